Source: an optimization exercise on an open RTL-to-GDS flow (aim: small area, a short achievable clock period and few clock cycles per item). Production flows keep margins and buffers that such runs may drop.
At most, simulation tests tie the RTL to the original design; equivalence was not proved.
Order is by start time. A run may have started before the one above it ended, and the first run may already hold edits.
The series may have gaps, and a smaller design here may also do less where the tests do not look.
Only the layout flow was run in runs 2, 3, 5 to 7, 11, 12, 20, 21 and 24; the RTL was not checked for function there. The flow treats the clock pin as an ideal source, which a real chip does not have.

==> flow/design.v <==
module grad_stream (
    input  wire       clk,
    input  wire       rst,
    input  wire       in_valid,
    output wire       in_ready,
    input  wire       in_sof,
    input  wire [6:0] in_width,
    input  wire [1:0] in_preset,
    input  wire [7:0] in_pix,
    output reg        out_valid,
    input  wire       out_ready,
    output reg  [7:0] out_mag
);
    localparam MAXW = 64;
    reg [6:0] width;
    reg [1:0] preset;
    reg [6:0] x;           
    reg [1:0] yrow;        
    reg [7:0] lb0 [0:MAXW-1];
    reg [7:0] lb1 [0:MAXW-1];
    reg [7:0] c0_0, c0_1, c0_2;
    reg [7:0] c1_0, c1_1, c1_2;
    wire accept = in_valid && in_ready;
    wire [6:0] px     = in_sof ? 7'd0 : x;
    wire [1:0] py     = in_sof ? 2'd0 : yrow;
    wire [6:0] pwidth = in_sof ? in_width : width;
    wire [1:0] ppre   = in_sof ? in_preset : preset;
    wire [7:0] c2_0 = lb1[px[5:0]];
    wire [7:0] c2_1 = lb0[px[5:0]];
    wire [7:0] c2_2 = in_pix;
    wire signed [11:0] p00 = {4'b0, c0_0}, p01 = {4'b0, c1_0}, p02 = {4'b0, c2_0};
    wire signed [11:0] p10 = {4'b0, c0_1}, p11 = {4'b0, c1_1}, p12 = {4'b0, c2_1};
    wire signed [11:0] p20 = {4'b0, c0_2}, p21 = {4'b0, c1_2}, p22 = {4'b0, c2_2};
    reg signed [11:0] sx, sy;
    always @(*) begin
        case (ppre)
            2'd2: begin    
                sx = (p02 + p12 + p22) - (p00 + p10 + p20);
                sy = (p20 + p21 + p22) - (p00 + p01 + p02);
            end
            2'd3: begin    
                sx = p12 - p10;
                sy = p21 - p01;
            end
            default: begin  
                sx = (p02 + 12'sd2 * p12 + p22) - (p00 + 12'sd2 * p10 + p20);
                sy = (p20 + 12'sd2 * p21 + p22) - (p00 + 12'sd2 * p01 + p02);
            end
        endcase
    end
    wire [10:0] ax = sx[11] ? -sx[10:0] : sx[10:0];
    wire [10:0] ay = sy[11] ? -sy[10:0] : sy[10:0];
    wire [21:0] sumsq = ax * ax + ay * ay;
    function automatic [7:0] isqrt16(input [15:0] v);
        reg [17:0] rem;
        reg [7:0]  root;
        reg [9:0]  trial;
        integer i;
        begin
            rem  = 18'd0;
            root = 8'd0;
            for (i = 7; i >= 0; i = i - 1) begin
                rem   = {rem[15:0], v[2*i+1], v[2*i]};
                trial = {root, 2'b01};
                if (rem >= {8'd0, trial}) begin
                    rem  = rem - {8'd0, trial};
                    root = {root[6:0], 1'b1};
                end else
                    root = {root[6:0], 1'b0};
            end
            isqrt16 = root;
        end
    endfunction
    wire [7:0] mag = (sumsq >= 22'd65536) ? 8'd255 : isqrt16(sumsq[15:0]);
    wire interior = (py == 2'd2) && (px >= 7'd2);
    assign in_ready = !out_valid || out_ready;
    always @(posedge clk) begin
        if (accept) begin
            lb1[px[5:0]] <= lb0[px[5:0]];
            lb0[px[5:0]] <= in_pix;
            c0_0 <= c1_0; c0_1 <= c1_1; c0_2 <= c1_2;
            c1_0 <= c2_0; c1_1 <= c2_1; c1_2 <= c2_2;
        end
    end
    always @(posedge clk) begin
        if (rst) begin
            x         <= 7'd0;
            yrow      <= 2'd0;
            width     <= 7'd3;
            preset    <= 2'd1;
            out_valid <= 1'b0;
            out_mag   <= 8'd0;
        end else begin
            if (out_valid && out_ready)
                out_valid <= 1'b0;
            if (accept) begin
                width  <= pwidth;
                preset <= ppre;
                if (px == pwidth - 7'd1) begin
                    x <= 7'd0;
                    if (py != 2'd2) yrow <= py + 2'd1;
                    else            yrow <= py;
                end else begin
                    x    <= px + 7'd1;
                    yrow <= py;
                end
                if (interior) begin
                    out_valid <= 1'b1;
                    out_mag   <= mag;
                end
            end
        end
    end
endmodule
==> flow/run.sh <==
#!/bin/bash
# synth_recipe.tcl (not shown) runs the flow's synth.tcl, then flattens the netlist and writes it again
# the make line also repeats each setting of config.mk as NAME=value (left out here)
make -C /OpenROAD-flow-scripts/flow DESIGN_CONFIG=/design/flow/config.mk WORK_HOME=/design/flow/orfs CLKGATE_MAP_FILE= SYNTH_SCRIPT=/design/flow/synth_recipe.tcl finish
==> flow/config.mk <==
export PLATFORM = sky130hd
export DESIGN_NAME = grad_stream
export DESIGN_NICKNAME = grad_stream
export VERILOG_FILES = /design/flow/design.v
export SDC_FILE = /design/flow/constraint.sdc
export NUM_CORES = 4
export LEC_CHECK = 0
export CAP_MARGIN = 20
export CORE_MARGIN = 2
export CORE_UTILIZATION = 40
export SLEW_MARGIN = 20
==> flow/constraint.sdc <==
create_clock -name core_clock -period 30.0 [get_ports {clk}]
set_input_delay 6.0000 -clock core_clock [delete_from_list [all_inputs] [get_ports {clk}]]
set_output_delay 6.0000 -clock core_clock [all_outputs]
set_load 0.01 [all_outputs]
==> summary.txt, run 1 <==
----------------------------------------------------
[Clocking]
  Clock-pin slew of the registers on the worst-case setup and hold paths ... 0.06 ns
  Number of H-tree branching levels ... 3
  Clock latency of the later-clocked register in the worst-skew pair ... 0.76 ns
  CTS Root Cell ... sky130_fd_sc_hd__clkbuf_16
  Total clock buffers created by CTS ... 109
  Sink count of the clock tree ... 1099
  Max clock buf depth ... 3
  Clock tree from TritonCTS ... built

[Placed design]
  Number of input and output port buffers inserted ... 31
  Half-perimeter wire length of the detailed placement result ... 114000 µm
  Area after detailed placement ... 62900 µm²
  RePlAce Congestion ... 0.939
  Pre-CTS WS ... -0.00620 ns

[Global routing]
  GRT Total Usage ... 23.0%
  Number of antenna violations at the first check in global routing ... 4
  Residual overflow from global routing ... 0
  Number of global-route vias before repair ... 38.8k
  Maximum number of pins on one net before global-route repair ... 71
  First-pass GRT wire length ... 252000 µm

[Detailed routing]
  Routed Wire Length ... 173000 µm
  Iteration-0 DRC Markers ... 4150
  Uppermost signal routing layer after detailed routing ... met5
  Metal-1 WL ... 71000 µm
  Drc violations ... 0
  Met3 wire length ... 14200 µm
  Remaining antenna violation count after routing ... 0
  Drt wl/cell ... 25.0 µm
  Via count normalized by instance count ... 5.68
  First-pass DRT Iterations ... 7
  Count of vias placed by the detailed router ... 39.3k
  DR WL met2 ... 81600 µm

[Worst setup path]
  Library cell appearing most often on the critical path ... sky130_fd_sc_hd__fa_1
  Startpoint type of the worst setup path ... primary input
  Endpoint type of the worst setup path ... register
  Worst Path Arrival ... 29.25 ns
  Buf+Inv Stages, Crit Path ... 24
  Crit-path max cell delay ... 0.55 ns
  CP top delay family ... adder cells
  Flop-to-flop setup slack ... 5.36 ns
  Crit Path Category ... primary input to register
  Worst path slowest cell ... sky130_fd_sc_hd__fa_1
  Crit path required time ... 30.60 ns
  Crit Path Max Fanout ... 17

[Outcome]
  Run status ... no timing/DRC/antenna violations

[Cells and area]
  P&R area growth vs syn ... 17.6%
  Share of layout cells above drive strength 1 ... 17.9%
  NumNets Final ... 5460
  Final core utilization ... 47.4%
  Number of filler instances in the final layout ... 12.6k
  Area of all placed cells without fillers ... 67200 µm²

[Timing]
  Crit share post-route ... 95.5%
  Fin worst setup slack ... 1.35 ns
  RSZ-0062 raised after global routing ... false
  Worst slew margin relative to its limit ... 29.9%
  Hold violation total from the final report ... 0
  Final critical delay including setup and external delays ... 28.65 ns
  Slew Limit Fails ... 0
  Final setup violation count ... 0
  Final worst clock skew ... 0.0798 ns
  Max Fclk ... 0.0349 GHz
  Least-Margin Pin Slew ... 1.05 ns

[Synthesis]
  Warnings from Yosys ... 1
  Primary FF master, synth ... sky130_fd_sc_hd__edfxtp_1
  Gate count after technology mapping ... 4523
  Synth unique cells ... 108
  Syn_area_per_cell ... 12.6 µm²
  Total of flip-flops plus latches after synthesis ... 1099
  Netlist Area Pre-Place ... 57100 µm²
  Post-synthesis sequential area ratio ... 57.3%
  Async SR Flop Fraction ... 0%
  Number of synthesized flops with an enable pin ... 1072

[Floorplanning]
  Vertical die dimension ... 382 µm
  Number of rows in the core area ... 138
  I/O pin total ... 32
  Die area ... 146000 µm²
  Die W ... 382 µm
  Placeable core region ... 142000 µm²
  Starting Density ... 40.4%

[Worst hold path]
  Class of the tightest hold or removal check ... register to register

[Job]
  Maximum capacitance violations ... 0

----------------------------------------------------
==> metrics by stage <==
| stage | cells | setup TNS [ns] | hold WS [ns] |
|---|---|---|---|
| 5_1_grt | 6912 | 0 | 0.415 |
| 2_1_floorplan | 4524 | 0 | 0.400 |
| 3_3_place_gp | 6685 | 0 | 0.401 |
| 3_5_place_dp | 6685 | -0.00620 | 0.405 |
| 4_1_cts | 6876 | 0 | 0.389 |
| 6_report | 6913 | 0 | 0.401 |
==> cell usage after synthesis (all sizes together), types with 9 or more instances <==
master  number  share of area, %
nor2       379               2.5
nand4        9             0.099
nand2      386               2.5
o22ai      146               1.6
o21a         9              0.12
ha         204               4.5
buf         46              0.38
mux2i       32              0.57
xnor2       68               1.1
nor2b       23              0.25
nor4        14              0.18
a222oi       9              0.16
a211oi      22              0.32
o211ai      22              0.32
a221oi      16              0.25
mux2        74               1.5
o21bai      14              0.18
o22a        11              0.17
edfxtp    1072                56
a21o        26              0.35
or3         19              0.21
and3        19              0.22
a22oi       18              0.24
o311ai      12              0.18
nand3       91              0.82
a31oi       93               1.0
clkbuf     161               1.1
inv        434               2.9
o221ai     107               1.6
fa         292                10
and2        17              0.19
nand2b      48              0.53
or2         27              0.30
o21ai      126               1.1
nor3       100              0.97
dfxtp       27              0.95
a21oi      194               1.7
xor2        32              0.49
==> cell usage in the layout (no fill, tap or decap), drive strengths merged, types with 11 or more instances in the layout <==
master / n
or3: 19
a221oi: 16
o22ai: 146
o221ai: 107
mux2: 74
and3: 19
clkinv: 43
nor3: 100
mux2i: 32
nand2b: 48
buf: 482
nor4: 14
and2: 17
a211oi: 22
o21bai: 14
clkdlybuf4s50: 22
dfxtp: 27
a22oi: 18
a21oi: 194
edfxtp: 1072
xor2: 32
a21o: 26
or2: 27
a31oi: 93
clkbuf: 145
xnor2: 68
o22a: 11
ha: 204
fa: 292
o21ai: 126
o311ai: 12
nand3: 91
nor2: 379
nand2: 386
inv: 440
o211ai: 22
nor2b: 23
==> area by class of cell <==
type / instances / area (µm²) / share of cell area (%)
flip-flops and latches: 1099 / 32700 / 48.7
well taps: 1890 / 2360 / 3.52
diodes: 1 / 2.50 / 0.00373
multi-input cells: 2781 / 22600 / 33.7
repair buffers: 514 / 4370 / 6.50
clock inverters: 56 / 568 / 0.846
clock buffers: 135 / 2830 / 4.21
inverters: 437 / 1660 / 2.47
==> logic make-up (layout without fill, tap and decap cells) <==
family / Yosys count / after routing / share of synthesized area, %
adder cells (fa/ha/maj): 496 / 496 / 14.7
multiplexers: 108 / 108 / 2.11
flip-flops: 1099 / 1099 / 57.3
XOR/XNOR: 100 / 100 / 1.55
buffers and inverters: 644 / 1142 / 4.33
other: 1 / 3 / 0.00656
AO/OA/AOI/OAI: 909 / 909 / 10.7
AND/OR/NAND/NOR: 1166 / 1166 / 9.29
==> worst paths after layout <==
path	start	to	depth (start not counted)
setup / recovery	in_sof	out_mag[0]	121
hold / removal	c1_1[7]	c0_1[7]	0
setup reg to reg	x[0]	out_mag[0]	122
hold reg to reg	c1_1[7]	c0_1[7]	0
==> metal layers <==
metal  vias up  GRT usage, %
met2      1773          37.5
met3       300          3.60
met1     19900          31.3
li1      17300             -
met5         -             0
met4         4          7.82
==> registers in the layout, summed over array words and instances, names as in the netlist, 7 cells and up <==
| signal | cells |
|---|---|
| width | 7 |
| x | 7 |
| c0_0 | 8 |
| lb0 | 512 |
| lb1 | 512 |
| c1_1 | 8 |
| c0_2 | 8 |
| c1_2 | 8 |
| c0_1 | 8 |
| c1_0 | 8 |
| out_mag | 8 |
==> timing repair <==
item / CTS / global route
gates resized for setup: 0 / 100
hold buffers: 0 / 0
endpoints found under the setup margin: 0 / 1
setup buffers: 0 / 27
Testbench counts, summed over its fixed seeds: cycles 48,007, items 48,000.
Power of run 1 is left out: the tool's default activity adds up to more than one toggle a clock period on the data nets, which glitch-free logic cannot reach.
==> run 2, diff against run 1 <==
==> flow/design.v (replaced) <==
module grad_stream (
    input  wire       clk,
    input  wire       rst,
    input  wire       in_valid,
    output wire       in_ready,
    input  wire       in_sof,
    input  wire [6:0] in_width,
    input  wire [1:0] in_preset,
    input  wire [7:0] in_pix,
    output reg        out_valid,
    input  wire       out_ready,
    output reg  [7:0] out_mag
);
    reg       rdy;
    reg       acc_r;
    reg       sof_r;
    reg [6:0] w_r;
    reg [1:0] pre_r;
    reg [7:0] pix_r;
    assign in_ready = rdy;
    wire accept = in_valid && rdy;
    always @(posedge clk) begin
        acc_r <= accept && !rst;
        sof_r <= in_sof;
        w_r   <= in_width;
        pre_r <= in_preset;
        pix_r <= in_pix;
    end
    reg [6:0] x;           
    reg [1:0] y;           
    reg [6:0] wm1;         
    reg [1:0] preset;
    reg [5:0] seg;         
    wire last     = !sof_r && (x == wm1);
    wire interior = !sof_r && (y == 2'd2) && (x >= 7'd2);
    wire [6:0] vlen  = w_r - 7'd3;
    wire       use30 = (vlen >= 7'd30);
    wire [6:0] vrest = use30 ? vlen - 7'd30 : vlen;
    always @(posedge clk) begin
        if (acc_r) begin
            if (sof_r) begin
                wm1    <= w_r - 7'd1;
                preset <= pre_r;
                seg    <= {use30, vrest[4:0]};
                x      <= 7'd1;
                y      <= 2'd0;
            end else if (last) begin
                x <= 7'd0;
                if (y != 2'd2) y <= y + 2'd1;
            end else
                x <= x + 7'd1;
        end
    end
    reg [7:0] s0, s1, s2;
    reg [7:0] t0, t1, t2;
    reg [7:0] u0, u1, u2;
    reg [7:0] a1  [0:0];
    reg [7:0] a2  [0:1];
    reg [7:0] a4  [0:3];
    reg [7:0] a8  [0:7];
    reg [7:0] a16 [0:15];
    reg [7:0] a30 [0:29];
    reg [7:0] b1  [0:0];
    reg [7:0] b2  [0:1];
    reg [7:0] b4  [0:3];
    reg [7:0] b8  [0:7];
    reg [7:0] b16 [0:15];
    reg [7:0] b30 [0:29];
    wire [7:0] a1o  = seg[0] ? a1[0]   : s2;
    wire [7:0] a2o  = seg[1] ? a2[1]   : a1o;
    wire [7:0] a4o  = seg[2] ? a4[3]   : a2o;
    wire [7:0] a8o  = seg[3] ? a8[7]   : a4o;
    wire [7:0] a16o = seg[4] ? a16[15] : a8o;
    wire [7:0] a30o = seg[5] ? a30[29] : a16o;
    wire [7:0] b1o  = seg[0] ? b1[0]   : t2;
    wire [7:0] b2o  = seg[1] ? b2[1]   : b1o;
    wire [7:0] b4o  = seg[2] ? b4[3]   : b2o;
    wire [7:0] b8o  = seg[3] ? b8[7]   : b4o;
    wire [7:0] b16o = seg[4] ? b16[15] : b8o;
    wire [7:0] b30o = seg[5] ? b30[29] : b16o;
    integer k;
    always @(posedge clk) begin
        if (acc_r) begin
            s0 <= pix_r; s1 <= s0; s2 <= s1;
            a1[0] <= s2;
            a2[0] <= a1o;  a2[1] <= a2[0];
            a4[0] <= a2o;  for (k = 1; k < 4;  k = k + 1) a4[k]  <= a4[k-1];
            a8[0] <= a4o;  for (k = 1; k < 8;  k = k + 1) a8[k]  <= a8[k-1];
            a16[0] <= a8o; for (k = 1; k < 16; k = k + 1) a16[k] <= a16[k-1];
            a30[0] <= a16o; for (k = 1; k < 30; k = k + 1) a30[k] <= a30[k-1];
            t0 <= a30o; t1 <= t0; t2 <= t1;
            b1[0] <= t2;
            b2[0] <= b1o;  b2[1] <= b2[0];
            b4[0] <= b2o;  for (k = 1; k < 4;  k = k + 1) b4[k]  <= b4[k-1];
            b8[0] <= b4o;  for (k = 1; k < 8;  k = k + 1) b8[k]  <= b8[k-1];
            b16[0] <= b8o; for (k = 1; k < 16; k = k + 1) b16[k] <= b16[k-1];
            b30[0] <= b16o; for (k = 1; k < 30; k = k + 1) b30[k] <= b30[k-1];
            u0 <= b30o; u1 <= u0; u2 <= u1;
        end
    end
    reg winv;    
    wire [7:0] p00 = u2, p01 = u1, p02 = u0;
    wire [7:0] p10 = t2, p11 = t1, p12 = t0;
    wire [7:0] p20 = s2, p21 = s1, p22 = s0;
    wire signed [9:0] dxa = $signed({2'b0, p02}) - $signed({2'b0, p00});
    wire signed [9:0] dxb = $signed({2'b0, p12}) - $signed({2'b0, p10});
    wire signed [9:0] dxc = $signed({2'b0, p22}) - $signed({2'b0, p20});
    wire signed [9:0] dya = $signed({2'b0, p20}) - $signed({2'b0, p00});
    wire signed [9:0] dyb = $signed({2'b0, p21}) - $signed({2'b0, p01});
    wire signed [9:0] dyc = $signed({2'b0, p22}) - $signed({2'b0, p02});
    wire edge_on = (preset != 2'd3);
    wire sobel   = (preset != 2'd2) && (preset != 2'd3);
    wire signed [11:0] sx_c = (edge_on ? dxa + dxc : 12'sd0) + (sobel ? 2 * dxb : dxb);
    wire signed [11:0] sy_c = (edge_on ? dya + dyc : 12'sd0) + (sobel ? 2 * dyb : dyb);
    reg               v1;
    reg signed [11:0] sx1, sy1;
    wire       nx = sx1[11], ny = sy1[11];
    wire [7:0] mx = sx1[7:0] ^ {8{nx}};
    wire [7:0] my = sy1[7:0] ^ {8{ny}};
    wire       bigx = nx ? !((sx1[11:8] == 4'hf) && (sx1[7:0] != 8'd0)) : (sx1[11:8] != 4'h0);
    wire       bigy = ny ? !((sy1[11:8] == 4'hf) && (sy1[7:0] != 8'd0)) : (sy1[11:8] != 4'h0);
    wire [16:0] sq_c = mx * mx + my * my
                     + (nx ? {mx, 1'b1} : 9'd0) + (ny ? {my, 1'b1} : 9'd0);
    reg        v2;
    reg        sat2;
    reg [16:0] sq2;
    wire       sat2w = sat2 || sq2[16];
    reg  [2:0] r3;       
    reg  [3:0] rem3;
    reg  [9:0] n3;       
    reg        v3, sat3;
    function automatic [17:0] sq_step(input [7:0] root, input [9:0] rem, input [1:0] bits);
        reg [11:0] r;
        reg [11:0] t;
        begin
            r = {rem, bits};
            t = {2'b0, root, 2'b01};
            if (r >= t)
                sq_step = {root[6:0], 1'b1, r[9:0] - t[9:0]};
            else
                sq_step = {root[6:0], 1'b0, r[9:0]};
        end
    endfunction
    reg [7:0]  rt_a;
    reg [9:0]  rm_a;
    reg [17:0] st_a;
    integer ia;
    always @(*) begin
        rt_a = 8'd0; rm_a = 10'd0;
        for (ia = 7; ia >= 5; ia = ia - 1) begin
            st_a = sq_step(rt_a, rm_a, sq2[2*ia +: 2]);
            rt_a = st_a[17:10];
            rm_a = st_a[9:0];
        end
    end
    reg  [5:0] r4;
    reg  [6:0] rem4;
    reg  [3:0] n4;
    reg        v4, sat4;
    reg [7:0]  rt_b;
    reg [9:0]  rm_b;
    reg [17:0] st_b;
    integer ib;
    always @(*) begin
        rt_b = {5'd0, r3}; rm_b = {6'd0, rem3};
        for (ib = 4; ib >= 2; ib = ib - 1) begin
            st_b = sq_step(rt_b, rm_b, n3[2*ib +: 2]);
            rt_b = st_b[17:10];
            rm_b = st_b[9:0];
        end
    end
    reg [7:0]  rt_c;
    reg [9:0]  rm_c;
    reg [17:0] st_c;
    integer ic;
    always @(*) begin
        rt_c = {2'd0, r4}; rm_c = {3'd0, rem4};
        for (ic = 1; ic >= 0; ic = ic - 1) begin
            st_c = sq_step(rt_c, rm_c, n4[2*ic +: 2]);
            rt_c = st_c[17:10];
            rm_c = st_c[9:0];
        end
    end
    wire [7:0] mag_c = sat4 ? 8'd255 : rt_c;
    always @(posedge clk) begin
        sx1  <= sx_c;
        sy1  <= sy_c;
        sq2  <= sq_c;
        sat2 <= bigx || bigy;
        r3   <= rt_a[2:0];
        rem3 <= rm_a[3:0];
        n3   <= sq2[9:0];
        sat3 <= sat2w;
        r4   <= rt_b[5:0];
        rem4 <= rm_b[6:0];
        n4   <= n3[3:0];
        sat4 <= sat3;
    end
    localparam QD = 8;
    reg [7:0] q [0:QD-1];
    reg [2:0] wp, rp;
    reg [3:0] qn;           
    reg [3:0] nout;         
    wire pop   = out_valid && out_ready;
    wire ofree = !out_valid || out_ready;
    wire load  = ofree && (qn != 4'd0);
    wire push  = v4;
    always @(posedge clk) begin
        if (push) q[wp] <= mag_c;
        if (load) out_mag <= q[rp];
    end
    wire [3:0] nbase = nout - {3'd0, acc_r && !interior};
    wire [3:0] nnext = nbase + {3'd0, accept} - {3'd0, pop};
    always @(posedge clk) begin
        if (rst) begin
            winv <= 1'b0;
            v1 <= 1'b0; v2 <= 1'b0; v3 <= 1'b0; v4 <= 1'b0;
            wp <= 3'd0; rp <= 3'd0; qn <= 4'd0;
            out_valid <= 1'b0;
            nout <= 4'd0;
            rdy <= 1'b1;
        end else begin
            winv <= acc_r && interior;
            v1 <= winv;
            v2 <= v1;
            v3 <= v2;
            v4 <= v3;
            if (push) wp <= wp + 3'd1;
            if (load) rp <= rp + 3'd1;
            qn <= qn + {3'd0, push} - {3'd0, load};
            if (ofree) out_valid <= (qn != 4'd0);
            nout <= nnext;
            rdy  <= (nnext <= QD);
        end
    end
endmodule
==> run 2 against run 1 <==
- cell count fell by 32%
- largest cell class unchanged
- sequential cell count up 162
- count of clock-buffer cells in the layout increased by 22
- synthesized area is 14% lower
- hold slack lost 0.080 ns
- global-route usage decreased by 11 points
- routed wire length shrank 57%
- clock skew down 0.055 ns
- highest routed layer is now met4
- first-iteration DRC count decreased by 59%
- setup slack better by 21 ns
==> summary.txt, run 2 <==
----------------------------------------------------
[Global routing]
  Number of global-route vias before repair ... 22.0k (-43%)
  Maximum number of pins on one net before global-route repair ... 185 (+160%)
  Residual overflow from global routing ... 0 (unchanged)
  GRT Total Usage ... 12.0% (-11 points)
  Number of antenna violations at the first check in global routing ... 0 (-4)
  First-pass GRT wire length ... 119000 µm (-53%)

[Worst setup path]
  RR Startpoint ... r3[2]
  Flop-to-flop setup slack ... 23.52 ns (+18.16 ns)
  Endpoint type of the worst setup path ... register
  Worst Path Arrival ... 8.32 ns (-20.93 ns)
  Crit Path Category ... primary input to register
  Last element of the critical path ... rdy
  Crit Path Max Fanout ... 2 (-15)
  Depth of the most critical reg-to-reg path ... 24 (-80%)
  Crit. Startpoint ... out_ready
  Crit path required time ... 30.62 ns (+0.02 ns)
  Startpoint type of the worst setup path ... primary input
  Worst flop-to-flop path endpoint ... rem4[4]

[Detailed routing]
  Routed Wire Length ... 74600 µm (-57%)
  Remaining antenna violation count after routing ... 0 (unchanged)
  First-pass DRT Iterations ... 5 (-2)
  Count of vias placed by the detailed router ... 21.9k (-44%)
  Met3 wire length ... 2680 µm (-81%)
  Iteration-0 DRC Markers ... 1706 (-59%)
  DR WL met2 ... 32300 µm (-60%)
  Uppermost signal routing layer after detailed routing ... met4
  Metal-1 WL ... 38200 µm (-46%)
  Via count normalized by instance count ... 4.66 (-18%)
  Drt wl/cell ... 15.9 µm (-36%)
  Drc violations ... 0 (unchanged)

[Clocking]
  Clock latency of the later-clocked register in the worst-skew pair ... 0.73 ns (-0.03 ns)
  # hold bufs at CTS ... 0 (unchanged)
  CTS Root Cell ... sky130_fd_sc_hd__clkbuf_16
  Resized cells post-CTS ... 0 (unchanged)
  Clock tree from TritonCTS ... built
  Total clock buffers created by CTS ... 131 (+20%)
  Number of post-CTS setup repair buffers ... 0 (unchanged)
  Number of H-tree branching levels ... 4 (+1)
  Max clock buf depth ... 3 (unchanged)
  Sink count of the clock tree ... 1261 (+15%)
  Clock-pin slew of the registers on the worst-case setup and hold paths ... 0.06 ns (about the same)

[Timing]
  Crit share post-route ... 25.7% (-70 points)
  Final critical delay including setup and external delays ... 7.70 ns (-20.95 ns)
  Max Fclk ... 0.130 GHz (+270%)
  Hold violation total from the final report ... 0 (unchanged)
  Least-Margin Pin Slew ... 1.07 ns (+0.0226 ns)
  Slew Limit Fails ... 0 (unchanged)
  Final worst clock skew ... 0.0246 ns (-0.0552 ns)
  RSZ-0062 raised after global routing ... false
  Final setup violation count ... 0 (unchanged)
  Worst slew margin relative to its limit ... 28.5% (-1.3 points)
  Total negative setup slack ... 0 ns (unchanged)

[Synthesis]
  Adder and majority cell fraction of the synthesized area ... 9.83% (-4.9 points)
  Fraction of the mapped netlist area in simple logic gates ... 3.44% (-5.8 points)
  Dominant combinational cell family by area after synthesis ... adder cells
  Warnings from Yosys ... 13 (+12)
  Syn_area_per_cell ... 17.4 µm² (+38%)
  Gate count after technology mapping ... 2813 (-38%)
  Number of synthesized flops with an enable pin ... 1143 (+6.6%)
  Primary FF master, synth ... sky130_fd_sc_hd__edfxtp_1
  Cell taking the most area after synthesis ... sky130_fd_sc_hd__edfxtp_1
  Share of cell area taken by muxes after synthesis ... 3.13% (+1.0 points)
  Synth top area share ... 69.9% (+14 points)
  Total of flip-flops plus latches after synthesis ... 1261 (+15%)
  Synth unique cells ... 75 (-31%)
  Most frequent cell after synthesis ... sky130_fd_sc_hd__edfxtp_1
  Post-synthesis sequential area ratio ... 74.7% (+17 points)
  Synth top area cells ... sky130_fd_sc_hd__edfxtp_1 70%, sky130_fd_sc_hd__ha_1 5.5%, sky130_fd_sc_hd__dfxtp_1 4.8%
  Parity-gate share of the synthesized area counting xor and xnor cells ... 2.41% (+0.86 points)
  Async SR Flop Fraction ... 0% (unchanged)
  Most instantiated cells after synthesis ... 1143 x sky130_fd_sc_hd__edfxtp_1, 304 x sky130_fd_sc_hd__inv_1, 216 x sky130_fd_sc_hd__ha_1, 129 x sky130_fd_sc_hd__nor2_1, 118 x sky130_fd_sc_hd__dfxtp_1
  Compound-cell area share of the yosys netlist ... 3.81% (-6.9 points)
  Netlist Area Pre-Place ... 49100 µm² (-14%)

[Cells and area]
  Area of the multi-input gates ... 11100 µm² (-51%)
  Most used cells in the layout excluding fill and tap cells ... 1143 x sky130_fd_sc_hd__edfxtp_1, 304 x sky130_fd_sc_hd__inv_1, 216 x sky130_fd_sc_hd__ha_1
  P&R area growth vs syn ... 13.9%
  Commonest non-fill, non-tap cell in the layout ... sky130_fd_sc_hd__edfxtp_1
  ANT cells ... 0 (-1)
  NumNets Final ... 3300 (-40%)
  Share of layout cells above drive strength 1 ... 12.5% (-5.5 points)
  Number of filler instances in the final layout ... 10.4k (-17%)
  Footprint of the flip-flops and latches ... 36700 µm² (+12%)

[Job]
  Maximum capacitance violations ... 0 (unchanged)

[Placed design]
  RePlAce Congestion ... 0.808 (-14%)
  Number of input and output port buffers inserted ... 31 (unchanged)
  Half-perimeter wire length of the detailed placement result ... 45700 µm (-60%)

[Floorplanning]
  Placeable core region ... 122000 µm² (-14%)
  Vertical die dimension ... 354 µm (-7.2%)
  Number of rows in the core area ... 128 (-7.2%)
  I/O pin total ... 32 (unchanged)
  Die W ... 354 µm (-7.2%)
  Die area ... 126000 µm² (-14%)
  Starting Density ... 40.3% (about the same)

[Worst hold path]
  Class of the tightest hold or removal check ... register to register
  Worst hold path cell count ... 0 (unchanged)

[Outcome]
  Run status ... no timing/DRC/antenna violations

----------------------------------------------------
-- run 2: changes by cell type in the layout (fill, tap and decap cells not counted), sizes merged, moves of 75 or more --
| cell | delta |
|---|---|
| dfxtp | +91 |
| nand3 | -75 |
| nand2 | -323 |
| nor2 | -249 |
| a31oi | -87 |
| fa | -186 |
| nor3 | -82 |
| buf | -464 |
| inv | -123 |
| o22ai | -144 |
| o221ai | -104 |
| a21oi | -86 |
-- run 2: logic make-up (layout without fill, tap and decap cells) --
family | count (synthesis) | count (layout)
buffers and inverters | 344 | 594
adder cells (fa/ha/maj) | 322 | 322
multiplexers | 121 | 121
AO/OA/AOI/OAI | 287 | 287
XOR/XNOR | 135 | 135
flip-flops | 1261 | 1261
AND/OR/NAND/NOR | 343 | 343
-- run 2: cell type report --
class | instances | area share [%]
multi-input cells | 1208 | 19.9
well taps | 1625 | 3.64
repair buffers | 49 | 0.848
flip-flops and latches | 1261 | 65.6
inverters | 305 | 2.05
clock buffers | 157 | 6.15
clock inverters | 83 | 1.86
-- run 2: metrics by stage --
stage | cell area (µm²) | worst slack, ns | hold slack (ns) | utilization, % | instances
finish | 55900 | 22.30 | 0.321 | 45.9 | 4688
global route | 55900 | 22.16 | 0.330 | 45.9 | 4688
floorplan | 49100 | 3.49 | 0.310 | - | 2813
CTS | 55900 | 22.05 | 0.324 | 45.9 | 4688
detailed placement | 51400 | 21.24 | 0.312 | 42.3 | 4448
global placement | 51400 | 21.25 | 0.311 | 42.3 | 4448
-- run 2: routing by layer --
metal,up-vias,global-route usage [%]
li1,10500,-
met1,11000,18.3
met2,274,17.2
met3,106,2.58
met4,0,3.83
met5,-,0
-- run 2: worst min-delay path by stage --
stage                       from  slack (ns)    end
after floorplan           sq2[0]        0.31  n3[0]
after global placement    sq2[8]        0.31  n3[8]
after detailed placement  sq2[6]        0.31  n3[6]
after CTS                 sq2[6]        0.32  n3[6]
after global routing       n3[1]        0.33  n4[1]
final                     sq2[6]        0.32  n3[6]
-- run 2: critical path, cell delays in order --
cell                              delay, ns
sky130_fd_sc_hd__clkdlybuf4s50_1       0.41
sky130_fd_sc_hd__and2_1                0.18
sky130_fd_sc_hd__fa_1                  0.39
sky130_fd_sc_hd__ha_1                  0.27
sky130_fd_sc_hd__inv_1                 0.06
sky130_fd_sc_hd__ha_1                  0.13
sky130_fd_sc_hd__inv_1                 0.05
sky130_fd_sc_hd__fa_1                  0.37
sky130_fd_sc_hd__xor2_1                0.16
sky130_fd_sc_hd__xnor2_1               0.12
sky130_fd_sc_hd__nor2_1                0.12
sky130_fd_sc_hd__nand2_1               0.07
Power of run 2 is left out for the same reason.
==> run 3, diff against run 2 <==
==> flow/design.v (replaced) <==
module grad_stream (
    input  wire       clk,
    input  wire       rst,
    input  wire       in_valid,
    output wire       in_ready,
    input  wire       in_sof,
    input  wire [6:0] in_width,
    input  wire [1:0] in_preset,
    input  wire [7:0] in_pix,
    output reg        out_valid,
    input  wire       out_ready,
    output reg  [7:0] out_mag
);
    localparam QD = 6;      
    reg       rdy;
    reg       acc_r;
    reg       sof_r;
    reg [6:0] w_r;
    reg [1:0] pre_r;
    reg [7:0] pix_r;
    assign in_ready = rdy;
    always @(posedge clk) begin
        acc_r <= in_valid && rdy && !rst;
        sof_r <= in_sof;
        w_r   <= in_width;
        pre_r <= in_preset;
        pix_r <= in_pix;
    end
    reg [6:0] x;           
    reg [1:0] y;           
    reg [6:0] wm1;         
    reg       eo;          
    reg       sb;          
    reg [5:0] seg;         
    wire last     = !sof_r && (x == wm1);
    wire interior = !sof_r && (y == 2'd2) && (x >= 7'd2);
    wire [6:0] vlen  = w_r - 7'd3;
    wire       use30 = (vlen >= 7'd30);
    wire [6:0] vrest = use30 ? vlen - 7'd30 : vlen;
    always @(posedge clk) begin
        if (acc_r) begin
            if (sof_r) begin
                wm1 <= w_r - 7'd1;
                eo  <= (pre_r != 2'd3);
                sb  <= (pre_r != 2'd2) && (pre_r != 2'd3);
                seg <= {use30, vrest[4:0]};
                x   <= 7'd1;
                y   <= 2'd0;
            end else if (last) begin
                x <= 7'd0;
                if (y != 2'd2) y <= y + 2'd1;
            end else
                x <= x + 7'd1;
        end
    end
    reg [7:0] a1  [0:0];
    reg [7:0] a2  [0:1];
    reg [7:0] a4  [0:3];
    reg [7:0] a8  [0:7];
    reg [7:0] a16 [0:15];
    reg [7:0] a30 [0:29];
    reg [7:0] af  [0:2];
    reg [7:0] b1  [0:0];
    reg [7:0] b2  [0:1];
    reg [7:0] b4  [0:3];
    reg [7:0] b8  [0:7];
    reg [7:0] b16 [0:15];
    reg [7:0] b30 [0:29];
    reg [7:0] bf  [0:2];
    wire [7:0] ain = pix_r;
    wire [7:0] a1o  = seg[0] ? a1[0]   : ain;
    wire [7:0] a2o  = seg[1] ? a2[1]   : a1o;
    wire [7:0] a4o  = seg[2] ? a4[3]   : a2o;
    wire [7:0] a8o  = seg[3] ? a8[7]   : a4o;
    wire [7:0] a16o = seg[4] ? a16[15] : a8o;
    wire [7:0] a30o = seg[5] ? a30[29] : a16o;
    wire [7:0] bin = af[2];
    wire [7:0] b1o  = seg[0] ? b1[0]   : bin;
    wire [7:0] b2o  = seg[1] ? b2[1]   : b1o;
    wire [7:0] b4o  = seg[2] ? b4[3]   : b2o;
    wire [7:0] b8o  = seg[3] ? b8[7]   : b4o;
    wire [7:0] b16o = seg[4] ? b16[15] : b8o;
    wire [7:0] b30o = seg[5] ? b30[29] : b16o;
    integer k;
    always @(posedge clk) begin
        if (acc_r) begin
            a1[0] <= ain;
            a2[0] <= a1o;  a2[1] <= a2[0];
            a4[0] <= a2o;  for (k = 1; k < 4;  k = k + 1) a4[k]  <= a4[k-1];
            a8[0] <= a4o;  for (k = 1; k < 8;  k = k + 1) a8[k]  <= a8[k-1];
            a16[0] <= a8o; for (k = 1; k < 16; k = k + 1) a16[k] <= a16[k-1];
            a30[0] <= a16o; for (k = 1; k < 30; k = k + 1) a30[k] <= a30[k-1];
            af[0] <= a30o; af[1] <= af[0]; af[2] <= af[1];
            b1[0] <= bin;
            b2[0] <= b1o;  b2[1] <= b2[0];
            b4[0] <= b2o;  for (k = 1; k < 4;  k = k + 1) b4[k]  <= b4[k-1];
            b8[0] <= b4o;  for (k = 1; k < 8;  k = k + 1) b8[k]  <= b8[k-1];
            b16[0] <= b8o; for (k = 1; k < 16; k = k + 1) b16[k] <= b16[k-1];
            b30[0] <= b16o; for (k = 1; k < 30; k = k + 1) b30[k] <= b30[k-1];
            bf[0] <= b30o; bf[1] <= bf[0]; bf[2] <= bf[1];
        end
    end
    wire [7:0] cp = pix_r;
    wire [7:0] ct = af[2];
    wire [7:0] cu = bf[2];
    wire [9:0]        col_v = (eo ? {2'b0, cu} + {2'b0, cp} : 10'd0)
                            + (sb ? {1'b0, ct, 1'b0} : {2'b0, ct});
    wire signed [8:0] col_d = $signed({1'b0, cp}) - $signed({1'b0, cu});
    reg [9:0]        v0, v1c, v2c;    
    reg signed [8:0] d0, d1c, d2c;    
    always @(posedge clk) begin
        if (acc_r) begin
            v0 <= col_v; v1c <= v0; v2c <= v1c;
            d0 <= col_d; d1c <= d0; d2c <= d1c;
        end
    end
    reg winv;    
    wire signed [11:0] sx_c = $signed({2'b0, v0}) - $signed({2'b0, v2c});
    wire signed [11:0] sy_c = (eo ? d2c + d0 : 12'sd0) + (sb ? 2 * d1c : d1c);
    wire bigx_c = sx_c[11] ? !((sx_c[10:8] == 3'h7) && (sx_c[7:0] != 8'd0)) : (sx_c[10:8] != 3'h0);
    wire bigy_c = sy_c[11] ? !((sy_c[10:8] == 3'h7) && (sy_c[7:0] != 8'd0)) : (sy_c[10:8] != 3'h0);
    reg       pv1, nx, ny, big1;
    reg [7:0] mx, my;
    always @(posedge clk) begin
        nx   <= sx_c[11];
        ny   <= sy_c[11];
        mx   <= sx_c[7:0] ^ {8{sx_c[11]}};
        my   <= sy_c[7:0] ^ {8{sy_c[11]}};
        big1 <= bigx_c || bigy_c;
    end
    wire [16:0] sq_c = mx * mx + my * my
                     + (nx ? {mx, 1'b1} : 9'd0) + (ny ? {my, 1'b1} : 9'd0);
    reg        pv2, sat2;
    reg [16:0] sq2;
    always @(posedge clk) begin
        sq2  <= sq_c;
        sat2 <= big1;
    end
    wire [8:0] rem_w  [0:8];
    wire [7:0] root_w [0:8];
    reg        pv3, sat3;
    reg [3:0]  root3;
    reg [4:0]  rem3;
    reg [7:0]  low3;
    assign rem_w[0]  = 9'd0;
    assign root_w[0] = 8'd0;
    genvar n;
    generate for (n = 0; n < 8; n = n + 1) begin : it
        wire [8:0] rin;
        wire [7:0] qin;
        wire [1:0] bb;
        if (n == 4) begin : cut
            assign rin = {4'd0, rem3};
            assign qin = {4'd0, root3};
        end else begin : nocut
            assign rin = rem_w[n];
            assign qin = root_w[n];
        end
        if (n < 4) begin : hi
            assign bb = sq2[2*(7-n) +: 2];
        end else begin : lo
            assign bb = low3[2*(7-n) +: 2];
        end
        wire [n+2:0] r  = {rin[n:0], bb};
        wire [n+2:0] t  = {1'b0, qin[n:0], 2'b01};
        wire [n+3:0] d  = {1'b0, r} - {1'b0, t};
        wire         ok = !d[n+3];
        wire [n+1:0] nr = ok ? d[n+1:0] : r[n+1:0];
        assign rem_w[n+1]  = {{(8-n){1'b0}}, nr};
        assign root_w[n+1] = {qin[6:0], ok};
    end endgenerate
    always @(posedge clk) begin
        sat3  <= sat2 || sq2[16];
        root3 <= root_w[4][3:0];
        rem3  <= rem_w[4][4:0];
        low3  <= sq2[7:0];
    end
    wire [7:0] mag_c = sat3 ? 8'd255 : root_w[8];
    reg [7:0] q [0:QD-1];
    reg [2:0] wp, rp;
    reg [3:0] qn;           
    reg [3:0] nout;         
    wire qe    = (qn == 4'd0);
    wire ofree = !out_valid || out_ready;
    wire loadq = ofree && !qe;                
    wire loadd = ofree && qe && pv3;          
    wire push  = pv3 && !(ofree && qe);       
    wire [2:0] wp1 = (wp == QD - 1) ? 3'd0 : wp + 3'd1;
    wire [2:0] rp1 = (rp == QD - 1) ? 3'd0 : rp + 3'd1;
    always @(posedge clk) begin
        if (push) q[wp] <= mag_c;
        if (loadq)      out_mag <= q[rp];
        else if (loadd) out_mag <= mag_c;
    end
    wire [3:0] nb  = nout - {3'd0, acc_r && !interior};
    wire [3:0] nbp = nb + 4'd1;
    wire [3:0] nbm = nb - 4'd1;
    wire       inc = in_valid && rdy;
    wire       dec = out_valid && out_ready;
    wire [3:0] nnext = inc ? (dec ? nb : nbp) : (dec ? nbm : nb);
    wire       rnext = inc ? (dec ? (nb <= QD) : (nbp <= QD)) : (dec ? (nbm <= QD) : (nb <= QD));
    wire [3:0] qn_free = qe ? 4'd0 : qn - 4'd1 + {3'd0, pv3};
    wire [3:0] qn_hold = qn + {3'd0, pv3};
    always @(posedge clk) begin
        if (rst) begin
            winv <= 1'b0;
            pv1 <= 1'b0; pv2 <= 1'b0; pv3 <= 1'b0;
            wp <= 3'd0; rp <= 3'd0; qn <= 4'd0;
            out_valid <= 1'b0;
            nout <= 4'd0;
            rdy <= 1'b1;
        end else begin
            winv <= acc_r && interior;
            pv1 <= winv;
            pv2 <= pv1;
            pv3 <= pv2;
            if (push)  wp <= wp1;
            if (loadq) rp <= rp1;
            qn <= ofree ? qn_free : qn_hold;
            out_valid <= ofree ? (!qe || pv3) : 1'b1;
            nout <= nnext;
            rdy  <= rnext;
        end
    end
endmodule
==> run 3 against run 2 <==
- cell count is 6.7% lower
- sequential cell count down 4
- count of clock-buffer cells in the layout decreased by 7
- maximum frequency down 9.2%
- hold slack improved by 0.0049 ns
- sequential share of layout area grew 2.4 points
- synthesized cell count shrank 7.3%
- register-to-register slack lost 2.0 ns
- non-clock buffer count grew 1
- cell area shrank 3.3%
==> summary.txt, run 3 <==
----------------------------------------------------
[Outcome]
  Run status ... no timing/DRC/antenna violations

[Floorplanning]
  Placeable core region ... 118000 µm² (-2.9%)
  Vertical die dimension ... 350 µm (-1.3%)
  I/O pin total ... 32 (unchanged)
  Starting Density ... 40.4% (+0.065 points)
  Number of rows in the core area ... 126 (-1.6%)
  Die W ... 350 µm (-1.3%)
  Die area ... 122000 µm² (-2.7%)

[Cells and area]
  Number of filler instances in the final layout ... 9944 (-4.6%)
  P&R area growth vs syn ... 13.3%
  Final core utilization ... 45.8% (-0.19 points)
  NumNets Final ... 3019 (-8.5%)
  Commonest non-fill, non-tap cell in the layout ... sky130_fd_sc_hd__edfxtp_1
  Share of layout cells above drive strength 1 ... 12.6% (+0.10 points)
  ANT cells ... 0 (unchanged)
  Most used cells in the layout excluding fill and tap cells ... 1160 x sky130_fd_sc_hd__edfxtp_1, 195 x sky130_fd_sc_hd__inv_1, 162 x sky130_fd_sc_hd__ha_1

[Placed design]
  Half-perimeter wire length of the detailed placement result ... 43700 µm (-4.3%)
  Number of input and output port buffers inserted ... 31 (unchanged)
  RePlAce Congestion ... 0.804 (-0.58%)

[Synthesis]
  Synth top area cells ... sky130_fd_sc_hd__edfxtp_1 73%, sky130_fd_sc_hd__ha_1 4.2%, sky130_fd_sc_hd__fa_1 4.2%
  Primary FF master, synth ... sky130_fd_sc_hd__edfxtp_1
  Netlist Area Pre-Place ... 47800 µm² (-2.7%)
  Most instantiated cells after synthesis ... 1160 x sky130_fd_sc_hd__edfxtp_1, 195 x sky130_fd_sc_hd__inv_1, 162 x sky130_fd_sc_hd__ha_1, 113 x sky130_fd_sc_hd__mux2_2, 100 x sky130_fd_sc_hd__fa_1
  Synth top area share ... 72.9% (+3.0 points)
  Syn_area_per_cell ... 18.3 µm² (+4.9%)
  Most frequent cell after synthesis ... sky130_fd_sc_hd__edfxtp_1
  Total of flip-flops plus latches after synthesis ... 1257 (-0.32%)
  Warnings from Yosys ... 15 (+2)
  Synth unique cells ... 78 (+4.0%)
  Number of synthesized flops with an enable pin ... 1160 (+1.5%)
  Async SR Flop Fraction ... 0% (unchanged)
  Gate count after technology mapping ... 2608 (-7.3%)
  Post-synthesis sequential area ratio ... 77.0% (+2.3 points)
  Cell taking the most area after synthesis ... sky130_fd_sc_hd__edfxtp_1

[Timing]
  Final critical delay including setup and external delays ... 8.48 ns (+0.779 ns)
  Final worst clock skew ... 0.0427 ns (+0.0181 ns)
  Slew Limit Fails ... 0 (unchanged)
  Final setup violation count ... 0 (unchanged)
  Crit share post-route ... 28.3% (+2.6 points)
  Worst slew margin relative to its limit ... 28.5% (-0.070 points)
  Total negative setup slack ... 0 ns (unchanged)
  Least-Margin Pin Slew ... 1.07 ns (+0.00105 ns)
  RSZ-0062 raised after global routing ... false
  Hold violation total from the final report ... 0 (unchanged)
  Max Fclk ... 0.118 GHz (-9.2%)

[Clocking]
  Number of post-CTS setup repair buffers ... 0 (unchanged)
  Sink count of the clock tree ... 1257 (-0.32%)
  # hold bufs at CTS ... 0 (unchanged)
  CTS Root Cell ... sky130_fd_sc_hd__clkbuf_16
  Resized cells post-CTS ... 0 (unchanged)
  Clock-pin slew of the registers on the worst-case setup and hold paths ... 0.06 ns (about the same)
  Number of H-tree branching levels ... 3 (-1)
  Max clock buf depth ... 3 (unchanged)
  Clock tree from TritonCTS ... built
  Total clock buffers created by CTS ... 119 (-9.2%)
  Clock latency of the later-clocked register in the worst-skew pair ... 0.70 ns (-0.03 ns)

[Detailed routing]
  Routed Wire Length ... 71600 µm (-4.0%)
  Via count normalized by instance count ... 4.78 (+2.6%)
  Drt wl/cell ... 16.4 µm (+2.9%)
  Count of vias placed by the detailed router ... 20.9k (-4.3%)
  Remaining antenna violation count after routing ... 0 (unchanged)
  First-pass DRT Iterations ... 5 (unchanged)
  Drc violations ... 0 (unchanged)
  Iteration-0 DRC Markers ... 1695 (-0.64%)

[Global routing]
  Maximum number of pins on one net before global-route repair ... 94 (-49%)
  GRT Total Usage ... 11.9% (-0.15 points)
  Number of global-route vias before repair ... 21.6k (-1.7%)
  First-pass GRT wire length ... 117000 µm (-2.4%)
  Residual overflow from global routing ... 0 (unchanged)
  Number of antenna violations at the first check in global routing ... 0 (unchanged)

[Worst setup path]
  Crit Path Category ... register to register
  Crit Path Max Fanout ... 14 (+12)
  Endpoint type of the worst setup path ... register
  Worst path slowest cell ... sky130_fd_sc_hd__a211oi_2
  Depth of the most critical reg-to-reg path ... 30 (+25%)
  Last element of the critical path ... q[3][0]
  Crit path required time ... 30.34 ns (-0.28 ns)
  Crit-path max cell delay ... 0.78 ns (+0.37 ns)
  Flop-to-flop setup slack ... 21.52 ns (-2.00 ns)
  Crit. Startpoint ... root3[0]
  Worst flop-to-flop path endpoint ... q[3][0]
  RR Startpoint ... root3[0]
  Startpoint type of the worst setup path ... register
  Worst Path Arrival ... 8.82 ns (+0.50 ns)

[Worst hold path]
  Class of the tightest hold or removal check ... register to register

[Job]
  Maximum capacitance violations ... 0 (unchanged)

----------------------------------------------------
run 3: cell count changes after synthesis, moves of 14 or more:
cell / previous run / this run
sky130_fd_sc_hd__edfxtp_1: 1143 / 1160
sky130_fd_sc_hd__and2_1: 6 / 59
sky130_fd_sc_hd__nor2_1: 129 / 86
sky130_fd_sc_hd__or2_2: 29 / 13
sky130_fd_sc_hd__mux2_2: 98 / 113
sky130_fd_sc_hd__dfxtp_1: 118 / 97
sky130_fd_sc_hd__o21bai_1: 39 / 17
sky130_fd_sc_hd__a21oi_1: 108 / 76
sky130_fd_sc_hd__ha_1: 216 / 162
sky130_fd_sc_hd__inv_1: 304 / 195
sky130_fd_sc_hd__o21ai_0: 53 / 36
sky130_fd_sc_hd__nand2_1: 62 / 76
run 3: through the flow:
step                worst slack [ns]  instances  hold slack (ns)  area, µm²
floorplan                       2.90       2608            0.310      47800
global placement               21.42       4148            0.320      49900
detailed placement             21.23       4149            0.314      50000
CTS                            21.51       4374            0.328      54100
global route                   20.81       4375            0.334      54100
finish                         21.52       4375            0.326      54100
run 3: logic make-up after synthesis:
family / Yosys count / synth area share [%]
DFF: 1257 / 77.0
and+or+nand+nor: 358 / 3.84
adders and majority gates: 262 / 8.44
buffers and inverters: 240 / 1.91
AOI/OAI and AO/OA: 231 / 3.17
muxes: 134 / 3.33
xor gates and xnor gates: 126 / 2.31
run 3: worst max-delay path, delay by kind of cell, from the launching register on:
family / cells / cell delay, ns
buf+inv: 3 / 0.42
compound gates: 11 / 3.38
mux: 2 / 0.59
flops: 1 / 0.32
fa+ha+maj: 4 / 1.22
xor+xnor: 1 / 0.19
simple gates: 9 / 1.99
run 3: final cells by class:
class	count	area (µm²)	share of cell area [%]
clock buffer	150	3170	5.85
clock inverter	75	941	1.74
inverter	196	736	1.36
multi-input combinational	1111	10100	18.6
sequential	1257	36800	68.0
tap	1536	1920	3.55
timing repair buffer	50	477	0.881
run 3: per-layer routing:
| metal | wire length, µm | GRT usage [%] |
|---|---|---|
| met1 | 34200 | 16.8 |
| met2 | 33300 | 18.7 |
| met3 | 2560 | 2.30 |
| met4 | 1580 | 3.47 |
| met5 | 0 | 0 |
run 3: worst min path at each step:
stage,from,end,slack [ns],depth (start not counted)
floorplan,sq2[0],low3[0],0.31,0
global placement,sq2[1],low3[1],0.32,0
detailed placement,sq2[4],low3[4],0.31,0
CTS,sq2[5],low3[5],0.33,0
global route,sq2[5],low3[5],0.33,0
finish,sq2[5],low3[5],0.33,0
Power of run 3 is left out for the same reason.
==> run 4, diff against run 3 <==
--- a/flow/design.v
+++ b/flow/design.v
@@ -55,47 +55,42 @@
     end
-    reg [7:0] a1  [0:0];
-    reg [7:0] a2  [0:1];
-    reg [7:0] a4  [0:3];
-    reg [7:0] a8  [0:7];
-    reg [7:0] a16 [0:15];
-    reg [7:0] a30 [0:29];
-    reg [7:0] af  [0:2];
-    reg [7:0] b1  [0:0];
-    reg [7:0] b2  [0:1];
-    reg [7:0] b4  [0:3];
-    reg [7:0] b8  [0:7];
-    reg [7:0] b16 [0:15];
-    reg [7:0] b30 [0:29];
-    reg [7:0] bf  [0:2];
-    wire [7:0] ain = pix_r;
-    wire [7:0] a1o  = seg[0] ? a1[0]   : ain;
-    wire [7:0] a2o  = seg[1] ? a2[1]   : a1o;
-    wire [7:0] a4o  = seg[2] ? a4[3]   : a2o;
-    wire [7:0] a8o  = seg[3] ? a8[7]   : a4o;
-    wire [7:0] a16o = seg[4] ? a16[15] : a8o;
-    wire [7:0] a30o = seg[5] ? a30[29] : a16o;
-    wire [7:0] bin = af[2];
-    wire [7:0] b1o  = seg[0] ? b1[0]   : bin;
-    wire [7:0] b2o  = seg[1] ? b2[1]   : b1o;
-    wire [7:0] b4o  = seg[2] ? b4[3]   : b2o;
-    wire [7:0] b8o  = seg[3] ? b8[7]   : b4o;
-    wire [7:0] b16o = seg[4] ? b16[15] : b8o;
-    wire [7:0] b30o = seg[5] ? b30[29] : b16o;
-    integer k;
+    reg [8*1-1:0]  a1,  b1;
+    reg [8*2-1:0]  a2,  b2;
+    reg [8*4-1:0]  a4,  b4;
+    reg [8*8-1:0]  a8,  b8;
+    reg [8*16-1:0] a16, b16;
+    reg [8*30-1:0] a30, b30;
+    reg [7:0]      ah,  bh;      
+    reg [8*2-1:0]  af,  bf;      
+    wire [7:0] ain  = pix_r;
+    wire [7:0] a1o  = seg[0] ? a1[7:0]     : ah;
+    wire [7:0] a2o  = seg[1] ? a2[15:8]    : a1o;
+    wire [7:0] a4o  = seg[2] ? a4[31:24]   : a2o;
+    wire [7:0] a8o  = seg[3] ? a8[63:56]   : a4o;
+    wire [7:0] a16o = seg[4] ? a16[127:120] : a8o;
+    wire [7:0] a30o = seg[5] ? a30[239:232] : a16o;
+    wire [7:0] bin  = af[15:8];
+    wire [7:0] b1o  = seg[0] ? b1[7:0]     : bh;
+    wire [7:0] b2o  = seg[1] ? b2[15:8]    : b1o;
+    wire [7:0] b4o  = seg[2] ? b4[31:24]   : b2o;
+    wire [7:0] b8o  = seg[3] ? b8[63:56]   : b4o;
+    wire [7:0] b16o = seg[4] ? b16[127:120] : b8o;
+    wire [7:0] b30o = seg[5] ? b30[239:232] : b16o;
     always @(posedge clk) begin
         if (acc_r) begin
-            a1[0] <= ain;
-            a2[0] <= a1o;  a2[1] <= a2[0];
-            a4[0] <= a2o;  for (k = 1; k < 4;  k = k + 1) a4[k]  <= a4[k-1];
-            a8[0] <= a4o;  for (k = 1; k < 8;  k = k + 1) a8[k]  <= a8[k-1];
-            a16[0] <= a8o; for (k = 1; k < 16; k = k + 1) a16[k] <= a16[k-1];
-            a30[0] <= a16o; for (k = 1; k < 30; k = k + 1) a30[k] <= a30[k-1];
-            af[0] <= a30o; af[1] <= af[0]; af[2] <= af[1];
-            b1[0] <= bin;
-            b2[0] <= b1o;  b2[1] <= b2[0];
-            b4[0] <= b2o;  for (k = 1; k < 4;  k = k + 1) b4[k]  <= b4[k-1];
-            b8[0] <= b4o;  for (k = 1; k < 8;  k = k + 1) b8[k]  <= b8[k-1];
-            b16[0] <= b8o; for (k = 1; k < 16; k = k + 1) b16[k] <= b16[k-1];
-            b30[0] <= b16o; for (k = 1; k < 30; k = k + 1) b30[k] <= b30[k-1];
-            bf[0] <= b30o; bf[1] <= bf[0]; bf[2] <= bf[1];
+            ah  <= ain;
+            a1  <= ah;
+            a2  <= {a2[7:0], a1o};
+            a4  <= {a4[23:0], a2o};
+            a8  <= {a8[55:0], a4o};
+            a16 <= {a16[119:0], a8o};
+            a30 <= {a30[231:0], a16o};
+            af  <= {af[7:0], a30o};
+            bh  <= bin;
+            b1  <= bh;
+            b2  <= {b2[7:0], b1o};
+            b4  <= {b4[23:0], b2o};
+            b8  <= {b8[55:0], b4o};
+            b16 <= {b16[119:0], b8o};
+            b30 <= {b30[231:0], b16o};
+            bf  <= {bf[7:0], b30o};
         end
@@ -103,7 +98,9 @@
     wire [7:0] cp = pix_r;
-    wire [7:0] ct = af[2];
-    wire [7:0] cu = bf[2];
+    wire [7:0] ct = af[15:8];
+    wire [7:0] cu = bf[15:8];
     wire [9:0]        col_v = (eo ? {2'b0, cu} + {2'b0, cp} : 10'd0)
                             + (sb ? {1'b0, ct, 1'b0} : {2'b0, ct});
-    wire signed [8:0] col_d = $signed({1'b0, cp}) - $signed({1'b0, cu});
+    wire signed [8:0] cps = {1'b0, cp};
+    wire signed [8:0] cus = {1'b0, cu};
+    wire signed [8:0] col_d = cps - cus;
     reg [9:0]        v0, v1c, v2c;    
@@ -117,3 +114,5 @@
     reg winv;    
-    wire signed [11:0] sx_c = $signed({2'b0, v0}) - $signed({2'b0, v2c});
+    wire signed [11:0] v0s = {2'b0, v0};
+    wire signed [11:0] v2s = {2'b0, v2c};
+    wire signed [11:0] sx_c = v0s - v2s;
     wire signed [11:0] sy_c = (eo ? d2c + d0 : 12'sd0) + (sb ? 2 * d1c : d1c);
@@ -130,4 +129,151 @@
     end
-    wire [16:0] sq_c = mx * mx + my * my
-                     + (nx ? {mx, 1'b1} : 9'd0) + (ny ? {my, 1'b1} : 9'd0);
+    wire sqw1 = (mx[0] & mx[5]) ^ (mx[1] & mx[4]);
+    wire sqw2 = (mx[0] & mx[5]) & (mx[1] & mx[4]);
+    wire sqw3 = (mx[0] & mx[7]) ^ (mx[1] & mx[6]) ^ (mx[2] & mx[5]);
+    wire sqw4 = ((mx[0] & mx[7]) & (mx[1] & mx[6])) | ((mx[0] & mx[7]) & (mx[2] & mx[5])) | ((mx[1] & mx[6]) & (mx[2] & mx[5]));
+    wire sqw5 = (mx[3] & mx[4]) ^ mx[4];
+    wire sqw6 = (mx[3] & mx[4]) & mx[4];
+    wire sqw7 = (mx[0] & mx[3]) ^ (mx[1] & mx[2]) ^ mx[2];
+    wire sqw8 = ((mx[0] & mx[3]) & (mx[1] & mx[2])) | ((mx[0] & mx[3]) & mx[2]) | ((mx[1] & mx[2]) & mx[2]);
+    wire sqw9 = (mx[0] & mx[4]) ^ (mx[1] & mx[3]);
+    wire sqw10 = (mx[0] & mx[4]) & (mx[1] & mx[3]);
+    wire sqw11 = (mx[2] & mx[3]) ^ mx[3] ^ (nx & mx[5]);
+    wire sqw12 = ((mx[2] & mx[3]) & mx[3]) | ((mx[2] & mx[3]) & (nx & mx[5])) | (mx[3] & (nx & mx[5]));
+    wire sqw13 = (my[0] & my[5]) ^ (my[1] & my[4]) ^ (my[2] & my[3]);
+    wire sqw14 = ((my[0] & my[5]) & (my[1] & my[4])) | ((my[0] & my[5]) & (my[2] & my[3])) | ((my[1] & my[4]) & (my[2] & my[3]));
+    wire sqw15 = (mx[0] & mx[6]) ^ (mx[1] & mx[5]) ^ (mx[2] & mx[4]);
+    wire sqw16 = ((mx[0] & mx[6]) & (mx[1] & mx[5])) | ((mx[0] & mx[6]) & (mx[2] & mx[4])) | ((mx[1] & mx[5]) & (mx[2] & mx[4]));
+    wire sqw17 = (nx & mx[6]) ^ (my[0] & my[6]) ^ (my[1] & my[5]);
+    wire sqw18 = ((nx & mx[6]) & (my[0] & my[6])) | ((nx & mx[6]) & (my[1] & my[5])) | ((my[0] & my[6]) & (my[1] & my[5]));
+    wire sqw19 = (my[2] & my[4]) ^ (ny & my[6]);
+    wire sqw20 = (my[2] & my[4]) & (ny & my[6]);
+    wire sqw21 = (nx & mx[7]) ^ (my[0] & my[7]) ^ (my[1] & my[6]);
+    wire sqw22 = ((nx & mx[7]) & (my[0] & my[7])) | ((nx & mx[7]) & (my[1] & my[6])) | ((my[0] & my[7]) & (my[1] & my[6]));
+    wire sqw23 = (my[2] & my[5]) ^ (my[3] & my[4]) ^ my[4];
+    wire sqw24 = ((my[2] & my[5]) & (my[3] & my[4])) | ((my[2] & my[5]) & my[4]) | ((my[3] & my[4]) & my[4]);
+    wire sqw25 = (ny & my[7]) ^ sqw3 ^ sqw5;
+    wire sqw26 = ((ny & my[7]) & sqw3) | ((ny & my[7]) & sqw5) | (sqw3 & sqw5);
+    wire sqw27 = (mx[1] & mx[7]) ^ (mx[2] & mx[6]) ^ (mx[3] & mx[5]);
+    wire sqw28 = ((mx[1] & mx[7]) & (mx[2] & mx[6])) | ((mx[1] & mx[7]) & (mx[3] & mx[5])) | ((mx[2] & mx[6]) & (mx[3] & mx[5]));
+    wire sqw29 = (my[1] & my[7]) ^ (my[2] & my[6]) ^ (my[3] & my[5]);
+    wire sqw30 = ((my[1] & my[7]) & (my[2] & my[6])) | ((my[1] & my[7]) & (my[3] & my[5])) | ((my[2] & my[6]) & (my[3] & my[5]));
+    wire sqw31 = sqw4 ^ sqw6;
+    wire sqw32 = sqw4 & sqw6;
+    wire sqw33 = (mx[2] & mx[7]) ^ (mx[3] & mx[6]) ^ (mx[4] & mx[5]);
+    wire sqw34 = ((mx[2] & mx[7]) & (mx[3] & mx[6])) | ((mx[2] & mx[7]) & (mx[4] & mx[5])) | ((mx[3] & mx[6]) & (mx[4] & mx[5]));
+    wire sqw35 = mx[5] ^ (my[2] & my[7]) ^ (my[3] & my[6]);
+    wire sqw36 = (mx[5] & (my[2] & my[7])) | (mx[5] & (my[3] & my[6])) | ((my[2] & my[7]) & (my[3] & my[6]));
+    wire sqw37 = (my[4] & my[5]) ^ my[5];
+    wire sqw38 = (my[4] & my[5]) & my[5];
+    wire sqw39 = (mx[3] & mx[7]) ^ (mx[4] & mx[6]);
+    wire sqw40 = (mx[3] & mx[7]) & (mx[4] & mx[6]);
+    wire sqw41 = (mx[4] & mx[7]) ^ (mx[5] & mx[6]);
+    wire sqw42 = (mx[4] & mx[7]) & (mx[5] & mx[6]);
+    wire sqw43 = (mx[0] & mx[1]) ^ mx[1] ^ (nx & mx[1]);
+    wire sqw44 = ((mx[0] & mx[1]) & mx[1]) | ((mx[0] & mx[1]) & (nx & mx[1])) | (mx[1] & (nx & mx[1]));
+    wire sqw45 = (mx[0] & mx[2]) ^ (nx & mx[2]);
+    wire sqw46 = (mx[0] & mx[2]) & (nx & mx[2]);
+    wire sqw47 = (nx & mx[3]) ^ (my[0] & my[3]) ^ (my[1] & my[2]);
+    wire sqw48 = ((nx & mx[3]) & (my[0] & my[3])) | ((nx & mx[3]) & (my[1] & my[2])) | ((my[0] & my[3]) & (my[1] & my[2]));
+    wire sqw49 = my[2] ^ (ny & my[3]);
+    wire sqw50 = my[2] & (ny & my[3]);
+    wire sqw51 = (nx & mx[4]) ^ (my[0] & my[4]) ^ (my[1] & my[3]);
+    wire sqw52 = ((nx & mx[4]) & (my[0] & my[4])) | ((nx & mx[4]) & (my[1] & my[3])) | ((my[0] & my[4]) & (my[1] & my[3]));
+    wire sqw53 = (ny & my[4]) ^ sqw8 ^ sqw9;
+    wire sqw54 = ((ny & my[4]) & sqw8) | ((ny & my[4]) & sqw9) | (sqw8 & sqw9);
+    wire sqw55 = my[3] ^ (ny & my[5]) ^ sqw1;
+    wire sqw56 = (my[3] & (ny & my[5])) | (my[3] & sqw1) | ((ny & my[5]) & sqw1);
+    wire sqw57 = sqw10 ^ sqw11 ^ sqw13;
+    wire sqw58 = (sqw10 & sqw11) | (sqw10 & sqw13) | (sqw11 & sqw13);
+    wire sqw59 = sqw2 ^ sqw12 ^ sqw14;
+    wire sqw60 = (sqw2 & sqw12) | (sqw2 & sqw14) | (sqw12 & sqw14);
+    wire sqw61 = sqw15 ^ sqw17 ^ sqw19;
+    wire sqw62 = (sqw15 & sqw17) | (sqw15 & sqw19) | (sqw17 & sqw19);
+    wire sqw63 = sqw16 ^ sqw18 ^ sqw20;
+    wire sqw64 = (sqw16 & sqw18) | (sqw16 & sqw20) | (sqw18 & sqw20);
+    wire sqw65 = sqw21 ^ sqw23 ^ sqw25;
+    wire sqw66 = (sqw21 & sqw23) | (sqw21 & sqw25) | (sqw23 & sqw25);
+    wire sqw67 = sqw22 ^ sqw24 ^ sqw26;
+    wire sqw68 = (sqw22 & sqw24) | (sqw22 & sqw26) | (sqw24 & sqw26);
+    wire sqw69 = sqw27 ^ sqw29 ^ sqw31;
+    wire sqw70 = (sqw27 & sqw29) | (sqw27 & sqw31) | (sqw29 & sqw31);
+    wire sqw71 = sqw28 ^ sqw30 ^ sqw32;
+    wire sqw72 = (sqw28 & sqw30) | (sqw28 & sqw32) | (sqw30 & sqw32);
+    wire sqw73 = sqw33 ^ sqw35 ^ sqw37;
+    wire sqw74 = (sqw33 & sqw35) | (sqw33 & sqw37) | (sqw35 & sqw37);
+    wire sqw75 = (my[3] & my[7]) ^ (my[4] & my[6]) ^ sqw34;
+    wire sqw76 = ((my[3] & my[7]) & (my[4] & my[6])) | ((my[3] & my[7]) & sqw34) | ((my[4] & my[6]) & sqw34);
+    wire sqw77 = sqw36 ^ sqw38 ^ sqw39;
+    wire sqw78 = (sqw36 & sqw38) | (sqw36 & sqw39) | (sqw38 & sqw39);
+    wire sqw79 = mx[6] ^ (my[4] & my[7]) ^ (my[5] & my[6]);
+    wire sqw80 = (mx[6] & (my[4] & my[7])) | (mx[6] & (my[5] & my[6])) | ((my[4] & my[7]) & (my[5] & my[6]));
+    wire sqw81 = my[6] ^ sqw40 ^ sqw41;
+    wire sqw82 = (my[6] & sqw40) | (my[6] & sqw41) | (sqw40 & sqw41);
+    wire sqw83 = (mx[5] & mx[7]) ^ (my[5] & my[7]);
+    wire sqw84 = (mx[5] & mx[7]) & (my[5] & my[7]);
+    wire sqw85 = (mx[6] & mx[7]) ^ mx[7];
+    wire sqw86 = (mx[6] & mx[7]) & mx[7];
+    wire sqw87 = mx[0] ^ nx;
+    wire sqw88 = mx[0] & nx;
+    wire sqw89 = (my[0] & my[1]) ^ my[1];
+    wire sqw90 = (my[0] & my[1]) & my[1];
+    wire sqw91 = (my[0] & my[2]) ^ (ny & my[2]) ^ sqw44;
+    wire sqw92 = ((my[0] & my[2]) & (ny & my[2])) | ((my[0] & my[2]) & sqw44) | ((ny & my[2]) & sqw44);
+    wire sqw93 = sqw7 ^ sqw46 ^ sqw47;
+    wire sqw94 = (sqw7 & sqw46) | (sqw7 & sqw47) | (sqw46 & sqw47);
+    wire sqw95 = sqw48 ^ sqw50 ^ sqw51;
+    wire sqw96 = (sqw48 & sqw50) | (sqw48 & sqw51) | (sqw50 & sqw51);
+    wire sqw97 = sqw52 ^ sqw54 ^ sqw55;
+    wire sqw98 = (sqw52 & sqw54) | (sqw52 & sqw55) | (sqw54 & sqw55);
+    wire sqw99 = sqw56 ^ sqw58 ^ sqw59;
+    wire sqw100 = (sqw56 & sqw58) | (sqw56 & sqw59) | (sqw58 & sqw59);
+    wire sqw101 = sqw60 ^ sqw62 ^ sqw63;
+    wire sqw102 = (sqw60 & sqw62) | (sqw60 & sqw63) | (sqw62 & sqw63);
+    wire sqw103 = sqw64 ^ sqw66 ^ sqw67;
+    wire sqw104 = (sqw64 & sqw66) | (sqw64 & sqw67) | (sqw66 & sqw67);
+    wire sqw105 = sqw68 ^ sqw70 ^ sqw71;
+    wire sqw106 = (sqw68 & sqw70) | (sqw68 & sqw71) | (sqw70 & sqw71);
+    wire sqw107 = sqw72 ^ sqw74 ^ sqw75;
+    wire sqw108 = (sqw72 & sqw74) | (sqw72 & sqw75) | (sqw74 & sqw75);
+    wire sqw109 = sqw76 ^ sqw78 ^ sqw79;
+    wire sqw110 = (sqw76 & sqw78) | (sqw76 & sqw79) | (sqw78 & sqw79);
+    wire sqw111 = sqw42 ^ sqw80 ^ sqw82;
+    wire sqw112 = (sqw42 & sqw80) | (sqw42 & sqw82) | (sqw80 & sqw82);
+    wire sqw113 = (my[6] & my[7]) ^ my[7] ^ sqw84;
+    wire sqw114 = ((my[6] & my[7]) & my[7]) | ((my[6] & my[7]) & sqw84) | (my[7] & sqw84);
+    wire sqw115 = my[0] ^ ny;
+    wire sqw116 = my[0] & ny;
+    wire sqw117 = (nx & mx[0]) ^ (ny & my[0]) ^ sqw88;
+    wire sqw118 = ((nx & mx[0]) & (ny & my[0])) | ((nx & mx[0]) & sqw88) | ((ny & my[0]) & sqw88);
+    wire sqw119 = (ny & my[1]) ^ sqw43 ^ sqw89;
+    wire sqw120 = ((ny & my[1]) & sqw43) | ((ny & my[1]) & sqw89) | (sqw43 & sqw89);
+    wire sqw121 = sqw45 ^ sqw90 ^ sqw91;
+    wire sqw122 = (sqw45 & sqw90) | (sqw45 & sqw91) | (sqw90 & sqw91);
+    wire sqw123 = sqw49 ^ sqw92 ^ sqw93;
+    wire sqw124 = (sqw49 & sqw92) | (sqw49 & sqw93) | (sqw92 & sqw93);
+    wire sqw125 = sqw53 ^ sqw94 ^ sqw95;
+    wire sqw126 = (sqw53 & sqw94) | (sqw53 & sqw95) | (sqw94 & sqw95);
+    wire sqw127 = sqw57 ^ sqw96 ^ sqw97;
+    wire sqw128 = (sqw57 & sqw96) | (sqw57 & sqw97) | (sqw96 & sqw97);
+    wire sqw129 = sqw61 ^ sqw98 ^ sqw99;
+    wire sqw130 = (sqw61 & sqw98) | (sqw61 & sqw99) | (sqw98 & sqw99);
+    wire sqw131 = sqw65 ^ sqw100 ^ sqw101;
+    wire sqw132 = (sqw65 & sqw100) | (sqw65 & sqw101) | (sqw100 & sqw101);
+    wire sqw133 = sqw69 ^ sqw102 ^ sqw103;
+    wire sqw134 = (sqw69 & sqw102) | (sqw69 & sqw103) | (sqw102 & sqw103);
+    wire sqw135 = sqw73 ^ sqw104 ^ sqw105;
+    wire sqw136 = (sqw73 & sqw104) | (sqw73 & sqw105) | (sqw104 & sqw105);
+    wire sqw137 = sqw77 ^ sqw106 ^ sqw107;
+    wire sqw138 = (sqw77 & sqw106) | (sqw77 & sqw107) | (sqw106 & sqw107);
+    wire sqw139 = sqw81 ^ sqw108 ^ sqw109;
+    wire sqw140 = (sqw81 & sqw108) | (sqw81 & sqw109) | (sqw108 & sqw109);
+    wire sqw141 = sqw83 ^ sqw110 ^ sqw111;
+    wire sqw142 = (sqw83 & sqw110) | (sqw83 & sqw111) | (sqw110 & sqw111);
+    wire sqw143 = sqw85 ^ sqw112 ^ sqw113;
+    wire sqw144 = (sqw85 & sqw112) | (sqw85 & sqw113) | (sqw112 & sqw113);
+    wire sqw145 = sqw86 ^ sqw114;
+    wire sqw146 = sqw86 & sqw114;
+    wire [16:0] sq_ra = {sqw146, sqw144, sqw142, sqw140, sqw138, sqw136, sqw134, sqw132, sqw130, sqw128, sqw126, sqw124, sqw122, sqw120, sqw118, sqw116, sqw87};
+    wire [16:0] sq_rb = {1'b0, sqw145, sqw143, sqw141, sqw139, sqw137, sqw135, sqw133, sqw131, sqw129, sqw127, sqw125, sqw123, sqw121, sqw119, sqw117, sqw115};
+    wire [16:0] sq_c = sq_ra + sq_rb;
     reg        pv2, sat2;
==> run 4 against run 3 <==
- sequential cell count unchanged
- core utilization down 0.14 points
- cell count decreased by 2.7%
- critical path depth is 25 lower
- global-route usage is 0.27 points lower
- clock skew rose by 0.040 ns
- hold slack worse by 0.0014 ns
- maximum frequency up 4.8%
- via count fell by 3.6%
- cell area decreased by 2.4%
- first-iteration DRC count decreased by 16%
==> summary.txt, run 4 <==
----------------------------------------------------
[Clocking]
  Clock latency of the later-clocked register in the worst-skew pair ... 0.73 ns (+0.03 ns)
  CTS Root Cell ... sky130_fd_sc_hd__clkbuf_16
  Number of H-tree branching levels ... 3 (unchanged)
  Max clock buf depth ... 3 (unchanged)
  Clock-pin slew of the registers on the worst-case setup and hold paths ... 0.06 ns (about the same)
  Clock tree from TritonCTS ... built
  Number of post-CTS setup repair buffers ... 0 (unchanged)
  # hold bufs at CTS ... 0 (unchanged)
  Resized cells post-CTS ... 0 (unchanged)
  Total clock buffers created by CTS ... 121 (+1.7%)
  Sink count of the clock tree ... 1257 (unchanged)

[Timing]
  Final critical delay including setup and external delays ... 8.09 ns (-0.387 ns)
  RSZ-0062 raised after global routing ... false
  Total negative setup slack ... 0 ns (unchanged)
  Final setup violation count ... 0 (unchanged)
  Least-Margin Pin Slew ... 1.11 ns (+0.0419 ns)
  Crit share post-route ... 27.0% (-1.3 points)
  Max Fclk ... 0.124 GHz (+4.8%)
  Hold violation total from the final report ... 0 (unchanged)
  Worst slew margin relative to its limit ... 25.1% (-3.4 points)
  Final worst clock skew ... 0.0831 ns (+0.0404 ns)
  Slew Limit Fails ... 0 (unchanged)

[Synthesis]
  Syn_area_per_cell ... 18.7 µm² (+2.2%)
  Post-synthesis sequential area ratio ... 79.0% (+2.0 points)
  Number of synthesized flops with an enable pin ... 1160 (unchanged)
  Cell taking the most area after synthesis ... sky130_fd_sc_hd__edfxtp_1
  Gate count after technology mapping ... 2485 (-4.7%)
  Most frequent cell after synthesis ... sky130_fd_sc_hd__edfxtp_1
  Synth unique cells ... 78 (unchanged)
  Primary FF master, synth ... sky130_fd_sc_hd__edfxtp_1
  Synth top area share ... 74.9% (+1.9 points)
  Async SR Flop Fraction ... 0% (unchanged)
  Most instantiated cells after synthesis ... 1160 x sky130_fd_sc_hd__edfxtp_1, 167 x sky130_fd_sc_hd__inv_1, 133 x sky130_fd_sc_hd__ha_1, 97 x sky130_fd_sc_hd__dfxtp_1, 92 x sky130_fd_sc_hd__a21oi_1
  Warnings from Yosys ... 1 (-14)
  Synth top area cells ... sky130_fd_sc_hd__edfxtp_1 75%, sky130_fd_sc_hd__dfxtp_1 4.2%, sky130_fd_sc_hd__ha_1 3.6%
  Netlist Area Pre-Place ... 46500 µm² (-2.6%)
  Total of flip-flops plus latches after synthesis ... 1257 (unchanged)

[Cells and area]
  NumNets Final ... 2842 (-5.9%)
  Commonest non-fill, non-tap cell in the layout ... sky130_fd_sc_hd__edfxtp_1
  P&R area growth vs syn ... 13.5%
  Share of layout cells above drive strength 1 ... 12.9% (+0.28 points)
  Number of filler instances in the final layout ... 9795 (-1.5%)
  ANT cells ... 0 (unchanged)
  Area of all placed cells without fillers ... 52800 µm² (-2.4%)
  Most used cells in the layout excluding fill and tap cells ... 1160 x sky130_fd_sc_hd__edfxtp_1, 167 x sky130_fd_sc_hd__inv_1, 133 x sky130_fd_sc_hd__ha_1
  Area of the multi-input gates ... 8970 µm² (-11%)
  Footprint of the flip-flops and latches ... 36800 µm² (unchanged)

[Job]
  Maximum capacitance violations ... 0 (unchanged)

[Worst setup path]
  Endpoint type of the worst setup path ... register
  Flop-to-flop setup slack ... 22.62 ns (+1.10 ns)
  Crit Path Max Fanout ... 9 (-5)
  Depth of the most critical reg-to-reg path ... 31 (+3.3%)
  RR Startpoint ... root3[0]
  Worst Path Arrival ... 8.40 ns (-0.42 ns)
  Crit Path Category ... primary input to register
  Startpoint type of the worst setup path ... primary input
  Crit path required time ... 30.31 ns (-0.03 ns)
  Worst flop-to-flop path endpoint ... out_mag[0]

[Global routing]
  Maximum number of pins on one net before global-route repair ... 95 (+1.1%)
  GRT Total Usage ... 11.6% (-0.27 points)
  First-pass GRT wire length ... 112000 µm (-3.7%)
  Number of antenna violations at the first check in global routing ... 1 (+1)
  Number of global-route vias before repair ... 20.6k (-4.6%)
  Residual overflow from global routing ... 0 (unchanged)

[Detailed routing]
  Drc violations ... 0 (unchanged)
  First-pass DRT Iterations ... 5 (unchanged)
  Count of vias placed by the detailed router ... 20.2k (-3.6%)
  Routed Wire Length ... 69100 µm (-3.5%)
  Drt wl/cell ... 16.2 µm (-0.74%)
  Remaining antenna violation count after routing ... 0 (unchanged)
  Iteration-0 DRC Markers ... 1428 (-16%)
  Via count normalized by instance count ... 4.74 (-0.93%)

[Floorplanning]
  I/O pin total ... 32 (unchanged)
  Vertical die dimension ... 345 µm (-1.3%)
  Starting Density ... 40.2% (-0.19 points)
  Die W ... 345 µm (-1.3%)
  Die area ... 119000 µm² (-2.6%)
  Number of rows in the core area ... 125 (-0.79%)
  Placeable core region ... 116000 µm² (-2.1%)

[Worst hold path]
  Hold path startpoint ... sq2[5]
  End of the worst hold path ... low3[5]
  Class of the tightest hold or removal check ... register to register
  Worst hold path cell count ... 0 (unchanged)

[Placed design]
  Half-perimeter wire length of the detailed placement result ... 41200 µm (-5.8%)
  Number of input and output port buffers inserted ... 31 (unchanged)
  RePlAce Congestion ... 0.772 (-4.0%)
  Area after detailed placement ... 48700 µm² (-2.4%)

[Outcome]
  Run status ... no timing/DRC/antenna violations

----------------------------------------------------
## run 4: cell count changes after synthesis, sizes merged, moves of 15 or more
cell   before  now
ha        162  133
inv       196  168
fa        100   57
a21oi      77   92
nand2      77   60
## run 4: worst max-delay path: stages
cell and delay, ns:
sky130_fd_sc_hd__clkdlybuf4s50_1 0.49, sky130_fd_sc_hd__nor2b_1 0.50, sky130_fd_sc_hd__o21ai_0 0.20, sky130_fd_sc_hd__or2_2 0.35, sky130_fd_sc_hd__nor3_1 0.86
## run 4: worst max path at each step
stage,slack [ns],cells after the start,end,from
finish,21.91,5,q[0][0],out_ready
global route,21.78,5,q[0][0],out_ready
CTS,21.99,5,q[0][0],out_ready
detailed placement,21.22,5,q[0][5],out_ready
global placement,21.42,5,q[0][0],out_ready
floorplan,2.90,9,rdy,acc_r
## run 4: cells by family (layout without fill, tap and decap cells)
logic type                 Yosys count  in the layout  synth area share (%)
AOI/OAI and AO/OA                  237            237                  3.31
xor gates and xnor gates           128            128                  2.41
adders and majority gates          190            190                  6.03
buffers and inverters              199            445                  1.67
DFF                               1257           1257                  79.0
muxes                              130            130                  3.68
and+or+nand+nor                    344            344                  3.85
## run 4: layout make-up
cell class,instances,share of cell area [%]
clock buffers,155,6.27
clock inverters,69,1.26
inverters,168,1.19
multi-input cells,1029,17.0
flip-flops and latches,1257,69.7
well taps,1524,3.61
repair buffers,53,0.998
## run 4: routing by layer
layer / vias up / share of wire, % / global-route usage, %
met5: - / 0 / 0
met4: 0 / 2.6 / 4.14
met3: 154 / 3.6 / 2.28
met2: 304 / 44 / 17.4
met1: 10200 / 49 / 16.9
li1: 9548 / - / -
## run 4: stage by stage
step | utilization, % | hold slack (ns) | setup WS, ns | instances
2_1_floorplan | - | 0.310 | 2.90 | 2485
3_3_place_gp | 42.1 | 0.314 | 21.42 | 4029
3_5_place_dp | 42.1 | 0.312 | 21.22 | 4029
4_1_cts | 45.6 | 0.325 | 21.99 | 4253
5_1_grt | 45.6 | 0.329 | 21.78 | 4255
6_report | 45.6 | 0.324 | 21.91 | 4255
Testbench counts for the RTL of run 4, summed over its fixed seeds: cycles 48,046, items 48,000.
Power of run 4 is left out for the same reason.
==> run 5, diff against run 4 <==
--- a/flow/design.v
+++ b/flow/design.v
@@ -13,3 +13,3 @@
 );
-    localparam QD = 6;      
+    localparam QD = 8;      
     reg       rdy;
@@ -290,2 +290,8 @@
     reg [7:0]  low3;
+    reg        pv4, sat4;
+    reg [5:0]  root4;
+    reg [6:0]  rem4;
+    reg [3:0]  low4;
+    reg        pv5;
+    reg [7:0]  mag5;
     assign rem_w[0]  = 9'd0;
@@ -297,5 +303,8 @@
         wire [1:0] bb;
-        if (n == 4) begin : cut
+        if (n == 4) begin : cut3
             assign rin = {4'd0, rem3};
             assign qin = {4'd0, root3};
+        end else if (n == 6) begin : cut4
+            assign rin = {2'd0, rem4};
+            assign qin = {2'd0, root4};
         end else begin : nocut
@@ -304,6 +313,8 @@
         end
-        if (n < 4) begin : hi
+        if (n < 4) begin : b2
             assign bb = sq2[2*(7-n) +: 2];
-        end else begin : lo
+        end else if (n < 6) begin : b3
             assign bb = low3[2*(7-n) +: 2];
+        end else begin : b4
+            assign bb = low4[2*(7-n) +: 2];
         end
@@ -322,4 +333,8 @@
         low3  <= sq2[7:0];
+        sat4  <= sat3;
+        root4 <= root_w[6][5:0];
+        rem4  <= rem_w[6][6:0];
+        low4  <= low3[3:0];
+        mag5  <= sat4 ? 8'd255 : root_w[8];
     end
-    wire [7:0] mag_c = sat3 ? 8'd255 : root_w[8];
     reg [7:0] q [0:QD-1];
@@ -330,11 +345,6 @@
     wire ofree = !out_valid || out_ready;
-    wire loadq = ofree && !qe;                
-    wire loadd = ofree && qe && pv3;          
-    wire push  = pv3 && !(ofree && qe);       
-    wire [2:0] wp1 = (wp == QD - 1) ? 3'd0 : wp + 3'd1;
-    wire [2:0] rp1 = (rp == QD - 1) ? 3'd0 : rp + 3'd1;
+    wire push  = pv5 && !(ofree && qe);       
     always @(posedge clk) begin
-        if (push) q[wp] <= mag_c;
-        if (loadq)      out_mag <= q[rp];
-        else if (loadd) out_mag <= mag_c;
+        if (pv5) q[wp] <= mag5;
+        if (ofree && (!qe || pv5)) out_mag <= qe ? mag5 : q[rp];
     end
@@ -347,4 +357,4 @@
     wire       rnext = inc ? (dec ? (nb <= QD) : (nbp <= QD)) : (dec ? (nbm <= QD) : (nb <= QD));
-    wire [3:0] qn_free = qe ? 4'd0 : qn - 4'd1 + {3'd0, pv3};
-    wire [3:0] qn_hold = qn + {3'd0, pv3};
+    wire [3:0] qn_free = qe ? 4'd0 : qn - 4'd1 + {3'd0, pv5};
+    wire [3:0] qn_hold = qn + {3'd0, pv5};
     always @(posedge clk) begin
@@ -352,3 +362,3 @@
             winv <= 1'b0;
-            pv1 <= 1'b0; pv2 <= 1'b0; pv3 <= 1'b0;
+            pv1 <= 1'b0; pv2 <= 1'b0; pv3 <= 1'b0; pv4 <= 1'b0; pv5 <= 1'b0;
             wp <= 3'd0; rp <= 3'd0; qn <= 4'd0;
@@ -362,6 +372,8 @@
             pv3 <= pv2;
-            if (push)  wp <= wp1;
-            if (loadq) rp <= rp1;
+            pv4 <= pv3;
+            pv5 <= pv4;
+            if (push)  wp <= wp + 3'd1;
+            if (ofree && !qe) rp <= rp + 3'd1;
             qn <= ofree ? qn_free : qn_hold;
-            out_valid <= ofree ? (!qe || pv3) : 1'b1;
+            out_valid <= ofree ? (!qe || pv5) : 1'b1;
             nout <= nnext;
==> run 5 against run 4 <==
- still clean
- routed wire length up 0.66%
- hold slack about the same
- non-clock buffer count fell by 2
- maximum frequency rose by 5.0%
==> summary.txt, run 5 <==
----------------------------------------------------
[Clocking]
  Clock latency of the later-clocked register in the worst-skew pair ... 0.71 ns (-0.02 ns)
  Clock tree from TritonCTS ... built
  Number of post-CTS setup repair buffers ... 0 (unchanged)
  Resized cells post-CTS ... 0 (unchanged)
  Number of H-tree branching levels ... 4 (+1)
  Clock-pin slew of the registers on the worst-case setup and hold paths ... 0.06 ns (about the same)
  # hold bufs at CTS ... 0 (unchanged)
  Sink count of the clock tree ... 1301 (+3.5%)
  Total clock buffers created by CTS ... 132 (+9.1%)
  CTS Root Cell ... sky130_fd_sc_hd__clkbuf_16
  Max clock buf depth ... 3 (unchanged)

[Global routing]
  Maximum number of pins on one net before global-route repair ... 200 (+110%)
  First-pass GRT wire length ... 114000 µm (+1.2%)
  GRT Total Usage ... 11.6% (+0.024 points)
  Number of global-route vias before repair ... 21.0k (+1.9%)
  Number of antenna violations at the first check in global routing ... 0 (-1)
  Residual overflow from global routing ... 0 (unchanged)

[Timing]
  Worst slack on hold paths ... 0.325 ns (+0.000261 ns)
  Crit share post-route ... 25.7% (-1.3 points)
  Final critical delay including setup and external delays ... 7.71 ns (-0.388 ns)
  Final worst clock skew ... 0.0442 ns (-0.0389 ns)
  Least-Margin Pin Slew ... 1.07 ns (-0.0480 ns)
  Worst slew margin relative to its limit ... 28.9% (+3.8 points)
  RSZ-0062 raised after global routing ... false
  Hold violation total from the final report ... 0 (unchanged)
  Final setup violation count ... 0 (unchanged)
  Slew Limit Fails ... 0 (unchanged)
  Max Fclk ... 0.130 GHz (+5.0%)
  Total negative setup slack ... 0 ns (unchanged)

[Worst setup path]
  Worst path slowest cell ... sky130_fd_sc_hd__clkdlybuf4s50_1
  Crit-path max cell delay ... 0.57 ns (-0.29 ns)
  Endpoint type of the worst setup path ... primary output
  Buf+Inv Stages, Crit Path ... 1 (unchanged)
  Logic depth of the worst path, buffers included ... 1 (-4)
  RR Startpoint ... mx[6]
  Worst flop-to-flop path endpoint ... sq2[16]
  Flop-to-flop setup slack ... 25.24 ns (+2.62 ns)
  Crit Path Max Fanout ... 5 (-4)
  Crit. Startpoint ... out_valid
  Startpoint type of the worst setup path ... register
  Cells along the critical path ... clkdlybuf4s50_1
  Crit path required time ... 24.00 ns (-6.31 ns)
  Depth of the most critical reg-to-reg path ... 16 (-48%)
  Last element of the critical path ... out_valid
  Worst Path Arrival ... 1.71 ns (-6.69 ns)
  Crit Path Category ... register to primary output
  CP top delay family ... buffers and inverters

[Synthesis]
  Fraction of the mapped netlist area in simple logic gates ... 3.81% (-0.047 points)
  Adder and majority cell fraction of the synthesized area ... 5.91% (-0.12 points)
  Primary FF master, synth ... sky130_fd_sc_hd__edfxtp_1
  Synth top area share ... 74.0% (-0.83 points)
  Total of flip-flops plus latches after synthesis ... 1301 (+3.5%)
  Number of synthesized flops with an enable pin ... 1176 (+1.4%)
  Synth top area cells ... sky130_fd_sc_hd__edfxtp_1 74%, sky130_fd_sc_hd__dfxtp_1 5.2%, sky130_fd_sc_hd__ha_1 3.5%
  Syn_area_per_cell ... 18.6 µm² (-0.49%)
  Compound-cell area share of the yosys netlist ... 2.88% (-0.42 points)
  Gate count after technology mapping ... 2560 (+3.0%)
  Post-synthesis sequential area ratio ... 79.3% (+0.25 points)
  Dominant combinational cell family by area after synthesis ... adder cells
  Cell taking the most area after synthesis ... sky130_fd_sc_hd__edfxtp_1
  Async SR Flop Fraction ... 0% (unchanged)
  Most instantiated cells after synthesis ... 1176 x sky130_fd_sc_hd__edfxtp_1, 180 x sky130_fd_sc_hd__inv_1, 134 x sky130_fd_sc_hd__ha_1, 125 x sky130_fd_sc_hd__dfxtp_1, 101 x sky130_fd_sc_hd__nor2_1
  Netlist Area Pre-Place ... 47700 µm² (+2.5%)
  Share of cell area taken by muxes after synthesis ... 4.12% (+0.44 points)
  Parity-gate share of the synthesized area counting xor and xnor cells ... 2.20% (-0.21 points)
  Synth unique cells ... 64 (-18%)
  Most frequent cell after synthesis ... sky130_fd_sc_hd__edfxtp_1
  Warnings from Yosys ... 1 (unchanged)

[Detailed routing]
  DR WL met2 ... 31100 µm (+1.2%)
  Met3 wire length ... 2730 µm (+11%)
  Remaining antenna violation count after routing ... 0 (unchanged)
  Count of vias placed by the detailed router ... 20.6k (+2.0%)
  Iteration-0 DRC Markers ... 1509 (+5.7%)
  Drc violations ... 0 (unchanged)
  First-pass DRT Iterations ... 4 (-1)
  Drt wl/cell ... 16.0 µm (-1.5%)
  Uppermost signal routing layer after detailed routing ... met4
  Metal-1 WL ... 34000 µm (-0.30%)
  Via count normalized by instance count ... 4.73 (-0.19%)
  Routed Wire Length ... 69600 µm (+0.66%)

[Floorplanning]
  Die W ... 349 µm (+1.2%)
  Vertical die dimension ... 349 µm (+1.2%)
  Placeable core region ... 118000 µm² (+2.0%)
  Number of rows in the core area ... 126 (+0.80%)
  Starting Density ... 40.4% (+0.19 points)
  Die area ... 122000 µm² (+2.5%)
  I/O pin total ... 32 (unchanged)

[Cells and area]
  NumNets Final ... 2920 (+2.7%)
  Final core utilization ... 46.0% (+0.39 points)
  Area of the multi-input gates ... 9040 µm² (+0.77%)
  Footprint of the flip-flops and latches ... 37800 µm² (+2.8%)
  Share of layout cells above drive strength 1 ... 13.1% (+0.23 points)
  Most used cells in the layout excluding fill and tap cells ... 1176 x sky130_fd_sc_hd__edfxtp_1, 180 x sky130_fd_sc_hd__inv_1, 134 x sky130_fd_sc_hd__ha_1, 134 x sky130_fd_sc_hd__clkbuf_16, 123 x sky130_fd_sc_hd__dfxtp_1
  ANT cells ... 0 (unchanged)
  P&R area growth vs syn ... 13.9%
  Commonest non-fill, non-tap cell in the layout ... sky130_fd_sc_hd__edfxtp_1
  Number of filler instances in the final layout ... 9879 (+0.86%)

[Placed design]
  Number of input and output port buffers inserted ... 31 (unchanged)
  Half-perimeter wire length of the detailed placement result ... 40500 µm (-1.7%)
  RePlAce Congestion ... 0.805 (+4.3%)

[Worst hold path]
  Class of the tightest hold or removal check ... register to register
  Hold path startpoint ... low3[2]

[Job]
  Maximum capacitance violations ... 0 (unchanged)

[Outcome]
  Run status ... no timing/DRC/antenna violations

----------------------------------------------------
run 5: cell types whose count changed after synthesis, moves of 8 or more:
cell,before,now
sky130_fd_sc_hd__a21oi_1,92,72
sky130_fd_sc_hd__and2_1,71,58
sky130_fd_sc_hd__dfxtp_1,97,125
sky130_fd_sc_hd__edfxtp_1,1160,1176
sky130_fd_sc_hd__inv_1,167,180
sky130_fd_sc_hd__mux4_2,8,16
sky130_fd_sc_hd__nand2_1,57,81
sky130_fd_sc_hd__nor2_1,83,101
sky130_fd_sc_hd__nor3_1,18,27
sky130_fd_sc_hd__o21ai_0,32,44
run 5: kinds of logic after synthesis:
| family | Yosys count |
|---|---|
| adder cells (fa/ha/maj) | 191 |
| XOR/XNOR | 120 |
| AND/OR/NAND/NOR | 368 |
| buffers and inverters | 218 |
| AO/OA/AOI/OAI | 217 |
| flip-flops | 1301 |
| multiplexers | 145 |
run 5: per-layer routing:
layer	vias up	global-route usage [%]
li1	9796	-
met1	10300	16.9
met2	335	17.2
met3	138	2.64
met4	0	4.11
met5	-	0
run 5: per-stage QoR:
step	worst slack [ns]	cell area, µm²	std cells
after floorplan	2.91	47700	2560
after global placement	22.24	49900	4107
after detailed placement	22.25	50000	4109
after CTS	22.23	54300	4349
after global routing	22.20	54300	4349
final	22.29	54300	4349
run 5: layout make-up:
cell class,instances,share of cell area [%]
multi-input cells,1041,16.6
repair buffers,51,0.935
clock buffers,167,6.49
inverters,180,1.24
flip-flops and latches,1301,69.6
clock inverters,73,1.52
well taps,1536,3.54
run 5: how the worst min path moves through the flow:
stage	endpoint	slack, ns	depth (start not counted)
final	low4[2]	0.32	0
after global routing	low3[5]	0.34	0
after CTS	low4[2]	0.33	0
after detailed placement	low4[1]	0.31	0
after global placement	low3[3]	0.31	0
after floorplan	low3[0]	0.31	0
Power of run 5 is not shown: the default activity estimate is doubtful for this run.
==> run 6, diff against run 5 <==
==> flow/flow/run.sh (new file) <==
#!/bin/bash
# Layout: the standard flow, with two changes to how the layout is made:
#  - the port buffers are sky130_fd_sc_hd__buf_2 (buffer_ports otherwise
#    picks a slow delay cell), and every port still gets its buffer;
#  - repair_timing is asked for a large setup margin, so that it sizes and
#    buffers the paths towards the shortest period instead of stopping at
#    the 30 ns clock; the clock, its period and the I/O constraints are
#    the standard flow's own, unchanged.
# Each tool's output goes to a log of its own in this folder.
set -uo pipefail
export BUFFER_PORTS_ARGS="-buffer_cell sky130_fd_sc_hd__buf_2"
export SETUP_SLACK_MARGIN="${FLOW_SETUP_MARGIN:-22.5}"
bash standard.sh > standard.log 2>&1
st=$?
cp -r orfs/logs flow_logs 2>/dev/null || true
exit $st
==> flow/standard.sh (new file) <==
#!/bin/bash
# synth_recipe.tcl (not shown) runs the flow's synth.tcl, then flattens the netlist and writes it again
# the make line also repeats each setting of config.mk as NAME=value (left out here)
make -C /OpenROAD-flow-scripts/flow DESIGN_CONFIG=/design/flow/config.mk WORK_HOME=/design/flow/orfs CLKGATE_MAP_FILE= SYNTH_SCRIPT=/design/flow/synth_recipe.tcl "${@:-finish}"
removed: flow/run.sh
==> run 6 against run 5 <==
- via count shrank 0.21%
- setup slack improved by 0.34 ns
- non-clock buffer count shrank 4
- routed wire length down 0.43%
- cell area shrank 0.39%
- synthesized area is the same
- first-iteration DRC count increased by 18%
- die area unchanged
- global-route usage down 0.094 points
- highest routed layer unchanged
- largest cell class unchanged
- critical path type unchanged
- hold slack got worse by 0.0061 ns
- still clean
==> summary.txt, run 6 <==
----------------------------------------------------
[Outcome]
  Run status ... no timing/DRC/antenna violations

[Clocking]
  Resized cells post-CTS ... 0 (unchanged)
  Number of post-CTS setup repair buffers ... 0 (unchanged)
  # hold bufs at CTS ... 0 (unchanged)
  CTS Root Cell ... sky130_fd_sc_hd__clkbuf_16
  Clock latency of the later-clocked register in the worst-skew pair ... 0.71 ns (about the same)
  Number of H-tree branching levels ... 4 (unchanged)
  Sink count of the clock tree ... 1301 (unchanged)
  Clock-pin slew of the registers on the worst-case setup and hold paths ... 0.06 ns (about the same)
  Max clock buf depth ... 3 (unchanged)
  Clock tree from TritonCTS ... built
  Total clock buffers created by CTS ... 132 (unchanged)

[Global routing]
  GRT Total Usage ... 11.5% (-0.094 points)
  Residual overflow from global routing ... 0 (unchanged)
  Number of global-route vias before repair ... 20.9k (-0.33%)
  Maximum number of pins on one net before global-route repair ... 199 (-0.50%)
  Number of antenna violations at the first check in global routing ... 2 (+2)
  First-pass GRT wire length ... 112000 µm (-1.0%)

[Worst setup path]
  Cells along the critical path ... buf_2
  Buf+Inv Stages, Crit Path ... 1 (unchanged)
  RR Startpoint ... mx[6]
  Crit. Startpoint ... out_valid
  Crit-path max cell delay ... 0.46 ns (-0.11 ns)
  Crit Path Max Fanout ... 5 (unchanged)
  CP top delay family ... flip-flops
  Startpoint type of the worst setup path ... register
  Worst path slowest cell ... sky130_fd_sc_hd__dfxtp_1
  Endpoint type of the worst setup path ... primary output
  Crit path required time ... 24.00 ns (about the same)
  Crit Path Category ... register to primary output
  Worst Path Arrival ... 1.37 ns (-0.34 ns)

[Synthesis]
  Most instantiated cells after synthesis ... 1176 x sky130_fd_sc_hd__edfxtp_1, 180 x sky130_fd_sc_hd__inv_1, 134 x sky130_fd_sc_hd__ha_1, 125 x sky130_fd_sc_hd__dfxtp_1, 101 x sky130_fd_sc_hd__nor2_1
  Async SR Flop Fraction ... 0% (unchanged)
  Synth unique cells ... 64 (unchanged)
  Syn_area_per_cell ... 18.6 µm² (unchanged)
  Primary FF master, synth ... sky130_fd_sc_hd__edfxtp_1
  Most frequent cell after synthesis ... sky130_fd_sc_hd__edfxtp_1
  Post-synthesis sequential area ratio ... 79.3% (unchanged)
  Warnings from Yosys ... 1 (unchanged)
  Total of flip-flops plus latches after synthesis ... 1301 (unchanged)
  Number of synthesized flops with an enable pin ... 1176 (unchanged)
  Netlist Area Pre-Place ... 47700 µm² (unchanged)
  Cell taking the most area after synthesis ... sky130_fd_sc_hd__edfxtp_1
  Synth top area cells ... sky130_fd_sc_hd__edfxtp_1 74%, sky130_fd_sc_hd__dfxtp_1 5.2%, sky130_fd_sc_hd__ha_1 3.5%
  Synth top area share ... 74.0% (unchanged)
  Gate count after technology mapping ... 2560 (unchanged)

[Cells and area]
  Final core utilization ... 45.8% (-0.18 points)
  Most used cells in the layout excluding fill and tap cells ... 1176 x sky130_fd_sc_hd__edfxtp_1, 180 x sky130_fd_sc_hd__inv_1, 135 x sky130_fd_sc_hd__clkbuf_16
  NumNets Final ... 2916 (-0.14%)
  Area of the multi-input gates ... 9100 µm² (+0.61%)
  Area of all placed cells without fillers ... 54100 µm² (-0.39%)
  Footprint of the flip-flops and latches ... 37800 µm² (unchanged)
  Share of layout cells above drive strength 1 ... 14.1% (+1.0 points)
  P&R area growth vs syn ... 13.5%
  Number of filler instances in the final layout ... 9897 (+0.18%)
  Commonest non-fill, non-tap cell in the layout ... sky130_fd_sc_hd__edfxtp_1

[Placed design]
  Half-perimeter wire length of the detailed placement result ... 40400 µm (-0.12%)
  Area after detailed placement ... 49800 µm² (-0.24%)
  Number of input and output port buffers inserted ... 31 (unchanged)
  RePlAce Congestion ... 0.773 (-4.0%)

[Floorplanning]
  Number of rows in the core area ... 126 (unchanged)
  Die W ... 349 µm (unchanged)
  I/O pin total ... 32 (unchanged)
  Starting Density ... 40.4% (unchanged)
  Vertical die dimension ... 349 µm (unchanged)
  Placeable core region ... 118000 µm² (unchanged)
  Die area ... 122000 µm² (unchanged)

[Timing]
  Hold violation total from the final report ... 0 (unchanged)
  RSZ-0062 raised after global routing ... false
  Worst slew margin relative to its limit ... 27.4% (-1.5 points)
  Final critical delay including setup and external delays ... 7.37 ns (-0.335 ns)
  Worst slack on hold paths ... 0.319 ns (-0.00611 ns)
  Total negative setup slack ... 0 ns (unchanged)
  Least-Margin Pin Slew ... 1.09 ns (+0.0218 ns)
  Final worst clock skew ... 0.0517 ns (+0.00752 ns)
  Slew Limit Fails ... 0 (unchanged)
  Final setup violation count ... 0 (unchanged)
  Crit share post-route ... 24.6% (-1.1 points)
  Max Fclk ... 0.136 GHz (+4.5%)

[Detailed routing]
  Routed Wire Length ... 69300 µm (-0.43%)
  Count of vias placed by the detailed router ... 20.5k (-0.21%)
  Drt wl/cell ... 15.9 µm (-0.36%)
  First-pass DRT Iterations ... 6 (+2)
  Remaining antenna violation count after routing ... 0 (unchanged)
  Drc violations ... 0 (unchanged)
  Via count normalized by instance count ... 4.72 (-0.14%)
  Iteration-0 DRC Markers ... 1780 (+18%)

[Job]
  Maximum capacitance violations ... 0 (unchanged)

[Worst hold path]
  Class of the tightest hold or removal check ... register to register
  Hold path startpoint ... root3[0]

----------------------------------------------------
run 6: worst paths after layout:
check | endpoint | slack (ns) | cells past startpoint
worst min-delay path | root4[2] | 0.32 | 0
worst max-delay path | out_valid | 22.63 | 1
worst max register to register | sq2[16] | 25.15 | 16
worst min register to register | root4[2] | 0.32 | 0
run 6: kinds of logic (layout without fill, tap and decap cells):
group / count (synthesis) / after routing / share of synthesized area [%]
compound gates: 217 / 217 / 2.88
xor+xnor: 120 / 120 / 2.20
fa+ha+maj: 191 / 191 / 5.91
buf+inv: 218 / 467 / 1.78
flops: 1301 / 1301 / 79.3
mux: 145 / 145 / 4.12
other cells: 0 / 1 / 0
simple gates: 368 / 368 / 3.81
run 6: final cells by class:
cell class	instances	area share [%]
Antenna cell	1	0.00462
Clock buffer	165	6.51
Clock inverter	75	1.37
Inverter	180	1.25
Multi-Input combinational cell	1041	16.8
Sequential cell	1301	69.9
Tap cell	1536	3.55
Timing Repair Buffer	47	0.608
run 6: routing by layer:
metal / GRT usage (%) / vias up / wire length, µm
met5: 0 / - / 0
met4: 4.29 / 0 / 1720
met3: 2.52 / 143 / 2580
met2: 17.4 / 290 / 31100
met1: 16.5 / 10300 / 33800
li1: - / 9797 / -
run 6: stage by stage:
| step | std cells | worst slack (ns) |
|---|---|---|
| after floorplan | 2560 | 20.61 |
| after global placement | 4105 | 22.67 |
| after detailed placement | 4105 | 22.65 |
| after CTS | 4345 | 22.54 |
| after global routing | 4345 | 22.53 |
| final | 4346 | 22.63 |
Power of run 6 is not shown: the default activity estimate is doubtful for this run.
==> run 7, diff against run 6 <==
==> flow/run.sh (new file) <==
#!/bin/bash
# synth_recipe.tcl (not shown) runs the flow's synth.tcl, then flattens the netlist and writes it again
# the make line also repeats each setting of config.mk as NAME=value (left out here)
make -C /OpenROAD-flow-scripts/flow DESIGN_CONFIG=/design/flow/config.mk WORK_HOME=/design/flow/orfs CLKGATE_MAP_FILE= SYNTH_SCRIPT=/design/flow/synth_recipe.tcl finish
--- a/flow/config.mk
+++ b/flow/config.mk
@@ -10,2 +10,3 @@
 export CORE_UTILIZATION = 40
+export CTS_BUF_LIST = sky130_fd_sc_hd__clkbuf_4 sky130_fd_sc_hd__clkbuf_8
 export SLEW_MARGIN = 20
removed: flow/flow/run.sh
removed: flow/standard.sh
==> run 7 against run 6 <==
- still clean
- cell count up 3.2%
- sequential cell count unchanged
- register-to-register slack better by 0.07 ns
- via count up 1.8%
- core utilization up 0.096 points
- clock skew down 0.0030 ns
- die area unchanged
- count of clock-buffer cells in the layout up 111
- cell area up 0.21%
- setup slack worse by 0.44 ns
==> summary.txt, run 7 <==
----------------------------------------------------
[Global routing]
  Number of antenna violations at the first check in global routing ... 2 (unchanged)
  Global routing's busiest layer ... met2
  Met3 demand-to-capacity share in global routing ... 2.95% (+0.43 points)
  Number of global-route vias before repair ... 21.6k (+3.2%)
  M2 GR Usage ... 17.3% (-0.053 points)
  First-pass GRT wire length ... 116000 µm (+3.0%)
  GRT Total Usage ... 11.8% (+0.31 points)
  Residual overflow from global routing ... 0 (unchanged)
  Global routing met1 resource utilization ... 17.0% (+0.51 points)
  Maximum number of pins on one net before global-route repair ... 200 (+0.50%)

[Worst setup path]
  Crit-path max cell delay ... 0.57 ns (+0.11 ns)
  Endpoint type of the worst setup path ... primary output
  Worst Path Arrival ... 1.81 ns (+0.44 ns)
  Crit Path Category ... register to primary output
  Cells along the critical path ... clkdlybuf4s50_1
  Crit Path Max Fanout ... 5 (unchanged)
  CP top delay family ... buffers and inverters
  Startpoint type of the worst setup path ... register
  Worst path slowest cell ... sky130_fd_sc_hd__clkdlybuf4s50_1
  Crit path required time ... 24.00 ns (about the same)
  Buf+Inv Stages, Crit Path ... 1 (unchanged)

[Timing]
  Least-Margin Pin Slew ... 1.09 ns (-0.000388 ns)
  RSZ-0062 raised after global routing ... false
  Total negative setup slack ... 0 ns (unchanged)
  Hold violation total from the final report ... 0 (unchanged)
  Slew Limit Fails ... 0 (unchanged)
  Final critical delay including setup and external delays ... 7.81 ns (+0.440 ns)
  Worst slew margin relative to its limit ... 27.4% (about the same)
  Final setup violation count ... 0 (unchanged)
  Crit share post-route ... 26.0% (+1.5 points)
  Final worst clock skew ... 0.0487 ns (-0.00299 ns)
  Worst slack on hold paths ... 0.318 ns (-0.000947 ns)
  Max Fclk ... 0.128 GHz (-5.6%)

[Cells and area]
  P&R area growth vs syn ... 13.7%
  Area of all placed cells without fillers ... 54200 µm² (+0.21%)
  Share of layout cells above drive strength 1 ... 17.1% (+3.0 points)
  Most used cells in the layout excluding fill and tap cells ... 1176 x sky130_fd_sc_hd__edfxtp_1, 215 x sky130_fd_sc_hd__clkbuf_8, 180 x sky130_fd_sc_hd__inv_1
  Number of filler instances in the final layout ... 9933 (+0.36%)
  Commonest non-fill, non-tap cell in the layout ... sky130_fd_sc_hd__edfxtp_1
  NumNets Final ... 2987 (+2.4%)

[Synthesis]
  Synth top area cells ... sky130_fd_sc_hd__edfxtp_1 74%, sky130_fd_sc_hd__dfxtp_1 5.2%, sky130_fd_sc_hd__ha_1 3.5%
  Gate count after technology mapping ... 2560 (unchanged)
  Cell taking the most area after synthesis ... sky130_fd_sc_hd__edfxtp_1
  Async SR Flop Fraction ... 0% (unchanged)
  Most frequent cell after synthesis ... sky130_fd_sc_hd__edfxtp_1
  Synth top area share ... 74.0% (unchanged)
  Primary FF master, synth ... sky130_fd_sc_hd__edfxtp_1
  Syn_area_per_cell ... 18.6 µm² (unchanged)
  Number of synthesized flops with an enable pin ... 1176 (unchanged)
  Total of flip-flops plus latches after synthesis ... 1301 (unchanged)
  Post-synthesis sequential area ratio ... 79.3% (unchanged)
  Most instantiated cells after synthesis ... 1176 x sky130_fd_sc_hd__edfxtp_1, 180 x sky130_fd_sc_hd__inv_1, 134 x sky130_fd_sc_hd__ha_1, 125 x sky130_fd_sc_hd__dfxtp_1, 101 x sky130_fd_sc_hd__nor2_1
  Warnings from Yosys ... 1 (unchanged)
  Synth unique cells ... 64 (unchanged)
  Netlist Area Pre-Place ... 47700 µm² (unchanged)

[Floorplanning]
  I/O pin total ... 32 (unchanged)
  Die area ... 122000 µm² (unchanged)
  Placeable core region ... 118000 µm² (unchanged)
  Vertical die dimension ... 349 µm (unchanged)
  Starting Density ... 40.4% (unchanged)
  Die W ... 349 µm (unchanged)
  Number of rows in the core area ... 126 (unchanged)

[Clocking]
  Max clock buf depth ... 3 (unchanged)
  Resized cells post-CTS ... 0 (unchanged)
  Number of H-tree branching levels ... 4 (unchanged)
  Number of post-CTS setup repair buffers ... 0 (unchanged)
  Clock tree from TritonCTS ... built
  Sink count of the clock tree ... 1301 (unchanged)
  Clock-pin slew of the registers on the worst-case setup and hold paths ... 0.06 ns (about the same)
  Clock latency of the later-clocked register in the worst-skew pair ... 0.84 ns (+0.13 ns)
  Total clock buffers created by CTS ... 198 (+50%)
  # hold bufs at CTS ... 0 (unchanged)
  CTS Root Cell ... sky130_fd_sc_hd__clkbuf_8

[Placed design]
  Number of input and output port buffers inserted ... 31 (unchanged)
  Half-perimeter wire length of the detailed placement result ... 40500 µm (+0.13%)
  RePlAce Congestion ... 0.805 (+4.2%)
  Area after detailed placement ... 50000 µm² (+0.24%)

[Detailed routing]
  Routed Wire Length ... 71000 µm (+2.6%)
  Remaining antenna violation count after routing ... 0 (unchanged)
  Via count normalized by instance count ... 4.66 (-1.3%)
  Count of vias placed by the detailed router ... 20.9k (+1.8%)
  Drt wl/cell ... 15.8 µm (-0.58%)
  Iteration-0 DRC Markers ... 1530 (-14%)
  Drc violations ... 0 (unchanged)
  First-pass DRT Iterations ... 5 (-1)

[Worst hold path]
  Class of the tightest hold or removal check ... register to register

[Outcome]
  Run status ... no timing/DRC/antenna violations

[Job]
  Maximum capacitance violations ... 0 (unchanged)

----------------------------------------------------
## run 7: cell counts after synthesis
Identical to the previous run, type by type.
## run 7: per-stage QoR
step | cells | setup slack, ns | utilization [%]
6_report | 4483 | 22.19 | 45.9
5_1_grt | 4483 | 22.05 | 45.9
4_1_cts | 4478 | 22.08 | 45.9
3_5_place_dp | 4109 | 22.25 | 42.3
3_3_place_gp | 4107 | 22.24 | 42.3
2_1_floorplan | 2560 | 2.91 | -
## run 7: cells by family after synthesis
family | Yosys count | share of synthesized area, %
xor gates and xnor gates | 120 | 2.20
buffers and inverters | 218 | 1.78
DFF | 1301 | 79.3
AOI/OAI and AO/OA | 217 | 2.88
muxes | 145 | 4.12
and+or+nand+nor | 368 | 3.81
adders and majority gates | 191 | 5.91
## run 7: worst paths after layout
| path | cells past startpoint | slack [ns] | end | startpoint |
|---|---|---|---|---|
| hold reg to reg | 0 | 0.32 | low3[0] | sq2[0] |
| hold / removal | 0 | 0.32 | low3[0] | sq2[0] |
| setup / recovery | 1 | 22.19 | out_valid | out_valid |
| setup reg to reg | 16 | 25.22 | sq2[16] | mx[6] |
## run 7: layout make-up
| cell class | count | area, µm² | share of cell area [%] |
|---|---|---|---|
| inverter | 180 | 676 | 1.25 |
| clock inverter | 93 | 798 | 1.47 |
| tap | 1536 | 1920 | 3.54 |
| timing repair buffer | 52 | 536 | 0.988 |
| multi-input combinational | 1041 | 9040 | 16.7 |
| clock buffer | 276 | 3420 | 6.30 |
| antenna | 4 | 10.0 | 0.0185 |
| sequential | 1301 | 37800 | 69.8 |
## run 7: per-layer routing
| layer | up-vias | share of wire [%] |
|---|---|---|
| li1 | 9982 | - |
| met1 | 10400 | 49 |
| met2 | 358 | 44 |
| met3 | 164 | 4.1 |
| met4 | 0 | 2.7 |
| met5 | - | 0 |
Power of run 7 is not shown: the default activity estimate is doubtful for this run.
==> run 8, diff against run 7 <==
--- a/flow/design.v
+++ b/flow/design.v
@@ -13,3 +13,3 @@
 );
-    localparam QD = 8;      
+    localparam QD = 6;      
     reg       rdy;
@@ -105,26 +105,25 @@
     wire signed [8:0] col_d = cps - cus;
-    reg [9:0]        v0, v1c, v2c;    
-    reg signed [8:0] d0, d1c, d2c;    
+    reg [9:0]        va, vb;
+    reg signed [8:0] da, db;
     always @(posedge clk) begin
         if (acc_r) begin
-            v0 <= col_v; v1c <= v0; v2c <= v1c;
-            d0 <= col_d; d1c <= d0; d2c <= d1c;
+            va <= col_v; vb <= va;
+            da <= col_d; db <= da;
         end
     end
-    reg winv;    
-    wire signed [11:0] v0s = {2'b0, v0};
-    wire signed [11:0] v2s = {2'b0, v2c};
-    wire signed [11:0] sx_c = v0s - v2s;
-    wire signed [11:0] sy_c = (eo ? d2c + d0 : 12'sd0) + (sb ? 2 * d1c : d1c);
-    wire bigx_c = sx_c[11] ? !((sx_c[10:8] == 3'h7) && (sx_c[7:0] != 8'd0)) : (sx_c[10:8] != 3'h0);
-    wire bigy_c = sy_c[11] ? !((sy_c[10:8] == 3'h7) && (sy_c[7:0] != 8'd0)) : (sy_c[10:8] != 3'h0);
-    reg       pv1, nx, ny, big1;
-    reg [7:0] mx, my;
+    wire signed [11:0] vcs = {2'b0, col_v};
+    wire signed [11:0] vbs = {2'b0, vb};
+    wire signed [11:0] sx_c = vcs - vbs;
+    wire signed [11:0] sy_c = (eo ? db + col_d : 12'sd0) + (sb ? 2 * da : da);
+    reg               pv1;
+    reg signed [11:0] sx1, sy1;
     always @(posedge clk) begin
-        nx   <= sx_c[11];
-        ny   <= sy_c[11];
-        mx   <= sx_c[7:0] ^ {8{sx_c[11]}};
-        my   <= sy_c[7:0] ^ {8{sy_c[11]}};
-        big1 <= bigx_c || bigy_c;
+        sx1 <= sx_c;
+        sy1 <= sy_c;
     end
+    wire       nx = sx1[11], ny = sy1[11];
+    wire [7:0] mx = sx1[7:0] ^ {8{nx}};
+    wire [7:0] my = sy1[7:0] ^ {8{ny}};
+    wire bigx = nx ? !((sx1[10:8] == 3'h7) && (sx1[7:0] != 8'd0)) : (sx1[10:8] != 3'h0);
+    wire bigy = ny ? !((sy1[10:8] == 3'h7) && (sy1[7:0] != 8'd0)) : (sy1[10:8] != 3'h0);
     wire sqw1 = (mx[0] & mx[5]) ^ (mx[1] & mx[4]);
@@ -282,3 +281,3 @@
         sq2  <= sq_c;
-        sat2 <= big1;
+        sat2 <= bigx || bigy;
     end
@@ -287,11 +286,7 @@
     reg        pv3, sat3;
-    reg [3:0]  root3;
-    reg [4:0]  rem3;
-    reg [7:0]  low3;
-    reg        pv4, sat4;
-    reg [5:0]  root4;
-    reg [6:0]  rem4;
-    reg [3:0]  low4;
-    reg        pv5;
-    reg [7:0]  mag5;
+    reg [4:0]  root3;
+    reg [5:0]  rem3;
+    reg [5:0]  low3;
+    reg        pv4;
+    reg [7:0]  mag4;
     assign rem_w[0]  = 9'd0;
@@ -303,8 +298,5 @@
         wire [1:0] bb;
-        if (n == 4) begin : cut3
-            assign rin = {4'd0, rem3};
-            assign qin = {4'd0, root3};
-        end else if (n == 6) begin : cut4
-            assign rin = {2'd0, rem4};
-            assign qin = {2'd0, root4};
+        if (n == 5) begin : cut3
+            assign rin = {3'd0, rem3};
+            assign qin = {3'd0, root3};
         end else begin : nocut
@@ -313,8 +305,6 @@
         end
-        if (n < 4) begin : b2
+        if (n < 5) begin : b2
             assign bb = sq2[2*(7-n) +: 2];
-        end else if (n < 6) begin : b3
+        end else begin : b3
             assign bb = low3[2*(7-n) +: 2];
-        end else begin : b4
-            assign bb = low4[2*(7-n) +: 2];
         end
@@ -330,10 +320,6 @@
         sat3  <= sat2 || sq2[16];
-        root3 <= root_w[4][3:0];
-        rem3  <= rem_w[4][4:0];
-        low3  <= sq2[7:0];
-        sat4  <= sat3;
-        root4 <= root_w[6][5:0];
-        rem4  <= rem_w[6][6:0];
-        low4  <= low3[3:0];
-        mag5  <= sat4 ? 8'd255 : root_w[8];
+        root3 <= root_w[5][4:0];
+        rem3  <= rem_w[5][5:0];
+        low3  <= sq2[5:0];
+        mag4  <= sat3 ? 8'd255 : root_w[8];
     end
@@ -345,6 +331,6 @@
     wire ofree = !out_valid || out_ready;
-    wire push  = pv5 && !(ofree && qe);       
+    wire push  = pv4 && !(ofree && qe);       
     always @(posedge clk) begin
-        if (pv5) q[wp] <= mag5;
-        if (ofree && (!qe || pv5)) out_mag <= qe ? mag5 : q[rp];
+        if (pv4) q[wp] <= mag4;
+        if (ofree && (!qe || pv4)) out_mag <= qe ? mag4 : q[rp];
     end
@@ -357,8 +343,7 @@
     wire       rnext = inc ? (dec ? (nb <= QD) : (nbp <= QD)) : (dec ? (nbm <= QD) : (nb <= QD));
-    wire [3:0] qn_free = qe ? 4'd0 : qn - 4'd1 + {3'd0, pv5};
-    wire [3:0] qn_hold = qn + {3'd0, pv5};
+    wire [3:0] qn_free = qe ? 4'd0 : qn - 4'd1 + {3'd0, pv4};
+    wire [3:0] qn_hold = qn + {3'd0, pv4};
     always @(posedge clk) begin
         if (rst) begin
-            winv <= 1'b0;
-            pv1 <= 1'b0; pv2 <= 1'b0; pv3 <= 1'b0; pv4 <= 1'b0; pv5 <= 1'b0;
+            pv1 <= 1'b0; pv2 <= 1'b0; pv3 <= 1'b0; pv4 <= 1'b0;
             wp <= 3'd0; rp <= 3'd0; qn <= 4'd0;
@@ -368,4 +353,3 @@
         end else begin
-            winv <= acc_r && interior;
-            pv1 <= winv;
+            pv1 <= acc_r && interior;
             pv2 <= pv1;
@@ -373,7 +357,6 @@
             pv4 <= pv3;
-            pv5 <= pv4;
-            if (push)  wp <= wp + 3'd1;
-            if (ofree && !qe) rp <= rp + 3'd1;
+            if (push)  wp <= (wp == QD - 1) ? 3'd0 : wp + 3'd1;
+            if (ofree && !qe) rp <= (rp == QD - 1) ? 3'd0 : rp + 3'd1;
             qn <= ofree ? qn_free : qn_hold;
-            out_valid <= ofree ? (!qe || pv5) : 1'b1;
+            out_valid <= ofree ? (!qe || pv4) : 1'b1;
             nout <= nnext;
==> flow/flow/run.sh (new file) <==
#!/bin/bash
# Layout: the standard flow (standard.sh), with these changes to how the
# layout is made:
#  - the port buffers are sky130_fd_sc_hd__buf_2 (buffer_ports otherwise
#    picks a slow delay cell); every port still gets its buffer;
#  - repair_timing is asked for a large setup margin, so that it sizes the
#    paths towards a short period instead of stopping at the 30 ns clock;
#    the clock, its period and the I/O constraints are the standard flow's, unchanged.
# standard.sh's output is kept in standard.log and the tools' own logs are
# copied to flow_logs/.
set -uo pipefail
export BUFFER_PORTS_ARGS="-buffer_cell sky130_fd_sc_hd__buf_2"
export SETUP_SLACK_MARGIN=22.5
bash standard.sh > standard.log 2>&1
st=$?
cp -r orfs/logs flow_logs 2>/dev/null || true
exit $st
==> flow/standard.sh (new file) <==
#!/bin/bash
# synth_recipe.tcl (not shown) runs the flow's synth.tcl, then flattens the netlist and writes it again
# the make line also repeats each setting of config.mk as NAME=value (left out here)
make -C /OpenROAD-flow-scripts/flow DESIGN_CONFIG=/design/flow/config.mk WORK_HOME=/design/flow/orfs CLKGATE_MAP_FILE= SYNTH_SCRIPT=/design/flow/synth_recipe.tcl "${@:-finish}"
--- a/flow/config.mk
+++ b/flow/config.mk
@@ -10,3 +10,2 @@
 export CORE_UTILIZATION = 40
-export CTS_BUF_LIST = sky130_fd_sc_hd__clkbuf_4 sky130_fd_sc_hd__clkbuf_8
 export SLEW_MARGIN = 20
removed: flow/run.sh
==> run 8 against run 7 <==
- cell area down 2.4%
- critical path depth unchanged
- still clean on timing, DRC and antenna
- synthesized cell count down 0.70%
==> summary.txt, run 8 <==
----------------------------------------------------
[Floorplanning]
  Number of rows in the core area ... 124 (-1.6%)
  Die W ... 344 µm (-1.4%)
  Placeable core region ... 115000 µm² (-2.9%)
  I/O pin total ... 32 (unchanged)
  Starting Density ... 40.4% (+0.058 points)
  Vertical die dimension ... 344 µm (-1.4%)
  Die area ... 119000 µm² (-2.7%)

[Worst setup path]
  Crit Path Max Fanout ... 6 (+1)
  Buf+Inv Stages, Crit Path ... 1 (unchanged)
  Worst Path Arrival ... 1.25 ns (-0.56 ns)
  Crit Path Category ... register to primary output
  Crit-path max cell delay ... 0.40 ns (-0.17 ns)
  CP top delay family ... flip-flops
  Worst path slowest cell ... sky130_fd_sc_hd__dfxtp_1
  Cells along the critical path ... buf_2
  Endpoint type of the worst setup path ... primary output
  Crit path required time ... 24.00 ns (about the same)
  Startpoint type of the worst setup path ... register

[Synthesis]
  Parity-gate share of the synthesized area counting xor and xnor cells ... 1.85% (-0.35 points)
  Dominant combinational cell family by area after synthesis ... adder cells
  Share of cell area taken by muxes after synthesis ... 3.98% (-0.14 points)
  Most instantiated cells after synthesis ... 1141 x sky130_fd_sc_hd__edfxtp_1, 212 x sky130_fd_sc_hd__inv_1, 147 x sky130_fd_sc_hd__ha_1, 129 x sky130_fd_sc_hd__nor2_1, 109 x sky130_fd_sc_hd__dfxtp_1
  Synth top area share ... 73.9% (-0.16 points)
  Fraction of the mapped netlist area in simple logic gates ... 3.91% (+0.11 points)
  Cell taking the most area after synthesis ... sky130_fd_sc_hd__edfxtp_1
  Number of synthesized flops with an enable pin ... 1141 (-3.0%)
  Synth top area cells ... sky130_fd_sc_hd__edfxtp_1 74%, sky130_fd_sc_hd__dfxtp_1 4.7%, sky130_fd_sc_hd__ha_1 4.0%
  Warnings from Yosys ... 1 (unchanged)
  Post-synthesis sequential area ratio ... 78.6% (-0.70 points)
  Gate count after technology mapping ... 2542 (-0.70%)
  Netlist Area Pre-Place ... 46400 µm² (-2.8%)
  Synth unique cells ... 68 (+6.3%)
  Adder and majority cell fraction of the synthesized area ... 6.43% (+0.52 points)
  Syn_area_per_cell ... 18.2 µm² (-2.1%)
  Most frequent cell after synthesis ... sky130_fd_sc_hd__edfxtp_1
  Primary FF master, synth ... sky130_fd_sc_hd__edfxtp_1
  Async SR Flop Fraction ... 0% (unchanged)
  Compound-cell area share of the yosys netlist ... 3.18% (+0.30 points)
  Total of flip-flops plus latches after synthesis ... 1250 (-3.9%)

[Timing]
  RSZ-0062 raised after global routing ... false
  Final worst clock skew ... 0.0655 ns (+0.0168 ns)
  Least-Margin Pin Slew ... 1.10 ns (+0.0154 ns)
  Hold violation total from the final report ... 0 (unchanged)
  Worst slew margin relative to its limit ... 26.4% (-1.0 points)
  Crit share post-route ... 24.2% (-1.9 points)
  Final setup violation count ... 0 (unchanged)
  Max Fclk ... 0.138 GHz (+7.7%)
  Slew Limit Fails ... 0 (unchanged)
  Total negative setup slack ... 0 ns (unchanged)
  Final critical delay including setup and external delays ... 7.25 ns (-0.559 ns)

[Job]
  Maximum capacitance violations ... 0 (unchanged)

[Global routing]
  Residual overflow from global routing ... 0 (unchanged)
  Maximum number of pins on one net before global-route repair ... 218 (+9.0%)
  GRT Total Usage ... 11.8% (-0.086 points)
  Number of global-route vias before repair ... 20.7k (-4.3%)
  Number of antenna violations at the first check in global routing ... 1 (-1)
  First-pass GRT wire length ... 112000 µm (-3.7%)

[Outcome]
  Run status ... no timing/DRC/antenna violations

[Clocking]
  Number of H-tree branching levels ... 3 (-1)
  Clock latency of the later-clocked register in the worst-skew pair ... 0.73 ns (-0.11 ns)
  CTS Root Cell ... sky130_fd_sc_hd__clkbuf_16
  Clock tree from TritonCTS ... built
  Clock-pin slew of the registers on the worst-case setup and hold paths ... 0.06 ns (about the same)
  Sink count of the clock tree ... 1250 (-3.9%)
  Total clock buffers created by CTS ... 121 (-39%)
  # hold bufs at CTS ... 0 (unchanged)
  Resized cells post-CTS ... 0 (unchanged)
  Number of post-CTS setup repair buffers ... 0 (unchanged)
  Max clock buf depth ... 3 (unchanged)

[Placed design]
  RePlAce Congestion ... 0.777 (-3.5%)
  Number of input and output port buffers inserted ... 31 (unchanged)
  Half-perimeter wire length of the detailed placement result ... 40700 µm (+0.42%)

[Detailed routing]
  Drt wl/cell ... 16.0 µm (+0.82%)
  Remaining antenna violation count after routing ... 0 (unchanged)
  First-pass DRT Iterations ... 5 (unchanged)
  Drc violations ... 0 (unchanged)
  Via count normalized by instance count ... 4.70 (+0.87%)
  Routed Wire Length ... 68800 µm (-3.2%)
  Iteration-0 DRC Markers ... 1483 (-3.1%)
  Count of vias placed by the detailed router ... 20.2k (-3.1%)

[Cells and area]
  Final core utilization ... 46.1% (+0.21 points)
  ANT cells ... 0 (-4)
  NumNets Final ... 2912 (-2.5%)
  Share of layout cells above drive strength 1 ... 15.5% (-1.6 points)
  P&R area growth vs syn ... 14.1%
  Most used cells in the layout excluding fill and tap cells ... 1141 x sky130_fd_sc_hd__edfxtp_1, 210 x sky130_fd_sc_hd__inv_1, 142 x sky130_fd_sc_hd__ha_1
  Commonest non-fill, non-tap cell in the layout ... sky130_fd_sc_hd__edfxtp_1

[Worst hold path]
  Class of the tightest hold or removal check ... register to register

----------------------------------------------------
[run 8: cells by family (layout without fill, tap and decap cells)]
kind of cell               Yosys count  count (layout)
AOI/OAI and AO/OA                  235             235
xor gates and xnor gates            98              98
adders and majority gates          204             204
buffers and inverters              245             497
DFF                               1250            1250
muxes                              142             142
and+or+nand+nor                    368             368
[run 8: metal layers]
metal / GRT usage, % / share of wire, %
met1: 17.1 / 49
met2: 17.8 / 45
met3: 2.09 / 3.2
met4: 4.33 / 2.8
met5: 0 / 0
[run 8: worst paths after layout]
path               endpoint  cells after the start  slack (ns)       from
hold / removal      low3[1]                      0        0.33     sq2[1]
hold reg to reg     low3[1]                      0        0.33     sq2[1]
setup reg to reg    sq2[15]                     17       24.25    sx1[10]
setup / recovery  out_valid                      1       22.75  out_valid
[run 8: layout make-up]
class | instances | area (µm²)
multi-input combinational | 1047 | 9050
clock inverter | 89 | 1070
timing repair buffer | 54 | 400
clock buffer | 142 | 3240
sequential | 1250 | 36400
tap | 1512 | 1890
inverter | 212 | 801
fill | 9537 | 61800
[run 8: worst register-to-register path: stages (launching register included)]
cell                       delay, ns
sky130_fd_sc_hd__dfxtp_1        0.56
sky130_fd_sc_hd__ha_1           0.42
sky130_fd_sc_hd__or2_2          0.36
sky130_fd_sc_hd__fa_1           0.51
sky130_fd_sc_hd__fa_1           0.44
sky130_fd_sc_hd__fa_1           0.50
sky130_fd_sc_hd__inv_1          0.05
sky130_fd_sc_hd__fa_1           0.47
sky130_fd_sc_hd__inv_1          0.05
sky130_fd_sc_hd__fa_1           0.47
sky130_fd_sc_hd__inv_1          0.04
sky130_fd_sc_hd__ha_1           0.34
sky130_fd_sc_hd__and3_1         0.20
sky130_fd_sc_hd__a21oi_1        0.14
sky130_fd_sc_hd__o21ai_0        0.14
sky130_fd_sc_hd__or4_1          0.46
sky130_fd_sc_hd__a2111o_1       0.42
sky130_fd_sc_hd__o211ai_1       0.10
[run 8: stage by stage]
| step | cells | setup WS [ns] | cell area [µm²] | hold WS (ns) |
|---|---|---|---|---|
| after floorplan | 2542 | 20.82 | 46400 | 0.310 |
| after global placement | 4073 | 22.81 | 48500 | 0.314 |
| after detailed placement | 4074 | 22.70 | 48600 | 0.313 |
| after CTS | 4305 | 22.67 | 52900 | 0.327 |
| after global routing | 4306 | 22.65 | 52900 | 0.336 |
| final | 4306 | 22.75 | 52900 | 0.326 |
Testbench counts for the RTL of run 8, summed over its fixed seeds: cycles 48,046, items 48,000.
Power of run 8 is left out: the tool's default activity adds up to more than one toggle a clock period on the data nets, which glitch-free logic cannot reach.
==> run 9, diff against run 8 <==
--- a/flow/flow/run.sh
+++ b/flow/flow/run.sh
@@ -13,2 +13,3 @@
 export SETUP_SLACK_MARGIN=22.5
+export CTS_ARGS="-sink_clustering_enable -repair_clock_nets -sink_clustering_size 30 -sink_clustering_max_diameter 120 -dont_use_dummy_load -buf_list {sky130_fd_sc_hd__clkbuf_8 sky130_fd_sc_hd__clkbuf_16}"
 bash standard.sh > standard.log 2>&1
==> run 9 against run 8 <==
- still clean on timing, DRC and antenna
- critical path depth unchanged
- setup slack improved by 0.092 ns
- clock skew increased by 0.041 ns
- global-route usage decreased by 0.52 points
- non-clock buffer count unchanged
- first-iteration DRC count increased by 2.2%
- routed wire length decreased by 3.3%
- cell count decreased by 4.2%
- sequential cell count unchanged
- count of clock-buffer cells in the layout decreased by 94
- critical endpoint unchanged
- highest routed layer unchanged
==> summary.txt, run 9 <==
----------------------------------------------------
[Synthesis]
  Primary FF master, synth ... sky130_fd_sc_hd__edfxtp_1
  Dominant combinational cell family by area after synthesis ... adder cells
  Netlist Area Pre-Place ... 46400 µm² (unchanged)
  Cell taking the most area after synthesis ... sky130_fd_sc_hd__edfxtp_1
  Gate count after technology mapping ... 2542 (unchanged)
  Async SR Flop Fraction ... 0% (unchanged)
  Share of cell area taken by muxes after synthesis ... 3.98% (unchanged)
  Compound-cell area share of the yosys netlist ... 3.18% (unchanged)
  Fraction of the mapped netlist area in simple logic gates ... 3.91% (unchanged)
  Syn_area_per_cell ... 18.2 µm² (unchanged)
  Most instantiated cells after synthesis ... 1141 x sky130_fd_sc_hd__edfxtp_1, 212 x sky130_fd_sc_hd__inv_1, 147 x sky130_fd_sc_hd__ha_1, 129 x sky130_fd_sc_hd__nor2_1, 109 x sky130_fd_sc_hd__dfxtp_1
  Synth unique cells ... 68 (unchanged)
  Synth top area share ... 73.9% (unchanged)
  Number of synthesized flops with an enable pin ... 1141 (unchanged)
  Most frequent cell after synthesis ... sky130_fd_sc_hd__edfxtp_1
  Parity-gate share of the synthesized area counting xor and xnor cells ... 1.85% (unchanged)
  Total of flip-flops plus latches after synthesis ... 1250 (unchanged)
  Adder and majority cell fraction of the synthesized area ... 6.43% (unchanged)
  Synth top area cells ... sky130_fd_sc_hd__edfxtp_1 74%, sky130_fd_sc_hd__dfxtp_1 4.7%, sky130_fd_sc_hd__ha_1 4.0%
  Post-synthesis sequential area ratio ... 78.6% (unchanged)
  Warnings from Yosys ... 1 (unchanged)

[Worst hold path]
  Class of the tightest hold or removal check ... register to register
  Worst hold path cell count ... 0 (unchanged)

[Detailed routing]
  Count of vias placed by the detailed router ... 19.6k (-3.3%)
  Via count normalized by instance count ... 4.75 (+1.0%)
  Routed Wire Length ... 66500 µm (-3.3%)
  Iteration-0 DRC Markers ... 1516 (+2.2%)
  First-pass DRT Iterations ... 5 (unchanged)
  Drc violations ... 0 (unchanged)
  Drt wl/cell ... 16.1 µm (+0.96%)
  Remaining antenna violation count after routing ... 0 (unchanged)

[Outcome]
  Run status ... no timing/DRC/antenna violations

[Timing]
  Crit share post-route ... 23.9% (-0.31 points)
  Hold violation total from the final report ... 0 (unchanged)
  Slew Limit Fails ... 0 (unchanged)
  Total negative setup slack ... 0 ns (unchanged)
  Worst slew margin relative to its limit ... 27.4% (+0.98 points)
  RSZ-0062 raised after global routing ... false
  Final setup violation count ... 0 (unchanged)
  Final critical delay including setup and external delays ... 7.16 ns (-0.0923 ns)
  Least-Margin Pin Slew ... 1.09 ns (-0.0147 ns)
  Fin worst setup slack ... 22.84 ns (+0.0923 ns)
  Final worst clock skew ... 0.106 ns (+0.0406 ns)
  Max Fclk ... 0.140 GHz (+1.3%)

[Global routing]
  GRT Total Usage ... 11.2% (-0.52 points)
  Maximum number of pins on one net before global-route repair ... 218 (unchanged)
  Number of antenna violations at the first check in global routing ... 1 (unchanged)
  Number of global-route vias before repair ... 19.8k (-4.3%)
  Residual overflow from global routing ... 0 (unchanged)
  First-pass GRT wire length ... 107000 µm (-3.6%)

[Cells and area]
  NumNets Final ... 2839 (-2.5%)
  Final instance count without filler cells ... 4123 (-4.2%)
  Share of layout cells above drive strength 1 ... 10.6% (-4.8 points)
  ANT cells ... 0 (unchanged)
  Number of filler instances in the final layout ... 9823 (+3.0%)
  Commonest non-fill, non-tap cell in the layout ... sky130_fd_sc_hd__edfxtp_1
  Most used cells in the layout excluding fill and tap cells ... 1141 x sky130_fd_sc_hd__edfxtp_1, 210 x sky130_fd_sc_hd__inv_1, 142 x sky130_fd_sc_hd__ha_1
  P&R area growth vs syn ... 7.37%

[Clocking]
  Sink count of the clock tree ... 1250 (unchanged)
  Resized cells post-CTS ... 0 (unchanged)
  Clock tree from TritonCTS ... built
  Max clock buf depth ... 3 (unchanged)
  CTS Root Cell ... sky130_fd_sc_hd__clkbuf_16
  Clock latency of the later-clocked register in the worst-skew pair ... 0.68 ns (-0.05 ns)
  Clock-pin slew of the registers on the worst-case setup and hold paths ... 0.11 ns (+0.05 ns)
  Number of post-CTS setup repair buffers ... 0 (unchanged)
  Total clock buffers created by CTS ... 48 (-60%)
  Number of H-tree branching levels ... 2 (-1)
  # hold bufs at CTS ... 0 (unchanged)

[Floorplanning]
  Die W ... 344 µm (unchanged)
  I/O pin total ... 32 (unchanged)
  Vertical die dimension ... 344 µm (unchanged)
  Starting Density ... 40.4% (unchanged)
  Placeable core region ... 115000 µm² (unchanged)
  Number of rows in the core area ... 124 (unchanged)
  Die area ... 119000 µm² (unchanged)

[Placed design]
  Number of input and output port buffers inserted ... 31 (unchanged)
  Pre-CTS WS ... 22.70 ns (unchanged)
  Half-perimeter wire length of the detailed placement result ... 40700 µm (unchanged)
  Number of instances in the placed design ... 4074 (unchanged)
  RePlAce Congestion ... 0.777 (unchanged)

[Worst setup path]
  Startpoint type of the worst setup path ... register
  Buf+Inv Stages, Crit Path ... 1 (unchanged)
  Endpoint type of the worst setup path ... primary output
  Worst path slowest cell ... sky130_fd_sc_hd__dfxtp_1
  CP top delay family ... flip-flops
  Flop-to-flop setup slack ... 24.16 ns (-0.09 ns)
  Crit Path Max Fanout ... 6 (unchanged)
  Crit Path Category ... register to primary output
  Cells along the critical path ... buf_2
  Logic depth of the worst path, buffers included ... 1 (unchanged)
  Crit path required time ... 24.00 ns (about the same)
  Crit-path max cell delay ... 0.42 ns (+0.02 ns)
  Worst Path Arrival ... 1.16 ns (-0.09 ns)
  Depth of the most critical reg-to-reg path ... 17 (unchanged)

[Job]
  Maximum capacitance violations ... 0 (unchanged)

----------------------------------------------------
[run 9: logic make-up after synthesis]
family          count (synthesis)
xor+xnor                       98
fa+ha+maj                     204
flops                        1250
mux                           142
compound gates                235
simple gates                  368
buf+inv                       245
[run 9: path summary, 6_finish.rpt]
kind	from	endpoint
worst max-delay path	out_valid	out_valid
worst min-delay path	sq2[4]	low3[4]
worst max register to register	sx1[10]	sq2[15]
worst min register to register	sq2[4]	low3[4]
[run 9: stage by stage]
stage | hold slack, ns | instance area, µm² | utilization [%]
2_1_floorplan | 0.310 | 46400 | -
3_5_place_dp | 0.313 | 48600 | 42.3
6_report | 0.333 | 49800 | 43.4
3_3_place_gp | 0.314 | 48500 | 42.3
5_1_grt | 0.347 | 49800 | 43.4
4_1_cts | 0.337 | 49800 | 43.4
[run 9: per-layer routing]
layer / wire, µm / part of all wire (%) / global-route usage, %
met5: 0 / 0 / 0
met4: 1280 / 1.9 / 2.86
met3: 1780 / 2.7 / 1.60
met2: 30000 / 45 / 17.5
met1: 33500 / 50 / 16.7
[run 9: area by class of cell]
cell class	count	area, µm²	share of cell area (%)
clock buffer	48	1200	2.41
inverter	212	801	1.61
multi-input combinational	1047	9050	18.2
sequential	1250	36400	73.2
tap	1512	1890	3.80
timing repair buffer	54	400	0.804
Power of run 9 is left out for the same reason.
==> run 10, diff against run 9 <==
--- a/flow/config.mk
+++ b/flow/config.mk
@@ -7,2 +7,3 @@
 export LEC_CHECK = 0
+export ABC_AREA = 1
 export CAP_MARGIN = 20
==> run 10 against run 9 <==
- first-iteration DRC count rose by 13%
- setup slack better by 0.032 ns
- synthesized area decreased by 0.38%
- register-to-register slack better by 0.78 ns
- critical path type unchanged
- sequential share of layout area up 0.40 points
- critical path depth did not move
==> summary.txt, run 10 <==
----------------------------------------------------
[Synthesis]
  Primary FF master, synth ... sky130_fd_sc_hd__edfxtp_1
  Netlist Area Pre-Place ... 46200 µm² (-0.38%)
  Cell taking the most area after synthesis ... sky130_fd_sc_hd__edfxtp_1
  Most instantiated cells after synthesis ... 1141 x sky130_fd_sc_hd__edfxtp_1, 360 x sky130_fd_sc_hd__nand2_1, 320 x sky130_fd_sc_hd__inv_1, 191 x sky130_fd_sc_hd__nor2_1, 147 x sky130_fd_sc_hd__ha_1
  Warnings from Yosys ... 1 (unchanged)
  Syn_area_per_cell ... 16.1 µm² (-12%)
  Async SR Flop Fraction ... 0% (unchanged)
  Total of flip-flops plus latches after synthesis ... 1250 (unchanged)
  Gate count after technology mapping ... 2868 (+13%)
  Synth top area share ... 74.2% (+0.28 points)
  Synth unique cells ... 57 (-16%)
  Number of synthesized flops with an enable pin ... 1141 (unchanged)
  Post-synthesis sequential area ratio ... 78.9% (+0.30 points)
  Most frequent cell after synthesis ... sky130_fd_sc_hd__edfxtp_1
  Synth top area cells ... sky130_fd_sc_hd__edfxtp_1 74%, sky130_fd_sc_hd__dfxtp_1 4.7%, sky130_fd_sc_hd__ha_1 4.0%

[Clocking]
  Sink count of the clock tree ... 1250 (unchanged)
  Resized cells post-CTS ... 0 (unchanged)
  # hold bufs at CTS ... 0 (unchanged)
  Total clock buffers created by CTS ... 48 (unchanged)
  Number of post-CTS setup repair buffers ... 0 (unchanged)
  Clock-pin slew of the registers on the worst-case setup and hold paths ... 0.11 ns (about the same)
  Max clock buf depth ... 3 (unchanged)
  Clock latency of the later-clocked register in the worst-skew pair ... 0.64 ns (-0.04 ns)
  CTS Root Cell ... sky130_fd_sc_hd__clkbuf_16
  Clock tree from TritonCTS ... built
  Number of H-tree branching levels ... 2 (unchanged)

[Worst setup path]
  Buf+Inv Stages, Crit Path ... 1 (unchanged)
  Endpoint type of the worst setup path ... primary output
  Crit path required time ... 24.00 ns (about the same)
  Startpoint type of the worst setup path ... register
  Worst path slowest cell ... sky130_fd_sc_hd__edfxtp_1
  Crit-path max cell delay ... 0.37 ns (-0.05 ns)
  Crit. Startpoint ... out_mag[0]
  Cells along the critical path ... buf_2
  Worst Path Arrival ... 1.13 ns (-0.03 ns)
  CP top delay family ... flip-flops
  Crit Path Category ... register to primary output
  RR Startpoint ... sx1[10]
  Crit Path Max Fanout ... 1 (-5)

[Worst hold path]
  Class of the tightest hold or removal check ... register to register
  Hold path startpoint ... sq2[3]

[Detailed routing]
  Drc violations ... 0 (unchanged)
  Drt wl/cell ... 15.6 µm (-3.4%)
  First-pass DRT Iterations ... 5 (unchanged)
  Iteration-0 DRC Markers ... 1718 (+13%)
  Via count normalized by instance count ... 4.66 (-1.8%)
  Count of vias placed by the detailed router ... 20.7k (+5.9%)
  Routed Wire Length ... 69300 µm (+4.2%)
  Remaining antenna violation count after routing ... 0 (unchanged)

[Placed design]
  RePlAce Congestion ... 0.835 (+7.4%)
  Half-perimeter wire length of the detailed placement result ... 43700 µm (+7.5%)
  Number of input and output port buffers inserted ... 31 (unchanged)
  Area after detailed placement ... 48300 µm² (-0.48%)

[Cells and area]
  Share of layout cells above drive strength 1 ... 5.93% (-4.7 points)
  Most used cells in the layout excluding fill and tap cells ... 1141 x sky130_fd_sc_hd__edfxtp_1, 358 x sky130_fd_sc_hd__nand2_1, 318 x sky130_fd_sc_hd__inv_1
  ANT cells ... 0 (unchanged)
  P&R area growth vs syn ... 7.20%
  Final core utilization ... 43.3% (-0.17 points)
  Number of filler instances in the final layout ... 10.2k (+3.5%)
  Area of all placed cells without fillers ... 49500 µm² (-0.54%)
  Commonest non-fill, non-tap cell in the layout ... sky130_fd_sc_hd__edfxtp_1
  NumNets Final ... 3163 (+11%)

[Timing]
  Worst slew margin relative to its limit ... 26.1% (-1.3 points)
  Final worst clock skew ... 0.0778 ns (-0.0283 ns)
  Final critical delay including setup and external delays ... 7.13 ns (-0.0318 ns)
  Total negative setup slack ... 0 ns (unchanged)
  Slew Limit Fails ... 0 (unchanged)
  Crit share post-route ... 23.8% (-0.11 points)
  Hold violation total from the final report ... 0 (unchanged)
  Final setup violation count ... 0 (unchanged)
  Worst slack on hold paths ... 0.336 ns (+0.00214 ns)
  RSZ-0062 raised after global routing ... false
  Least-Margin Pin Slew ... 1.11 ns (+0.0200 ns)
  Max Fclk ... 0.140 GHz (+0.45%)

[Floorplanning]
  Number of rows in the core area ... 124 (unchanged)
  Starting Density ... 40.3% (-0.10 points)
  Vertical die dimension ... 344 µm (-0.19%)
  Placeable core region ... 115000 µm² (-0.14%)
  I/O pin total ... 32 (unchanged)
  Die area ... 118000 µm² (-0.38%)
  Die W ... 344 µm (-0.19%)

[Global routing]
  M2 GR Usage ... 17.3% (-0.19 points)
  First-pass GRT wire length ... 109000 µm (+1.9%)
  Global routing's busiest layer ... met1
  Global routing met1 resource utilization ... 18.1% (+1.5 points)
  GRT Total Usage ... 11.7% (+0.43 points)
  Maximum number of pins on one net before global-route repair ... 203 (-6.9%)
  Number of global-route vias before repair ... 19.9k (+0.75%)
  Number of antenna violations at the first check in global routing ... 0 (-1)
  Residual overflow from global routing ... 0 (unchanged)
  Met3 demand-to-capacity share in global routing ... 1.50% (-0.11 points)

[Job]
  Maximum capacitance violations ... 0 (unchanged)

[Outcome]
  Run status ... no timing/DRC/antenna violations

----------------------------------------------------
## run 10: cell families (layout without fill, tap and decap cells)
logic type / count (synthesis) / in the layout / share of synthesized area [%]
AO/OA/AOI/OAI: 279 / 279 / 3.49
XOR/XNOR: 89 / 89 / 1.70
adder cells (fa/ha/maj): 204 / 204 / 6.45
buffers and inverters: 365 / 432 / 3.02
flip-flops: 1250 / 1250 / 78.9
multiplexers: 18 / 18 / 0.436
AND/OR/NAND/NOR: 663 / 663 / 6.00
## run 10: final cells by class
type / instances / area (µm²) / area share, %
multi-input cells: 1253 / 8400 / 17.0
well taps: 1512 / 1890 / 3.82
clock buffers: 48 / 1200 / 2.43
flip-flops and latches: 1250 / 36400 / 73.6
inverters: 329 / 1240 / 2.50
repair buffers: 55 / 348 / 0.702
## run 10: final timing paths
path / endpoint / slack, ns / depth (start not counted)
max: out_mag[0] / 22.87 / 1
min: low3[3] / 0.34 / 0
max reg2reg: sq2[14] / 24.94 / 19
min reg2reg: low3[3] / 0.34 / 0
## run 10: worst register-to-register path: stages (launching register included)
cell and delay, ns:
sky130_fd_sc_hd__dfxtp_1 0.55, sky130_fd_sc_hd__ha_1 0.36, sky130_fd_sc_hd__inv_1 0.23, sky130_fd_sc_hd__nand2_1 0.11, sky130_fd_sc_hd__fa_1 0.46, sky130_fd_sc_hd__fa_1 0.42
sky130_fd_sc_hd__fa_1 0.49, sky130_fd_sc_hd__inv_1 0.05, sky130_fd_sc_hd__fa_1 0.47, sky130_fd_sc_hd__inv_1 0.04, sky130_fd_sc_hd__fa_1 0.47, sky130_fd_sc_hd__inv_1 0.04
sky130_fd_sc_hd__ha_1 0.34, sky130_fd_sc_hd__a21oi_1 0.19, sky130_fd_sc_hd__a21boi_0 0.31, sky130_fd_sc_hd__o21ai_1 0.14, sky130_fd_sc_hd__nand2_1 0.09, sky130_fd_sc_hd__nand2_1 0.05
sky130_fd_sc_hd__nand2_1 0.06, sky130_fd_sc_hd__nand2_1 0.04
## run 10: stage by stage
stage | worst slack (ns) | std cells
final | 22.87 | 4447
after floorplan | 20.62 | 2868
after global placement | 22.73 | 4399
after global routing | 22.78 | 4447
after CTS | 22.81 | 4447
after detailed placement | 22.67 | 4399
## run 10: metal layers
metal	routed length, µm	up-vias
met5	0	-
met4	1520	0
met3	2360	86
met2	30000	274
met1	35400	10200
li1	-	10200
Power of run 10 is left out for the same reason.
==> run 11, diff against run 10 <==
--- a/flow/design.v
+++ b/flow/design.v
@@ -13,3 +13,3 @@
 );
-    localparam QD = 6;      
+    localparam QD = 5;      
     reg       rdy;
@@ -17,5 +17,5 @@
     reg       sof_r;
-    reg [6:0] w_r;
-    reg [1:0] pre_r;
     reg [7:0] pix_r;
+    reg [6:0] wreg;        
+    reg [1:0] preg;        
     assign in_ready = rdy;
@@ -24,17 +24,17 @@
         sof_r <= in_sof;
-        w_r   <= in_width;
-        pre_r <= in_preset;
         pix_r <= in_pix;
+        if (in_valid && rdy && in_sof) begin
+            wreg <= in_width;
+            preg <= in_preset;
+        end
     end
-    reg [6:0] x;           
+    reg [6:0] xn;          
     reg [1:0] y;           
-    reg [6:0] wm1;         
-    reg       eo;          
-    reg       sb;          
-    reg [5:0] seg;         
-    wire last     = !sof_r && (x == wm1);
-    wire interior = !sof_r && (y == 2'd2) && (x >= 7'd2);
-    wire [6:0] vlen  = w_r - 7'd3;
-    wire       use30 = (vlen >= 7'd30);
-    wire [6:0] vrest = use30 ? vlen - 7'd30 : vlen;
+    wire eo = (preg != 2'd3);                     
+    wire sb = (preg != 2'd2) && (preg != 2'd3);   
+    wire last     = !sof_r && (xn == wreg);
+    wire interior = !sof_r && (y == 2'd2) && (xn >= 7'd3);
+    wire       use30 = (wreg >= 7'd33);
+    wire [6:0] vrest = wreg - (use30 ? 7'd33 : 7'd3);
+    wire [5:0] seg   = {use30, vrest[4:0]};
     always @(posedge clk) begin
@@ -42,13 +42,9 @@
             if (sof_r) begin
-                wm1 <= w_r - 7'd1;
-                eo  <= (pre_r != 2'd3);
-                sb  <= (pre_r != 2'd2) && (pre_r != 2'd3);
-                seg <= {use30, vrest[4:0]};
-                x   <= 7'd1;
-                y   <= 2'd0;
+                xn <= 7'd2;
+                y  <= 2'd0;
             end else if (last) begin
-                x <= 7'd0;
+                xn <= 7'd1;
                 if (y != 2'd2) y <= y + 2'd1;
             end else
-                x <= x + 7'd1;
+                xn <= xn + 7'd1;
         end
@@ -289,4 +285,2 @@
     reg [5:0]  low3;
-    reg        pv4;
-    reg [7:0]  mag4;
     assign rem_w[0]  = 9'd0;
@@ -323,3 +317,2 @@
         low3  <= sq2[5:0];
-        mag4  <= sat3 ? 8'd255 : root_w[8];
     end
@@ -331,6 +324,7 @@
     wire ofree = !out_valid || out_ready;
-    wire push  = pv4 && !(ofree && qe);       
+    wire push  = pv3 && !(ofree && qe);       
+    wire [7:0] mag_c = sat3 ? 8'd255 : root_w[8];
     always @(posedge clk) begin
-        if (pv4) q[wp] <= mag4;
-        if (ofree && (!qe || pv4)) out_mag <= qe ? mag4 : q[rp];
+        if (pv3) q[wp] <= mag_c;
+        if (ofree && (!qe || pv3)) out_mag <= qe ? mag_c : q[rp];
     end
@@ -343,7 +337,7 @@
     wire       rnext = inc ? (dec ? (nb <= QD) : (nbp <= QD)) : (dec ? (nbm <= QD) : (nb <= QD));
-    wire [3:0] qn_free = qe ? 4'd0 : qn - 4'd1 + {3'd0, pv4};
-    wire [3:0] qn_hold = qn + {3'd0, pv4};
+    wire [3:0] qn_free = qe ? 4'd0 : qn - 4'd1 + {3'd0, pv3};
+    wire [3:0] qn_hold = qn + {3'd0, pv3};
     always @(posedge clk) begin
         if (rst) begin
-            pv1 <= 1'b0; pv2 <= 1'b0; pv3 <= 1'b0; pv4 <= 1'b0;
+            pv1 <= 1'b0; pv2 <= 1'b0; pv3 <= 1'b0;
             wp <= 3'd0; rp <= 3'd0; qn <= 4'd0;
@@ -356,3 +350,2 @@
             pv3 <= pv2;
-            pv4 <= pv3;
             if (push)  wp <= (wp == QD - 1) ? 3'd0 : wp + 3'd1;
@@ -360,3 +353,3 @@
             qn <= ofree ? qn_free : qn_hold;
-            out_valid <= ofree ? (!qe || pv4) : 1'b1;
+            out_valid <= ofree ? (!qe || pv3) : 1'b1;
             nout <= nnext;
--- a/flow/config.mk
+++ b/flow/config.mk
@@ -10,3 +10,3 @@
 export CORE_MARGIN = 2
-export CORE_UTILIZATION = 40
+export CORE_UTILIZATION = 65
 export SLEW_MARGIN = 20
==> run 11 against run 10 <==
- die area is 39% lower
- cell count decreased by 16%
- routed wire length shrank 2.9%
- clock skew down 0.028 ns
- count of clock-buffer cells in the layout is 2 lower
- non-clock buffer count decreased by 2
- global-route usage is 7.4 points higher
- setup slack lost 0.031 ns
==> summary.txt, run 11 <==
----------------------------------------------------
[Clocking]
  Number of H-tree branching levels ... 2 (unchanged)
  CTS Root Cell ... sky130_fd_sc_hd__clkbuf_16
  Number of post-CTS setup repair buffers ... 0 (unchanged)
  Clock-pin slew of the registers on the worst-case setup and hold paths ... 0.11 ns (about the same)
  Clock tree from TritonCTS ... built
  Resized cells post-CTS ... 0 (unchanged)
  Clock latency of the later-clocked register in the worst-skew pair ... 0.62 ns (-0.02 ns)
  Total clock buffers created by CTS ... 46 (-4.2%)
  # hold bufs at CTS ... 0 (unchanged)
  Max clock buf depth ... 3 (unchanged)
  Sink count of the clock tree ... 1219 (-2.5%)

[Synthesis]
  Number of synthesized flops with an enable pin ... 1128 (-1.1%)
  Async SR Flop Fraction ... 0% (unchanged)
  Synth unique cells ... 52 (-8.8%)
  Netlist Area Pre-Place ... 45200 µm² (-2.2%)
  Syn_area_per_cell ... 16.6 µm² (+2.9%)
  Total of flip-flops plus latches after synthesis ... 1219 (-2.5%)
  Post-synthesis sequential area ratio ... 79.0% (+0.13 points)
  Gate count after technology mapping ... 2724 (-5.0%)
  Synth top area share ... 75.0% (+0.82 points)
  Most frequent cell after synthesis ... sky130_fd_sc_hd__edfxtp_1
  Primary FF master, synth ... sky130_fd_sc_hd__edfxtp_1
  Synth top area cells ... sky130_fd_sc_hd__edfxtp_1 75%, sky130_fd_sc_hd__ha_1 4.1%, sky130_fd_sc_hd__dfxtp_1 4.0%
  Warnings from Yosys ... 1 (unchanged)
  Cell taking the most area after synthesis ... sky130_fd_sc_hd__edfxtp_1
  Most instantiated cells after synthesis ... 1128 x sky130_fd_sc_hd__edfxtp_1, 324 x sky130_fd_sc_hd__nand2_1, 288 x sky130_fd_sc_hd__inv_1, 165 x sky130_fd_sc_hd__nor2_1, 148 x sky130_fd_sc_hd__ha_1

[Cells and area]
  Number of filler instances in the final layout ... 4558 (-55%)
  Area of all placed cells without fillers ... 47700 µm² (-3.6%)
  P&R area growth vs syn ... 5.71%
  Share of layout cells above drive strength 1 ... 6.40% (+0.47 points)
  NumNets Final ... 3027 (-4.3%)
  ANT cells ... 0 (unchanged)
  Commonest non-fill, non-tap cell in the layout ... sky130_fd_sc_hd__edfxtp_1
  Most used cells in the layout excluding fill and tap cells ... 1128 x sky130_fd_sc_hd__edfxtp_1, 323 x sky130_fd_sc_hd__nand2_1, 286 x sky130_fd_sc_hd__inv_1

[Global routing]
  Maximum number of pins on one net before global-route repair ... 97 (-52%)
  First-pass GRT wire length ... 106000 µm (-2.9%)
  Residual overflow from global routing ... 0 (unchanged)
  GRT Total Usage ... 19.0% (+7.4 points)
  Number of antenna violations at the first check in global routing ... 1 (+1)
  Number of global-route vias before repair ... 20.1k (+0.67%)

[Floorplanning]
  Number of rows in the core area ... 96 (-23%)
  I/O pin total ... 32 (unchanged)
  Placeable core region ... 68700 µm² (-40%)
  Vertical die dimension ... 268 µm (-22%)
  Starting Density ... 65.7% (+25 points)
  Die area ... 71600 µm² (-39%)
  Die W ... 268 µm (-22%)

[Detailed routing]
  Drt wl/cell ... 18.1 µm (+16%)
  Routed Wire Length ... 67300 µm (-2.9%)
  Remaining antenna violation count after routing ... 0 (unchanged)
  Iteration-0 DRC Markers ... 1520 (-12%)
  Metal-1 WL ... 32500 µm (-8.1%)
  First-pass DRT Iterations ... 5 (unchanged)
  Uppermost signal routing layer after detailed routing ... met4
  DR WL met2 ... 31200 µm (+4.2%)
  Via count normalized by instance count ... 5.50 (+18%)
  Count of vias placed by the detailed router ... 20.5k (-1.2%)
  Met3 wire length ... 2380 µm (+1.1%)
  Drc violations ... 0 (unchanged)

[Worst setup path]
  Worst path slowest cell ... sky130_fd_sc_hd__edfxtp_1
  Crit path required time ... 24.00 ns (about the same)
  Crit Path Category ... register to primary output
  Crit-path max cell delay ... 0.39 ns (+0.02 ns)
  CP top delay family ... flip-flops
  Buf+Inv Stages, Crit Path ... 1 (unchanged)
  Crit Path Max Fanout ... 1 (unchanged)
  Cells along the critical path ... buf_2
  Worst Path Arrival ... 1.16 ns (+0.03 ns)
  Endpoint type of the worst setup path ... primary output
  Startpoint type of the worst setup path ... register

[Timing]
  Max Fclk ... 0.140 GHz (-0.44%)
  RSZ-0062 raised after global routing ... false
  Hold violation total from the final report ... 0 (unchanged)
  Final setup violation count ... 0 (unchanged)
  Worst slack on hold paths ... 0.291 ns (-0.0451 ns)
  Final critical delay including setup and external delays ... 7.16 ns (+0.0312 ns)
  Crit share post-route ... 23.9% (+0.10 points)
  Total negative setup slack ... 0 ns (unchanged)
  Final worst clock skew ... 0.0498 ns (-0.0280 ns)
  Least-Margin Pin Slew ... 1.02 ns (-0.0910 ns)
  Slew Limit Fails ... 0 (unchanged)
  Worst slew margin relative to its limit ... 32.1% (+6.1 points)

[Placed design]
  Number of input and output port buffers inserted ... 31 (unchanged)
  Area after detailed placement ... 46600 µm² (-3.6%)
  RePlAce Congestion ... 0.832 (-0.31%)
  Half-perimeter wire length of the detailed placement result ... 43400 µm (-0.72%)

[Worst hold path]
  Class of the tightest hold or removal check ... register to register

[Job]
  Maximum capacitance violations ... 0 (unchanged)

[Outcome]
  Run status ... no timing/DRC/antenna violations

----------------------------------------------------
## run 11: changes by cell type in the layout (fill, tap and decap cells not counted), sizes merged, moves of 18 or more
| cell | change |
|---|---|
| inv | -32 |
| mux2 | +31 |
| nand2 | -45 |
| a31oi | -18 |
| dfxtp | -18 |
| nor2 | -28 |
## run 11: final timing paths
| check | startpoint | endpoint | slack, ns | cells past startpoint |
|---|---|---|---|---|
| worst max register to register | sx1[10] | sq2[14] | 24.79 | 19 |
| worst min register to register | sq2[4] | low3[4] | 0.29 | 0 |
| worst max-delay path | out_mag[4] | out_mag[4] | 22.84 | 1 |
| worst min-delay path | sq2[4] | low3[4] | 0.29 | 0 |
## run 11: layout make-up
cell class                 count  area [µm²]  area share (%)
tap                          931        1160            2.44
sequential                  1219       35700            74.8
inverter                     298        1120            2.35
multi-input combinational   1181        8280            17.3
clock buffer                  46        1150            2.41
timing repair buffer          53         333           0.697
## run 11: cell families after synthesis
kind of cell    count (synthesis)  share of synthesized area (%)
compound gates                259                           3.23
fa+ha+maj                     206                           6.67
simple gates                  591                           5.32
xor+xnor                       76                           1.51
mux                            49                           1.47
buf+inv                       324                           2.78
flops                        1219                           79.0
## run 11: through the flow
stage          cells  setup WS, ns  util [%]
6_report        3728         22.84      69.5
5_1_grt         3728         22.77      69.5
4_1_cts         3728         22.79      69.5
3_5_place_dp    3682         22.78      67.8
3_3_place_gp    3681         22.84      67.8
2_1_floorplan   2724         20.90         -
## run 11: routing by layer
metal  vias up  global-route usage [%]
li1       9796                       -
met1     10300                    29.3
met2       306                    29.9
met3        73                    2.45
met4         0                    4.08
met5         -                       0
Power of run 11 is left out for the same reason.
==> run 12, diff against run 11 <==
--- a/flow/config.mk
+++ b/flow/config.mk
@@ -10,3 +10,3 @@
 export CORE_MARGIN = 2
-export CORE_UTILIZATION = 65
+export CORE_UTILIZATION = 40
 export SLEW_MARGIN = 20
==> run 12 against run 11 <==
- still clean
- setup slack worse by 0.048 ns
- core utilization down 26 points
- clock skew is 0.029 ns higher
- via count down 1.0%
- synthesized area unchanged
- highest routed layer unchanged
==> summary.txt, run 12 <==
----------------------------------------------------
[Job]
  Maximum capacitance violations ... 0 (unchanged)

[Floorplanning]
  Placeable core region ... 112000 µm² (+63%)
  Vertical die dimension ... 340 µm (+27%)
  Die area ... 116000 µm² (+61%)
  Number of rows in the core area ... 123 (+28%)
  Die W ... 340 µm (+27%)
  Starting Density ... 40.3% (-25 points)
  I/O pin total ... 32 (unchanged)

[Cells and area]
  P&R area growth vs syn ... 7.43%
  Area of all placed cells without fillers ... 48500 µm² (+1.6%)
  Number of filler instances in the final layout ... 9724 (+110%)
  NumNets Final ... 3029 (+0.066%)
  Commonest non-fill, non-tap cell in the layout ... sky130_fd_sc_hd__edfxtp_1
  Most used cells in the layout excluding fill and tap cells ... 1128 x sky130_fd_sc_hd__edfxtp_1, 323 x sky130_fd_sc_hd__nand2_1, 286 x sky130_fd_sc_hd__inv_1
  Share of layout cells above drive strength 1 ... 6.47% (+0.067 points)

[Worst setup path]
  Crit Path Max Fanout ... 2 (+1)
  Flop-to-flop setup slack ... 24.70 ns (-0.09 ns)
  CP top delay family ... flip-flops
  Depth of the most critical reg-to-reg path ... 19 (unchanged)
  Worst path slowest cell ... sky130_fd_sc_hd__dfxtp_1
  Buf+Inv Stages, Crit Path ... 1 (unchanged)
  Crit Path Category ... register to primary output
  Worst flop-to-flop path endpoint ... sq2[14]
  Worst Path Arrival ... 1.21 ns (+0.05 ns)
  Startpoint type of the worst setup path ... register
  Crit-path max cell delay ... 0.42 ns (+0.03 ns)
  RR Startpoint ... sx1[10]
  Crit path required time ... 24.00 ns (about the same)
  Cells along the critical path ... buf_2
  Endpoint type of the worst setup path ... primary output

[Detailed routing]
  Count of vias placed by the detailed router ... 20.3k (-1.0%)
  Remaining antenna violation count after routing ... 0 (unchanged)
  Iteration-0 DRC Markers ... 1613 (+6.1%)
  Via count normalized by instance count ... 4.72 (-14%)
  Routed Wire Length ... 68800 µm (+2.2%)
  First-pass DRT Iterations ... 7 (+2)
  Drc violations ... 0 (unchanged)
  Drt wl/cell ... 16.0 µm (-11%)

[Timing]
  Max Fclk ... 0.139 GHz (-0.67%)
  Slew Limit Fails ... 0 (unchanged)
  Least-Margin Pin Slew ... 1.05 ns (+0.0358 ns)
  Worst slew margin relative to its limit ... 29.7% (-2.4 points)
  RSZ-0062 raised after global routing ... false
  Total negative setup slack ... 0 ns (unchanged)
  Final setup violation count ... 0 (unchanged)
  Hold violation total from the final report ... 0 (unchanged)
  Crit share post-route ... 24.0% (+0.16 points)
  Final worst clock skew ... 0.0785 ns (+0.0287 ns)
  Final critical delay including setup and external delays ... 7.21 ns (+0.0482 ns)

[Synthesis]
  Syn_area_per_cell ... 16.6 µm² (unchanged)
  Synth top area share ... 75.0% (unchanged)
  Total of flip-flops plus latches after synthesis ... 1219 (unchanged)
  Compound-cell area share of the yosys netlist ... 3.23% (unchanged)
  Cell taking the most area after synthesis ... sky130_fd_sc_hd__edfxtp_1
  Fraction of the mapped netlist area in simple logic gates ... 5.32% (unchanged)
  Number of synthesized flops with an enable pin ... 1128 (unchanged)
  Primary FF master, synth ... sky130_fd_sc_hd__edfxtp_1
  Synth unique cells ... 52 (unchanged)
  Warnings from Yosys ... 1 (unchanged)
  Dominant combinational cell family by area after synthesis ... adder cells
  Gate count after technology mapping ... 2724 (unchanged)
  Most frequent cell after synthesis ... sky130_fd_sc_hd__edfxtp_1
  Netlist Area Pre-Place ... 45200 µm² (unchanged)
  Most instantiated cells after synthesis ... 1128 x sky130_fd_sc_hd__edfxtp_1, 324 x sky130_fd_sc_hd__nand2_1, 288 x sky130_fd_sc_hd__inv_1, 165 x sky130_fd_sc_hd__nor2_1, 148 x sky130_fd_sc_hd__ha_1
  Share of cell area taken by muxes after synthesis ... 1.47% (unchanged)
  Synth top area cells ... sky130_fd_sc_hd__edfxtp_1 75%, sky130_fd_sc_hd__ha_1 4.1%, sky130_fd_sc_hd__dfxtp_1 4.0%
  Async SR Flop Fraction ... 0% (unchanged)
  Adder and majority cell fraction of the synthesized area ... 6.67% (unchanged)
  Post-synthesis sequential area ratio ... 79.0% (unchanged)
  Parity-gate share of the synthesized area counting xor and xnor cells ... 1.51% (unchanged)

[Clocking]
  Clock latency of the later-clocked register in the worst-skew pair ... 0.66 ns (+0.04 ns)
  CTS Root Cell ... sky130_fd_sc_hd__clkbuf_16
  Sink count of the clock tree ... 1219 (unchanged)
  Max clock buf depth ... 3 (unchanged)
  Clock-pin slew of the registers on the worst-case setup and hold paths ... 0.09 ns (-0.02 ns)
  Total clock buffers created by CTS ... 49 (+6.5%)
  Number of H-tree branching levels ... 2 (unchanged)
  Clock tree from TritonCTS ... built
  Number of post-CTS setup repair buffers ... 0 (unchanged)
  # hold bufs at CTS ... 0 (unchanged)
  Resized cells post-CTS ... 0 (unchanged)

[Worst hold path]
  End of the worst hold path ... low3[4]
  Hold path startpoint ... sq2[4]
  Worst hold path cell count ... 0 (unchanged)
  Class of the tightest hold or removal check ... register to register

[Global routing]
  Maximum number of pins on one net before global-route repair ... 98 (+1.0%)
  Residual overflow from global routing ... 0 (unchanged)
  Number of antenna violations at the first check in global routing ... 1 (unchanged)
  GRT Total Usage ... 11.9% (-7.1 points)
  First-pass GRT wire length ... 111000 µm (+4.4%)
  Number of global-route vias before repair ... 20.3k (+1.1%)

[Placed design]
  RePlAce Congestion ... 0.817 (-1.8%)
  Area after detailed placement ... 47300 µm² (+1.5%)
  Number of input and output port buffers inserted ... 31 (unchanged)
  Half-perimeter wire length of the detailed placement result ... 43900 µm (+1.2%)

[Outcome]
  Run status ... no timing/DRC/antenna violations

----------------------------------------------------
-- run 12: cell count changes in the layout (fill, tap and decap cells not counted) --
cell | before | now
sky130_fd_sc_hd__buf_6 | 4 | 2
sky130_fd_sc_hd__clkbuf_16 | 46 | 49
sky130_fd_sc_hd__diode_2 | 0 | 1
sky130_fd_sc_hd__buf_4 | 17 | 18
-- run 12: layout make-up --
cell class,instances,area (µm²),area share [%]
flip-flops and latches,1219,35700,73.6
multi-input cells,1181,8280,17.1
well taps,1500,1880,3.87
clock buffers,49,1230,2.53
inverters,298,1120,2.31
repair buffers,52,318,0.655
diodes,1,2.50,0.00516
-- run 12: cells by family after synthesis --
family,count (synthesis)
flip-flops,1219
AND/OR/NAND/NOR,591
buffers and inverters,324
AO/OA/AOI/OAI,259
adder cells (fa/ha/maj),206
XOR/XNOR,76
multiplexers,49
-- run 12: how the worst max path moves through the flow --
stage               startpoint  endpoint  slack [ns]  cells after the start
finish                     rdy  in_ready       22.79                      1
global route               rdy  in_ready       22.72                      1
CTS                        rdy  in_ready       22.71                      1
detailed placement    in_valid   preg[0]       22.36                      3
global placement      in_valid   preg[0]       22.47                      3
floorplan                acc_r       rdy       20.90                     14
-- run 12: per-stage QoR --
stage	setup WS [ns]	hold WS (ns)	utilization (%)	instances
2_1_floorplan	20.90	0.310	-	2724
3_3_place_gp	22.47	0.316	42.1	4249
3_5_place_dp	22.36	0.314	42.1	4250
4_1_cts	22.71	0.337	43.2	4299
5_1_grt	22.72	0.342	43.2	4299
6_report	22.79	0.335	43.3	4300
-- run 12: per-layer routing --
layer,GRT usage [%],wire [µm]
met2,18.4,30900
met4,3.24,1480
met5,0,0
met3,1.49,1980
met1,17.9,34500
Power of run 12 is left out for the same reason.
==> run 13, diff against run 12 <==
--- a/flow/design.v
+++ b/flow/design.v
@@ -114,12 +114,12 @@
     reg               pv1;
-    reg signed [11:0] sx1, sy1;
+    reg signed [10:0] sx1, sy1;     
     always @(posedge clk) begin
-        sx1 <= sx_c;
-        sy1 <= sy_c;
+        sx1 <= sx_c[10:0];
+        sy1 <= sy_c[10:0];
     end
-    wire       nx = sx1[11], ny = sy1[11];
+    wire       nx = sx1[10], ny = sy1[10];
     wire [7:0] mx = sx1[7:0] ^ {8{nx}};
     wire [7:0] my = sy1[7:0] ^ {8{ny}};
-    wire bigx = nx ? !((sx1[10:8] == 3'h7) && (sx1[7:0] != 8'd0)) : (sx1[10:8] != 3'h0);
-    wire bigy = ny ? !((sy1[10:8] == 3'h7) && (sy1[7:0] != 8'd0)) : (sy1[10:8] != 3'h0);
+    wire bigx = nx ? !((sx1[9:8] == 2'h3) && (sx1[7:0] != 8'd0)) : (sx1[9:8] != 2'h0);
+    wire bigy = ny ? !((sy1[9:8] == 2'h3) && (sy1[7:0] != 8'd0)) : (sy1[9:8] != 2'h0);
     wire sqw1 = (mx[0] & mx[5]) ^ (mx[1] & mx[4]);
--- a/flow/config.mk
+++ b/flow/config.mk
@@ -10,3 +10,3 @@
 export CORE_MARGIN = 2
-export CORE_UTILIZATION = 40
+export CORE_UTILIZATION = 65
 export SLEW_MARGIN = 20
==> run 13 against run 12 <==
- count of clock-buffer cells in the layout is 3 lower
- via count is 0.27% higher
- maximum frequency is 0.93% higher
- hold slack worse by 0.055 ns
- non-clock buffer count is 3 lower
- synthesized area hardly changed
- core utilization is 26 points higher
==> summary.txt, run 13 <==
----------------------------------------------------
[Outcome]
  Run status ... no timing/DRC/antenna violations

[Worst setup path]
  Startpoint type of the worst setup path ... register
  Endpoint type of the worst setup path ... primary output
  Crit Path Max Fanout ... 1 (-1)
  Worst Path Arrival ... 1.14 ns (-0.07 ns)
  Crit Path Category ... register to primary output
  Crit path required time ... 24.00 ns (about the same)
  Buf+Inv Stages, Crit Path ... 1 (unchanged)
  Cells along the critical path ... buf_2
  Crit-path max cell delay ... 0.38 ns (-0.04 ns)
  Worst path slowest cell ... sky130_fd_sc_hd__edfxtp_1
  CP top delay family ... flip-flops

[Clocking]
  Total clock buffers created by CTS ... 46 (-6.1%)
  Clock latency of the later-clocked register in the worst-skew pair ... 0.65 ns (about the same)
  # hold bufs at CTS ... 0 (unchanged)
  CTS Root Cell ... sky130_fd_sc_hd__clkbuf_16
  Max clock buf depth ... 3 (unchanged)
  Resized cells post-CTS ... 0 (unchanged)
  Clock tree from TritonCTS ... built
  Sink count of the clock tree ... 1218 (-0.082%)
  Number of post-CTS setup repair buffers ... 0 (unchanged)
  Clock-pin slew of the registers on the worst-case setup and hold paths ... 0.11 ns (+0.02 ns)
  Number of H-tree branching levels ... 2 (unchanged)

[Detailed routing]
  Routed Wire Length ... 67700 µm (-1.6%)
  Via count normalized by instance count ... 5.47 (+16%)
  Drt wl/cell ... 18.2 µm (+14%)
  Remaining antenna violation count after routing ... 0 (unchanged)
  Count of vias placed by the detailed router ... 20.3k (+0.27%)
  Drc violations ... 0 (unchanged)
  Iteration-0 DRC Markers ... 1641 (+1.7%)
  First-pass DRT Iterations ... 5 (-2)

[Synthesis]
  Gate count after technology mapping ... 2720 (-0.15%)
  Async SR Flop Fraction ... 0% (unchanged)
  Total of flip-flops plus latches after synthesis ... 1218 (-0.082%)
  Netlist Area Pre-Place ... 45200 µm² (about the same)
  Primary FF master, synth ... sky130_fd_sc_hd__edfxtp_1
  Post-synthesis sequential area ratio ... 79.0% (about the same)
  Synth unique cells ... 53 (+1.9%)
  Syn_area_per_cell ... 16.6 µm² (+0.18%)
  Warnings from Yosys ... 1 (unchanged)
  Synth top area cells ... sky130_fd_sc_hd__edfxtp_1 75%, sky130_fd_sc_hd__ha_1 4.1%, sky130_fd_sc_hd__dfxtp_1 4.0%
  Cell taking the most area after synthesis ... sky130_fd_sc_hd__edfxtp_1
  Number of synthesized flops with an enable pin ... 1128 (unchanged)
  Most instantiated cells after synthesis ... 1128 x sky130_fd_sc_hd__edfxtp_1, 301 x sky130_fd_sc_hd__nand2_1, 299 x sky130_fd_sc_hd__inv_1, 162 x sky130_fd_sc_hd__nor2_1, 148 x sky130_fd_sc_hd__ha_1
  Most frequent cell after synthesis ... sky130_fd_sc_hd__edfxtp_1
  Synth top area share ... 75.0% (about the same)

[Global routing]
  Number of antenna violations at the first check in global routing ... 2 (+1)
  Residual overflow from global routing ... 0 (unchanged)
  Number of global-route vias before repair ... 19.9k (-2.1%)
  GRT Total Usage ... 19.2% (+7.3 points)
  Maximum number of pins on one net before global-route repair ... 191 (+95%)
  First-pass GRT wire length ... 106000 µm (-4.3%)

[Placed design]
  Number of input and output port buffers inserted ... 31 (unchanged)
  RePlAce Congestion ... 0.836 (+2.3%)
  Half-perimeter wire length of the detailed placement result ... 43700 µm (-0.48%)

[Cells and area]
  Commonest non-fill, non-tap cell in the layout ... sky130_fd_sc_hd__edfxtp_1
  ANT cells ... 0 (-1)
  P&R area growth vs syn ... 5.74%
  Footprint of the flip-flops and latches ... 35700 µm² (about the same)
  Number of filler instances in the final layout ... 4512 (-54%)
  NumNets Final ... 3019 (-0.33%)
  Area of the multi-input gates ... 8300 µm² (+0.21%)
  Most used cells in the layout excluding fill and tap cells ... 1128 x sky130_fd_sc_hd__edfxtp_1, 300 x sky130_fd_sc_hd__nand2_1, 297 x sky130_fd_sc_hd__inv_1
  Share of layout cells above drive strength 1 ... 6.70% (+0.24 points)

[Timing]
  Final setup violation count ... 0 (unchanged)
  Final worst clock skew ... 0.0683 ns (-0.0102 ns)
  Worst slew margin relative to its limit ... 23.6% (-6.1 points)
  Total negative setup slack ... 0 ns (unchanged)
  Max Fclk ... 0.140 GHz (+0.93%)
  Least-Margin Pin Slew ... 1.15 ns (+0.0920 ns)
  Hold violation total from the final report ... 0 (unchanged)
  Slew Limit Fails ... 0 (unchanged)
  Final critical delay including setup and external delays ... 7.14 ns (-0.0666 ns)
  Crit share post-route ... 23.8% (-0.22 points)
  RSZ-0062 raised after global routing ... false

[Floorplanning]
  Starting Density ... 65.8% (+26 points)
  Die W ... 268 µm (-21%)
  Number of rows in the core area ... 96 (-22%)
  Die area ... 71600 µm² (-38%)
  Placeable core region ... 68700 µm² (-39%)
  Vertical die dimension ... 268 µm (-21%)
  I/O pin total ... 32 (unchanged)

[Job]
  Maximum capacitance violations ... 0 (unchanged)

[Worst hold path]
  Class of the tightest hold or removal check ... register to register

----------------------------------------------------
run 13: area by class of cell:
class,instances,area share (%)
flip-flops and latches,1218,74.7
multi-input cells,1169,17.4
well taps,931,2.44
inverters,307,2.42
clock buffers,46,2.41
repair buffers,49,0.694
run 13: worst paths after layout:
kind                            slack, ns  startpoint         end  depth (start not counted)
worst min register to register       0.28      sq2[5]     low3[5]                          0
worst max-delay path                22.86  out_mag[4]  out_mag[4]                          1
worst max register to register      24.60     sx1[10]     sq2[16]                         22
worst min-delay path                 0.28      sq2[5]     low3[5]                          0
run 13: layer usage:
layer	wire, µm	share of wire, %	global-route usage (%)
met3	2180	3.2	2.42
met5	0	0	0
met4	1520	2.2	4.76
met2	31700	47	30.6
met1	32300	48	28.8
run 13: cells by family after synthesis:
kind of cell / share of synthesized area (%)
DFF: 79.0
AOI/OAI and AO/OA: 3.26
and+or+nand+nor: 5.28
muxes: 1.47
xor gates and xnor gates: 1.55
adders and majority gates: 6.67
buffers and inverters: 2.82
run 13: stage by stage:
step	utilization, %	setup slack [ns]	hold slack (ns)	instance area (µm²)	std cells
after floorplan	-	20.90	0.310	45200	2720
after global placement	67.8	22.87	0.311	46600	3674
after detailed placement	67.9	22.67	0.314	46600	3674
after CTS	69.5	22.81	0.277	47800	3720
after global routing	69.5	22.79	0.296	47800	3720
final	69.5	22.86	0.279	47800	3720
Testbench counts for the RTL of run 13, summed over its fixed seeds: cycles 48,038, items 48,000.
Power of run 13 is left out for the same reason.
==> run 14, diff against run 13 <==
--- a/flow/flow/run.sh
+++ b/flow/flow/run.sh
@@ -13,3 +13,3 @@
 export SETUP_SLACK_MARGIN=22.5
-export CTS_ARGS="-sink_clustering_enable -repair_clock_nets -sink_clustering_size 30 -sink_clustering_max_diameter 120 -dont_use_dummy_load -buf_list {sky130_fd_sc_hd__clkbuf_8 sky130_fd_sc_hd__clkbuf_16}"
+export CTS_ARGS="-sink_clustering_enable -repair_clock_nets -sink_clustering_size 25 -sink_clustering_max_diameter 100 -dont_use_dummy_load -buf_list {sky130_fd_sc_hd__clkbuf_8 sky130_fd_sc_hd__clkbuf_16}"
 bash standard.sh > standard.log 2>&1
==> run 14 against run 13 <==
- still clean
- count of clock-buffer cells in the layout rose by 8
- cell count grew 0.22%
- synthesized cell count stayed put
- cell area grew 0.42%
- non-clock buffer count did not move
- critical endpoint is now out_mag[2]
==> summary.txt, run 14 <==
----------------------------------------------------
[Synthesis]
  Most frequent cell after synthesis ... sky130_fd_sc_hd__edfxtp_1
  Gate count after technology mapping ... 2720 (unchanged)
  Netlist Area Pre-Place ... 45200 µm² (unchanged)
  Primary FF master, synth ... sky130_fd_sc_hd__edfxtp_1
  Warnings from Yosys ... 1 (unchanged)
  Cell taking the most area after synthesis ... sky130_fd_sc_hd__edfxtp_1
  Synth unique cells ... 53 (unchanged)
  Parity-gate share of the synthesized area counting xor and xnor cells ... 1.55% (unchanged)
  Dominant combinational cell family by area after synthesis ... adder cells
  Number of synthesized flops with an enable pin ... 1128 (unchanged)
  Synth top area share ... 75.0% (unchanged)
  Async SR Flop Fraction ... 0% (unchanged)
  Post-synthesis sequential area ratio ... 79.0% (unchanged)
  Syn_area_per_cell ... 16.6 µm² (unchanged)
  Total of flip-flops plus latches after synthesis ... 1218 (unchanged)
  Adder and majority cell fraction of the synthesized area ... 6.67% (unchanged)
  Fraction of the mapped netlist area in simple logic gates ... 5.28% (unchanged)
  Share of cell area taken by muxes after synthesis ... 1.47% (unchanged)
  Synth top area cells ... sky130_fd_sc_hd__edfxtp_1 75%, sky130_fd_sc_hd__ha_1 4.1%, sky130_fd_sc_hd__dfxtp_1 4.0%
  Compound-cell area share of the yosys netlist ... 3.26% (unchanged)
  Most instantiated cells after synthesis ... 1128 x sky130_fd_sc_hd__edfxtp_1, 301 x sky130_fd_sc_hd__nand2_1, 299 x sky130_fd_sc_hd__inv_1, 162 x sky130_fd_sc_hd__nor2_1, 148 x sky130_fd_sc_hd__ha_1

[Timing]
  Max Fclk ... 0.140 GHz (about the same)
  Least-Margin Pin Slew ... 1.10 ns (-0.0473 ns)
  Final worst clock skew ... 0.0749 ns (+0.00662 ns)
  Worst slack on hold paths ... 0.282 ns (+0.00213 ns)
  Final critical delay including setup and external delays ... 7.14 ns (+0.000800 ns)
  Fin worst setup slack ... 22.86 ns (-0.000800 ns)
  Total negative setup slack ... 0 ns (unchanged)
  RSZ-0062 raised after global routing ... false
  Slew Limit Fails ... 0 (unchanged)
  Hold violation total from the final report ... 0 (unchanged)
  Final setup violation count ... 0 (unchanged)
  Worst slew margin relative to its limit ... 26.8% (+3.2 points)
  Crit share post-route ... 23.8% (about the same)

[Placed design]
  Half-perimeter wire length of the detailed placement result ... 43700 µm (unchanged)
  Number of input and output port buffers inserted ... 31 (unchanged)
  RePlAce Congestion ... 0.836 (unchanged)
  Pre-CTS WS ... 22.67 ns (unchanged)

[Cells and area]
  P&R area growth vs syn ... 6.19%
  Commonest non-fill, non-tap cell in the layout ... sky130_fd_sc_hd__edfxtp_1
  Most used cells in the layout excluding fill and tap cells ... 1128 x sky130_fd_sc_hd__edfxtp_1, 300 x sky130_fd_sc_hd__nand2_1, 297 x sky130_fd_sc_hd__inv_1
  NumNets Final ... 3027 (+0.26%)
  Final core utilization ... 69.8% (+0.29 points)
  Share of layout cells above drive strength 1 ... 6.97% (+0.27 points)
  ANT cells ... 0 (unchanged)

[Worst setup path]
  Depth of the most critical reg-to-reg path ... 22 (unchanged)
  Crit path required time ... 24.00 ns (about the same)
  Logic depth of the worst path, buffers included ... 1 (unchanged)
  Buf+Inv Stages, Crit Path ... 1 (unchanged)
  Flop-to-flop setup slack ... 24.64 ns (+0.04 ns)
  Cells along the critical path ... buf_2
  Crit-path max cell delay ... 0.37 ns (about the same)
  Worst flop-to-flop path endpoint ... sq2[16]
  Crit. Startpoint ... out_mag[2]
  Worst Path Arrival ... 1.14 ns (about the same)
  CP top delay family ... flip-flops
  Crit Path Max Fanout ... 1 (unchanged)
  RR Startpoint ... sx1[10]
  Crit Path Category ... register to primary output
  Last element of the critical path ... out_mag[2]
  Endpoint type of the worst setup path ... primary output
  Worst path slowest cell ... sky130_fd_sc_hd__edfxtp_1
  Startpoint type of the worst setup path ... register

[Floorplanning]
  Die area ... 71600 µm² (unchanged)
  I/O pin total ... 32 (unchanged)
  Vertical die dimension ... 268 µm (unchanged)
  Number of rows in the core area ... 96 (unchanged)
  Placeable core region ... 68700 µm² (unchanged)
  Die W ... 268 µm (unchanged)
  Starting Density ... 65.8% (unchanged)

[Clocking]
  CTS Root Cell ... sky130_fd_sc_hd__clkbuf_16
  # hold bufs at CTS ... 0 (unchanged)
  Clock latency of the later-clocked register in the worst-skew pair ... 0.65 ns (about the same)
  Number of H-tree branching levels ... 2 (unchanged)
  Number of post-CTS setup repair buffers ... 0 (unchanged)
  Max clock buf depth ... 3 (unchanged)
  Clock-pin slew of the registers on the worst-case setup and hold paths ... 0.10 ns (about the same)
  Resized cells post-CTS ... 0 (unchanged)
  Total clock buffers created by CTS ... 54 (+17%)
  Clock tree from TritonCTS ... built
  Sink count of the clock tree ... 1218 (unchanged)

[Detailed routing]
  First-pass DRT Iterations ... 5 (unchanged)
  Remaining antenna violation count after routing ... 0 (unchanged)
  Via count normalized by instance count ... 5.49 (+0.39%)
  Drt wl/cell ... 18.3 µm (+0.57%)
  Drc violations ... 0 (unchanged)
  Routed Wire Length ... 68200 µm (+0.78%)
  Count of vias placed by the detailed router ... 20.5k (+0.60%)
  Iteration-0 DRC Markers ... 1956 (+19%)

[Global routing]
  First-pass GRT wire length ... 107000 µm (+0.92%)
  Number of antenna violations at the first check in global routing ... 2 (unchanged)
  Number of global-route vias before repair ... 20.0k (+0.63%)
  GRT Total Usage ... 19.4% (+0.18 points)
  Maximum number of pins on one net before global-route repair ... 191 (unchanged)
  Residual overflow from global routing ... 0 (unchanged)

[Outcome]
  Run status ... no timing/DRC/antenna violations

[Job]
  Maximum capacitance violations ... 0 (unchanged)

[Worst hold path]
  Class of the tightest hold or removal check ... register to register

----------------------------------------------------
## run 14: cell counts after synthesis
No cell type changed its count.
## run 14: final cells by class
cell class                      count  area, µm²
Sequential cell                  1218      35700
Fill cell                        4488      20700
Multi-Input combinational cell   1169       8300
Tap cell                          931       1160
Timing Repair Buffer               49        332
Clock buffer                       54       1350
Inverter                          307       1150
## run 14: worst min path at each step
stage,startpoint,to,slack [ns],cells past startpoint
after floorplan,sq2[0],low3[0],0.31,0
after global placement,sq2[1],low3[1],0.31,0
after detailed placement,sq2[1],low3[1],0.31,0
after CTS,sq2[5],low3[5],0.28,0
after global routing,sq2[5],low3[5],0.31,0
final,sq2[5],low3[5],0.28,0
## run 14: cell families (layout without fill, tap and decap cells)
group	Yosys count	count (layout)
and+or+nand+nor	575	575
AOI/OAI and AO/OA	261	261
DFF	1218	1218
adders and majority gates	206	206
buffers and inverters	333	410
muxes	49	49
xor gates and xnor gates	78	78
## run 14: through the flow
step	area [µm²]	instances
5_1_grt	48000	3728
6_report	48000	3728
3_3_place_gp	46600	3674
2_1_floorplan	45200	2720
3_5_place_dp	46600	3674
4_1_cts	48000	3728
## run 14: per-layer routing
| layer | track usage [%] | share of wire (%) | wire length, µm |
|---|---|---|---|
| met5 | 0 | 0 | 0 |
| met4 | 4.24 | 1.8 | 1230 |
| met3 | 2.41 | 3.6 | 2490 |
| met2 | 30.9 | 47 | 32000 |
| met1 | 29.3 | 48 | 32500 |
Power of run 14 is left out for the same reason.
==> run 15, diff against run 14 <==
--- a/flow/flow/run.sh
+++ b/flow/flow/run.sh
@@ -12,4 +12,4 @@
 export BUFFER_PORTS_ARGS="-buffer_cell sky130_fd_sc_hd__buf_2"
-export SETUP_SLACK_MARGIN=22.5
-export CTS_ARGS="-sink_clustering_enable -repair_clock_nets -sink_clustering_size 25 -sink_clustering_max_diameter 100 -dont_use_dummy_load -buf_list {sky130_fd_sc_hd__clkbuf_8 sky130_fd_sc_hd__clkbuf_16}"
+# no setup margin
+export CTS_ARGS="-sink_clustering_enable -repair_clock_nets -sink_clustering_size 30 -sink_clustering_max_diameter 120 -dont_use_dummy_load -buf_list {sky130_fd_sc_hd__clkbuf_8 sky130_fd_sc_hd__clkbuf_16}"
 bash standard.sh > standard.log 2>&1
==> run 15 against run 14 <==
- routed wire length is 2.2% lower
- non-clock buffer count is 1 higher
- setup slack better by 0.0029 ns
- critical path depth stayed put
- global-route usage is 0.37 points lower
- sequential cell count stayed put
- cell area is 0.47% lower
- first-iteration DRC count is 14% lower
- maximum frequency hardly changed
- via count is 1.3% lower
==> summary.txt, run 15 <==
----------------------------------------------------
[Global routing]
  Number of global-route vias before repair ... 19.7k (-1.4%)
  Residual overflow from global routing ... 0 (unchanged)
  GRT Total Usage ... 19.0% (-0.37 points)
  Met3 demand-to-capacity share in global routing ... 2.15% (-0.26 points)
  Global routing met1 resource utilization ... 29.4% (+0.10 points)
  Number of antenna violations at the first check in global routing ... 3 (+1)
  Maximum number of pins on one net before global-route repair ... 209 (+9.4%)
  Global routing's busiest layer ... met2
  First-pass GRT wire length ... 105000 µm (-1.6%)
  M2 GR Usage ... 29.5% (-1.4 points)

[Floorplanning]
  Vertical die dimension ... 268 µm (unchanged)
  Number of rows in the core area ... 96 (unchanged)
  Placeable core region ... 68700 µm² (unchanged)
  I/O pin total ... 32 (unchanged)
  Die W ... 268 µm (unchanged)
  Starting Density ... 65.8% (unchanged)
  Die area ... 71600 µm² (unchanged)

[Synthesis]
  Syn_area_per_cell ... 16.6 µm² (unchanged)
  Primary FF master, synth ... sky130_fd_sc_hd__edfxtp_1
  Gate count after technology mapping ... 2720 (unchanged)
  Synth top area cells ... sky130_fd_sc_hd__edfxtp_1 75%, sky130_fd_sc_hd__ha_1 4.1%, sky130_fd_sc_hd__dfxtp_1 4.0%
  Most instantiated cells after synthesis ... 1128 x sky130_fd_sc_hd__edfxtp_1, 301 x sky130_fd_sc_hd__nand2_1, 299 x sky130_fd_sc_hd__inv_1, 162 x sky130_fd_sc_hd__nor2_1, 148 x sky130_fd_sc_hd__ha_1
  Most frequent cell after synthesis ... sky130_fd_sc_hd__edfxtp_1
  Number of synthesized flops with an enable pin ... 1128 (unchanged)
  Netlist Area Pre-Place ... 45200 µm² (unchanged)
  Async SR Flop Fraction ... 0% (unchanged)
  Total of flip-flops plus latches after synthesis ... 1218 (unchanged)
  Warnings from Yosys ... 1 (unchanged)
  Synth top area share ... 75.0% (unchanged)
  Cell taking the most area after synthesis ... sky130_fd_sc_hd__edfxtp_1
  Post-synthesis sequential area ratio ... 79.0% (unchanged)
  Synth unique cells ... 53 (unchanged)

[Timing]
  Hold violation total from the final report ... 0 (unchanged)
  Final setup violation count ... 0 (unchanged)
  Crit share post-route ... 23.8% (about the same)
  Total negative setup slack ... 0 ns (unchanged)
  Max Fclk ... 0.140 GHz (about the same)
  Worst slew margin relative to its limit ... 30.7% (+4.0 points)
  Slew Limit Fails ... 0 (unchanged)
  Final worst clock skew ... 0.0675 ns (-0.00747 ns)
  Final critical delay including setup and external delays ... 7.14 ns (-0.00290 ns)
  Least-Margin Pin Slew ... 1.04 ns (-0.0597 ns)
  RSZ-0062 raised after global routing ... false

[Job]
  Maximum capacitance violations ... 0 (unchanged)

[Worst setup path]
  Buf+Inv Stages, Crit Path ... 1 (unchanged)
  Depth of the most critical reg-to-reg path ... 22 (unchanged)
  Worst Path Arrival ... 1.14 ns (about the same)
  Endpoint type of the worst setup path ... primary output
  Cells along the critical path ... buf_2
  Crit path required time ... 24.00 ns (about the same)
  Crit Path Category ... register to primary output
  Flop-to-flop setup slack ... 24.59 ns (-0.05 ns)
  Worst path slowest cell ... sky130_fd_sc_hd__dfxtp_1
  CP top delay family ... flip-flops
  RR Startpoint ... sx1[10]
  Worst flop-to-flop path endpoint ... sq2[16]
  Crit Path Max Fanout ... 2 (+1)
  Crit-path max cell delay ... 0.40 ns (+0.03 ns)
  Startpoint type of the worst setup path ... register

[Detailed routing]
  Iteration-0 DRC Markers ... 1690 (-14%)
  Drt wl/cell ... 17.9 µm (-2.0%)
  First-pass DRT Iterations ... 5 (unchanged)
  Remaining antenna violation count after routing ... 0 (unchanged)
  Via count normalized by instance count ... 5.43 (-1.1%)
  Drc violations ... 0 (unchanged)
  Count of vias placed by the detailed router ... 20.2k (-1.3%)
  Routed Wire Length ... 66700 µm (-2.2%)

[Cells and area]
  Share of layout cells above drive strength 1 ... 6.49% (-0.48 points)
  P&R area growth vs syn ... 5.69%
  Commonest non-fill, non-tap cell in the layout ... sky130_fd_sc_hd__edfxtp_1
  ANT cells ... 0 (unchanged)
  NumNets Final ... 3020 (-0.23%)
  Most used cells in the layout excluding fill and tap cells ... 1128 x sky130_fd_sc_hd__edfxtp_1, 301 x sky130_fd_sc_hd__nand2_1, 299 x sky130_fd_sc_hd__inv_1

[Placed design]
  Half-perimeter wire length of the detailed placement result ... 43100 µm (-1.4%)
  Number of input and output port buffers inserted ... 31 (unchanged)
  RePlAce Congestion ... 0.810 (-3.1%)

[Worst hold path]
  Worst hold path cell count ... 0 (unchanged)
  End of the worst hold path ... low3[4]
  Class of the tightest hold or removal check ... register to register
  Hold path startpoint ... sq2[4]

[Clocking]
  Sink count of the clock tree ... 1218 (unchanged)
  Number of H-tree branching levels ... 2 (unchanged)
  CTS Root Cell ... sky130_fd_sc_hd__clkbuf_16
  Max clock buf depth ... 3 (unchanged)
  Clock tree from TritonCTS ... built
  Number of post-CTS setup repair buffers ... 0 (unchanged)
  # hold bufs at CTS ... 0 (unchanged)
  Clock latency of the later-clocked register in the worst-skew pair ... 0.63 ns (-0.02 ns)
  Clock-pin slew of the registers on the worst-case setup and hold paths ... 0.11 ns (about the same)
  Total clock buffers created by CTS ... 46 (-15%)
  Resized cells post-CTS ... 0 (unchanged)

[Outcome]
  Run status ... no timing/DRC/antenna violations

----------------------------------------------------
run 15: cell counts after synthesis:
No cell type changed its count.
run 15: cells by family (layout without fill, tap and decap cells):
logic type / Yosys count / in the layout / share of synthesized area (%)
multiplexers: 49 / 49 / 1.47
flip-flops: 1218 / 1218 / 79.0
AND/OR/NAND/NOR: 575 / 575 / 5.28
buffers and inverters: 333 / 403 / 2.82
AO/OA/AOI/OAI: 261 / 261 / 3.26
adder cells (fa/ha/maj): 206 / 206 / 6.67
XOR/XNOR: 78 / 78 / 1.55
run 15: per-stage QoR:
| step | setup slack [ns] | hold WS, ns | area [µm²] | util [%] | cells |
|---|---|---|---|---|---|
| 5_1_grt | 22.80 | 0.348 | 47800 | 69.5 | 3721 |
| 3_5_place_dp | 22.26 | 0.313 | 46600 | 67.8 | 3674 |
| 2_1_floorplan | 3.87 | 0.310 | 45200 | - | 2720 |
| 4_1_cts | 22.81 | 0.341 | 47700 | 69.4 | 3720 |
| 6_report | 22.86 | 0.338 | 47800 | 69.5 | 3721 |
| 3_3_place_gp | 22.38 | 0.312 | 46600 | 67.8 | 3674 |
run 15: layout make-up:
class,instances,area [µm²]
Fill cell,4488,21000
Clock buffer,46,1150
Timing Repair Buffer,50,338
Inverter,307,1150
Tap cell,931,1160
Sequential cell,1218,35700
Multi-Input combinational cell,1169,8270
run 15: worst max path at each step:
stage / slack, ns / end / from / depth (start not counted)
final: 22.86 / in_ready / rdy / 1
after global routing: 22.80 / in_ready / rdy / 1
after CTS: 22.81 / out_mag[1] / out_mag[1] / 1
after detailed placement: 22.26 / preg[0] / in_valid / 3
after global placement: 22.38 / preg[0] / in_valid / 3
after floorplan: 3.87 / rdy / acc_r / 14
run 15: worst register-to-register path: stages, from the launching register on:
cell and delay, ns:
sky130_fd_sc_hd__dfxtp_1 0.56, sky130_fd_sc_hd__ha_1 0.42, sky130_fd_sc_hd__inv_1 0.18, sky130_fd_sc_hd__nand2_1 0.09, sky130_fd_sc_hd__fa_1 0.47, sky130_fd_sc_hd__fa_1 0.51, sky130_fd_sc_hd__inv_1 0.04, sky130_fd_sc_hd__fa_1 0.39
sky130_fd_sc_hd__fa_1 0.51, sky130_fd_sc_hd__inv_1 0.06, sky130_fd_sc_hd__fa_1 0.48, sky130_fd_sc_hd__inv_1 0.04, sky130_fd_sc_hd__ha_1 0.32, sky130_fd_sc_hd__nand2_1 0.06, sky130_fd_sc_hd__nor2_1 0.12, sky130_fd_sc_hd__nand4_1 0.08
sky130_fd_sc_hd__o21ai_0 0.36, sky130_fd_sc_hd__nand3_1 0.15, sky130_fd_sc_hd__nand2_1 0.12, sky130_fd_sc_hd__a21oi_1 0.07, sky130_fd_sc_hd__nor2_1 0.09, sky130_fd_sc_hd__nor2_1 0.05, sky130_fd_sc_hd__xnor2_1 0.12
run 15: per-layer routing:
metal | part of all wire [%] | up-vias
met5 | 0 | -
met1 | 48 | 10000
met3 | 3.6 | 77
met2 | 46 | 312
met4 | 2.2 | 0
li1 | - | 9776
Power of run 15 is left out for the same reason.
==> run 16, diff against run 15 <==
--- a/flow/flow/run.sh
+++ b/flow/flow/run.sh
@@ -13,3 +13,3 @@
 # no setup margin
-export CTS_ARGS="-sink_clustering_enable -repair_clock_nets -sink_clustering_size 30 -sink_clustering_max_diameter 120 -dont_use_dummy_load -buf_list {sky130_fd_sc_hd__clkbuf_8 sky130_fd_sc_hd__clkbuf_16}"
+export CTS_ARGS="-sink_clustering_enable -repair_clock_nets -sink_clustering_size 30 -sink_clustering_max_diameter 250 -dont_use_dummy_load -buf_list {sky130_fd_sc_hd__clkbuf_8 sky130_fd_sc_hd__clkbuf_16}"
 bash standard.sh > standard.log 2>&1
==> run 16 against run 15 <==
- sequential share of layout area hardly changed
- critical path depth stayed put
- critical endpoint unchanged
- register-to-register slack hardly changed
- setup slack worse by 0.016 ns
- synthesized cell count stayed put
- sequential cell count stayed put
- cell count hardly changed
- clock skew is 0.0031 ns higher
- count of clock-buffer cells in the layout stayed put
- highest routed layer unchanged
==> summary.txt, run 16 <==
----------------------------------------------------
[Outcome]
  Run status ... no timing/DRC/antenna violations

[Detailed routing]
  Count of vias placed by the detailed router ... 20.2k (+0.18%)
  Iteration-0 DRC Markers ... 1643 (-2.8%)
  First-pass DRT Iterations ... 5 (unchanged)
  Routed Wire Length ... 66900 µm (+0.31%)
  Remaining antenna violation count after routing ... 0 (unchanged)
  Drc violations ... 0 (unchanged)
  Drt wl/cell ... 18.0 µm (+0.34%)
  Via count normalized by instance count ... 5.44 (+0.21%)

[Synthesis]
  Netlist Area Pre-Place ... 45200 µm² (unchanged)
  Total of flip-flops plus latches after synthesis ... 1218 (unchanged)
  Synth top area share ... 75.0% (unchanged)
  Post-synthesis sequential area ratio ... 79.0% (unchanged)
  Cell taking the most area after synthesis ... sky130_fd_sc_hd__edfxtp_1
  Parity-gate share of the synthesized area counting xor and xnor cells ... 1.55% (unchanged)
  Most frequent cell after synthesis ... sky130_fd_sc_hd__edfxtp_1
  Syn_area_per_cell ... 16.6 µm² (unchanged)
  Synth unique cells ... 53 (unchanged)
  Fraction of the mapped netlist area in simple logic gates ... 5.28% (unchanged)
  Synth top area cells ... sky130_fd_sc_hd__edfxtp_1 75%, sky130_fd_sc_hd__ha_1 4.1%, sky130_fd_sc_hd__dfxtp_1 4.0%
  Compound-cell area share of the yosys netlist ... 3.26% (unchanged)
  Warnings from Yosys ... 1 (unchanged)
  Primary FF master, synth ... sky130_fd_sc_hd__edfxtp_1
  Async SR Flop Fraction ... 0% (unchanged)
  Number of synthesized flops with an enable pin ... 1128 (unchanged)
  Most instantiated cells after synthesis ... 1128 x sky130_fd_sc_hd__edfxtp_1, 301 x sky130_fd_sc_hd__nand2_1, 299 x sky130_fd_sc_hd__inv_1, 162 x sky130_fd_sc_hd__nor2_1, 148 x sky130_fd_sc_hd__ha_1
  Share of cell area taken by muxes after synthesis ... 1.47% (unchanged)
  Adder and majority cell fraction of the synthesized area ... 6.67% (unchanged)
  Gate count after technology mapping ... 2720 (unchanged)
  Dominant combinational cell family by area after synthesis ... adder cells

[Global routing]
  First-pass GRT wire length ... 106000 µm (+0.20%)
  Maximum number of pins on one net before global-route repair ... 209 (unchanged)
  GRT Total Usage ... 19.1% (+0.056 points)
  Number of global-route vias before repair ... 19.8k (+0.56%)
  Residual overflow from global routing ... 0 (unchanged)
  Number of antenna violations at the first check in global routing ... 3 (unchanged)

[Placed design]
  Half-perimeter wire length of the detailed placement result ... 43100 µm (unchanged)
  RePlAce Congestion ... 0.810 (unchanged)
  Number of input and output port buffers inserted ... 31 (unchanged)

[Floorplanning]
  Starting Density ... 65.8% (unchanged)
  Vertical die dimension ... 268 µm (unchanged)
  Number of rows in the core area ... 96 (unchanged)
  I/O pin total ... 32 (unchanged)
  Die area ... 71600 µm² (unchanged)
  Die W ... 268 µm (unchanged)
  Placeable core region ... 68700 µm² (unchanged)

[Clocking]
  Sink count of the clock tree ... 1218 (unchanged)
  Clock-pin slew of the registers on the worst-case setup and hold paths ... 0.11 ns (about the same)
  Clock tree from TritonCTS ... built
  Clock latency of the later-clocked register in the worst-skew pair ... 0.64 ns (about the same)
  Total clock buffers created by CTS ... 46 (unchanged)
  Resized cells post-CTS ... 0 (unchanged)
  CTS Root Cell ... sky130_fd_sc_hd__clkbuf_16
  Number of H-tree branching levels ... 2 (unchanged)
  Number of post-CTS setup repair buffers ... 0 (unchanged)
  Max clock buf depth ... 3 (unchanged)
  # hold bufs at CTS ... 0 (unchanged)

[Cells and area]
  P&R area growth vs syn ... 5.63% (about the same)
  ANT cells ... 0 (unchanged)
  Most used cells in the layout excluding fill and tap cells ... 1128 x sky130_fd_sc_hd__edfxtp_1, 301 x sky130_fd_sc_hd__nand2_1, 299 x sky130_fd_sc_hd__inv_1
  NumNets Final ... 3019 (-0.033%)
  Commonest non-fill, non-tap cell in the layout ... sky130_fd_sc_hd__edfxtp_1
  Share of layout cells above drive strength 1 ... 6.45% (-0.034 points)

[Worst setup path]
  Startpoint type of the worst setup path ... register
  Crit Path Max Fanout ... 2 (unchanged)
  Cells along the critical path ... buf_2
  Worst path slowest cell ... sky130_fd_sc_hd__dfxtp_1
  CP top delay family ... flip-flops
  Crit path required time ... 24.00 ns (about the same)
  Endpoint type of the worst setup path ... primary output
  Buf+Inv Stages, Crit Path ... 1 (unchanged)
  Worst Path Arrival ... 1.15 ns (about the same)
  Crit Path Category ... register to primary output
  Crit-path max cell delay ... 0.40 ns (about the same)

[Timing]
  Final critical delay including setup and external delays ... 7.15 ns (+0.0157 ns)
  Least-Margin Pin Slew ... 1.15 ns (+0.116 ns)
  Crit share post-route ... 23.8% (+0.052 points)
  Total negative setup slack ... 0 ns (unchanged)
  Max Fclk ... 0.140 GHz (-0.22%)
  Final setup violation count ... 0 (unchanged)
  RSZ-0062 raised after global routing ... false
  Hold violation total from the final report ... 0 (unchanged)
  Worst slew margin relative to its limit ... 23.0% (-7.7 points)
  Final worst clock skew ... 0.0706 ns (+0.00312 ns)
  Slew Limit Fails ... 0 (unchanged)

[Worst hold path]
  Class of the tightest hold or removal check ... register to register

[Job]
  Maximum capacitance violations ... 0 (unchanged)

----------------------------------------------------
-- run 16: cell counts after synthesis --
No cell type changed its count.
-- run 16: kinds of logic after synthesis --
kind of cell / count (synthesis)
buf+inv: 333
mux: 49
fa+ha+maj: 206
xor+xnor: 78
simple gates: 575
flops: 1218
compound gates: 261
-- run 16: final cells by class --
class | count | area [µm²]
fill | 4502 | 21000
sequential | 1218 | 35700
multi-input combinational | 1169 | 8270
clock buffer | 46 | 1150
inverter | 307 | 1150
tap | 931 | 1160
timing repair buffer | 49 | 310
-- run 16: worst paths after layout --
kind / start / endpoint / slack (ns) / cells past startpoint
min: sq2[0] / low3[0] / 0.34 / 0
min reg2reg: sq2[0] / low3[0] / 0.34 / 0
max: rdy / in_ready / 22.85 / 1
max reg2reg: sx1[10] / sq2[16] / 24.60 / 22
-- run 16: through the flow --
stage	utilization, %	cell area, µm²	hold slack (ns)	instances	setup WS (ns)
finish	69.5	47700	0.339	3720	22.85
global route	69.5	47700	0.342	3720	22.78
CTS	69.4	47700	0.338	3720	22.80
detailed placement	67.8	46600	0.313	3674	22.26
global placement	67.8	46600	0.312	3674	22.38
floorplan	-	45200	0.310	2720	3.87
-- run 16: layer usage --
| layer | GRT usage (%) | vias up | share of wire, % |
|---|---|---|---|
| met5 | 0 | - | 0 |
| met4 | 4.76 | 0 | 2.2 |
| met3 | 2.43 | 91 | 4.0 |
| met2 | 29.7 | 343 | 46 |
| met1 | 29.3 | 10000 | 47 |
| li1 | - | 9769 | - |
Power of run 16 is left out for the same reason.
==> run 17, diff against run 16 <==
--- a/flow/flow/run.sh
+++ b/flow/flow/run.sh
@@ -13,3 +13,3 @@
 # no setup margin
-export CTS_ARGS="-sink_clustering_enable -repair_clock_nets -sink_clustering_size 30 -sink_clustering_max_diameter 250 -dont_use_dummy_load -buf_list {sky130_fd_sc_hd__clkbuf_8 sky130_fd_sc_hd__clkbuf_16}"
+export CTS_ARGS="-sink_clustering_enable -repair_clock_nets -sink_clustering_size 30 -sink_clustering_max_diameter 120 -dont_use_dummy_load -distance_between_buffers 1000 -buf_list {sky130_fd_sc_hd__clkbuf_8 sky130_fd_sc_hd__clkbuf_16}"
 bash standard.sh > standard.log 2>&1
==> run 17 against run 16 <==
- still clean
- via count shrank 0.18%
- sequential share of layout area about the same
- hold slack about the same
- core utilization about the same
- maximum frequency increased by 0.22%
- clock skew decreased by 0.0031 ns
- first-iteration DRC count up 2.9%
- cell area hardly changed
- global-route usage down 0.056 points
- die area did not move
- synthesized area is the same
==> summary.txt, run 17 <==
----------------------------------------------------
[Worst setup path]
  Cells along the critical path ... buf_2
  Crit Path Max Fanout ... 2 (unchanged)
  Endpoint type of the worst setup path ... primary output
  Worst Path Arrival ... 1.14 ns (about the same)
  Startpoint type of the worst setup path ... register
  Crit-path max cell delay ... 0.40 ns (about the same)
  Crit Path Category ... register to primary output
  Worst path slowest cell ... sky130_fd_sc_hd__dfxtp_1
  Crit path required time ... 24.00 ns (about the same)
  CP top delay family ... flip-flops
  Buf+Inv Stages, Crit Path ... 1 (unchanged)

[Floorplanning]
  Die W ... 268 µm (unchanged)
  I/O pin total ... 32 (unchanged)
  Vertical die dimension ... 268 µm (unchanged)
  Placeable core region ... 68700 µm² (unchanged)
  Starting Density ... 65.8% (unchanged)
  Number of rows in the core area ... 96 (unchanged)
  Die area ... 71600 µm² (unchanged)

[Timing]
  Max Fclk ... 0.140 GHz (+0.22%)
  Final critical delay including setup and external delays ... 7.14 ns (-0.0157 ns)
  Final worst clock skew ... 0.0675 ns (-0.00312 ns)
  Slew Limit Fails ... 0 (unchanged)
  Crit share post-route ... 23.8% (-0.052 points)
  Least-Margin Pin Slew ... 1.04 ns (-0.116 ns)
  Hold violation total from the final report ... 0 (unchanged)
  Total negative setup slack ... 0 ns (unchanged)
  RSZ-0062 raised after global routing ... false
  Final setup violation count ... 0 (unchanged)
  Worst slew margin relative to its limit ... 30.7% (+7.7 points)

[Global routing]
  First-pass GRT wire length ... 105000 µm (-0.20%)
  GRT Total Usage ... 19.0% (-0.056 points)
  Maximum number of pins on one net before global-route repair ... 209 (unchanged)
  Number of global-route vias before repair ... 19.7k (-0.56%)
  Residual overflow from global routing ... 0 (unchanged)
  Number of antenna violations at the first check in global routing ... 3 (unchanged)

[Clocking]
  Max clock buf depth ... 3 (unchanged)
  Clock-pin slew of the registers on the worst-case setup and hold paths ... 0.11 ns (about the same)
  Clock tree from TritonCTS ... built
  CTS Root Cell ... sky130_fd_sc_hd__clkbuf_16
  Number of post-CTS setup repair buffers ... 0 (unchanged)
  Resized cells post-CTS ... 0 (unchanged)
  Number of H-tree branching levels ... 2 (unchanged)
  Total clock buffers created by CTS ... 46 (unchanged)
  Clock latency of the later-clocked register in the worst-skew pair ... 0.63 ns (about the same)
  Sink count of the clock tree ... 1218 (unchanged)
  # hold bufs at CTS ... 0 (unchanged)

[Synthesis]
  Compound-cell area share of the yosys netlist ... 3.26% (unchanged)
  Gate count after technology mapping ... 2720 (unchanged)
  Cell taking the most area after synthesis ... sky130_fd_sc_hd__edfxtp_1
  Netlist Area Pre-Place ... 45200 µm² (unchanged)
  Fraction of the mapped netlist area in simple logic gates ... 5.28% (unchanged)
  Most instantiated cells after synthesis ... 1128 x sky130_fd_sc_hd__edfxtp_1, 301 x sky130_fd_sc_hd__nand2_1, 299 x sky130_fd_sc_hd__inv_1, 162 x sky130_fd_sc_hd__nor2_1, 148 x sky130_fd_sc_hd__ha_1
  Warnings from Yosys ... 1 (unchanged)
  Total of flip-flops plus latches after synthesis ... 1218 (unchanged)
  Number of synthesized flops with an enable pin ... 1128 (unchanged)
  Synth top area share ... 75.0% (unchanged)
  Parity-gate share of the synthesized area counting xor and xnor cells ... 1.55% (unchanged)
  Post-synthesis sequential area ratio ... 79.0% (unchanged)
  Syn_area_per_cell ... 16.6 µm² (unchanged)
  Async SR Flop Fraction ... 0% (unchanged)
  Synth top area cells ... sky130_fd_sc_hd__edfxtp_1 75%, sky130_fd_sc_hd__ha_1 4.1%, sky130_fd_sc_hd__dfxtp_1 4.0%
  Dominant combinational cell family by area after synthesis ... adder cells
  Primary FF master, synth ... sky130_fd_sc_hd__edfxtp_1
  Share of cell area taken by muxes after synthesis ... 1.47% (unchanged)
  Most frequent cell after synthesis ... sky130_fd_sc_hd__edfxtp_1
  Adder and majority cell fraction of the synthesized area ... 6.67% (unchanged)
  Synth unique cells ... 53 (unchanged)

[Cells and area]
  Most used cells in the layout excluding fill and tap cells ... 1128 x sky130_fd_sc_hd__edfxtp_1, 301 x sky130_fd_sc_hd__nand2_1, 299 x sky130_fd_sc_hd__inv_1
  Share of layout cells above drive strength 1 ... 6.49% (+0.034 points)
  P&R area growth vs syn ... 5.69% (about the same)
  ANT cells ... 0 (unchanged)
  Commonest non-fill, non-tap cell in the layout ... sky130_fd_sc_hd__edfxtp_1
  NumNets Final ... 3020 (+0.033%)
  Number of filler instances in the final layout ... 4488 (-0.31%)

[Detailed routing]
  Routed Wire Length ... 66700 µm (-0.31%)
  Count of vias placed by the detailed router ... 20.2k (-0.18%)
  First-pass DRT Iterations ... 5 (unchanged)
  Iteration-0 DRC Markers ... 1690 (+2.9%)
  Via count normalized by instance count ... 5.43 (-0.20%)
  Remaining antenna violation count after routing ... 0 (unchanged)
  Drt wl/cell ... 17.9 µm (-0.33%)
  Drc violations ... 0 (unchanged)

[Outcome]
  Run status ... no timing/DRC/antenna violations

[Placed design]
  RePlAce Congestion ... 0.810 (unchanged)
  Number of input and output port buffers inserted ... 31 (unchanged)
  Half-perimeter wire length of the detailed placement result ... 43100 µm (unchanged)

[Worst hold path]
  Class of the tightest hold or removal check ... register to register

[Job]
  Maximum capacitance violations ... 0 (unchanged)

----------------------------------------------------
run 17: cell count changes in the layout (fill, tap and decap cells not counted), sizes merged:
cell / delta
buf: +1
run 17: kinds of logic (layout without fill, tap and decap cells):
group / count (synthesis) / count (layout)
xor+xnor: 78 / 78
compound gates: 261 / 261
simple gates: 575 / 575
mux: 49 / 49
flops: 1218 / 1218
buf+inv: 333 / 403
fa+ha+maj: 206 / 206
run 17: final timing paths:
kind            from  endpoint  slack [ns]  cells past startpoint
max reg2reg  sx1[10]   sq2[16]       24.59                     22
min           sq2[4]   low3[4]        0.34                      0
min reg2reg   sq2[4]   low3[4]        0.34                      0
max              rdy  in_ready       22.86                      1
run 17: layout make-up:
cell class	instances	area [µm²]	area share [%]
Multi-Input combinational cell	1169	8270	17.3
Tap cell	931	1160	2.44
Inverter	307	1150	2.41
Timing Repair Buffer	50	338	0.707
Clock buffer	46	1150	2.41
Sequential cell	1218	35700	74.7
run 17: metal layers:
layer	vias to the layer above	track usage (%)	wire length [µm]
met3	77	2.15	2420
met1	10000	29.4	32000
met4	0	4.77	1460
li1	9776	-	-
met2	312	29.5	30900
met5	-	0	0
run 17: stage by stage:
stage	cells	hold WS (ns)	cell area, µm²	utilization, %	setup slack [ns]
after detailed placement	3674	0.313	46600	67.8	22.26
final	3721	0.338	47800	69.5	22.86
after global placement	3674	0.312	46600	67.8	22.38
after global routing	3721	0.348	47800	69.5	22.80
after CTS	3720	0.341	47700	69.4	22.81
after floorplan	2720	0.310	45200	-	3.87
Power of run 17 is left out for the same reason.
==> run 18, diff against run 17 <==
--- a/flow/flow/run.sh
+++ b/flow/flow/run.sh
@@ -13,3 +13,3 @@
 # no setup margin
-export CTS_ARGS="-sink_clustering_enable -repair_clock_nets -sink_clustering_size 30 -sink_clustering_max_diameter 120 -dont_use_dummy_load -distance_between_buffers 1000 -buf_list {sky130_fd_sc_hd__clkbuf_8 sky130_fd_sc_hd__clkbuf_16}"
+export CTS_ARGS="-sink_clustering_enable -repair_clock_nets -sink_clustering_size 30 -sink_clustering_max_diameter 120 -dont_use_dummy_load -sink_clustering_levels 1 -buf_list {sky130_fd_sc_hd__clkbuf_8 sky130_fd_sc_hd__clkbuf_16}"
 bash standard.sh > standard.log 2>&1
==> run 18 against run 17 <==
- sequential cell count unchanged
- synthesized area is the same
- synthesized cell count unchanged
- routed wire length unchanged
- non-clock buffer count is the same
- setup slack unchanged
- die area unchanged
- global-route usage unchanged
- clock skew is the same
- register-to-register slack hardly changed
- critical path type unchanged
==> summary.txt, run 18 <==
----------------------------------------------------
[Synthesis]
  Synth top area cells ... sky130_fd_sc_hd__edfxtp_1 75%, sky130_fd_sc_hd__ha_1 4.1%, sky130_fd_sc_hd__dfxtp_1 4.0%
  Most frequent cell after synthesis ... sky130_fd_sc_hd__edfxtp_1
  Total of flip-flops plus latches after synthesis ... 1218 (unchanged)
  Number of synthesized flops with an enable pin ... 1128 (unchanged)
  Gate count after technology mapping ... 2720 (unchanged)
  Most instantiated cells after synthesis ... 1128 x sky130_fd_sc_hd__edfxtp_1, 301 x sky130_fd_sc_hd__nand2_1, 299 x sky130_fd_sc_hd__inv_1, 162 x sky130_fd_sc_hd__nor2_1, 148 x sky130_fd_sc_hd__ha_1
  Post-synthesis sequential area ratio ... 79.0% (unchanged)
  Cell taking the most area after synthesis ... sky130_fd_sc_hd__edfxtp_1
  Primary FF master, synth ... sky130_fd_sc_hd__edfxtp_1
  Async SR Flop Fraction ... 0% (unchanged)
  Synth top area share ... 75.0% (unchanged)
  Netlist Area Pre-Place ... 45200 µm² (unchanged)
  Synth unique cells ... 53 (unchanged)
  Syn_area_per_cell ... 16.6 µm² (unchanged)
  Warnings from Yosys ... 1 (unchanged)

[Timing]
  Hold violation total from the final report ... 0 (unchanged)
  Final worst clock skew ... 0.0675 ns (unchanged)
  Slew Limit Fails ... 0 (unchanged)
  Worst slew margin relative to its limit ... 30.7% (unchanged)
  Least-Margin Pin Slew ... 1.04 ns (unchanged)
  Final critical delay including setup and external delays ... 7.14 ns (unchanged)
  RSZ-0062 raised after global routing ... false
  Max Fclk ... 0.140 GHz (unchanged)
  Crit share post-route ... 23.8% (unchanged)
  Total negative setup slack ... 0 ns (unchanged)
  Final setup violation count ... 0 (unchanged)

[Worst setup path]
  Crit path required time ... 24.00 ns (about the same)
  CP top delay family ... flip-flops
  Worst Path Arrival ... 1.14 ns (about the same)
  Cells along the critical path ... buf_2
  Crit-path max cell delay ... 0.40 ns (about the same)
  Startpoint type of the worst setup path ... register
  Endpoint type of the worst setup path ... primary output
  Worst path slowest cell ... sky130_fd_sc_hd__dfxtp_1
  Crit Path Max Fanout ... 2 (unchanged)
  Crit Path Category ... register to primary output
  Buf+Inv Stages, Crit Path ... 1 (unchanged)

[Clocking]
  Sink count of the clock tree ... 1218 (unchanged)
  CTS Root Cell ... sky130_fd_sc_hd__clkbuf_16
  Clock latency of the later-clocked register in the worst-skew pair ... 0.63 ns (about the same)
  Clock-pin slew of the registers on the worst-case setup and hold paths ... 0.11 ns (about the same)
  Resized cells post-CTS ... 0 (unchanged)
  Number of post-CTS setup repair buffers ... 0 (unchanged)
  Clock tree from TritonCTS ... built
  # hold bufs at CTS ... 0 (unchanged)
  Number of H-tree branching levels ... 2 (unchanged)
  Total clock buffers created by CTS ... 46 (unchanged)
  Max clock buf depth ... 3 (unchanged)

[Cells and area]
  Most used cells in the layout excluding fill and tap cells ... 1128 x sky130_fd_sc_hd__edfxtp_1, 301 x sky130_fd_sc_hd__nand2_1, 299 x sky130_fd_sc_hd__inv_1
  Commonest non-fill, non-tap cell in the layout ... sky130_fd_sc_hd__edfxtp_1
  ANT cells ... 0 (unchanged)
  Area of all placed cells without fillers ... 47800 µm² (unchanged)
  Share of layout cells above drive strength 1 ... 6.49% (unchanged)
  NumNets Final ... 3020 (unchanged)
  P&R area growth vs syn ... 5.69% (unchanged)

[Floorplanning]
  Placeable core region ... 68700 µm² (unchanged)
  Starting Density ... 65.8% (unchanged)
  I/O pin total ... 32 (unchanged)
  Die W ... 268 µm (unchanged)
  Number of rows in the core area ... 96 (unchanged)
  Vertical die dimension ... 268 µm (unchanged)
  Die area ... 71600 µm² (unchanged)

[Detailed routing]
  Drt wl/cell ... 17.9 µm (unchanged)
  Via count normalized by instance count ... 5.43 (unchanged)
  Iteration-0 DRC Markers ... 1690 (unchanged)
  Remaining antenna violation count after routing ... 0 (unchanged)
  First-pass DRT Iterations ... 5 (unchanged)
  Drc violations ... 0 (unchanged)
  Routed Wire Length ... 66700 µm (unchanged)
  Count of vias placed by the detailed router ... 20.2k (unchanged)

[Placed design]
  Area after detailed placement ... 46600 µm² (unchanged)
  RePlAce Congestion ... 0.810 (unchanged)
  Number of input and output port buffers inserted ... 31 (unchanged)
  Half-perimeter wire length of the detailed placement result ... 43100 µm (unchanged)

[Global routing]
  Number of global-route vias before repair ... 19.7k (unchanged)
  Number of antenna violations at the first check in global routing ... 3 (unchanged)
  Residual overflow from global routing ... 0 (unchanged)
  Maximum number of pins on one net before global-route repair ... 209 (unchanged)
  First-pass GRT wire length ... 105000 µm (unchanged)
  GRT Total Usage ... 19.0% (unchanged)

[Job]
  Maximum capacitance violations ... 0 (unchanged)

[Outcome]
  Run status ... no timing/DRC/antenna violations

[Worst hold path]
  Class of the tightest hold or removal check ... register to register

----------------------------------------------------
-- run 18: cell counts after synthesis --
No cell type changed its count.
-- run 18: cell type report --
class / instances / area (µm²)
Fill cell: 4488 / 21000
Multi-Input combinational cell: 1169 / 8270
Tap cell: 931 / 1160
Inverter: 307 / 1150
Sequential cell: 1218 / 35700
Timing Repair Buffer: 50 / 338
Clock buffer: 46 / 1150
-- run 18: per-layer routing --
layer	vias to the layer above	global-route usage, %	part of all wire (%)
li1	9776	-	-
met1	10000	29.4	48
met2	312	29.5	46
met3	77	2.15	3.6
met4	0	4.77	2.2
met5	-	0	0
-- run 18: path summary, 6_finish.rpt --
path / from / endpoint / slack (ns) / depth (start not counted)
max reg2reg: sx1[10] / sq2[16] / 24.59 / 22
min: sq2[4] / low3[4] / 0.34 / 0
max: rdy / in_ready / 22.86 / 1
min reg2reg: sq2[4] / low3[4] / 0.34 / 0
-- run 18: cells by family after synthesis --
kind of cell	share of synthesized area [%]
muxes	1.47
and+or+nand+nor	5.28
xor gates and xnor gates	1.55
DFF	79.0
buffers and inverters	2.82
AOI/OAI and AO/OA	3.26
adders and majority gates	6.67
-- run 18: metrics by stage --
| step | hold slack (ns) | utilization (%) | cells | setup slack [ns] |
|---|---|---|---|---|
| 3_3_place_gp | 0.312 | 67.8 | 3674 | 22.38 |
| 3_5_place_dp | 0.313 | 67.8 | 3674 | 22.26 |
| 6_report | 0.338 | 69.5 | 3721 | 22.86 |
| 2_1_floorplan | 0.310 | - | 2720 | 3.87 |
| 4_1_cts | 0.341 | 69.4 | 3720 | 22.81 |
| 5_1_grt | 0.348 | 69.5 | 3721 | 22.80 |
Power of run 18 is left out for the same reason.
==> run 19, diff against run 18 <==
==> flow/flow/run.sh (replaced) <==
#!/bin/bash
# Layout: the standard flow (standard.sh, which runs the standard
# synthesis unchanged), with two changes to how the layout is made:
#  - the port buffers are sky130_fd_sc_hd__buf_2 (buffer_ports otherwise
#    picks a slow delay cell); every input and output port still gets one;
#  - clock tree synthesis clusters up to 30 sinks per leaf buffer, uses
#    clkbuf_8/clkbuf_16 and no dummy loads, which needs far fewer clock
#    buffers; the tree stays balanced (no skew is added on purpose).
# The clock, its period and the I/O constraints are the standard flow's, unchanged.
# standard.sh's output is kept in standard.log and the tools' own logs are
# copied to flow_logs/.
set -uo pipefail
export BUFFER_PORTS_ARGS="-buffer_cell sky130_fd_sc_hd__buf_2"
export CTS_ARGS="-sink_clustering_enable -repair_clock_nets -sink_clustering_size 30 -sink_clustering_max_diameter 120 -dont_use_dummy_load -buf_list {sky130_fd_sc_hd__clkbuf_8 sky130_fd_sc_hd__clkbuf_16}"
bash standard.sh > standard.log 2>&1
st=$?
cp -r orfs/logs flow_logs 2>/dev/null || true
exit $st
==> run 19 against run 18 <==
- maximum frequency stayed put
- die area unchanged
- clock skew is the same
- cell count is the same
- routed wire length unchanged
- still clean on timing, DRC and antenna
==> summary.txt, run 19 <==
----------------------------------------------------
[Worst setup path]
  Cells along the critical path ... buf_2
  Crit Path Max Fanout ... 2 (unchanged)
  Crit-path max cell delay ... 0.40 ns (about the same)
  CP top delay family ... flip-flops
  Buf+Inv Stages, Crit Path ... 1 (unchanged)
  Crit Path Category ... register to primary output
  Worst Path Arrival ... 1.14 ns (about the same)
  Startpoint type of the worst setup path ... register
  Endpoint type of the worst setup path ... primary output
  Crit path required time ... 24.00 ns (about the same)
  Worst path slowest cell ... sky130_fd_sc_hd__dfxtp_1
  Flop-to-flop setup slack ... 24.59 ns (about the same)

[Job]
  Maximum capacitance violations ... 0 (unchanged)

[Global routing]
  Residual overflow from global routing ... 0 (unchanged)
  First-pass GRT wire length ... 105000 µm (unchanged)
  Maximum number of pins on one net before global-route repair ... 209 (unchanged)
  Number of global-route vias before repair ... 19.7k (unchanged)
  GRT Total Usage ... 19.0% (unchanged)
  Number of antenna violations at the first check in global routing ... 3 (unchanged)

[Synthesis]
  Netlist Area Pre-Place ... 45200 µm² (unchanged)
  Syn_area_per_cell ... 16.6 µm² (unchanged)
  Post-synthesis sequential area ratio ... 79.0% (unchanged)
  Warnings from Yosys ... 1 (unchanged)
  Total of flip-flops plus latches after synthesis ... 1218 (unchanged)
  Async SR Flop Fraction ... 0% (unchanged)
  Synth unique cells ... 53 (unchanged)
  Most instantiated cells after synthesis ... 1128 x sky130_fd_sc_hd__edfxtp_1, 301 x sky130_fd_sc_hd__nand2_1, 299 x sky130_fd_sc_hd__inv_1, 162 x sky130_fd_sc_hd__nor2_1, 148 x sky130_fd_sc_hd__ha_1
  Share of cell area taken by muxes after synthesis ... 1.47% (unchanged)
  Adder and majority cell fraction of the synthesized area ... 6.67% (unchanged)
  Fraction of the mapped netlist area in simple logic gates ... 5.28% (unchanged)
  Synth top area share ... 75.0% (unchanged)
  Synth top area cells ... sky130_fd_sc_hd__edfxtp_1 75%, sky130_fd_sc_hd__ha_1 4.1%, sky130_fd_sc_hd__dfxtp_1 4.0%
  Cell taking the most area after synthesis ... sky130_fd_sc_hd__edfxtp_1
  Compound-cell area share of the yosys netlist ... 3.26% (unchanged)
  Most frequent cell after synthesis ... sky130_fd_sc_hd__edfxtp_1
  Dominant combinational cell family by area after synthesis ... adder cells
  Gate count after technology mapping ... 2720 (unchanged)
  Parity-gate share of the synthesized area counting xor and xnor cells ... 1.55% (unchanged)
  Primary FF master, synth ... sky130_fd_sc_hd__edfxtp_1
  Number of synthesized flops with an enable pin ... 1128 (unchanged)

[Clocking]
  Resized cells post-CTS ... 0 (unchanged)
  CTS Root Cell ... sky130_fd_sc_hd__clkbuf_16
  Clock tree from TritonCTS ... built
  # hold bufs at CTS ... 0 (unchanged)
  Number of H-tree branching levels ... 2 (unchanged)
  Clock latency of the later-clocked register in the worst-skew pair ... 0.63 ns (about the same)
  Sink count of the clock tree ... 1218 (unchanged)
  Total clock buffers created by CTS ... 46 (unchanged)
  Max clock buf depth ... 3 (unchanged)
  Number of post-CTS setup repair buffers ... 0 (unchanged)
  Clock-pin slew of the registers on the worst-case setup and hold paths ... 0.11 ns (about the same)

[Timing]
  Max Fclk ... 0.140 GHz (unchanged)
  Slew Limit Fails ... 0 (unchanged)
  RSZ-0062 raised after global routing ... false
  Crit share post-route ... 23.8% (unchanged)
  Least-Margin Pin Slew ... 1.04 ns (unchanged)
  Hold violation total from the final report ... 0 (unchanged)
  Total negative setup slack ... 0 ns (unchanged)
  Final worst clock skew ... 0.0675 ns (unchanged)
  Worst slew margin relative to its limit ... 30.7% (unchanged)
  Final setup violation count ... 0 (unchanged)
  Worst slack on hold paths ... 0.338 ns (unchanged)
  Final critical delay including setup and external delays ... 7.14 ns (unchanged)

[Floorplanning]
  Die W ... 268 µm (unchanged)
  I/O pin total ... 32 (unchanged)
  Number of rows in the core area ... 96 (unchanged)
  Vertical die dimension ... 268 µm (unchanged)
  Placeable core region ... 68700 µm² (unchanged)
  Starting Density ... 65.8% (unchanged)
  Die area ... 71600 µm² (unchanged)

[Detailed routing]
  Iteration-0 DRC Markers ... 1690 (unchanged)
  Routed Wire Length ... 66700 µm (unchanged)
  Drc violations ... 0 (unchanged)
  Count of vias placed by the detailed router ... 20.2k (unchanged)
  Via count normalized by instance count ... 5.43 (unchanged)
  Drt wl/cell ... 17.9 µm (unchanged)
  Remaining antenna violation count after routing ... 0 (unchanged)
  First-pass DRT Iterations ... 5 (unchanged)

[Cells and area]
  Commonest non-fill, non-tap cell in the layout ... sky130_fd_sc_hd__edfxtp_1
  P&R area growth vs syn ... 5.69% (unchanged)
  Final core utilization ... 69.5% (unchanged)
  Share of layout cells above drive strength 1 ... 6.49% (unchanged)
  NumNets Final ... 3020 (unchanged)
  Area of the multi-input gates ... 8270 µm² (unchanged)
  ANT cells ... 0 (unchanged)
  Most used cells in the layout excluding fill and tap cells ... 1128 x sky130_fd_sc_hd__edfxtp_1, 301 x sky130_fd_sc_hd__nand2_1, 299 x sky130_fd_sc_hd__inv_1
  Area of all placed cells without fillers ... 47800 µm² (unchanged)
  Number of filler instances in the final layout ... 4488 (unchanged)
  Footprint of the flip-flops and latches ... 35700 µm² (unchanged)

[Placed design]
  Area after detailed placement ... 46600 µm² (unchanged)
  RePlAce Congestion ... 0.810 (unchanged)
  Half-perimeter wire length of the detailed placement result ... 43100 µm (unchanged)
  Number of input and output port buffers inserted ... 31 (unchanged)

[Worst hold path]
  Class of the tightest hold or removal check ... register to register

[Outcome]
  Run status ... no timing/DRC/antenna violations

----------------------------------------------------
run 19: kinds of logic after synthesis:
group,after synthesis
compound gates,261
xor+xnor,78
fa+ha+maj,206
buf+inv,333
flops,1218
mux,49
simple gates,575
run 19: worst paths after layout:
path / startpoint / endpoint / cells after the start
setup reg to reg: sx1[10] / sq2[16] / 22
hold / removal: sq2[4] / low3[4] / 0
setup / recovery: rdy / in_ready / 1
hold reg to reg: sq2[4] / low3[4] / 0
run 19: final cells by class:
class / instances / area share [%]
Sequential cell: 1218 / 74.7
Multi-Input combinational cell: 1169 / 17.3
Tap cell: 931 / 2.44
Inverter: 307 / 2.41
Clock buffer: 46 / 2.41
Timing Repair Buffer: 50 / 0.707
run 19: through the flow:
stage,worst slack [ns],instances
2_1_floorplan,3.87,2720
3_3_place_gp,22.38,3674
3_5_place_dp,22.26,3674
4_1_cts,22.81,3720
5_1_grt,22.80,3721
6_report,22.86,3721
run 19: worst reg2reg max path: stages, from the launching register on:
cell and delay (ns):
sky130_fd_sc_hd__dfxtp_1 0.56, sky130_fd_sc_hd__ha_1 0.42, sky130_fd_sc_hd__inv_1 0.18, sky130_fd_sc_hd__nand2_1 0.09, sky130_fd_sc_hd__fa_1 0.47, sky130_fd_sc_hd__fa_1 0.51, sky130_fd_sc_hd__inv_1 0.04, sky130_fd_sc_hd__fa_1 0.39
sky130_fd_sc_hd__fa_1 0.51, sky130_fd_sc_hd__inv_1 0.06, sky130_fd_sc_hd__fa_1 0.48, sky130_fd_sc_hd__inv_1 0.04, sky130_fd_sc_hd__ha_1 0.32, sky130_fd_sc_hd__nand2_1 0.06, sky130_fd_sc_hd__nor2_1 0.12, sky130_fd_sc_hd__nand4_1 0.08
sky130_fd_sc_hd__o21ai_0 0.36, sky130_fd_sc_hd__nand3_1 0.15, sky130_fd_sc_hd__nand2_1 0.12, sky130_fd_sc_hd__a21oi_1 0.07, sky130_fd_sc_hd__nor2_1 0.09, sky130_fd_sc_hd__nor2_1 0.05, sky130_fd_sc_hd__xnor2_1 0.12
run 19: routing by layer:
metal | vias to the layer above | global-route usage [%] | routed length [µm]
met1 | 10000 | 29.4 | 32000
met3 | 77 | 2.15 | 2420
met2 | 312 | 29.5 | 30900
li1 | 9776 | - | -
met4 | 0 | 4.77 | 1460
met5 | - | 0 | 0
Power of run 19 is left out for the same reason.
==> run 20, diff against run 19 <==
--- a/flow/design.v
+++ b/flow/design.v
@@ -13,3 +13,3 @@
 );
-    localparam QD = 5;      
+    localparam QD = 4;      
     reg       rdy;
@@ -113,13 +113,13 @@
     wire signed [11:0] sy_c = (eo ? db + col_d : 12'sd0) + (sb ? 2 * da : da);
-    reg               pv1;
-    reg signed [10:0] sx1, sy1;     
+    wire bigx_c = sx_c[10] ? !((sx_c[9:8] == 2'h3) && (sx_c[7:0] != 8'd0)) : (sx_c[9:8] != 2'h0);
+    wire bigy_c = sy_c[10] ? !((sy_c[9:8] == 2'h3) && (sy_c[7:0] != 8'd0)) : (sy_c[9:8] != 2'h0);
+    reg       pv1, nx, ny, big1;
+    reg [7:0] mx, my;
     always @(posedge clk) begin
-        sx1 <= sx_c[10:0];
-        sy1 <= sy_c[10:0];
+        nx   <= sx_c[10];
+        ny   <= sy_c[10];
+        mx   <= sx_c[7:0] ^ {8{sx_c[10]}};
+        my   <= sy_c[7:0] ^ {8{sy_c[10]}};
+        big1 <= bigx_c || bigy_c;
     end
-    wire       nx = sx1[10], ny = sy1[10];
-    wire [7:0] mx = sx1[7:0] ^ {8{nx}};
-    wire [7:0] my = sy1[7:0] ^ {8{ny}};
-    wire bigx = nx ? !((sx1[9:8] == 2'h3) && (sx1[7:0] != 8'd0)) : (sx1[9:8] != 2'h0);
-    wire bigy = ny ? !((sy1[9:8] == 2'h3) && (sy1[7:0] != 8'd0)) : (sy1[9:8] != 2'h0);
     wire sqw1 = (mx[0] & mx[5]) ^ (mx[1] & mx[4]);
@@ -273,14 +273,9 @@
     wire [16:0] sq_c = sq_ra + sq_rb;
-    reg        pv2, sat2;
-    reg [16:0] sq2;
-    always @(posedge clk) begin
-        sq2  <= sq_c;
-        sat2 <= bigx || bigy;
-    end
+    localparam CUT = 3;
     wire [8:0] rem_w  [0:8];
     wire [7:0] root_w [0:8];
-    reg        pv3, sat3;
-    reg [4:0]  root3;
-    reg [5:0]  rem3;
-    reg [5:0]  low3;
+    reg                  pv2, sat2;
+    reg [CUT-1:0]        root2;
+    reg [CUT:0]          rem2;
+    reg [2*(8-CUT)-1:0]  low2;
     assign rem_w[0]  = 9'd0;
@@ -292,5 +287,5 @@
         wire [1:0] bb;
-        if (n == 5) begin : cut3
-            assign rin = {3'd0, rem3};
-            assign qin = {3'd0, root3};
+        if (n == CUT) begin : cut
+            assign rin = {{(8-CUT){1'b0}}, rem2};
+            assign qin = {{(8-CUT){1'b0}}, root2};
         end else begin : nocut
@@ -299,6 +294,6 @@
         end
-        if (n < 5) begin : b2
-            assign bb = sq2[2*(7-n) +: 2];
-        end else begin : b3
-            assign bb = low3[2*(7-n) +: 2];
+        if (n < CUT) begin : bhi
+            assign bb = sq_c[2*(7-n) +: 2];
+        end else begin : blo
+            assign bb = low2[2*(7-n) +: 2];
         end
@@ -313,6 +308,6 @@
     always @(posedge clk) begin
-        sat3  <= sat2 || sq2[16];
-        root3 <= root_w[5][4:0];
-        rem3  <= rem_w[5][5:0];
-        low3  <= sq2[5:0];
+        sat2  <= big1 || sq_c[16];
+        root2 <= root_w[CUT][CUT-1:0];
+        rem2  <= rem_w[CUT][CUT:0];
+        low2  <= sq_c[2*(8-CUT)-1:0];
     end
@@ -324,7 +319,7 @@
     wire ofree = !out_valid || out_ready;
-    wire push  = pv3 && !(ofree && qe);       
-    wire [7:0] mag_c = sat3 ? 8'd255 : root_w[8];
+    wire push  = pv2 && !(ofree && qe);       
+    wire [7:0] mag_c = sat2 ? 8'd255 : root_w[8];
     always @(posedge clk) begin
-        if (pv3) q[wp] <= mag_c;
-        if (ofree && (!qe || pv3)) out_mag <= qe ? mag_c : q[rp];
+        if (pv2) q[wp] <= mag_c;
+        if (ofree && (!qe || pv2)) out_mag <= qe ? mag_c : q[rp];
     end
@@ -337,7 +332,7 @@
     wire       rnext = inc ? (dec ? (nb <= QD) : (nbp <= QD)) : (dec ? (nbm <= QD) : (nb <= QD));
-    wire [3:0] qn_free = qe ? 4'd0 : qn - 4'd1 + {3'd0, pv3};
-    wire [3:0] qn_hold = qn + {3'd0, pv3};
+    wire [3:0] qn_free = qe ? 4'd0 : qn - 4'd1 + {3'd0, pv2};
+    wire [3:0] qn_hold = qn + {3'd0, pv2};
     always @(posedge clk) begin
         if (rst) begin
-            pv1 <= 1'b0; pv2 <= 1'b0; pv3 <= 1'b0;
+            pv1 <= 1'b0; pv2 <= 1'b0;
             wp <= 3'd0; rp <= 3'd0; qn <= 4'd0;
@@ -349,3 +344,2 @@
             pv2 <= pv1;
-            pv3 <= pv2;
             if (push)  wp <= (wp == QD - 1) ? 3'd0 : wp + 3'd1;
@@ -353,3 +347,3 @@
             qn <= ofree ? qn_free : qn_hold;
-            out_valid <= ofree ? (!qe || pv3) : 1'b1;
+            out_valid <= ofree ? (!qe || pv2) : 1'b1;
             nout <= nnext;
==> run 20 against run 19 <==
- critical path depth rose by 41
- die area fell by 1.4%
- first-iteration DRC count fell by 0.18%
- hold slack improved by 0.038 ns
- global-route usage fell by 0.70 points
- core utilization barely moved
- synthesized cell count fell by 0.11%
- via count fell by 1.8%
- count of clock-buffer cells in the layout fell by 1
- maximum frequency fell by 0.50%
- synthesized area fell by 1.5%
- cell count fell by 2.1%
==> summary.txt, run 20 <==
----------------------------------------------------
[Floorplanning]
  Placeable core region ... 67500 µm² (-1.7%)
  Number of rows in the core area ... 95 (-1.0%)
  I/O pin total ... 32 (unchanged)
  Die W ... 266 µm (-0.72%)
  Starting Density ... 65.9% (+0.18 points)
  Vertical die dimension ... 266 µm (-0.72%)
  Die area ... 70600 µm² (-1.4%)

[Timing]
  Worst slew margin relative to its limit ... 27.4% (-3.4 points)
  Hold violation total from the final report ... 0 (unchanged)
  Least-Margin Pin Slew ... 1.09 ns (+0.0509 ns)
  Final worst clock skew ... 0.0880 ns (+0.0206 ns)
  Total negative setup slack ... 0 ns (unchanged)
  Final critical delay including setup and external delays ... 7.17 ns (+0.0357 ns)
  RSZ-0062 raised after global routing ... false
  Slew Limit Fails ... 0 (unchanged)
  Final setup violation count ... 0 (unchanged)
  Crit share post-route ... 23.9% (+0.12 points)
  Max Fclk ... 0.139 GHz (-0.50%)

[Cells and area]
  ANT cells ... 0 (unchanged)
  Commonest non-fill, non-tap cell in the layout ... sky130_fd_sc_hd__edfxtp_1
  Final core utilization ... 69.5% (about the same)
  Final instance count without filler cells ... 3641 (-2.1%)
  Share of layout cells above drive strength 1 ... 7.08% (+0.59 points)
  NumNets Final ... 2983 (-1.2%)
  Footprint of the flip-flops and latches ... 35000 µm² (-2.0%)
  Area of the multi-input gates ... 8190 µm² (-0.97%)
  P&R area growth vs syn ... 5.37%
  Most used cells in the layout excluding fill and tap cells ... 1120 x sky130_fd_sc_hd__edfxtp_1, 333 x sky130_fd_sc_hd__nand2_1, 318 x sky130_fd_sc_hd__inv_1
  Number of filler instances in the final layout ... 4449 (-0.87%)

[Detailed routing]
  Count of vias placed by the detailed router ... 19.8k (-1.8%)
  Iteration-0 DRC Markers ... 1687 (-0.18%)
  Remaining antenna violation count after routing ... 0 (unchanged)
  First-pass DRT Iterations ... 5 (unchanged)
  Drc violations ... 0 (unchanged)
  Via count normalized by instance count ... 5.44 (+0.34%)
  Routed Wire Length ... 63600 µm (-4.7%)
  Drt wl/cell ... 17.5 µm (-2.6%)

[Synthesis]
  Total of flip-flops plus latches after synthesis ... 1187 (-2.5%)
  Primary FF master, synth ... sky130_fd_sc_hd__edfxtp_1
  Synth unique cells ... 58 (+9.4%)
  Syn_area_per_cell ... 16.4 µm² (-1.4%)
  Synth top area cells ... sky130_fd_sc_hd__edfxtp_1 76%, sky130_fd_sc_hd__ha_1 3.7%, sky130_fd_sc_hd__dfxtp_1 3.0%
  Cell taking the most area after synthesis ... sky130_fd_sc_hd__edfxtp_1
  Async SR Flop Fraction ... 0% (unchanged)
  Most frequent cell after synthesis ... sky130_fd_sc_hd__edfxtp_1
  Most instantiated cells after synthesis ... 1120 x sky130_fd_sc_hd__edfxtp_1, 333 x sky130_fd_sc_hd__nand2_1, 318 x sky130_fd_sc_hd__inv_1, 150 x sky130_fd_sc_hd__nor2_1, 133 x sky130_fd_sc_hd__ha_1
  Post-synthesis sequential area ratio ... 78.6% (-0.40 points)
  Warnings from Yosys ... 1 (unchanged)
  Number of synthesized flops with an enable pin ... 1120 (-0.71%)
  Gate count after technology mapping ... 2717 (-0.11%)
  Synth top area share ... 75.5% (+0.57 points)
  Netlist Area Pre-Place ... 44500 µm² (-1.5%)

[Worst setup path]
  Worst flop-to-flop path endpoint ... out_mag[0]
  Startpoint type of the worst setup path ... register
  Depth of the most critical reg-to-reg path ... 42 (+91%)
  Flop-to-flop setup slack ... 22.83 ns (-1.76 ns)
  Crit Path Max Fanout ... 10 (+8)
  Worst Path Arrival ... 7.51 ns (+6.37 ns)
  Crit-path max cell delay ... 0.40 ns (about the same)
  Endpoint type of the worst setup path ... register
  RR Startpoint ... root2[1]
  Library cell appearing most often on the critical path ... sky130_fd_sc_hd__nand2_1
  Crit path required time ... 30.34 ns (+6.34 ns)
  Crit. Startpoint ... root2[1]
  Last element of the critical path ... out_mag[0]
  Worst path slowest cell ... sky130_fd_sc_hd__ha_1
  Crit Path Category ... register to register

[Placed design]
  Number of instances in the placed design ... 3596 (-2.1%)
  Number of input and output port buffers inserted ... 31 (unchanged)
  RePlAce Congestion ... 0.832 (+2.7%)
  Half-perimeter wire length of the detailed placement result ... 40600 µm (-5.8%)

[Clocking]
  Clock latency of the later-clocked register in the worst-skew pair ... 0.63 ns (about the same)
  Resized cells post-CTS ... 0 (unchanged)
  Clock-pin slew of the registers on the worst-case setup and hold paths ... 0.12 ns (about the same)
  Number of H-tree branching levels ... 2 (unchanged)
  CTS Root Cell ... sky130_fd_sc_hd__clkbuf_16
  Clock tree from TritonCTS ... built
  # hold bufs at CTS ... 0 (unchanged)
  Number of post-CTS setup repair buffers ... 0 (unchanged)
  Sink count of the clock tree ... 1187 (-2.5%)
  Max clock buf depth ... 3 (unchanged)
  Total clock buffers created by CTS ... 45 (-2.2%)

[Global routing]
  GRT Total Usage ... 18.3% (-0.70 points)
  Number of antenna violations at the first check in global routing ... 0 (-3)
  Maximum number of pins on one net before global-route repair ... 220 (+5.3%)
  Residual overflow from global routing ... 0 (unchanged)
  Number of global-route vias before repair ... 19.4k (-1.7%)
  First-pass GRT wire length ... 102000 µm (-3.3%)

[Outcome]
  Run status ... no timing/DRC/antenna violations

[Worst hold path]
  Class of the tightest hold or removal check ... register to register

[Job]
  Maximum capacitance violations ... 0 (unchanged)

----------------------------------------------------
## run 20: cell count changes after synthesis, moves of 10 or more
cell,delta
sky130_fd_sc_hd__clkbuf_1,+16
sky130_fd_sc_hd__xnor2_1,+12
sky130_fd_sc_hd__nand2_1,+32
sky130_fd_sc_hd__nor2_1,-12
sky130_fd_sc_hd__dfxtp_1,-23
sky130_fd_sc_hd__mux2_4,-30
sky130_fd_sc_hd__nand3_1,-28
sky130_fd_sc_hd__mux2_2,+32
sky130_fd_sc_hd__ha_1,-15
sky130_fd_sc_hd__inv_1,+19
sky130_fd_sc_hd__a21oi_1,-10
## run 20: layout make-up
type,count,share of cell area [%]
Clock buffer,45,2.40
Inverter,325,2.60
Multi-Input combinational cell,1165,17.5
Sequential cell,1187,74.6
Tap cell,873,2.33
Timing Repair Buffer,46,0.651
## run 20: cells by family (layout without fill, tap and decap cells)
family                     Yosys count  count (layout)  share of synthesized area (%)
muxes                               52              52                           1.31
adders and majority gates          191             191                           6.35
buffers and inverters              365             416                           3.11
xor gates and xnor gates            98              98                           1.96
AOI/OAI and AO/OA                  243             243                           3.17
DFF                               1187            1187                           78.6
and+or+nand+nor                    581             581                           5.55
## run 20: worst min-delay path by stage
stage	end	from	slack, ns	cells after the start
finish	vb[3]	va[3]	0.38	0
global route	vb[3]	va[3]	0.39	0
CTS	vb[3]	va[3]	0.38	0
detailed placement	pv2	pv1	0.40	2
global placement	a30[57]	a30[49]	0.40	0
floorplan	sat2	big1	0.39	2
## run 20: per-stage QoR
step | worst slack [ns] | hold WS, ns | area [µm²]
global route | 22.07 | 0.391 | 46900
floorplan | 4.02 | 0.387 | 44500
global placement | 22.71 | 0.400 | 45800
finish | 22.83 | 0.376 | 46900
detailed placement | 22.69 | 0.403 | 45800
CTS | 22.84 | 0.378 | 46900
## run 20: critical path: cells and delay by family (launching register included)
family          cells  cell delay, ns
simple gates       19            2.00
compound gates     11            1.82
buf+inv             7            1.14
flops               1            0.30
fa+ha+maj           5            1.67
## run 20: routing by layer
metal	part of all wire [%]	routed length, µm	track usage, %	up-vias
met5	0	0	0	-
met4	1.9	1190	4.21	0
met3	3.3	2090	2.13	75
met2	46	29100	28.2	284
met1	49	31200	28.8	9850
li1	-	-	-	9616
Power of run 20 is left out for the same reason.
==> run 21, diff against run 20 <==
--- a/flow/design.v
+++ b/flow/design.v
@@ -273,3 +273,3 @@
     wire [16:0] sq_c = sq_ra + sq_rb;
-    localparam CUT = 3;
+    localparam CUT = 2;
     wire [8:0] rem_w  [0:8];
==> run 21 against run 20 <==
- synthesized area down 0.12%
- clock skew down 0.0028 ns
- non-clock buffer count up 1
- core utilization up 0.16 points
- highest routed layer unchanged
- routed wire length up 2.6%
- via count up 0.95%
- critical path depth up 9
- first-iteration DRC count up 0.83%
- sequential cell count unchanged
- critical path type unchanged
- synthesized cell count up 0.63%
- largest cell class unchanged
==> summary.txt, run 21 <==
----------------------------------------------------
[Outcome]
  Run status ... no timing/DRC/antenna violations

[Floorplanning]
  Vertical die dimension ... 266 µm (about the same)
  Die area ... 70500 µm² (-0.12%)
  Die W ... 266 µm (about the same)
  Placeable core region ... 67400 µm² (-0.18%)
  Number of rows in the core area ... 95 (unchanged)
  Starting Density ... 66.0% (about the same)
  I/O pin total ... 32 (unchanged)

[Global routing]
  Maximum number of pins on one net before global-route repair ... 230 (+4.5%)
  Number of global-route vias before repair ... 19.3k (-0.20%)
  Met3 demand-to-capacity share in global routing ... 2.01% (-0.13 points)
  GRT Total Usage ... 18.7% (+0.37 points)
  Number of antenna violations at the first check in global routing ... 1 (+1)
  First-pass GRT wire length ... 103000 µm (+1.0%)
  M2 GR Usage ... 29.7% (+1.5 points)
  Residual overflow from global routing ... 0 (unchanged)
  Global routing's busiest layer ... met2
  Global routing met1 resource utilization ... 28.6% (-0.23 points)

[Synthesis]
  Warnings from Yosys ... 1 (unchanged)
  Primary FF master, synth ... sky130_fd_sc_hd__edfxtp_1
  Cell taking the most area after synthesis ... sky130_fd_sc_hd__edfxtp_1
  Synth unique cells ... 51 (-12%)
  Number of synthesized flops with an enable pin ... 1120 (unchanged)
  Synth top area cells ... sky130_fd_sc_hd__edfxtp_1 76%, sky130_fd_sc_hd__ha_1 3.8%, sky130_fd_sc_hd__dfxtp_1 3.0%
  Netlist Area Pre-Place ... 44500 µm² (-0.12%)
  Most frequent cell after synthesis ... sky130_fd_sc_hd__edfxtp_1
  Synth top area share ... 75.6% (+0.094 points)
  Syn_area_per_cell ... 16.3 µm² (-0.74%)
  Gate count after technology mapping ... 2734 (+0.63%)
  Async SR Flop Fraction ... 0% (unchanged)
  Most instantiated cells after synthesis ... 1120 x sky130_fd_sc_hd__edfxtp_1, 347 x sky130_fd_sc_hd__inv_1, 321 x sky130_fd_sc_hd__nand2_1, 134 x sky130_fd_sc_hd__ha_1, 134 x sky130_fd_sc_hd__nor2_1
  Post-synthesis sequential area ratio ... 78.6% (+0.097 points)
  Total of flip-flops plus latches after synthesis ... 1187 (unchanged)

[Placed design]
  Number of input and output port buffers inserted ... 31 (unchanged)
  Half-perimeter wire length of the detailed placement result ... 41000 µm (+0.83%)
  RePlAce Congestion ... 0.794 (-4.6%)

[Worst setup path]
  Flop-to-flop setup slack ... 21.54 ns (-1.29 ns)
  Crit Path Max Fanout ... 11 (+1)
  Crit-path max cell delay ... 0.34 ns (-0.06 ns)
  Worst Path Arrival ... 8.80 ns (+1.29 ns)
  Last element of the critical path ... out_mag[0]
  Worst flop-to-flop path endpoint ... out_mag[0]
  Startpoint type of the worst setup path ... register
  Crit path required time ... 30.34 ns (about the same)
  Depth of the most critical reg-to-reg path ... 51 (+21%)
  Crit. Startpoint ... root2[0]
  Crit Path Category ... register to register
  Library cell appearing most often on the critical path ... sky130_fd_sc_hd__nand2_1
  Worst path slowest cell ... sky130_fd_sc_hd__ha_1
  Endpoint type of the worst setup path ... register
  RR Startpoint ... root2[0]

[Clocking]
  # hold bufs at CTS ... 0 (unchanged)
  Clock-pin slew of the registers on the worst-case setup and hold paths ... 0.10 ns (-0.02 ns)
  Clock latency of the later-clocked register in the worst-skew pair ... 0.64 ns (about the same)
  Sink count of the clock tree ... 1187 (unchanged)
  Resized cells post-CTS ... 0 (unchanged)
  Total clock buffers created by CTS ... 46 (+2.2%)
  CTS Root Cell ... sky130_fd_sc_hd__clkbuf_16
  Max clock buf depth ... 3 (unchanged)
  Clock tree from TritonCTS ... built
  Number of H-tree branching levels ... 2 (unchanged)
  Number of post-CTS setup repair buffers ... 0 (unchanged)

[Detailed routing]
  Remaining antenna violation count after routing ... 0 (unchanged)
  Count of vias placed by the detailed router ... 20.0k (+0.95%)
  Via count normalized by instance count ... 5.47 (+0.48%)
  First-pass DRT Iterations ... 7 (+2)
  Iteration-0 DRC Markers ... 1701 (+0.83%)
  Drt wl/cell ... 17.8 µm (+2.1%)
  Drc violations ... 0 (unchanged)
  Routed Wire Length ... 65200 µm (+2.6%)

[Timing]
  Total negative setup slack ... 0 ns (unchanged)
  Hold violation total from the final report ... 0 (unchanged)
  Least-Margin Pin Slew ... 1.21 ns (+0.120 ns)
  Worst slew margin relative to its limit ... 19.4% (-8.0 points)
  Final setup violation count ... 0 (unchanged)
  Slew Limit Fails ... 0 (unchanged)
  RSZ-0062 raised after global routing ... false
  Final worst clock skew ... 0.0852 ns (-0.00278 ns)
  Final critical delay including setup and external delays ... 8.46 ns (+1.29 ns)
  Crit share post-route ... 28.2% (+4.3 points)
  Max Fclk ... 0.118 GHz (-15%)

[Cells and area]
  Most used cells in the layout excluding fill and tap cells ... 1120 x sky130_fd_sc_hd__edfxtp_1, 347 x sky130_fd_sc_hd__inv_1, 321 x sky130_fd_sc_hd__nand2_1
  P&R area growth vs syn ... 5.56%
  ANT cells ... 0 (unchanged)
  NumNets Final ... 3001 (+0.60%)
  Share of layout cells above drive strength 1 ... 6.64% (-0.44 points)
  Commonest non-fill, non-tap cell in the layout ... sky130_fd_sc_hd__edfxtp_1

[Job]
  Maximum capacitance violations ... 0 (unchanged)

[Worst hold path]
  Class of the tightest hold or removal check ... register to register

----------------------------------------------------
[run 21: worst min-delay path by stage]
stage / slack, ns / cells after the start / endpoint / start
3_3_place_gp: 0.40 / 2 / pv2 / pv1
6_report: 0.37 / 0 / a30[208] / a30[200]
5_1_grt: 0.37 / 0 / a30[72] / a30[64]
2_1_floorplan: 0.39 / 2 / sat2 / big1
3_5_place_dp: 0.40 / 0 / a16[14] / a16[6]
4_1_cts: 0.38 / 0 / a30[72] / a30[64]
[run 21: metrics by stage]
step | cells | setup WS (ns) | hold slack, ns | util (%) | area (µm²)
2_1_floorplan | 2734 | 4.02 | 0.387 | - | 44500
3_3_place_gp | 3610 | 21.86 | 0.398 | 67.9 | 45700
3_5_place_dp | 3610 | 21.53 | 0.405 | 67.9 | 45700
4_1_cts | 3656 | 21.50 | 0.379 | 69.6 | 46900
5_1_grt | 3658 | 20.49 | 0.370 | 69.6 | 46900
6_report | 3658 | 21.54 | 0.372 | 69.6 | 46900
[run 21: logic make-up (layout without fill, tap and decap cells)]
family / Yosys count / count (layout) / synth area share [%]
mux: 51 / 51 / 1.29
buf+inv: 397 / 448 / 3.35
compound gates: 259 / 259 / 3.29
fa+ha+maj: 192 / 192 / 6.38
simple gates: 559 / 559 / 5.28
flops: 1187 / 1187 / 78.6
xor+xnor: 89 / 89 / 1.75
[run 21: layer usage]
metal  up-vias  routed length (µm)  part of all wire (%)
met3        83                2190                   3.4
met4         0                1130                   1.7
met5         -                   0                     0
met1      9936               31100                    48
met2       325               30800                    47
li1       9669                   -                     -
[run 21: layout make-up]
| cell class | count | area (µm²) |
|---|---|---|
| Clock buffer | 46 | 1150 |
| Fill cell | 4319 | 20500 |
| Inverter | 355 | 1330 |
| Multi-Input combinational cell | 1150 | 8030 |
| Sequential cell | 1187 | 35000 |
| Tap cell | 873 | 1090 |
| Timing Repair Buffer | 47 | 353 |
[run 21: worst max-delay path: cells and delay by family, from the launching register on]
kind            cells  cell delay (ns)
simple gates       22             2.23
buf+inv             9             1.36
fa+ha+maj           6             1.86
compound gates     14             2.45
flops               1             0.31
Power of run 21 is left out for the same reason.
==> run 22, diff against run 21 <==
--- a/flow/design.v
+++ b/flow/design.v
@@ -273,3 +273,3 @@
     wire [16:0] sq_c = sq_ra + sq_rb;
-    localparam CUT = 2;
+    localparam CUT = 4;
     wire [8:0] rem_w  [0:8];
--- a/flow/flow/run.sh
+++ b/flow/flow/run.sh
@@ -13,3 +13,3 @@
 export BUFFER_PORTS_ARGS="-buffer_cell sky130_fd_sc_hd__buf_2"
-export CTS_ARGS="-sink_clustering_enable -repair_clock_nets -sink_clustering_size 30 -sink_clustering_max_diameter 120 -dont_use_dummy_load -buf_list {sky130_fd_sc_hd__clkbuf_8 sky130_fd_sc_hd__clkbuf_16}"
+export CTS_ARGS="-sink_clustering_enable -repair_clock_nets -sink_clustering_size 25 -sink_clustering_max_diameter 100 -dont_use_dummy_load -buf_list {sky130_fd_sc_hd__clkbuf_8 sky130_fd_sc_hd__clkbuf_16}"
 bash standard.sh > standard.log 2>&1
==> run 22 against run 21 <==
- non-clock buffer count unchanged
- register-to-register slack better by 1.6 ns
- synthesized area up 0.43%
- first-iteration DRC count down 5.4%
- via count up 0.31%
- die area up 0.43%
- sequential cell count unchanged
- count of clock-buffer cells in the layout up 7
- core utilization down 0.49 points
- critical path type is now register to primary output
==> summary.txt, run 22 <==
----------------------------------------------------
[Outcome]
  Run status ... no timing/DRC/antenna violations

[Synthesis]
  Total of flip-flops plus latches after synthesis ... 1187 (unchanged)
  Most frequent cell after synthesis ... sky130_fd_sc_hd__edfxtp_1
  Synth unique cells ... 62 (+22%)
  Netlist Area Pre-Place ... 44700 µm² (+0.43%)
  Synth top area cells ... sky130_fd_sc_hd__edfxtp_1 75%, sky130_fd_sc_hd__ha_1 3.7%, sky130_fd_sc_hd__dfxtp_1 3.0%
  Gate count after technology mapping ... 2728 (-0.22%)
  Primary FF master, synth ... sky130_fd_sc_hd__edfxtp_1
  Syn_area_per_cell ... 16.4 µm² (+0.65%)
  Most instantiated cells after synthesis ... 1120 x sky130_fd_sc_hd__edfxtp_1, 348 x sky130_fd_sc_hd__nand2_1, 309 x sky130_fd_sc_hd__inv_1, 132 x sky130_fd_sc_hd__ha_1, 128 x sky130_fd_sc_hd__nor2_1
  Cell taking the most area after synthesis ... sky130_fd_sc_hd__edfxtp_1
  Number of synthesized flops with an enable pin ... 1120 (unchanged)
  Warnings from Yosys ... 1 (unchanged)
  Post-synthesis sequential area ratio ... 78.3% (-0.34 points)
  Synth top area share ... 75.3% (-0.33 points)
  Async SR Flop Fraction ... 0% (unchanged)

[Clocking]
  # hold bufs at CTS ... 0 (unchanged)
  Clock latency of the later-clocked register in the worst-skew pair ... 0.63 ns (about the same)
  CTS Root Cell ... sky130_fd_sc_hd__clkbuf_16
  Resized cells post-CTS ... 0 (unchanged)
  Sink count of the clock tree ... 1187 (unchanged)
  Clock-pin slew of the registers on the worst-case setup and hold paths ... 0.10 ns (about the same)
  Max clock buf depth ... 3 (unchanged)
  Number of post-CTS setup repair buffers ... 0 (unchanged)
  Total clock buffers created by CTS ... 53 (+15%)
  Number of H-tree branching levels ... 2 (unchanged)
  Clock tree from TritonCTS ... built

[Timing]
  Least-Margin Pin Slew ... 1.08 ns (-0.133 ns)
  Hold violation total from the final report ... 0 (unchanged)
  Total negative setup slack ... 0 ns (unchanged)
  Max Fclk ... 0.141 GHz (+19%)
  Crit share post-route ... 23.7% (-4.5 points)
  RSZ-0062 raised after global routing ... false
  Final critical delay including setup and external delays ... 7.11 ns (-1.36 ns)
  Fin worst setup slack ... 22.89 ns (+1.36 ns)
  Worst slew margin relative to its limit ... 28.2% (+8.9 points)
  Final setup violation count ... 0 (unchanged)
  Final worst clock skew ... 0.0748 ns (-0.0105 ns)
  Slew Limit Fails ... 0 (unchanged)

[Worst setup path]
  Worst path slowest cell ... sky130_fd_sc_hd__edfxtp_1
  Startpoint type of the worst setup path ... register
  Depth of the most critical reg-to-reg path ... 36 (-29%)
  Endpoint type of the worst setup path ... primary output
  Buf+Inv Stages, Crit Path ... 1 (-8)
  Crit Path Category ... register to primary output
  Worst Path Arrival ... 1.11 ns (-7.69 ns)
  Crit-path max cell delay ... 0.37 ns (+0.03 ns)
  Cells along the critical path ... buf_2
  Crit Path Max Fanout ... 1 (-10)
  CP top delay family ... flip-flops
  Crit path required time ... 24.00 ns (-6.34 ns)
  Logic depth of the worst path, buffers included ... 1 (-98%)

[Global routing]
  GRT Total Usage ... 18.7% (+0.032 points)
  M2 GR Usage ... 29.6% (-0.13 points)
  Met3 demand-to-capacity share in global routing ... 2.43% (+0.42 points)
  First-pass GRT wire length ... 104000 µm (+0.56%)
  Global routing's busiest layer ... met2
  Global routing met1 resource utilization ... 28.7% (+0.20 points)
  Residual overflow from global routing ... 0 (unchanged)
  Number of antenna violations at the first check in global routing ... 2 (+1)
  Number of global-route vias before repair ... 19.5k (+0.74%)
  Maximum number of pins on one net before global-route repair ... 220 (-4.3%)

[Cells and area]
  Most used cells in the layout excluding fill and tap cells ... 1120 x sky130_fd_sc_hd__edfxtp_1, 348 x sky130_fd_sc_hd__nand2_1, 309 x sky130_fd_sc_hd__inv_1
  Share of layout cells above drive strength 1 ... 7.58% (+0.93 points)
  Commonest non-fill, non-tap cell in the layout ... sky130_fd_sc_hd__edfxtp_1
  P&R area growth vs syn ... 5.83%
  Area of all placed cells without fillers ... 47300 µm² (+0.70%)
  NumNets Final ... 2999 (-0.067%)

[Floorplanning]
  Starting Density ... 65.3% (-0.63 points)
  I/O pin total ... 32 (unchanged)
  Vertical die dimension ... 266 µm (+0.21%)
  Placeable core region ... 68300 µm² (+1.4%)
  Number of rows in the core area ... 96 (+1.1%)
  Die W ... 266 µm (+0.21%)
  Die area ... 70800 µm² (+0.43%)

[Detailed routing]
  Drt wl/cell ... 17.8 µm (about the same)
  Routed Wire Length ... 65400 µm (+0.24%)
  Remaining antenna violation count after routing ... 0 (unchanged)
  Count of vias placed by the detailed router ... 20.1k (+0.31%)
  First-pass DRT Iterations ... 5 (-2)
  Drc violations ... 0 (unchanged)
  Iteration-0 DRC Markers ... 1609 (-5.4%)
  Via count normalized by instance count ... 5.47 (about the same)

[Worst hold path]
  Worst hold path cell count ... 0 (unchanged)
  Class of the tightest hold or removal check ... register to register

[Job]
  Maximum capacitance violations ... 0 (unchanged)

[Placed design]
  Area after detailed placement ... 45900 µm² (+0.39%)
  Number of input and output port buffers inserted ... 31 (unchanged)
  Pre-CTS WS ... 22.61 ns (+1.07 ns)
  Half-perimeter wire length of the detailed placement result ... 41200 µm (+0.68%)
  RePlAce Congestion ... 0.789 (-0.59%)

----------------------------------------------------
## run 22: worst paths after layout
path,start,end,slack (ns)
max,out_mag[2],out_mag[2],22.89
min,a30[114],a30[122],0.40
max reg2reg,mx[6],rem2[2],23.14
min reg2reg,a30[114],a30[122],0.40
## run 22: cells by family (layout without fill, tap and decap cells)
kind of cell | Yosys count | count (layout) | share of synthesized area (%)
compound gates | 255 | 255 | 3.33
other cells | 0 | 1 | 0
flops | 1187 | 1187 | 78.3
xor+xnor | 90 | 90 | 1.86
fa+ha+maj | 190 | 190 | 6.30
mux | 51 | 51 | 1.28
buf+inv | 363 | 420 | 3.11
simple gates | 592 | 592 | 5.81
## run 22: area by class of cell
cell class / count / area [µm²]
clock buffers: 53 / 1330
repair buffers: 47 / 324
fillers: 4478 / 21100
multi-input cells: 1178 / 8320
flip-flops and latches: 1187 / 35000
diodes: 1 / 2.50
inverters: 320 / 1210
well taps: 882 / 1100
## run 22: layer usage
layer | vias to the layer above | wire length [µm]
li1 | 9705 | -
met1 | 10000 | 31400
met2 | 281 | 30900
met3 | 80 | 2080
met4 | 4 | 997
met5 | - | 22
## run 22: stage by stage
stage | cells | util [%] | hold slack [ns]
floorplan | 2728 | - | 0.387
global placement | 3613 | 67.2 | 0.398
detailed placement | 3613 | 67.2 | 0.396
CTS | 3666 | 69.1 | 0.395
global route | 3667 | 69.2 | 0.394
finish | 3668 | 69.2 | 0.395
Testbench counts for the RTL of run 22, summed over its fixed seeds: cycles 48,030, items 48,000.
Power of run 22 is left out for the same reason.
==> run 23, diff against run 22 <==
--- a/flow/flow/run.sh
+++ b/flow/flow/run.sh
@@ -13,3 +13,3 @@
 export BUFFER_PORTS_ARGS="-buffer_cell sky130_fd_sc_hd__buf_2"
-export CTS_ARGS="-sink_clustering_enable -repair_clock_nets -sink_clustering_size 25 -sink_clustering_max_diameter 100 -dont_use_dummy_load -buf_list {sky130_fd_sc_hd__clkbuf_8 sky130_fd_sc_hd__clkbuf_16}"
+export CTS_ARGS="-sink_clustering_enable -repair_clock_nets -sink_clustering_size 30 -sink_clustering_max_diameter 120 -dont_use_dummy_load -buf_list {sky130_fd_sc_hd__clkbuf_8 sky130_fd_sc_hd__clkbuf_16}"
 bash standard.sh > standard.log 2>&1
==> run 23 against run 22 <==
- still clean on timing, DRC and antenna
- core utilization down 0.26 points
- global-route usage about the same
- routed wire length down 0.24%
- sequential share of layout area up 0.28 points
- critical endpoint unchanged
- register-to-register slack about the same
- synthesized area unchanged
- sequential cell count unchanged
==> summary.txt, run 23 <==
----------------------------------------------------
[Synthesis]
  Number of synthesized flops with an enable pin ... 1120 (unchanged)
  Post-synthesis sequential area ratio ... 78.3% (unchanged)
  Most frequent cell after synthesis ... sky130_fd_sc_hd__edfxtp_1
  Cell taking the most area after synthesis ... sky130_fd_sc_hd__edfxtp_1
  Most instantiated cells after synthesis ... 1120 x sky130_fd_sc_hd__edfxtp_1, 348 x sky130_fd_sc_hd__nand2_1, 309 x sky130_fd_sc_hd__inv_1, 132 x sky130_fd_sc_hd__ha_1, 128 x sky130_fd_sc_hd__nor2_1
  Netlist Area Pre-Place ... 44700 µm² (unchanged)
  Synth top area share ... 75.3% (unchanged)
  Warnings from Yosys ... 1 (unchanged)
  Syn_area_per_cell ... 16.4 µm² (unchanged)
  Primary FF master, synth ... sky130_fd_sc_hd__edfxtp_1
  Gate count after technology mapping ... 2728 (unchanged)
  Async SR Flop Fraction ... 0% (unchanged)
  Total of flip-flops plus latches after synthesis ... 1187 (unchanged)
  Synth top area cells ... sky130_fd_sc_hd__edfxtp_1 75%, sky130_fd_sc_hd__ha_1 3.7%, sky130_fd_sc_hd__dfxtp_1 3.0%
  Synth unique cells ... 62 (unchanged)

[Placed design]
  Pre-CTS WS ... 22.61 ns (unchanged)
  RePlAce Congestion ... 0.789 (unchanged)
  Half-perimeter wire length of the detailed placement result ... 41200 µm (unchanged)
  Number of input and output port buffers inserted ... 31 (unchanged)

[Worst setup path]
  Endpoint type of the worst setup path ... primary output
  Buf+Inv Stages, Crit Path ... 1 (unchanged)
  Worst Path Arrival ... 1.11 ns (about the same)
  Cells along the critical path ... buf_2
  Crit path required time ... 24.00 ns (about the same)
  Crit-path max cell delay ... 0.37 ns (about the same)
  Crit Path Max Fanout ... 1 (unchanged)
  Worst path slowest cell ... sky130_fd_sc_hd__edfxtp_1
  Startpoint type of the worst setup path ... register
  CP top delay family ... flip-flops
  Crit Path Category ... register to primary output

[Clocking]
  Number of H-tree branching levels ... 2 (unchanged)
  Resized cells post-CTS ... 0 (unchanged)
  CTS Root Cell ... sky130_fd_sc_hd__clkbuf_16
  Clock latency of the later-clocked register in the worst-skew pair ... 0.63 ns (about the same)
  Total clock buffers created by CTS ... 46 (-13%)
  # hold bufs at CTS ... 0 (unchanged)
  Clock-pin slew of the registers on the worst-case setup and hold paths ... 0.11 ns (about the same)
  Number of post-CTS setup repair buffers ... 0 (unchanged)
  Sink count of the clock tree ... 1187 (unchanged)
  Max clock buf depth ... 3 (unchanged)
  Clock tree from TritonCTS ... built

[Global routing]
  Residual overflow from global routing ... 0 (unchanged)
  GRT Total Usage ... 18.7% (-0.041 points)
  Number of antenna violations at the first check in global routing ... 2 (unchanged)
  First-pass GRT wire length ... 103000 µm (-0.35%)
  Number of global-route vias before repair ... 19.4k (-0.67%)
  Maximum number of pins on one net before global-route repair ... 220 (unchanged)

[Job]
  Maximum capacitance violations ... 0 (unchanged)

[Detailed routing]
  First-pass DRT Iterations ... 6 (+1)
  Remaining antenna violation count after routing ... 0 (unchanged)
  Iteration-0 DRC Markers ... 1711 (+6.3%)
  Drc violations ... 0 (unchanged)
  Routed Wire Length ... 65200 µm (-0.24%)
  Count of vias placed by the detailed router ... 19.9k (-1.1%)
  Drt wl/cell ... 17.8 µm (about the same)
  Via count normalized by instance count ... 5.43 (-0.84%)

[Timing]
  Final setup violation count ... 0 (unchanged)
  Fin worst setup slack ... 22.89 ns (+0.000200 ns)
  Final critical delay including setup and external delays ... 7.11 ns (-0.000200 ns)
  Total negative setup slack ... 0 ns (unchanged)
  RSZ-0062 raised after global routing ... false
  Final worst clock skew ... 0.0618 ns (-0.0130 ns)
  Hold violation total from the final report ... 0 (unchanged)
  Max Fclk ... 0.141 GHz (about the same)
  Crit share post-route ... 23.7% (about the same)
  Least-Margin Pin Slew ... 1.06 ns (-0.0213 ns)
  Slew Limit Fails ... 0 (unchanged)
  Worst slew margin relative to its limit ... 29.6% (+1.4 points)

[Floorplanning]
  Placeable core region ... 68300 µm² (unchanged)
  Vertical die dimension ... 266 µm (unchanged)
  Die area ... 70800 µm² (unchanged)
  Starting Density ... 65.3% (unchanged)
  I/O pin total ... 32 (unchanged)
  Number of rows in the core area ... 96 (unchanged)
  Die W ... 266 µm (unchanged)

[Outcome]
  Run status ... no timing/DRC/antenna violations

[Cells and area]
  P&R area growth vs syn ... 5.44%
  Footprint of the flip-flops and latches ... 35000 µm² (unchanged)
  Commonest non-fill, non-tap cell in the layout ... sky130_fd_sc_hd__edfxtp_1
  Number of filler instances in the final layout ... 4510 (+0.71%)
  Area of the multi-input gates ... 8320 µm² (unchanged)
  ANT cells ... 0 (-1)
  Most used cells in the layout excluding fill and tap cells ... 1120 x sky130_fd_sc_hd__edfxtp_1, 348 x sky130_fd_sc_hd__nand2_1, 309 x sky130_fd_sc_hd__inv_1
  Share of layout cells above drive strength 1 ... 7.34% (-0.23 points)
  NumNets Final ... 2992 (-0.23%)

[Worst hold path]
  Class of the tightest hold or removal check ... register to register

----------------------------------------------------
[run 23: cell counts after synthesis]
No cell type changed its count.
[run 23: cells by family after synthesis]
group / count (synthesis) / synth area share [%]
compound gates: 255 / 3.33
xor+xnor: 90 / 1.86
fa+ha+maj: 190 / 6.30
buf+inv: 363 / 3.11
flops: 1187 / 78.3
mux: 51 / 1.28
simple gates: 592 / 5.81
[run 23: layout make-up]
| cell class | count | area share (%) |
|---|---|---|
| Sequential cell | 1187 | 74.3 |
| Multi-Input combinational cell | 1178 | 17.7 |
| Inverter | 320 | 2.57 |
| Clock buffer | 46 | 2.44 |
| Tap cell | 882 | 2.34 |
| Timing Repair Buffer | 47 | 0.688 |
[run 23: worst paths after layout]
kind	from	to	slack, ns	cells after the start
worst min register to register	a30[125]	a30[133]	0.38	0
worst max-delay path	out_mag[2]	out_mag[2]	22.89	1
worst min-delay path	a30[125]	a30[133]	0.38	0
worst max register to register	mx[6]	rem2[2]	23.14	35
[run 23: through the flow]
stage               std cells  area (µm²)  hold WS [ns]  utilization [%]
floorplan                2728       44700         0.387                -
global placement         3613       45900         0.398             67.2
detailed placement       3613       45900         0.396             67.2
CTS                      3659       47100         0.383             68.9
global route             3660       47100         0.386             68.9
finish                   3660       47100         0.379             68.9
[run 23: layer usage]
layer | up-vias | routed length, µm | global-route usage (%)
met2 | 273 | 30700 | 29.4
li1 | 9682 | - | -
met1 | 9827 | 31000 | 28.7
met3 | 78 | 2300 | 2.48
met5 | - | 22 | 0
met4 | 4 | 1140 | 3.74
Power of run 23 is left out for the same reason.
==> run 24, diff against run 23 <==
--- a/flow/design.v
+++ b/flow/design.v
@@ -314,6 +314,6 @@
     reg [7:0] q [0:QD-1];
-    reg [2:0] wp, rp;
-    reg [3:0] qn;           
-    reg [3:0] nout;         
-    wire qe    = (qn == 4'd0);
+    reg [1:0] wp, rp;       
+    reg [2:0] qn;           
+    reg [2:0] nout;         
+    wire qe    = (qn == 3'd0);
     wire ofree = !out_valid || out_ready;
@@ -325,11 +325,11 @@
     end
-    wire [3:0] nb  = nout - {3'd0, acc_r && !interior};
-    wire [3:0] nbp = nb + 4'd1;
-    wire [3:0] nbm = nb - 4'd1;
+    wire [2:0] nb  = nout - {2'd0, acc_r && !interior};
+    wire [2:0] nbp = nb + 3'd1;
+    wire [2:0] nbm = nb - 3'd1;
     wire       inc = in_valid && rdy;
     wire       dec = out_valid && out_ready;
-    wire [3:0] nnext = inc ? (dec ? nb : nbp) : (dec ? nbm : nb);
+    wire [2:0] nnext = inc ? (dec ? nb : nbp) : (dec ? nbm : nb);
     wire       rnext = inc ? (dec ? (nb <= QD) : (nbp <= QD)) : (dec ? (nbm <= QD) : (nb <= QD));
-    wire [3:0] qn_free = qe ? 4'd0 : qn - 4'd1 + {3'd0, pv2};
-    wire [3:0] qn_hold = qn + {3'd0, pv2};
+    wire [2:0] qn_free = qe ? 3'd0 : qn - 3'd1 + {2'd0, pv2};
+    wire [2:0] qn_hold = qn + {2'd0, pv2};
     always @(posedge clk) begin
@@ -337,5 +337,5 @@
             pv1 <= 1'b0; pv2 <= 1'b0;
-            wp <= 3'd0; rp <= 3'd0; qn <= 4'd0;
+            wp <= 2'd0; rp <= 2'd0; qn <= 3'd0;
             out_valid <= 1'b0;
-            nout <= 4'd0;
+            nout <= 3'd0;
             rdy <= 1'b1;
@@ -344,4 +344,4 @@
             pv2 <= pv1;
-            if (push)  wp <= (wp == QD - 1) ? 3'd0 : wp + 3'd1;
-            if (ofree && !qe) rp <= (rp == QD - 1) ? 3'd0 : rp + 3'd1;
+            if (push)  wp <= wp + 2'd1;
+            if (ofree && !qe) rp <= rp + 2'd1;
             qn <= ofree ? qn_free : qn_hold;
==> run 24 against run 23 <==
- setup slack worse by 0.19 ns
- highest routed layer is now met4
- count of clock-buffer cells in the layout did not move
- first-iteration DRC count up 5.7%
- still clean on timing, DRC and antenna
- critical endpoint is now rem2[0]
- cell count decreased by 0.16%
- via count is 0.34% higher
- register-to-register slack worse by 0.43 ns
- critical path type is now register to register
- synthesized cell count stayed put
- maximum frequency fell by 2.6%
==> summary.txt, run 24 <==
----------------------------------------------------
[Global routing]
  Number of global-route vias before repair ... 19.4k (+0.041%)
  Number of antenna violations at the first check in global routing ... 1 (-1)
  Global routing's busiest layer ... met1
  M2 GR Usage ... 29.0% (-0.47 points)
  First-pass GRT wire length ... 104000 µm (+0.43%)
  Maximum number of pins on one net before global-route repair ... 213 (-3.2%)
  Global routing met1 resource utilization ... 29.6% (+0.89 points)
  GRT Total Usage ... 18.8% (+0.12 points)
  Met3 demand-to-capacity share in global routing ... 2.23% (-0.25 points)
  Residual overflow from global routing ... 0 (unchanged)

[Clocking]
  Number of post-CTS setup repair buffers ... 0 (unchanged)
  Clock-pin slew of the registers on the worst-case setup and hold paths ... 0.10 ns (about the same)
  Max clock buf depth ... 3 (unchanged)
  # hold bufs at CTS ... 0 (unchanged)
  Total clock buffers created by CTS ... 46 (unchanged)
  Clock latency of the later-clocked register in the worst-skew pair ... 0.64 ns (about the same)
  CTS Root Cell ... sky130_fd_sc_hd__clkbuf_16
  Sink count of the clock tree ... 1183 (-0.34%)
  Number of H-tree branching levels ... 2 (unchanged)
  Clock tree from TritonCTS ... built
  Resized cells post-CTS ... 0 (unchanged)

[Detailed routing]
  Count of vias placed by the detailed router ... 19.9k (+0.34%)
  Remaining antenna violation count after routing ... 0 (unchanged)
  Routed Wire Length ... 65000 µm (-0.31%)
  First-pass DRT Iterations ... 5 (-1)
  Drt wl/cell ... 17.8 µm (-0.15%)
  Via count normalized by instance count ... 5.45 (+0.51%)
  Drc violations ... 0 (unchanged)
  Iteration-0 DRC Markers ... 1808 (+5.7%)

[Floorplanning]
  I/O pin total ... 32 (unchanged)
  Die W ... 265 µm (-0.23%)
  Placeable core region ... 67400 µm² (-1.4%)
  Vertical die dimension ... 265 µm (-0.23%)
  Die area ... 70500 µm² (-0.47%)
  Number of rows in the core area ... 95 (-1.0%)
  Starting Density ... 65.9% (+0.60 points)

[Synthesis]
  Synth top area share ... 75.7% (+0.36 points)
  Number of synthesized flops with an enable pin ... 1120 (unchanged)
  Netlist Area Pre-Place ... 44400 µm² (-0.48%)
  Gate count after technology mapping ... 2728 (unchanged)
  Synth top area cells ... sky130_fd_sc_hd__edfxtp_1 76%, sky130_fd_sc_hd__ha_1 3.7%, sky130_fd_sc_hd__nand2_1 3.0%
  Total of flip-flops plus latches after synthesis ... 1183 (-0.34%)
  Primary FF master, synth ... sky130_fd_sc_hd__edfxtp_1
  Post-synthesis sequential area ratio ... 78.5% (+0.20 points)
  Most frequent cell after synthesis ... sky130_fd_sc_hd__edfxtp_1
  Warnings from Yosys ... 1 (unchanged)
  Synth unique cells ... 57 (-8.1%)
  Most instantiated cells after synthesis ... 1120 x sky130_fd_sc_hd__edfxtp_1, 354 x sky130_fd_sc_hd__nand2_1, 314 x sky130_fd_sc_hd__inv_1, 136 x sky130_fd_sc_hd__nor2_1, 133 x sky130_fd_sc_hd__ha_1
  Async SR Flop Fraction ... 0% (unchanged)
  Cell taking the most area after synthesis ... sky130_fd_sc_hd__edfxtp_1
  Syn_area_per_cell ... 16.3 µm² (-0.48%)

[Cells and area]
  Footprint of the flip-flops and latches ... 34900 µm² (-0.23%)
  Most used cells in the layout excluding fill and tap cells ... 1120 x sky130_fd_sc_hd__edfxtp_1, 354 x sky130_fd_sc_hd__nand2_1, 314 x sky130_fd_sc_hd__inv_1
  Share of layout cells above drive strength 1 ... 7.34% (-0.0079 points)
  Number of filler instances in the final layout ... 4349 (-3.6%)
  P&R area growth vs syn ... 5.46% (about the same)
  ANT cells ... 0 (unchanged)
  Commonest non-fill, non-tap cell in the layout ... sky130_fd_sc_hd__edfxtp_1
  NumNets Final ... 2996 (+0.13%)
  Area of the multi-input gates ... 8190 µm² (-1.6%)

[Placed design]
  Half-perimeter wire length of the detailed placement result ... 41000 µm (-0.62%)
  Pre-CTS WS ... 22.67 ns (+0.0609 ns)
  Number of input and output port buffers inserted ... 31 (unchanged)
  RePlAce Congestion ... 0.825 (+4.6%)

[Worst setup path]
  Worst Path Arrival ... 7.79 ns (+6.68 ns)
  Crit Path Category ... register to register
  Crit Path Max Fanout ... 10 (+9)
  Crit path required time ... 30.49 ns (+6.49 ns)
  Endpoint type of the worst setup path ... register
  Crit-path max cell delay ... 0.58 ns (+0.21 ns)
  Startpoint type of the worst setup path ... register
  Worst path slowest cell ... sky130_fd_sc_hd__dfxtp_1

[Outcome]
  Run status ... no timing/DRC/antenna violations

[Timing]
  Total negative setup slack ... 0 ns (unchanged)
  RSZ-0062 raised after global routing ... false
  Final critical delay including setup and external delays ... 7.29 ns (+0.187 ns)
  Slew Limit Fails ... 0 (unchanged)
  Worst slew margin relative to its limit ... 28.0% (-1.7 points)
  Final setup violation count ... 0 (unchanged)
  Final worst clock skew ... 0.0604 ns (-0.00138 ns)
  Fin worst setup slack ... 22.71 ns (-0.187 ns)
  Hold violation total from the final report ... 0 (unchanged)
  Max Fclk ... 0.137 GHz (-2.6%)
  Least-Margin Pin Slew ... 1.08 ns (+0.0252 ns)
  Crit share post-route ... 24.3% (+0.62 points)

[Worst hold path]
  Class of the tightest hold or removal check ... register to register

[Job]
  Maximum capacitance violations ... 0 (unchanged)

----------------------------------------------------
==> run 24: cell type report <==
type / instances / share of cell area (%)
Tap cell: 873 / 2.33
Multi-Input combinational cell: 1179 / 17.5
Timing Repair Buffer: 49 / 0.689
Clock buffer: 46 / 2.46
Sequential cell: 1183 / 74.5
Inverter: 324 / 2.60
==> run 24: per-stage QoR <==
| stage | instance area (µm²) | utilization (%) | hold slack (ns) | std cells |
|---|---|---|---|---|
| after floorplan | 44400 | - | 0.387 | 2728 |
| after global routing | 46900 | 69.5 | 0.375 | 3654 |
| after CTS | 46900 | 69.5 | 0.363 | 3654 |
| after detailed placement | 45700 | 67.8 | 0.403 | 3608 |
| after global placement | 45700 | 67.8 | 0.395 | 3608 |
| final | 46900 | 69.5 | 0.363 | 3654 |
==> run 24: cell families after synthesis <==
| kind of cell | count (synthesis) | synth area share (%) |
|---|---|---|
| compound gates | 242 | 3.14 |
| xor+xnor | 85 | 1.75 |
| buf+inv | 366 | 3.13 |
| flops | 1183 | 78.5 |
| mux | 50 | 1.27 |
| fa+ha+maj | 191 | 6.36 |
| simple gates | 611 | 5.86 |
==> run 24: critical path: cells and delay by family, from the launching register on <==
family / cells / cell delay [ns]
AND/OR/NAND/NOR: 20 / 1.87
flip-flops: 1 / 0.58
adder cells (fa/ha/maj): 9 / 3.52
buffers and inverters: 11 / 0.66
AO/OA/AOI/OAI: 3 / 0.56
==> run 24: final timing paths <==
kind	depth (start not counted)	from	slack [ns]	to
setup reg to reg	43	mx[6]	22.71	rem2[0]
hold reg to reg	0	b16[26]	0.36	b16[34]
hold / removal	0	b16[26]	0.36	b16[34]
setup / recovery	43	mx[6]	22.71	rem2[0]
==> run 24: layer usage <==
metal	wire length (µm)	vias up
met4	1130	0
met5	0	-
met3	2210	71
li1	-	9660
met2	29900	288
met1	31800	9913
Power of run 24 is left out for the same reason.

separate check: timing with driven ports:
How much do the figures lean on ideal ports? The routed layouts below were timed once more, with nothing changed but the port constraints.
Step 1, drivers: a clkbuf_16 drives clk and a buf_2 each remaining input, both assumed.
Step 2 moves the port delays by t, midway between the first and last clock arrival at a register: inputs arrive t later, outputs are due t later. That takes back most of the time a late clock gives input paths.
a / b / c = no drivers / after step 1 / after step 2; a / b = the first two.
run	t, ns	setup WS [ns]	hold slack, ns	pins driven straight from the clock port
run 1	0.791	1.353 / 1.290 / 0.499	0.401 / 0.401 / 0.401	1
run 2	0.784	22.298 / 22.284 / 21.552	0.321 / 0.321 / 0.321	1
run 3	0.742	21.519 / 21.519 / 21.519	0.326 / 0.326 / 0.326	1
run 4	0.765	21.906 / 21.945 / 21.180	0.324 / 0.324 / 0.324	1
run 5	0.770	22.295 / 22.221 / 22.190	0.325 / 0.325 / 0.325	1
run 6	0.764	22.630 / 22.559 / 22.651	0.319 / 0.319 / 0.319	1
run 7	0.889	22.190 / 22.123 / 22.181	0.318 / 0.318 / 0.318	1
run 8	0.760	22.749 / 22.682 / 22.629	0.326 / 0.326 / 0.326	1
run 9	0.691	22.841 / 22.773 / 22.579	0.333 / 0.333 / 0.333	1
run 10	0.669	22.873 / 22.808 / 22.651	0.336 / 0.336 / 0.336	1
run 11	0.659	22.842 / 22.779 / 22.738	0.291 / 0.291 / 0.291	1
run 12	0.676	22.794 / 22.727 / 22.415	0.335 / 0.335 / 0.335	1
run 13	0.667	22.860 / 22.795 / 22.650	0.279 / 0.279 / 0.279	1
run 14	0.674	22.859 / 22.795 / 22.662	0.282 / 0.282 / 0.282	1
run 15	0.659	22.862 / 22.798 / 22.612	0.338 / 0.338 / 0.338	1
run 16	0.664	22.847 / 22.786 / 22.644	0.339 / 0.339 / 0.339	1
run 17	0.659	22.862 / 22.798 / 22.612	0.338 / 0.338 / 0.338	1
run 18	0.659	22.862 / 22.798 / 22.612	0.338 / 0.338 / 0.338	1
run 19	0.659	22.862 / 22.798 / 22.612	0.338 / 0.338 / 0.338	1
run 20	0.651	22.827 / 22.827 / 22.690	0.376 / 0.376 / 0.376	1
run 21	0.658	21.536 / 21.536 / 21.536	0.372 / 0.372 / 0.372	1
run 22	0.660	22.892 / 22.826 / 22.640	0.395 / 0.395 / 0.395	1
run 23	0.655	22.892 / 22.827 / 22.646	0.379 / 0.379 / 0.379	1
run 24	0.655	22.705 / 22.705 / 22.662	0.363 / 0.363 / 0.363	1
After both steps setup and hold are still met in every run listed. The setup slack of run 1, which loses most, moves by -0.063 ns with the drivers and by -0.854 ns with both steps.
